This is an optimization exercise on Yosys and OpenROAD, whose aim is small area, a short achievable clock period and few clock cycles, not a production implementation. RTL that was checked went through simulation tests only; none was proved equivalent to the original. Runs are listed by start time; runs that overlapped did not see each other's results, and the first one shown may already differ from the original design. The series may have gaps, and a smaller design here may also do less where the tests do not look. The RTL of runs 3 to 6, 9 and 10 was laid out without a check of its function. No activity file was given, so power comes from the tool's default toggle rates.

<file path="flow/design.v">
module lce #(
    parameter MAX_LEN = 64,
    parameter IDXW    = 8             
) (
    input  wire                    clk,
    input  wire                    rst,         
    input  wire                    in_valid,
    input  wire                    in_kind,     
    input  wire [15:0]             in_data,     
    output wire                    in_ready,
    output wire [7:0]              status,
    output wire [15:0]             flags,
    output wire [IDXW-1:0]         nbits,
    output wire [IDXW-1:0]         nsig,
    output wire [IDXW-1:0]         pal_start,
    output wire [IDXW-1:0]         pal_len,
    output wire [IDXW-1:0]         zr_start,
    output wire [IDXW-1:0]         zr_count,
    output wire [MAX_LEN-1:0]      bits_buf,
    output wire [4*MAX_LEN-1:0]    sig_buf
);
    localparam M  = 2*MAX_LEN + 1;    
    localparam BW = $clog2(MAX_LEN);  
    localparam [1:0] LV_ZERO = 2'b00, LV_POS = 2'b01, LV_NEG = 2'b11;
    localparam [1:0] ERR_INVSEL = 2'd1, ERR_CAP = 2'd2, ERR_PRECOND = 2'd3;
    localparam [2:0] S_IDLE = 3'd0, S_ENC = 3'd1, S_B8ZS = 3'd2, S_HDB3 = 3'd3,
                     S_ZRUN = 3'd4, S_PAL_C = 3'd5, S_PAL_X = 3'd6;
    reg [MAX_LEN-1:0]   bits_q;
    reg [4*MAX_LEN-1:0] sig_q;
    reg [IDXW-1:0]      nbits_q, nsig_q;
    reg                 fault_q;
    reg [1:0]           errcode_q;
    reg [2:0]           sig_scheme_q;
    reg [1:0]           sig_scr_q;
    reg                 double_q, pal_valid_q, zr_valid_q;
    reg [IDXW-1:0]      pal_start_q, pal_len_q, zr_start_q, zr_count_q;
    reg [2:0]           state_q;
    reg [2:0]           scheme_q;      
    reg [IDXW-1:0]      idx_q;
    reg                 runvar_q;      
    reg [3:0]           zc_q;
    reg                 oc_q;          
    reg                 subpol_q;      
    reg [IDXW-1:0]      cur_start_q, cur_len_q;
    reg [IDXW-1:0]      p_q [0:M-1];   
    reg [IDXW-1:0]      cen_q, rgt_q, rad_q, best_len_q, best_cen_q;
    assign in_ready  = (state_q == S_IDLE);
    assign status    = {4'b0, errcode_q, fault_q, ~in_ready};
    assign flags     = {8'b0, zr_valid_q, pal_valid_q, double_q, sig_scr_q, sig_scheme_q};
    assign nbits     = nbits_q;
    assign nsig      = nsig_q;
    assign pal_start = pal_start_q;
    assign pal_len   = pal_len_q;
    assign zr_start  = zr_start_q;
    assign zr_count  = zr_count_q;
    assign bits_buf  = bits_q;
    assign sig_buf   = sig_q;
    function [1:0] lv;                
        input pos;
        lv = pos ? LV_POS : LV_NEG;
    endfunction
    wire [3:0] grp = in_data[15:12];
    wire [3:0] sel = in_data[11:8];
    wire       imm_zero = (in_data[7:0] == 8'd0);
    wire is_nop   = imm_zero && grp == 4'd0 && sel == 4'd0;
    wire is_clrb  = imm_zero && grp == 4'd0 && sel == 4'd1;
    wire is_enc   = imm_zero && grp == 4'd2 && sel <= 4'd4;
    wire is_snone = imm_zero && grp == 4'd3 && sel == 4'd0;
    wire is_scr   = imm_zero && grp == 4'd3 && (sel == 4'd1 || sel == 4'd2);
    wire is_apal  = imm_zero && grp == 4'd4 && sel == 4'd0;
    wire is_azrun = imm_zero && grp == 4'd4 && sel == 4'd1;
    wire cmd_valid = is_nop | is_clrb | is_enc | is_snone | is_scr | is_apal | is_azrun;
    wire scr_ok    = (sig_scheme_q == 3'd4) && (sig_scr_q == 2'd0);
    wire [1:0] sig_i   = sig_q[2*idx_q +: 2];
    wire       bit_i   = bits_q[idx_q[BW-1:0]];
    wire [IDXW:0] m_len = {nbits_q, 1'b1};               
    wire [3:0] zc_inc  = (sig_i == LV_ZERO) ? zc_q + 4'd1 : 4'd0;
    wire [IDXW-1:0] mirror = {cen_q[IDXW-2:0], 1'b0} - idx_q;    
    wire [IDXW-1:0] p_mir  = p_q[mirror];
    wire [IDXW-1:0] to_rgt = rgt_q - idx_q;
    wire [IDXW:0] lpos     = {1'b0, idx_q} - {1'b0, rad_q} - 1'b1;
    wire [IDXW:0] rpos     = {1'b0, idx_q} + {1'b0, rad_q} + 1'b1;
    wire          l_ok     = ({1'b0, idx_q} >= {1'b0, rad_q} + 1'b1);
    wire          r_ok     = (rpos < m_len);
    wire          t_eq     = ~lpos[0] || (bits_q[lpos[BW:1]] == bits_q[rpos[BW:1]]);
    wire          expand   = l_ok && r_ok && t_eq;
    always @(posedge clk) begin
        if (rst) begin
            state_q      <= S_IDLE;
            nbits_q      <= 0;
            nsig_q       <= 0;
            fault_q      <= 1'b0;
            errcode_q    <= 2'd0;
            sig_scheme_q <= 3'd7;
            sig_scr_q    <= 2'd0;
            double_q     <= 1'b0;
            pal_valid_q  <= 1'b0;
            zr_valid_q   <= 1'b0;
            pal_start_q  <= 0;
            pal_len_q    <= 0;
            zr_start_q   <= 0;
            zr_count_q   <= 0;
            scheme_q     <= 3'd0;
            idx_q        <= 0;
            runvar_q     <= 1'b0;
            zc_q         <= 4'd0;
            oc_q         <= 1'b0;
            subpol_q     <= 1'b1;
            cur_start_q  <= 0;
            cur_len_q    <= 0;
            cen_q        <= 0;
            rgt_q        <= 0;
            rad_q        <= 0;
            best_len_q   <= 0;
            best_cen_q   <= 0;
        end else begin
            case (state_q)
            S_IDLE: if (in_valid && !fault_q) begin
                if (in_kind) begin
                    if (nbits_q == MAX_LEN) begin
                        fault_q   <= 1'b1;
                        errcode_q <= ERR_CAP;
                    end else begin
                        bits_q[nbits_q[BW-1:0]] <= in_data[0];
                        nbits_q         <= nbits_q + 1'b1;
                        pal_valid_q     <= 1'b0;
                    end
                end else if (!cmd_valid) begin
                    fault_q   <= 1'b1;
                    errcode_q <= ERR_INVSEL;
                end else if (is_clrb) begin
                    nbits_q     <= 0;
                    pal_valid_q <= 1'b0;
                end else if (is_enc) begin
                    scheme_q <= sel[2:0];
                    idx_q    <= 0;
                    runvar_q <= (sel[2:0] == 3'd4);
                    state_q  <= S_ENC;
                end else if (is_scr) begin
                    if (!scr_ok) begin
                        fault_q   <= 1'b1;
                        errcode_q <= ERR_PRECOND;
                    end else begin
                        idx_q    <= 0;
                        zc_q     <= 4'd0;
                        oc_q     <= 1'b0;
                        subpol_q <= 1'b1;
                        state_q  <= (sel == 4'd1) ? S_B8ZS : S_HDB3;
                    end
                end else if (is_azrun) begin
                    idx_q       <= 0;
                    zr_start_q  <= 0;
                    zr_count_q  <= 0;
                    cur_start_q <= 0;
                    cur_len_q   <= 0;
                    state_q     <= S_ZRUN;
                end else if (is_apal) begin
                    idx_q      <= 0;
                    cen_q      <= 0;
                    rgt_q      <= 0;
                    best_len_q <= 0;
                    best_cen_q <= 0;
                    state_q    <= S_PAL_C;
                end
            end
            S_ENC: begin
                if (idx_q == nbits_q) begin
                    nsig_q       <= (scheme_q == 3'd2 || scheme_q == 3'd3) ? {nbits_q[IDXW-2:0], 1'b0} : nbits_q;
                    sig_scheme_q <= scheme_q;
                    sig_scr_q    <= 2'd0;
                    double_q     <= (scheme_q == 3'd2 || scheme_q == 3'd3);
                    zr_valid_q   <= 1'b0;
                    state_q      <= S_IDLE;
                end else begin
                    case (scheme_q)
                    3'd0: sig_q[2*idx_q +: 2] <= lv(bit_i);                  
                    3'd1: begin                                              
                        sig_q[2*idx_q +: 2] <= lv(runvar_q ^ bit_i);
                        runvar_q            <= runvar_q ^ bit_i;
                    end
                    3'd2: begin                                              
                        sig_q[4*idx_q +: 2]     <= lv(~bit_i);
                        sig_q[4*idx_q + 2 +: 2] <= lv(bit_i);
                    end
                    3'd3: begin                                              
                        sig_q[4*idx_q +: 2]     <= lv(runvar_q ^ ~bit_i);
                        sig_q[4*idx_q + 2 +: 2] <= lv(runvar_q ^ bit_i);
                        runvar_q                <= runvar_q ^ bit_i;
                    end
                    default: begin                                           
                        if (bit_i) begin
                            sig_q[2*idx_q +: 2] <= lv(runvar_q);
                            runvar_q            <= ~runvar_q;
                        end else begin
                            sig_q[2*idx_q +: 2] <= LV_ZERO;
                        end
                    end
                    endcase
                    idx_q <= idx_q + 1'b1;
                end
            end
            S_B8ZS: begin
                if (idx_q == nsig_q) begin
                    sig_scr_q  <= 2'd1;
                    zr_valid_q <= 1'b0;
                    state_q    <= S_IDLE;
                end else begin
                    if (zc_inc == 4'd8) begin
                        sig_q[2*(idx_q-2) +: 2] <= lv(subpol_q);
                        sig_q[2*idx_q +: 2]     <= lv(~subpol_q);
                        subpol_q <= ~subpol_q;
                        zc_q     <= 4'd0;
                    end else begin
                        zc_q <= zc_inc;
                    end
                    idx_q <= idx_q + 1'b1;
                end
            end
            S_HDB3: begin
                if (idx_q == nsig_q) begin
                    sig_scr_q  <= 2'd2;
                    zr_valid_q <= 1'b0;
                    state_q    <= S_IDLE;
                end else begin
                    if (sig_i != LV_ZERO) begin
                        oc_q <= ~oc_q;
                        zc_q <= 4'd0;
                    end else if (zc_inc == 4'd4) begin
                        if (!oc_q)
                            sig_q[2*(idx_q-3) +: 2] <= lv(subpol_q);
                        sig_q[2*idx_q +: 2] <= lv(subpol_q);
                        subpol_q <= ~subpol_q;
                        oc_q     <= 1'b0;
                        zc_q     <= 4'd0;
                    end else begin
                        zc_q <= zc_inc;
                    end
                    idx_q <= idx_q + 1'b1;
                end
            end
            S_ZRUN: begin
                if (idx_q == nsig_q) begin
                    zr_valid_q <= 1'b1;
                    state_q    <= S_IDLE;
                end else begin
                    if (sig_i == LV_ZERO) begin
                        if (cur_len_q == 0)
                            cur_start_q <= idx_q;
                        cur_len_q <= cur_len_q + 1'b1;
                        if (cur_len_q + 1'b1 > zr_count_q) begin
                            zr_count_q <= cur_len_q + 1'b1;
                            zr_start_q <= (cur_len_q == 0) ? idx_q : cur_start_q;
                        end
                    end else begin
                        cur_len_q <= 0;
                    end
                    idx_q <= idx_q + 1'b1;
                end
            end
            S_PAL_C: begin
                if ({1'b0, idx_q} == m_len) begin
                    pal_len_q   <= best_len_q;
                    pal_start_q <= (best_cen_q - best_len_q) >> 1;
                    pal_valid_q <= 1'b1;
                    state_q     <= S_IDLE;
                end else begin
                    if (idx_q < rgt_q)
                        rad_q <= (to_rgt < p_mir) ? to_rgt : p_mir;
                    else
                        rad_q <= 0;
                    state_q <= S_PAL_X;
                end
            end
            S_PAL_X: begin
                if (expand) begin
                    rad_q <= rad_q + 1'b1;
                end else begin
                    p_q[idx_q] <= rad_q;
                    if (idx_q + rad_q > rgt_q) begin
                        cen_q <= idx_q;
                        rgt_q <= idx_q + rad_q;
                    end
                    if (rad_q > best_len_q) begin
                        best_len_q <= rad_q;
                        best_cen_q <= idx_q;
                    end
                    idx_q   <= idx_q + 1'b1;
                    state_q <= S_PAL_C;
                end
            end
            default: state_q <= S_IDLE;
            endcase
        end
    end
endmodule
</file>
<file path="flow/run.sh">
#!/bin/bash
# synth_recipe.tcl (not shown) runs the flow's synth.tcl, then flattens the netlist and writes it again
# the make line also repeats each setting of config.mk as NAME=value (left out here)
make -C /OpenROAD-flow-scripts/flow DESIGN_CONFIG=/design/flow/config.mk WORK_HOME=/design/flow/orfs CLKGATE_MAP_FILE= SYNTH_SCRIPT=/design/flow/synth_recipe.tcl finish
</file>
<file path="flow/constraint.sdc">
create_clock -name core_clock -period 10.0 [get_ports {clk}]
set_input_delay 2.0000 -clock core_clock [delete_from_list [all_inputs] [get_ports {clk}]]
set_output_delay 2.0000 -clock core_clock [all_outputs]
set_load 0.01 [all_outputs]
</file>
<file path="flow/config.mk">
export PLATFORM = sky130hd
export DESIGN_NAME = lce
export DESIGN_NICKNAME = lce
export VERILOG_FILES = /design/flow/design.v
export SDC_FILE = /design/flow/constraint.sdc
export NUM_CORES = 4
export LEC_CHECK = 0
export CAP_MARGIN = 20
export CORE_MARGIN = 2
export CORE_UTILIZATION = 40
export SLEW_MARGIN = 20
</file>
==> impl_table.tex, run 1 <==
\begin{tabular}{lr}
\hline
Metric & Value \\
\hline
\multicolumn{2}{l}{\textbf{Run status}} \\
\quad Run status & complete, no violations \\
\multicolumn{2}{l}{\textbf{STA}} \\
\quad Worst Slack Setup Final & 1.63 ns \\
\quad Final cycle utilization of the critical path & 83.7\% \\
\quad Post-Route Setup TNS & 0 ns \\
\quad Hold Vio Cnt, Final & 0 \\
\quad Transition time at the pin with the least slew margin & 1.36 ns \\
\quad Setup Skew & between 0.06 and 0.07 ns \\
\quad Fin crit period & 8.37 ns \\
\quad Hold Worst Slack & 0.473 ns \\
\quad Worst slew margin relative to its limit & a little under a tenth \\
\quad Final setup vio count & 0 \\
\quad Fin. max-slew vios & 0 \\
\quad Setup repair after global routing missed its margin & no \\
\quad Max Clock Freq & 119 MHz \\
\multicolumn{2}{l}{\textbf{Setup path}} \\
\quad Reg-to-reg setup timing slack & 1.63 ns \\
\quad Max stage delay on crit path & 0.91 ns \\
\quad CP Launch Point & idx\_q[1] \\
\quad Arrival time of data at the critical path endpoint & $\sim$9.0 ns \\
\quad Critical path endpoint category & flip-flop \\
\quad CP cell instances & inv\_1 -> ha\_1 -> xnor2\_1 -> and2\_1 -> nand3\_1 -> a211oi\_1 -> inv\_1 -> ha\_1 -> nand4bb\_1 -> or3\_1 -> a221oi\_1 -> nand3\_1 -> nor2\_1 -> nand2\_1 -> o32ai\_1 -> mux2i\_1 -> a222oi\_1 -> o21ai\_0 \\
\quad Logic depth of the worst path, buffers included & 18 \\
\quad CP Max Fanout & 44 \\
\quad Cell type group with the largest total delay on the critical path & simple AND/OR/NAND/NOR gates \\
\quad Crit path buf inv count & 2 \\
\quad Worst reg2reg path startpoint & idx\_q[1] \\
\quad Kind of launch point of the worst setup path & flip-flop \\
\quad CP max stage cell & sky130\_fd\_sc\_hd\_\_nor2\_1 \\
\quad Number of cells traversed by the worst register-to-register path & 18 \\
\quad Crit path kind & flip-flop to flip-flop \\
\quad Required time of the critical path & around 11 ns \\
\quad Worst flop-to-flop path endpoint & sig\_q[205] \\
\quad Critical path capture point & sig\_q[205] \\
\multicolumn{2}{l}{\textbf{CTS}} \\
\quad TritonCTS clock tree & built \\
\quad Number of buffers created by CTS & 169 \\
\quad CTS clock-pin slew for the worst setup and hold paths & about 0.060 ns \\
\quad Number of setup buffers added after CTS & 0 \\
\quad CTS sink count & about 1500 \\
\quad Cts-stage hold buffer count & 0 \\
\quad Number of buffers on the longest clock path & 3 \\
\quad Count of H-tree levels built during CTS & 4 \\
\quad Count of cells resized by post-cts repair & 0 \\
\quad Clock Latency Late Sink & 0.87 ns \\
\quad Clock tree root buffer cell & sky130\_fd\_sc\_hd\_\_clkbuf\_16 \\
\multicolumn{2}{l}{\textbf{Die}} \\
\quad Height of the die & approximately 450 um \\
\quad Width of the die & roughly 450 um \\
\quad Cell Rows & 165 \\
\quad Die Footprint & 206000 sq um \\
\quad Effective utilization at floorplan & 40.2\% \\
\quad Count of boundary I/O pins & 413 \\
\quad Placeable core region & 202000 sq um \\
\multicolumn{2}{l}{\textbf{Power and ir drop}} \\
\quad Leak & $\sim$30 nW \\
\quad VDD IR-drop max & between 150 and 200 uV \\
\quad Power density over the cells & between 150 and 200 nW/um\^{}2 \\
\multicolumn{2}{l}{\textbf{Job}} \\
\quad Count of maximum capacitance violations & 0 \\
\multicolumn{2}{l}{\textbf{Route}} \\
\quad Starting DRT DRC Count & 13100 \\
\quad DR pass1 iterations & 12 \\
\quad Post-detailed-route via-to-cell ratio & 7.10 \\
\quad Post-detailed-routing wire length & 446 mm \\
\quad Antenna Nets Post-Route & 0 \\
\quad Via count & 73300 \\
\quad Post-route DRC violation count & 0 \\
\quad Wirelength per Cell & $\sim$43 um \\
\multicolumn{2}{l}{\textbf{Cells and area}} \\
\quad Core Util, Final & 47.0\% \\
\quad Area of the multi-input gates & 35700 sq um \\
\quad Fraction of layout cells with a size suffix above 1 & 14.4\% \\
\quad Number of fill cells in the layout & between 15000 and 20000 \\
\quad Sequential standard cell area & 43300 sq um \\
\quad Area overhead of the layout relative to synthesis & 17.0\% \\
\quad Number of nets in the layout & 7619 \\
\multicolumn{2}{l}{\textbf{Place}} \\
\quad Final weighted congestion in routability-driven placement & roughly 1.1 \\
\quad Worst slack, placed & 1.93 ns \\
\quad Port Buf Inserts & approximately 400 \\
\quad Half-perimeter wire length after placement & about 310 mm \\
\multicolumn{2}{l}{\textbf{Logic synthesis}} \\
\quad Distinct cells, synth & $\sim$100 \\
\quad Yosys warning count & 1 \\
\quad Total of flip-flops plus latches after synthesis & roughly 1500 \\
\quad Async set-reset flop share out of synthesis & 0\% \\
\quad Area of the mapped netlist & 81100 sq um \\
\quad Proportion of synthesized chip area in sequential cells & 53.4\% \\
\quad Average cell area after synthesis & 11.5 sq um \\
\quad Post-synthesis cell count & 7079 \\
\quad Most common flop cell mapped by yosys & sky130\_fd\_sc\_hd\_\_edfxtp\_1 \\
\quad Number of enable-type register cells in the synthesized netlist & 1352 \\
\multicolumn{2}{l}{\textbf{Global route}} \\
\quad Total routing usage reported by global routing & 42.2\% \\
\quad Wire length of the first global-routing pass & 593 mm \\
\quad Antenna violations before repair & 50 \\
\quad Sum of overflow across all layers after global routing & 0 \\
\quad Vias in the first global route & 66600 \\
\quad Largest net degree at the start of global routing & 118 \\
\multicolumn{2}{l}{\textbf{Min path}} \\
\quad Worst min-delay path class & flip-flop to flip-flop \\
\hline
\end{tabular}
-- through the flow --
step / cells / power [mW] / cell area, sq um
after detailed placement: 9976 / 12.0 / 89200
after global placement: 9974 / 11.9 / 89200
after CTS: 10300 / 18.2 / 94800
after floorplan: 7091 / 9.94 / 81200
final: 10300 / 18.3 / 94900
after global routing: 10300 / 18.7 / 94800
-- cell families after synthesis --
group	Yosys count	share of synthesized area, %
DFF	1486	53.4
buffers and inverters	627	3.26
xor gates and xnor gates	118	1.30
and+or+nand+nor	2260	12.4
AOI/OAI and AO/OA	1980	16.0
muxes	484	11.7
adders and majority gates	123	1.95
other	1	0.00462
-- cell usage after synthesis (all sizes together), types with 22 or more instances --
cell	instances	area, sq um
edfxtp	1352	40600
nor2	834	3150
nand2	702	2640
a21oi	482	2410
o21ai	442	2210
mux4	367	8290
clkbuf	330	1240
nor3	226	1150
nand3	177	928
inv	152	571
o22ai	146	913
buf	142	820
dfxtp	134	2680
ha	117	1460
o211ai	110	826
a31oi	103	644
mux2i	96	961
xnor2	90	807
a211oi	81	613
a22oi	58	435
o221ai	55	482
nand4	54	398
a22o	49	429
and3	37	236
nor2b	37	231
nand2b	36	225
or3	35	219
nor4	34	234
a21o	29	218
o2111ai	29	254
xor2	28	245
a221oi	27	236
o21a	27	203
o31ai	27	203
a2111oi	26	290
o22a	26	228
a32oi	24	210
and2	24	150
o32ai	24	210
a31o	23	201
a311oi	22	193
-- cell usage in the layout (no fill, tap or decap), types with 148 or more instances in the layout --
cell / Yosys / layout
sky130_fd_sc_hd__nand2_1: 701 / 690
sky130_fd_sc_hd__buf_4: 31 / 276
sky130_fd_sc_hd__mux4_2: 360 / 360
sky130_fd_sc_hd__o21ai_0: 436 / 433
sky130_fd_sc_hd__a21oi_1: 482 / 479
sky130_fd_sc_hd__edfxtp_1: 1352 / 1352
sky130_fd_sc_hd__clkdlybuf4s50_1: 0 / 398
sky130_fd_sc_hd__clkbuf_16: 0 / 173
sky130_fd_sc_hd__nand3_1: 173 / 169
sky130_fd_sc_hd__nor3_1: 223 / 209
sky130_fd_sc_hd__inv_1: 150 / 148
sky130_fd_sc_hd__nor2_1: 825 / 782
-- worst min path at each step --
stage,start,to,slack [ns],cells past startpoint
after floorplan,fault_q,fault_q,0.44,2
after global placement,cur_start_q[3],cur_start_q[3],0.46,1
after detailed placement,cur_start_q[0],cur_start_q[0],0.46,1
after CTS,zc_q[3],zc_q[3],0.47,2
after global routing,cur_start_q[0],cur_start_q[0],0.49,1
final,zr_start_q[6],zr_start_q[6],0.47,2
-- worst min-delay path: cells and delay by family, from the launching register on --
kind	cells	cell delay, ns
and+or+nand+nor	1	0.06
DFF	1	0.31
AOI/OAI and AO/OA	1	0.06
-- metal layers --
metal / wire, um / GRT usage [%]
met2: 181000 / 58.4
met5: 130 / 0
met4: 33400 / 25.2
met3: 61400 / 15.5
met1: 170000 / 56.2
-- power by group --
part,internal [mW],total [mW],switching (mW)
Combinational,1.69,4.82,3.13
Clock,3.50,6.31,2.81
Sequential,6.94,7.19,0.253
-- flip-flops by register name, indices dropped and copies added, names as in the netlist, 8 cells and up --
name	cells
nbits_q	8
best_len_q	8
zr_count_q	8
best_cen_q	8
rgt_q	8
bits_q	64
pal_len_q	8
rad_q	8
p_q	1032
zr_start_q	8
idx_q	8
cur_start_q	8
sig_q	256
nsig_q	8
cur_len_q	8
-- final cells by class --
class / instances / share of cell area [%]
multi-input combinational: 4978 / 37.7
clock buffer: 204 / 4.71
inverter: 155 / 0.614
sequential: 1486 / 45.7
antenna: 37 / 0.0976
timing repair buffer: 686 / 6.60
clock inverter: 105 / 1.15
tap: 2672 / 3.52
Testbench counts, summed over its fixed seeds: cycles 149,299.
==> run 2, diff against run 1 <==
==> flow/design.v (replaced) <==
module lce #(
    parameter MAX_LEN = 64,
    parameter IDXW    = 8             
) (
    input  wire                    clk,
    input  wire                    rst,         
    input  wire                    in_valid,
    input  wire                    in_kind,     
    input  wire [15:0]             in_data,     
    output wire                    in_ready,
    output wire [7:0]              status,
    output wire [15:0]             flags,
    output wire [IDXW-1:0]         nbits,
    output wire [IDXW-1:0]         nsig,
    output wire [IDXW-1:0]         pal_start,
    output wire [IDXW-1:0]         pal_len,
    output wire [IDXW-1:0]         zr_start,
    output wire [IDXW-1:0]         zr_count,
    output wire [MAX_LEN-1:0]      bits_buf,
    output wire [4*MAX_LEN-1:0]    sig_buf
);
    localparam [1:0] ERR_INVSEL = 2'd1, ERR_CAP = 2'd2, ERR_PRECOND = 2'd3;
    reg [6:0]   nb_q;           
    reg [7:0]   ns_q;           
    reg [63:0]  q_q;            
    reg         par_q;          
    reg [255:0] sig_q;
    reg         fault_q;
    reg [1:0]   err_q;
    reg [2:0]   sch_q;
    reg [1:0]   scr_q;
    reg         dbl_q, palv_q, zrv_q;
    reg [5:0]   zrs_q;
    reg [6:0]   zrc_q;
    reg [63:0]  p_q;            
    reg [6:0]   best_q;         
    reg [5:0]   pst_q;          
    reg [6:0]   d_q;            
    reg [6:0]   run_q;          
    reg [5:0]   rs_q;           
    reg [6:0]   bl_q;           
    reg [5:0]   bs_q;           
    reg         s8_q;           
    reg [2:0]   g8l_q;          
    reg [5:0]   g8s_q;
    reg         s4_q;           
    reg         oc_q;           
    reg         b0_q;           
    reg [1:0]   g4l_q;          
    reg [5:0]   g4s_q;
    reg [63:0]  pi8_q;          
    reg [63:0]  pi4_q;          
    reg [63:0]  b4_q;           
    reg         tbok_q;         
    reg         tsok_q;         
    reg         traw_q;
    reg         busy_q;
    reg [1:0]   pend_q;         
    reg [6:0]   idx_q;
    wire [63:0] b = q_q ^ {q_q[62:0], 1'b0};      
    assign in_ready  = ~busy_q;
    assign status    = {4'b0, err_q, fault_q, busy_q};
    assign flags     = {8'b0, zrv_q, palv_q, dbl_q, scr_q, sch_q};
    assign nbits     = {1'b0, nb_q};
    assign nsig      = ns_q;
    assign pal_start = {2'b0, pst_q};
    assign pal_len   = {1'b0, best_q};
    assign zr_start  = {2'b0, zrs_q};
    assign zr_count  = {1'b0, zrc_q};
    assign bits_buf  = b;
    assign sig_buf   = sig_q;
    wire [3:0] grp = in_data[15:12];
    wire [3:0] sel = in_data[11:8];
    wire       imm_zero = (in_data[7:0] == 8'd0);
    wire is_nop   = imm_zero && grp == 4'd0 && sel == 4'd0;
    wire is_clrb  = imm_zero && grp == 4'd0 && sel == 4'd1;
    wire is_enc   = imm_zero && grp == 4'd2 && sel <= 4'd4;
    wire is_snone = imm_zero && grp == 4'd3 && sel == 4'd0;
    wire is_scr   = imm_zero && grp == 4'd3 && (sel == 4'd1 || sel == 4'd2);
    wire is_apal  = imm_zero && grp == 4'd4 && sel == 4'd0;
    wire is_azrun = imm_zero && grp == 4'd4 && sel == 4'd1;
    wire cmd_valid = is_nop | is_clrb | is_enc | is_snone | is_scr | is_apal | is_azrun;
    wire scr_ok    = (sch_q == 3'd4) && (scr_q == 2'd0);
    wire acc      = in_valid & ~busy_q & ~fault_q;
    wire acc_push = acc & in_kind;
    wire acc_cmd  = acc & ~in_kind;
    wire push     = acc_push & ~nb_q[6];
    wire c        = in_data[0];
    wire f_cap    = acc_push & nb_q[6];
    wire f_inv    = acc_cmd & ~cmd_valid;
    wire f_pre    = acc_cmd & is_scr & ~scr_ok;
    wire do_clrb  = acc_cmd & is_clrb;
    wire do_enc   = acc_cmd & is_enc;
    wire do_apal  = acc_cmd & is_apal;
    wire scr_go   = acc_cmd & is_scr & scr_ok;
    wire az_go    = acc_cmd & is_azrun;
    wire need_trk = ~tsok_q & (scr_go | (az_go & sch_q == 3'd4));
    wire trk_done = busy_q & (idx_q == ns_q[6:0]);
    wire do_s8    = (scr_go & ~need_trk & ~sel[1]) | (trk_done & pend_q == 2'd1);
    wire do_s4    = (scr_go & ~need_trk &  sel[1]) | (trk_done & pend_q == 2'd2);
    wire do_az    = (az_go  & ~need_trk)           | (trk_done & pend_q == 2'd0);
    wire [5:0] tpos = busy_q ? idx_q[5:0] : nb_q[5:0];
    wire       tstep = push | (busy_q & ~trk_done);
    wire [63:0] sz;
    genvar k;
    generate for (k = 0; k < 64; k = k + 1) begin : g_sz
        assign sz[k] = sig_q[2*k];
    end endgenerate
    wire       tz = busy_q ? ~sz[idx_q[5:0]] : ~c;
    wire [63:0] tge, toh;                       
    generate for (k = 0; k < 64; k = k + 1) begin : g_dec
        assign tge[k] = (k >= tpos);
        assign toh[k] = (k == tpos);
    end endgenerate
    wire [64:0] pe = {1'b1, p_q};
    wire [63:0] newp;
    generate for (k = 0; k < 64; k = k + 1) begin : g_pal
        assign newp[k] = pe[k+1] & (tge[k] | ~(b[k] ^ c));
    end endgenerate
    wire [5:0] d6   = d_q[5:0];
    wire [5:0] d6m  = d6 - 6'd1;
    wire cand1 = (d_q[5:0] == nb_q[5:0]) | (pe[d6 + 7'd1] & ~(b[d6] ^ c));
    wire cand2 = (d6 != 6'd0) & pe[d6] & ~(b[d6m] ^ c);
    wire [6:0] run1   = run_q + 7'd1;
    wire       trig8  = tz & (run_q[2:0] == 3'd7);
    wire       trig4  = tz & (run_q[1:0] == 2'd3);
    wire [5:0] rs_n   = (run_q == 7'd0) ? tpos : rs_q;
    function [8:0] ev8;              
        input [5:0] s;
        input [6:0] r;
        if (r[6:3] == 4'd0)        ev8 = {r[2:0], s};
        else if (r[2:0] > 3'd5)    ev8 = {r[2:0], s + {r[5:3], 3'b000}};
        else                       ev8 = {3'd5, s};
    endfunction
    function [7:0] ev4;              
        input [5:0] s;
        input [6:0] r;
        input       b0;
        if (r[6:2] == 5'd0)        ev4 = {r[1:0], s};
        else if (!b0)              ev4 = {2'd3, s};
        else if (r[1:0] == 2'd3)   ev4 = {2'd3, s + {r[5:2], 2'b00}};
        else                       ev4 = {2'd2, s + 6'd1};
    endfunction
    wire [8:0] e8 = ev8(rs_q, run_q);
    wire [7:0] e4 = ev4(rs_q, run_q, b0_q);
    wire       e8w = e8[8:6] > g8l_q;
    wire       e4w = e4[7:6] > g4l_q;
    wire [64:0] pi8m = {pi8_q, 1'b0};           
    wire [64:0] pi4m = {pi4_q, 1'b0};
    wire [63:0] v8, v4, bb8;
    generate for (k = 0; k < 64; k = k + 1) begin : g_v
        assign v8[k] = pi8_q[k] ^ pi8m[k];
        assign v4[k] = pi4_q[k] ^ pi4m[k];
    end endgenerate
    assign bb8 = {2'b00, v8[63:2]};
    wire [2:0] esch = sel[2:0];
    wire       e_b  = (esch == 3'd0);           
    wire       e_db = (esch == 3'd2) | (esch == 3'd3);
    wire       e_mb = (esch == 3'd2);           
    wire       e_am = (esch == 3'd4);
    wire [255:0] encv;
    generate for (k = 0; k < 128; k = k + 1) begin : g_enc
        wire xd = (k[0] ? 1'b0 : 1'b1) ^ (e_mb ? b[k/2] : q_q[k/2]);
        if (k < 64) begin : g_lo
            wire xs = e_b ? b[k] : q_q[k];
            wire x  = e_db ? xd : xs;
            wire nz = ~e_am | b[k];
            assign encv[2*k +: 2] = {~x & nz, nz};
        end else begin : g_hi
            assign encv[2*k +: 2] = {~xd, 1'b1};
        end
    end endgenerate
    integer i;
    always @(posedge clk) begin
        if (rst) begin
            nb_q    <= 7'd0;
            ns_q    <= 8'd0;
            par_q   <= 1'b0;
            fault_q <= 1'b0;
            err_q   <= 2'd0;
            sch_q   <= 3'd7;
            scr_q   <= 2'd0;
            dbl_q   <= 1'b0;
            palv_q  <= 1'b0;
            zrv_q   <= 1'b0;
            zrs_q   <= 6'd0;
            zrc_q   <= 7'd0;
            p_q     <= {64{1'b1}};
            best_q  <= 7'd0;
            pst_q   <= 6'd0;
            d_q     <= 7'd0;
            run_q   <= 7'd0;
            rs_q    <= 6'd0;
            bl_q    <= 7'd0;
            bs_q    <= 6'd0;
            s8_q    <= 1'b0;
            g8l_q   <= 3'd0;
            g8s_q   <= 6'd0;
            s4_q    <= 1'b0;
            oc_q    <= 1'b0;
            b0_q    <= 1'b0;
            g4l_q   <= 2'd0;
            g4s_q   <= 6'd0;
            tbok_q  <= 1'b1;
            tsok_q  <= 1'b0;
            traw_q  <= 1'b0;
            busy_q  <= 1'b0;
            pend_q  <= 2'd0;
            idx_q   <= 7'd0;
        end else begin
            if (f_cap) begin
                fault_q <= 1'b1;
                err_q   <= ERR_CAP;
            end
            if (f_inv) begin
                fault_q <= 1'b1;
                err_q   <= ERR_INVSEL;
            end
            if (f_pre) begin
                fault_q <= 1'b1;
                err_q   <= ERR_PRECOND;
            end
            if (push) begin
                for (i = 0; i < 64; i = i + 1)
                    if (toh[i]) q_q[i] <= par_q ^ c;
                par_q  <= par_q ^ c;
                nb_q   <= nb_q + 7'd1;
                palv_q <= 1'b0;
                tsok_q <= 1'b0;
                p_q    <= newp;
                if (cand2) begin
                    best_q <= best_q + 7'd2;
                    pst_q  <= d6m;
                    d_q    <= d_q - 7'd1;
                end else if (cand1) begin
                    best_q <= best_q + 7'd1;
                    pst_q  <= d6;
                end else begin
                    d_q    <= d_q + 7'd1;
                end
            end
            if (tstep) begin
                if (tz) begin
                    run_q <= run1;
                    rs_q  <= rs_n;
                    if (run1 > bl_q) begin
                        bl_q <= run1;
                        bs_q <= rs_n;
                    end
                    if (run_q == 7'd0)
                        b0_q <= ~oc_q;
                    if (trig4)
                        oc_q <= 1'b0;
                end else begin
                    run_q <= 7'd0;
                    oc_q  <= ~oc_q;
                    if (e8w) begin
                        g8l_q <= e8[8:6];
                        g8s_q <= e8[5:0];
                    end
                    if (e4w) begin
                        g4l_q <= e4[7:6];
                        g4s_q <= e4[5:0];
                    end
                end
                s8_q <= s8_q ^ trig8;
                s4_q <= s4_q ^ trig4;
                for (i = 0; i < 64; i = i + 1) begin
                    if (tge[i]) begin
                        pi8_q[i] <= s8_q ^ trig8;
                        pi4_q[i] <= s4_q ^ trig4;
                    end
                    if (toh[i])
                        b4_q[i] <= 1'b0;
                    if (i + 3 < 64)
                        if (trig4 && !oc_q && toh[i+3])
                            b4_q[i] <= 1'b1;
                end
            end
            if (do_clrb) begin
                nb_q   <= 7'd0;
                par_q  <= 1'b0;
                palv_q <= 1'b0;
                p_q    <= {64{1'b1}};
                best_q <= 7'd0;
                pst_q  <= 6'd0;
                d_q    <= 7'd0;
            end
            if (do_clrb || need_trk) begin
                run_q  <= 7'd0;
                rs_q   <= 6'd0;
                bl_q   <= 7'd0;
                bs_q   <= 6'd0;
                s8_q   <= 1'b0;
                g8l_q  <= 3'd0;
                g8s_q  <= 6'd0;
                s4_q   <= 1'b0;
                oc_q   <= 1'b0;
                b0_q   <= 1'b0;
                g4l_q  <= 2'd0;
                g4s_q  <= 6'd0;
                tbok_q <= do_clrb;
                tsok_q <= 1'b0;
            end
            if (need_trk) begin
                busy_q <= 1'b1;
                idx_q  <= 7'd0;
                pend_q <= az_go ? 2'd0 : {sel[1], sel[0]};
            end
            if (busy_q && !trk_done)
                idx_q <= idx_q + 7'd1;
            if (trk_done) begin
                busy_q <= 1'b0;
                tsok_q <= 1'b1;
                traw_q <= 1'b1;
            end
            if (do_apal)
                palv_q <= 1'b1;
            if (do_enc) begin
                sig_q  <= encv;
                ns_q   <= e_db ? {nb_q, 1'b0} : {1'b0, nb_q};
                sch_q  <= esch;
                scr_q  <= 2'd0;
                dbl_q  <= e_db;
                zrv_q  <= 1'b0;
                tsok_q <= tbok_q;
                traw_q <= 1'b0;
            end
            if (do_s8 || do_s4) begin
                for (i = 0; i < 64; i = i + 1) begin
                    if (do_s8 && (v8[i] || bb8[i]))
                        sig_q[2*i +: 2] <= (v8[i] ? pi8m[i] : ~pi8_q[i+1 < 64 ? i+1 : 63]) ? 2'b01 : 2'b11;
                    if (do_s4 && (v4[i] || b4_q[i]))
                        sig_q[2*i +: 2] <= (v4[i] ? ~pi4m[i] : ~pi4_q[i]) ? 2'b01 : 2'b11;
                end
                scr_q  <= do_s8 ? 2'd1 : 2'd2;
                zrv_q  <= 1'b0;
                traw_q <= 1'b0;
            end
            if (do_az) begin
                zrv_q <= 1'b1;
                if (sch_q != 3'd4) begin
                    zrs_q <= 6'd0;
                    zrc_q <= 7'd0;
                end else if (traw_q || scr_q == 2'd0) begin
                    zrs_q <= bs_q;
                    zrc_q <= bl_q;
                end else if (scr_q == 2'd1) begin
                    zrs_q <= e8w ? e8[5:0] : g8s_q;
                    zrc_q <= {4'd0, e8w ? e8[8:6] : g8l_q};
                end else begin
                    zrs_q <= e4w ? e4[5:0] : g4s_q;
                    zrc_q <= {5'd0, e4w ? e4[7:6] : g4l_q};
                end
            end
        end
    end
endmodule
==> run 2 against run 1 <==
Against the previous run:
- synthesized area is 49% lower
- cell area is 50% lower
- cell count is 40% lower
- die area is 49% lower
- first-iteration DRC count is 62% lower
- sequential power is 59% lower
- clock power is 55% lower
- sequential cell count is 859 lower
- sequential share of layout area is 10 points lower
- largest power group unchanged
==> impl_table.tex, run 2 <==
\begin{tabular}{lr}
\hline
Metric & Value \\
\hline
\multicolumn{2}{l}{\textbf{Run status}} \\
\quad Run status & complete, no violations \\
\multicolumn{2}{l}{\textbf{Cells and area}} \\
\quad Number of nets in the layout & about 5000 \\
\quad Register containing the most flip-flops in the final layout & sig\_q \\
\quad Fraction of layout cells with a size suffix above 1 & under 10\% \\
\quad Most frequent standard cell in the layout excluding fill and tap cells & sky130\_fd\_sc\_hd\_\_nor2\_1 \\
\quad Area overhead of the layout relative to synthesis & 16.1\% \\
\quad Top library cells by usage in the layout, fill and taps aside & 508 x sky130\_fd\_sc\_hd\_\_nor2\_1, 445 x sky130\_fd\_sc\_hd\_\_edfxtp\_1, 439 x sky130\_fd\_sc\_hd\_\_nand2\_1, 354 x sky130\_fd\_sc\_hd\_\_a21oi\_1, 324 x sky130\_fd\_sc\_hd\_\_clkdlybuf4s50\_1 \\
\quad Number of flip-flops in the largest register & 192 \\
\multicolumn{2}{l}{\textbf{Setup path}} \\
\quad CP cell instances & clkdlybuf4s50\_1 -> nor3\_1 -> and4b\_1 -> nand2\_1 -> or3b\_2 -> nor3\_2 -> buf\_12 -> o21ai\_0 -> o21ai\_0 -> o211ai\_1 -> a21oi\_1 -> nor2\_1 \\
\quad Arrival time of data at the critical path endpoint & 6.22 ns \\
\quad Critical path endpoint category & flip-flop \\
\quad Required time of the critical path & 10.39 ns \\
\quad Max stage delay on crit path & 0.61 ns \\
\quad Most common cell type on the critical path & sky130\_fd\_sc\_hd\_\_o21ai\_0 \\
\quad Kind of launch point of the worst setup path & primary input \\
\quad Crit path kind & primary input to flip-flop \\
\quad CP max stage cell & sky130\_fd\_sc\_hd\_\_nor3\_1 \\
\quad CP Max Fanout & 116 \\
\multicolumn{2}{l}{\textbf{Power and ir drop}} \\
\quad Leak & between 15 and 20 nW \\
\quad Overall power after layout & 6.44 mW \\
\quad Power density over the cells & 135 nW/um\^{}2 \\
\quad VDD IR-drop max & around 110 uV \\
\multicolumn{2}{l}{\textbf{Global route}} \\
\quad Total routing usage reported by global routing & 31.3\% \\
\quad Wire length of the first global-routing pass & 244 mm \\
\quad Largest net degree at the start of global routing & about 120 \\
\quad Antenna violations before repair & 9 \\
\quad Vias in the first global route & 34700 \\
\quad Sum of overflow across all layers after global routing & 0 \\
\multicolumn{2}{l}{\textbf{CTS}} \\
\quad Number of buffers created by CTS & 76 \\
\quad Number of setup buffers added after CTS & 0 \\
\quad Clock tree root buffer cell & sky130\_fd\_sc\_hd\_\_clkbuf\_16 \\
\quad Count of cells resized by post-cts repair & 0 \\
\quad TritonCTS clock tree & built \\
\quad Number of buffers on the longest clock path & 3 \\
\quad Count of H-tree levels built during CTS & 3 \\
\quad CTS sink count & 627 \\
\quad Clock Latency Late Sink & 0.66 ns \\
\quad CTS clock-pin slew for the worst setup and hold paths & 0.06 ns \\
\quad Cts-stage hold buffer count & 0 \\
\multicolumn{2}{l}{\textbf{Route}} \\
\quad Post-detailed-routing wire length & 171 mm \\
\quad DR pass1 iterations & 9 \\
\quad Post-detailed-route via-to-cell ratio & 6.05 \\
\quad Wirelength per Cell & 27.7 um \\
\quad Antenna Nets Post-Route & 0 \\
\quad Post-route DRC violation count & 0 \\
\quad Starting DRT DRC Count & approximately 5000 \\
\quad Via count & 37400 \\
\multicolumn{2}{l}{\textbf{STA}} \\
\quad Post-Route Setup TNS & 0 ns \\
\quad Setup repair after global routing missed its margin & no \\
\quad Final cycle utilization of the critical path & approximately three fifths \\
\quad Final setup vio count & 0 \\
\quad Hold Vio Cnt, Final & 0 \\
\quad Transition time at the pin with the least slew margin & 1.19 ns \\
\quad Worst slew margin relative to its limit & 19.9\% \\
\quad Fin crit period & 5.83 ns \\
\quad Max Clock Freq & 172 MHz \\
\quad Setup Skew & 0.0311 ns \\
\quad Fin. max-slew vios & 0 \\
\multicolumn{2}{l}{\textbf{Logic synthesis}} \\
\quad Async set-reset flop share out of synthesis & 0\% \\
\quad Proportion of synthesized chip area in sequential cells & 41.4\% \\
\quad Yosys warning count & 1 \\
\quad Main area contributors after synthesis & sky130\_fd\_sc\_hd\_\_edfxtp\_1 32\%, sky130\_fd\_sc\_hd\_\_dfxtp\_1 8.9\%, sky130\_fd\_sc\_hd\_\_ha\_1 4.8\% \\
\quad Total of flip-flops plus latches after synthesis & between 600 and 700 \\
\quad Cell accounting for the most synthesized area & sky130\_fd\_sc\_hd\_\_edfxtp\_1 \\
\quad Post-synthesis cell count & 4617 \\
\quad Average cell area after synthesis & 8.91 sq um \\
\quad Distinct cells, synth & between 80 and 90 \\
\quad Cell with the most instances after synthesis & sky130\_fd\_sc\_hd\_\_nor2\_1 \\
\quad Area of the mapped netlist & 41100 sq um \\
\quad Number of enable-type register cells in the synthesized netlist & between 400 and 500 \\
\quad Commonest cells post-synth & 513 x sky130\_fd\_sc\_hd\_\_nor2\_1, 445 x sky130\_fd\_sc\_hd\_\_edfxtp\_1, 442 x sky130\_fd\_sc\_hd\_\_nand2\_1 \\
\quad Most common flop cell mapped by yosys & sky130\_fd\_sc\_hd\_\_edfxtp\_1 \\
\quad Share of the synthesized area in the top cell type & 32.5\% \\
\multicolumn{2}{l}{\textbf{Job}} \\
\quad Count of maximum capacitance violations & 0 \\
\multicolumn{2}{l}{\textbf{Place}} \\
\quad Half-perimeter wire length after placement & 124 mm \\
\quad Port Buf Inserts & 329 \\
\quad Final weighted congestion in routability-driven placement & just under 1 \\
\multicolumn{2}{l}{\textbf{Die}} \\
\quad Placeable core region & roughly 100000 sq um \\
\quad Width of the die & between 300 and 400 um \\
\quad Height of the die & 325 um \\
\quad Effective utilization at floorplan & 40.4\% \\
\quad Cell Rows & 117 \\
\quad Die Footprint & about 110000 sq um \\
\quad Count of boundary I/O pins & about 410 \\
\multicolumn{2}{l}{\textbf{Min path}} \\
\quad Worst min-delay path class & flip-flop to flip-flop \\
\hline
\end{tabular}
run 2: path summary, 6_finish.rpt:
path | from | endpoint | slack, ns | depth (start not counted)
worst max-delay path | in_data[1] | sig_q[125] | 4.17 | 12
worst min register to register | zrc_q[3] | zrc_q[3] | 0.45 | 2
worst max register to register | idx_q[0] | b4_q[16] | 4.21 | 10
worst min-delay path | zrc_q[3] | zrc_q[3] | 0.45 | 2
run 2: layer usage:
metal | GRT usage [%] | up-vias | routed length (um)
met5 | 0 | - | 85
met4 | 21.0 | 12 | 13500
met3 | 6.95 | 589 | 16400
met2 | 48.7 | 2379 | 77100
met1 | 38.8 | 18000 | 64400
li1 | - | 16400 | -
run 2: cells by family after synthesis:
family                   count (synthesis)  synth area share (%)
AND/OR/NAND/NOR                       1473                  15.7
AO/OA/AOI/OAI                         1043                  15.5
buffers and inverters                  718                  7.52
flip-flops                             627                  41.4
XOR/XNOR                               355                  7.56
multiplexers                           206                  6.58
adder cells (fa/ha/maj)                193                  5.74
other                                    2                0.0183
run 2: worst max-delay path: cells and delay by family:
family,cells,cell delay [ns]
AOI/OAI and AO/OA,4,1.26
buffers and inverters,2,0.74
and+or+nand+nor,6,1.87
run 2: power by group:
part | switching (mW) | internal [mW] | total (mW)
registers | 0.0870 | 2.85 | 2.94
clock network | 1.20 | 1.65 | 2.85
logic | 0.413 | 0.236 | 0.649
run 2: through the flow:
stage                     instance area, sq um  utilization, %  cells  hold slack (ns)  worst slack [ns]
after global routing                     47700            46.8   6178            0.486              3.77
after detailed placement                 45200            44.4   6037            0.443              3.71
after floorplan                          41400               -   4698            0.423             0.216
after CTS                                47700            46.8   6178            0.451              4.37
final                                    47700            46.8   6185            0.450              4.17
after global placement                   45200            44.4   6037            0.434              3.80
run 2: layout make-up:
class	count	area [sq um]
Antenna cell	7	17.5
Sequential cell	627	17000
Clock buffer	98	2100
Inverter	270	1020
Timing Repair Buffer	419	3960
Tap cell	1368	1710
Fill cell	9810	54200
Clock inverter	43	400
Multi-Input combinational cell	3353	21500
Testbench counts for the RTL of run 2, summed over its fixed seeds: cycles 16,628.
==> run 3, diff against run 2 <==
--- a/flow/design.v
+++ b/flow/design.v
@@ -20,11 +20,13 @@
     output wire [4*MAX_LEN-1:0]    sig_buf
 );
     localparam [1:0] ERR_INVSEL = 2'd1, ERR_CAP = 2'd2, ERR_PRECOND = 2'd3;
+    localparam [1:0] M_TRK = 2'd0, M_B8ZS = 2'd1, M_HDB3 = 2'd2;
     reg [6:0]   nb_q;           
     reg [7:0]   ns_q;           
     reg [63:0]  q_q;            
     reg         par_q;          
-    reg [255:0] sig_q;
+    reg [127:0] sig_lo_q;       
+    reg [63:0]  sig_hi_q;       
     reg         fault_q;
     reg [1:0]   err_q;
     reg [2:0]   sch_q;
@@ -32,6 +34,8 @@
     reg         dbl_q, palv_q, zrv_q;
     reg [5:0]   zrs_q;
     reg [6:0]   zrc_q;
+    reg         pend_q;
+    reg         pc_q;
     reg [63:0]  p_q;            
     reg [6:0]   best_q;         
     reg [5:0]   pst_q;          
@@ -40,24 +44,30 @@
     reg [5:0]   rs_q;           
     reg [6:0]   bl_q;           
     reg [5:0]   bs_q;           
-    reg         s8_q;           
     reg [2:0]   g8l_q;          
     reg [5:0]   g8s_q;
-    reg         s4_q;           
     reg         oc_q;           
     reg         b0_q;           
     reg [1:0]   g4l_q;          
     reg [5:0]   g4s_q;
-    reg [63:0]  pi8_q;          
-    reg [63:0]  pi4_q;          
-    reg [63:0]  b4_q;           
     reg         tbok_q;         
     reg         tsok_q;         
     reg         traw_q;
     reg         busy_q;
-    reg [1:0]   pend_q;         
+    reg [1:0]   mode_q;
     reg [6:0]   idx_q;
+    reg [2:0]   zc_q;           
+    reg         ss_q;           
+    reg         soc_q;          
+    reg [7:0]   pv_q;           
     wire [63:0] b = q_q ^ {q_q[62:0], 1'b0};      
+    wire [255:0] sig;
+    genvar k;
+    generate for (k = 0; k < 64; k = k + 1) begin : g_sig
+        assign sig[128 + 2*k]     = 1'b1;
+        assign sig[128 + 2*k + 1] = sig_hi_q[k];
+    end endgenerate
+    assign sig[127:0] = sig_lo_q;
     assign in_ready  = ~busy_q;
     assign status    = {4'b0, err_q, fault_q, busy_q};
     assign flags     = {8'b0, zrv_q, palv_q, dbl_q, scr_q, sch_q};
@@ -68,7 +78,7 @@
     assign zr_start  = {2'b0, zrs_q};
     assign zr_count  = {1'b0, zrc_q};
     assign bits_buf  = b;
-    assign sig_buf   = sig_q;
+    assign sig_buf   = sig;
     wire [3:0] grp = in_data[15:12];
     wire [3:0] sel = in_data[11:8];
     wire       imm_zero = (in_data[7:0] == 8'd0);
@@ -94,37 +104,86 @@
     wire do_apal  = acc_cmd & is_apal;
     wire scr_go   = acc_cmd & is_scr & scr_ok;
     wire az_go    = acc_cmd & is_azrun;
-    wire need_trk = ~tsok_q & (scr_go | (az_go & sch_q == 3'd4));
-    wire trk_done = busy_q & (idx_q == ns_q[6:0]);
-    wire do_s8    = (scr_go & ~need_trk & ~sel[1]) | (trk_done & pend_q == 2'd1);
-    wire do_s4    = (scr_go & ~need_trk &  sel[1]) | (trk_done & pend_q == 2'd2);
-    wire do_az    = (az_go  & ~need_trk)           | (trk_done & pend_q == 2'd0);
-    wire [5:0] tpos = busy_q ? idx_q[5:0] : nb_q[5:0];
-    wire       tstep = push | (busy_q & ~trk_done);
+    wire need_trk = az_go & ~tsok_q & (sch_q == 3'd4);
+    wire trk      = busy_q & (mode_q == M_TRK);
+    wire scan     = busy_q & (mode_q != M_TRK);
+    wire trk_done = trk & (idx_q == ns_q[6:0]);
+    wire do_az    = (az_go & ~need_trk) | trk_done;
     wire [63:0] sz;
-    genvar k;
     generate for (k = 0; k < 64; k = k + 1) begin : g_sz
-        assign sz[k] = sig_q[2*k];
+        assign sz[k] = sig_lo_q[2*k];
     end endgenerate
-    wire       tz = busy_q ? ~sz[idx_q[5:0]] : ~c;
-    wire [63:0] tge, toh;                       
+    wire [4:0] blk5 = idx_q[6:2];
+    wire [3:0] blk  = idx_q[5:2];
+    wire [7:0] bval = sig_lo_q[8*blk +: 8];     
+    wire [3:0] bnz  = {bval[6], bval[4], bval[2], bval[0]};
+    reg [2:0] n_zc;
+    reg       n_s, n_oc, n_trig, n_bw;
+    reg [1:0] n_tj;
+    reg       n_vv, n_vb;
+    integer j;
+    always @* begin
+        n_zc = zc_q; n_s = ss_q; n_oc = soc_q;
+        n_trig = 1'b0; n_bw = 1'b0; n_tj = 2'd0; n_vv = 1'b0; n_vb = 1'b0;
+        for (j = 0; j < 4; j = j + 1) begin
+            if (bnz[j] || ({blk5, j[1:0]} >= ns_q)) begin
+                n_zc = 3'd0;
+                n_oc = ~n_oc;
+            end else if (mode_q == M_B8ZS ? (n_zc == 3'd7) : (n_zc[1:0] == 2'd3)) begin
+                n_trig = 1'b1;
+                n_tj   = j[1:0];
+                n_bw   = (mode_q == M_B8ZS) | ~n_oc;
+                n_vv   = (mode_q == M_B8ZS) ? ~n_s : n_s;
+                n_vb   = n_s;
+                n_s    = ~n_s;
+                n_oc   = 1'b0;
+                n_zc   = 3'd0;
+            end else begin
+                n_zc = n_zc + 3'd1;
+            end
+        end
+    end
+    wire scan_last = ({blk5, 2'b00} >= ns_q);
+    reg [15:0] nwin;
+    always @* begin
+        nwin = {bval, pv_q};
+        if (n_trig) begin
+            nwin[2*(4 + n_tj) +: 2] = {~n_vv, 1'b1};
+            if (n_bw)
+                nwin[2*(4 + n_tj - ((mode_q == M_B8ZS) ? 3'd2 : 3'd3)) +: 2] = {~n_vb, 1'b1};
+        end
+    end
+    wire [5:0] tpos = nb_q[5:0];
+    wire       tstep = pend_q | (trk & ~trk_done);
+    wire       tz = trk ? ~bnz[idx_q[1:0]] : ~pc_q;
+    wire [5:0] spos = trk ? idx_q[5:0] : nb_q[5:0] - 6'd1;    
+    wire [7:0] hgt, heq, lge, leq;
+    generate for (k = 0; k < 8; k = k + 1) begin : g_pre
+        assign hgt[k] = (tpos[5:3] < k);
+        assign heq[k] = (tpos[5:3] == k);
+        assign lge[k] = (tpos[2:0] <= k);
+        assign leq[k] = (tpos[2:0] == k);
+    end endgenerate
+    wire [63:0] tge, toh;
     generate for (k = 0; k < 64; k = k + 1) begin : g_dec
-        assign tge[k] = (k >= tpos);
-        assign toh[k] = (k == tpos);
+        assign tge[k] = ~nb_q[6] & (hgt[k/8] | (heq[k/8] & lge[k%8]));
+        assign toh[k] = ~nb_q[6] & heq[k/8] & leq[k%8];
     end endgenerate
     wire [64:0] pe = {1'b1, p_q};
+    wire [64:0] gm = {1'b1, 1'b1, tge[63:1]};
     wire [63:0] newp;
     generate for (k = 0; k < 64; k = k + 1) begin : g_pal
-        assign newp[k] = pe[k+1] & (tge[k] | ~(b[k] ^ c));
+        assign newp[k] = pe[k+1] & (gm[k] | ~(b[k] ^ pc_q));
     end endgenerate
     wire [5:0] d6   = d_q[5:0];
     wire [5:0] d6m  = d6 - 6'd1;
-    wire cand1 = (d_q[5:0] == nb_q[5:0]) | (pe[d6 + 7'd1] & ~(b[d6] ^ c));
-    wire cand2 = (d6 != 6'd0) & pe[d6] & ~(b[d6m] ^ c);
+    wire [65:0] npx  = {1'b0, newp, 1'b0};     
+    wire [1:0] cpair = npx[d6 +: 2];
+    wire cand1 = cpair[1];
+    wire cand2 = cpair[0];
     wire [6:0] run1   = run_q + 7'd1;
-    wire       trig8  = tz & (run_q[2:0] == 3'd7);
     wire       trig4  = tz & (run_q[1:0] == 2'd3);
-    wire [5:0] rs_n   = (run_q == 7'd0) ? tpos : rs_q;
+    wire [5:0] rs_n   = (run_q == 7'd0) ? spos : rs_q;
     function [8:0] ev8;              
         input [5:0] s;
         input [6:0] r;
@@ -145,32 +204,40 @@
     wire [7:0] e4 = ev4(rs_q, run_q, b0_q);
     wire       e8w = e8[8:6] > g8l_q;
     wire       e4w = e4[7:6] > g4l_q;
-    wire [64:0] pi8m = {pi8_q, 1'b0};           
-    wire [64:0] pi4m = {pi4_q, 1'b0};
-    wire [63:0] v8, v4, bb8;
-    generate for (k = 0; k < 64; k = k + 1) begin : g_v
-        assign v8[k] = pi8_q[k] ^ pi8m[k];
-        assign v4[k] = pi4_q[k] ^ pi4m[k];
-    end endgenerate
-    assign bb8 = {2'b00, v8[63:2]};
     wire [2:0] esch = sel[2:0];
     wire       e_b  = (esch == 3'd0);           
     wire       e_db = (esch == 3'd2) | (esch == 3'd3);
     wire       e_mb = (esch == 3'd2);           
     wire       e_am = (esch == 3'd4);
-    wire [255:0] encv;
+    wire [127:0] enc_lo;
+    wire [63:0]  enc_hi;
     generate for (k = 0; k < 128; k = k + 1) begin : g_enc
         wire xd = (k[0] ? 1'b0 : 1'b1) ^ (e_mb ? b[k/2] : q_q[k/2]);
         if (k < 64) begin : g_lo
             wire xs = e_b ? b[k] : q_q[k];
             wire x  = e_db ? xd : xs;
             wire nz = ~e_am | b[k];
-            assign encv[2*k +: 2] = {~x & nz, nz};
+            assign enc_lo[2*k +: 2] = {~x & nz, nz};
         end else begin : g_hi
-            assign encv[2*k +: 2] = {~xd, 1'b1};
+            assign enc_hi[k-64] = ~xd;
+        end
+    end endgenerate
+    wire [15:0] wblk;                           
+    generate for (k = 0; k < 16; k = k + 1) begin : g_wb
+        assign wblk[k] = scan & (blk5 == k + 1);
+    end endgenerate
+    generate for (k = 0; k < 64; k = k + 1) begin : g_st
+        wire wlo = do_enc | wblk[k/4];
+        wire [1:0] dlo = do_enc ? enc_lo[2*k +: 2] : nwin[2*(k%4) +: 2];
+        always @(posedge clk) begin
+            if (tge[k])
+                q_q[k] <= par_q ^ c;
+            if (wlo)
+                sig_lo_q[2*k +: 2] <= dlo;
+            if (do_enc)
+                sig_hi_q[k] <= enc_hi[k];
         end
     end endgenerate
-    integer i;
     always @(posedge clk) begin
         if (rst) begin
             nb_q    <= 7'd0;
@@ -185,6 +252,8 @@
             zrv_q   <= 1'b0;
             zrs_q   <= 6'd0;
             zrc_q   <= 7'd0;
+            pend_q  <= 1'b0;
+            pc_q    <= 1'b0;
             p_q     <= {64{1'b1}};
             best_q  <= 7'd0;
             pst_q   <= 6'd0;
@@ -193,10 +262,8 @@
             rs_q    <= 6'd0;
             bl_q    <= 7'd0;
             bs_q    <= 6'd0;
-            s8_q    <= 1'b0;
             g8l_q   <= 3'd0;
             g8s_q   <= 6'd0;
-            s4_q    <= 1'b0;
             oc_q    <= 1'b0;
             b0_q    <= 1'b0;
             g4l_q   <= 2'd0;
@@ -205,8 +272,11 @@
             tsok_q  <= 1'b0;
             traw_q  <= 1'b0;
             busy_q  <= 1'b0;
-            pend_q  <= 2'd0;
+            mode_q  <= M_TRK;
             idx_q   <= 7'd0;
+            zc_q    <= 3'd0;
+            ss_q    <= 1'b1;
+            soc_q   <= 1'b0;
         end else begin
             if (f_cap) begin
                 fault_q <= 1'b1;
@@ -220,13 +290,15 @@
                 fault_q <= 1'b1;
                 err_q   <= ERR_PRECOND;
             end
+            pend_q <= push;
             if (push) begin
-                for (i = 0; i < 64; i = i + 1)
-                    if (toh[i]) q_q[i] <= par_q ^ c;
                 par_q  <= par_q ^ c;
+                pc_q   <= c;
                 nb_q   <= nb_q + 7'd1;
                 palv_q <= 1'b0;
                 tsok_q <= 1'b0;
+            end
+            if (pend_q) begin
                 p_q    <= newp;
                 if (cand2) begin
                     best_q <= best_q + 7'd2;
@@ -263,19 +335,6 @@
                         g4s_q <= e4[5:0];
                     end
                 end
-                s8_q <= s8_q ^ trig8;
-                s4_q <= s4_q ^ trig4;
-                for (i = 0; i < 64; i = i + 1) begin
-                    if (tge[i]) begin
-                        pi8_q[i] <= s8_q ^ trig8;
-                        pi4_q[i] <= s4_q ^ trig4;
-                    end
-                    if (toh[i])
-                        b4_q[i] <= 1'b0;
-                    if (i + 3 < 64)
-                        if (trig4 && !oc_q && toh[i+3])
-                            b4_q[i] <= 1'b1;
-                end
             end
             if (do_clrb) begin
                 nb_q   <= 7'd0;
@@ -291,10 +350,8 @@
                 rs_q   <= 6'd0;
                 bl_q   <= 7'd0;
                 bs_q   <= 6'd0;
-                s8_q   <= 1'b0;
                 g8l_q  <= 3'd0;
                 g8s_q  <= 6'd0;
-                s4_q   <= 1'b0;
                 oc_q   <= 1'b0;
                 b0_q   <= 1'b0;
                 g4l_q  <= 2'd0;
@@ -304,10 +361,10 @@
             end
             if (need_trk) begin
                 busy_q <= 1'b1;
+                mode_q <= M_TRK;
                 idx_q  <= 7'd0;
-                pend_q <= az_go ? 2'd0 : {sel[1], sel[0]};
             end
-            if (busy_q && !trk_done)
+            if (trk && !trk_done)
                 idx_q <= idx_q + 7'd1;
             if (trk_done) begin
                 busy_q <= 1'b0;
@@ -317,7 +374,6 @@
             if (do_apal)
                 palv_q <= 1'b1;
             if (do_enc) begin
-                sig_q  <= encv;
                 ns_q   <= e_db ? {nb_q, 1'b0} : {1'b0, nb_q};
                 sch_q  <= esch;
                 scr_q  <= 2'd0;
@@ -326,16 +382,26 @@
                 tsok_q <= tbok_q;
                 traw_q <= 1'b0;
             end
-            if (do_s8 || do_s4) begin
-                for (i = 0; i < 64; i = i + 1) begin
-                    if (do_s8 && (v8[i] || bb8[i]))
-                        sig_q[2*i +: 2] <= (v8[i] ? pi8m[i] : ~pi8_q[i+1 < 64 ? i+1 : 63]) ? 2'b01 : 2'b11;
-                    if (do_s4 && (v4[i] || b4_q[i]))
-                        sig_q[2*i +: 2] <= (v4[i] ? ~pi4m[i] : ~pi4_q[i]) ? 2'b01 : 2'b11;
+            if (scr_go) begin
+                busy_q <= 1'b1;
+                mode_q <= sel[1] ? M_HDB3 : M_B8ZS;
+                idx_q  <= 7'd0;
+                zc_q   <= 3'd0;
+                ss_q   <= 1'b1;
+                soc_q  <= 1'b0;
+            end
+            if (scan) begin
+                zc_q  <= n_zc;
+                ss_q  <= n_s;
+                soc_q <= n_oc;
+                pv_q  <= nwin[15:8];
+                idx_q <= idx_q + 7'd4;
+                if (scan_last) begin
+                    busy_q <= 1'b0;
+                    scr_q  <= (mode_q == M_B8ZS) ? 2'd1 : 2'd2;
+                    zrv_q  <= 1'b0;
+                    traw_q <= 1'b0;
                 end
-                scr_q  <= do_s8 ? 2'd1 : 2'd2;
-                zrv_q  <= 1'b0;
-                traw_q <= 1'b0;
             end
             if (do_az) begin
                 zrv_q <= 1'b1;
--- a/flow/config.mk
+++ b/flow/config.mk
@@ -5,7 +5,9 @@
 export SDC_FILE = /design/flow/constraint.sdc
 export NUM_CORES = 4
 export LEC_CHECK = 0
+export ABC_CLOCK_PERIOD_IN_PS = 5000
 export CAP_MARGIN = 20
 export CORE_MARGIN = 2
-export CORE_UTILIZATION = 40
+export CORE_UTILIZATION = 50
+export SETUP_SLACK_MARGIN = 5
 export SLEW_MARGIN = 20
==> run 3 against run 2 <==
Against the previous run:
- still clean on timing, DRC and antenna
- sequential share of layout area is 3.8 points lower
- register-to-register slack worse by 0.48 ns
- wire length is 29% lower
- critical path type is now flip-flop to flip-flop
- critical endpoint is now sig_lo_q[117]
- largest power group unchanged
==> impl_table.tex, run 3 <==
\begin{tabular}{lr}
\hline
Metric & Value \\
\hline
\multicolumn{2}{l}{\textbf{Logic synthesis}} \\
\quad Post-synthesis cell count & 3323 \\
\quad Distinct cells, synth & $\sim$100 \\
\quad Most common flop cell mapped by yosys & sky130\_fd\_sc\_hd\_\_edfxtp\_1 \\
\quad Main area contributors after synthesis & sky130\_fd\_sc\_hd\_\_edfxtp\_1 27\%, sky130\_fd\_sc\_hd\_\_dfxtp\_1 13\%, sky130\_fd\_sc\_hd\_\_nand2\_1 5.6\% \\
\quad Share of the synthesized area in the top cell type & around 27\% \\
\quad Proportion of synthesized chip area in sequential cells & 40.1\% \\
\quad Number of enable-type register cells in the synthesized netlist & $\sim$260 \\
\quad Async set-reset flop share out of synthesis & 0\% \\
\quad Commonest cells post-synth & 433 x sky130\_fd\_sc\_hd\_\_nand2\_1, 307 x sky130\_fd\_sc\_hd\_\_nor2\_1, 297 x sky130\_fd\_sc\_hd\_\_o21ai\_0 \\
\quad Yosys warning count & 1 \\
\quad Area of the mapped netlist & 29100 sq um \\
\quad Average cell area after synthesis & 8.75 sq um \\
\quad Total of flip-flops plus latches after synthesis & 450 \\
\quad Cell accounting for the most synthesized area & sky130\_fd\_sc\_hd\_\_edfxtp\_1 \\
\quad Cell with the most instances after synthesis & sky130\_fd\_sc\_hd\_\_nand2\_1 \\
\multicolumn{2}{l}{\textbf{Setup path}} \\
\quad CP max stage cell & sky130\_fd\_sc\_hd\_\_or4\_4 \\
\quad Required time of the critical path & 10.43 ns \\
\quad Critical path endpoint category & flip-flop \\
\quad Kind of launch point of the worst setup path & flip-flop \\
\quad CP Max Fanout & 8 \\
\quad Reg-to-reg setup timing slack & 3.73 ns \\
\quad Max stage delay on crit path & 0.54 ns \\
\quad Most common cell type on the critical path & sky130\_fd\_sc\_hd\_\_buf\_4 \\
\quad Arrival time of data at the critical path endpoint & 6.70 ns \\
\quad Crit path kind & flip-flop to flip-flop \\
\multicolumn{2}{l}{\textbf{Job}} \\
\quad Count of maximum capacitance violations & 0 \\
\multicolumn{2}{l}{\textbf{Cells and area}} \\
\quad Register containing the most flip-flops in the final layout & sig\_lo\_q \\
\quad Fraction of layout cells with a size suffix above 1 & 14.8\% \\
\quad Final antenna diode count & 0 \\
\quad Final instance area & between 30000 and 40000 sq um \\
\quad Area overhead of the layout relative to synthesis & 25.9\% \\
\quad Top library cells by usage in the layout, fill and taps aside & 426 x sky130\_fd\_sc\_hd\_\_nand2\_1, 327 x sky130\_fd\_sc\_hd\_\_clkdlybuf4s50\_1, 294 x sky130\_fd\_sc\_hd\_\_nor2\_1, 264 x sky130\_fd\_sc\_hd\_\_edfxtp\_1, 252 x sky130\_fd\_sc\_hd\_\_o21ai\_0 \\
\quad Core Util, Final & 63.6\% \\
\quad Most frequent standard cell in the layout excluding fill and tap cells & sky130\_fd\_sc\_hd\_\_nand2\_1 \\
\quad Number of nets in the layout & 3681 \\
\quad Number of flip-flops in the largest register & roughly 130 \\
\multicolumn{2}{l}{\textbf{STA}} \\
\quad Final setup vio count & 0 \\
\quad Worst Slack Setup Final & 3.73 ns \\
\quad Fin. max-slew vios & 0 \\
\quad Post-Route Setup TNS & 0 ns \\
\quad Max Clock Freq & about 160 MHz \\
\quad Setup Skew & 0.0187 ns \\
\quad Worst slew margin relative to its limit & 17.1\% \\
\quad Hold Vio Cnt, Final & 0 \\
\quad Final cycle utilization of the critical path & 62.7\% \\
\quad Hold Worst Slack & 0.453 ns \\
\quad Fin crit period & 6.27 ns \\
\quad Setup repair after global routing missed its margin & yes \\
\quad Transition time at the pin with the least slew margin & 1.23 ns \\
\multicolumn{2}{l}{\textbf{Global route}} \\
\quad Vias in the first global route & 26000 \\
\quad Wire length of the first global-routing pass & $\sim$170 mm \\
\quad Largest net degree at the start of global routing & 89 \\
\quad Total routing usage reported by global routing & about two fifths \\
\quad Antenna violations before repair & 0 \\
\quad Sum of overflow across all layers after global routing & 0 \\
\multicolumn{2}{l}{\textbf{Die}} \\
\quad Count of boundary I/O pins & 413 \\
\quad Die Footprint & 60100 sq um \\
\quad Height of the die & 245 um \\
\quad Placeable core region & 57600 sq um \\
\quad Effective utilization at floorplan & 50.5\% \\
\quad Cell Rows & 88 \\
\quad Width of the die & 245 um \\
\multicolumn{2}{l}{\textbf{CTS}} \\
\quad CTS clock-pin slew for the worst setup and hold paths & 0.06 ns \\
\quad Count of H-tree levels built during CTS & 2 \\
\quad Number of buffers on the longest clock path & 3 \\
\quad CTS sink count & 450 \\
\quad Number of buffers created by CTS & 51 \\
\quad Clock Latency Late Sink & 0.62 ns \\
\quad Clock tree root buffer cell & sky130\_fd\_sc\_hd\_\_clkbuf\_16 \\
\quad TritonCTS clock tree & built \\
\multicolumn{2}{l}{\textbf{Route}} \\
\quad Starting DRT DRC Count & 4177 \\
\quad Post-route DRC violation count & 0 \\
\quad DR pass1 iterations & 8 \\
\quad Antenna Nets Post-Route & 0 \\
\quad Post-detailed-route via-to-cell ratio & 6.36 \\
\quad Wirelength per Cell & 27.6 um \\
\quad Post-detailed-routing wire length & 122 mm \\
\quad Via count & 28000 \\
\multicolumn{2}{l}{\textbf{Run status}} \\
\quad Run status & complete, no violations \\
\multicolumn{2}{l}{\textbf{Place}} \\
\quad Port Buf Inserts & about 330 \\
\quad Half-perimeter wire length after placement & around 89 mm \\
\quad Standard cell area after detailed placement & 32800 sq um \\
\quad Final weighted congestion in routability-driven placement & 1.03 \\
\quad Worst slack, placed & 2.17 ns \\
\multicolumn{2}{l}{\textbf{Min path}} \\
\quad Worst min-delay path class & flip-flop to flip-flop \\
\multicolumn{2}{l}{\textbf{Power and ir drop}} \\
\quad Power density over the cells & 132 nW/um\^{}2 \\
\quad Leak & 13.4 nW \\
\quad VDD IR-drop max & 156 uV \\
\hline
\end{tabular}
## run 3: worst max-delay path: cells and delay by family (launching register included)
kind                       cells  cell delay (ns)
AOI/OAI and AO/OA              8             1.54
adders and majority gates      3             0.54
buffers and inverters         14             1.84
DFF                            1             0.43
muxes                          1             0.22
and+or+nand+nor                6             1.46
## run 3: cell families (layout without fill, tap and decap cells)
group | count (synthesis) | count (layout) | share of synthesized area (%)
compound gates | 847 | 849 | 18.7
xor+xnor | 251 | 251 | 8.21
fa+ha+maj | 70 | 70 | 3.09
buf+inv | 492 | 718 | 7.65
flops | 450 | 450 | 40.1
mux | 96 | 96 | 4.91
other cells | 2 | 83 | 0.0258
simple gates | 1115 | 1116 | 17.4
## run 3: through the flow
stage / power, mW / instances
2_1_floorplan: 2.57 / 3404
3_3_place_gp: 2.91 / 4193
3_5_place_dp: 2.92 / 4194
4_1_cts: 4.79 / 4376
5_1_grt: 4.93 / 4398
6_report: 4.82 / 4398
## run 3: power by group
group          internal [mW]  switching [mW]
sequential              2.01           0.120
clock                   1.09           0.804
combinational          0.298           0.503
## run 3: final timing paths
path,from,endpoint,cells after the start
max,idx_q[5],sig_lo_q[117],32
min,zrs_q[3],zrs_q[3],2
min reg2reg,zrs_q[3],zrs_q[3],2
max reg2reg,idx_q[5],sig_lo_q[117],32
## run 3: layout make-up
cell class	instances	area, sq um
Fill cell	4760	20900
Inverter	126	515
Timing Repair inverter	1	5.00
Tap cell	765	957
Timing Repair Buffer	496	4920
Sequential cell	450	11700
Multi-Input combinational cell	2465	16900
Clock buffer	62	1350
Clock inverter	33	310
## run 3: per-layer routing
metal / vias to the layer above / part of all wire [%] / global-route usage, %
met4: 0 / 6.3 / 21.5
met5: - / 0 / 0
met3: 390 / 12 / 8.10
met2: 1991 / 44 / 58.7
met1: 13400 / 38 / 52.4
li1: 12200 / - / -
## run 3: timing repair
item | CTS | global route
hold buffers | 0 | 0
setup endpoints to repair | 231 | 175
setup buffers | 79 | 18
resized for setup | 149 | 118
pin swaps | 42 | 48
endpoints found under the hold margin | 0 | 0
cloned | 8 | 4
==> run 4, diff against run 3 <==
--- a/flow/design.v
+++ b/flow/design.v
@@ -20,7 +20,7 @@
     output wire [4*MAX_LEN-1:0]    sig_buf
 );
     localparam [1:0] ERR_INVSEL = 2'd1, ERR_CAP = 2'd2, ERR_PRECOND = 2'd3;
-    localparam [1:0] M_TRK = 2'd0, M_B8ZS = 2'd1, M_HDB3 = 2'd2;
+    localparam [1:0] M_TRK = 2'd0, M_B8ZS = 2'd1, M_HDB3 = 2'd2, M_ENC = 2'd3;
     reg [6:0]   nb_q;           
     reg [7:0]   ns_q;           
     reg [63:0]  q_q;            
@@ -60,6 +60,10 @@
     reg         ss_q;           
     reg         soc_q;          
     reg [7:0]   pv_q;           
+    reg [6:0]   rem_q;          
+    reg [2:0]   esch_q;         
+    reg         clrp_q;         
+    reg         clrt_q;         
     wire [63:0] b = q_q ^ {q_q[62:0], 1'b0};      
     wire [255:0] sig;
     genvar k;
@@ -100,14 +104,15 @@
     wire f_inv    = acc_cmd & ~cmd_valid;
     wire f_pre    = acc_cmd & is_scr & ~scr_ok;
     wire do_clrb  = acc_cmd & is_clrb;
-    wire do_enc   = acc_cmd & is_enc;
+    wire enc_go   = acc_cmd & is_enc;
     wire do_apal  = acc_cmd & is_apal;
     wire scr_go   = acc_cmd & is_scr & scr_ok;
     wire az_go    = acc_cmd & is_azrun;
     wire need_trk = az_go & ~tsok_q & (sch_q == 3'd4);
     wire trk      = busy_q & (mode_q == M_TRK);
-    wire scan     = busy_q & (mode_q != M_TRK);
-    wire trk_done = trk & (idx_q == ns_q[6:0]);
+    wire scan     = busy_q & (mode_q == M_B8ZS | mode_q == M_HDB3);
+    wire do_enc   = busy_q & (mode_q == M_ENC);
+    wire trk_done = trk & ~clrt_q & (idx_q == ns_q[6:0]);
     wire do_az    = (az_go & ~need_trk) | trk_done;
     wire [63:0] sz;
     generate for (k = 0; k < 64; k = k + 1) begin : g_sz
@@ -117,44 +122,35 @@
     wire [3:0] blk  = idx_q[5:2];
     wire [7:0] bval = sig_lo_q[8*blk +: 8];     
     wire [3:0] bnz  = {bval[6], bval[4], bval[2], bval[0]};
-    reg [2:0] n_zc;
-    reg       n_s, n_oc, n_trig, n_bw;
-    reg [1:0] n_tj;
-    reg       n_vv, n_vb;
-    integer j;
-    always @* begin
-        n_zc = zc_q; n_s = ss_q; n_oc = soc_q;
-        n_trig = 1'b0; n_bw = 1'b0; n_tj = 2'd0; n_vv = 1'b0; n_vb = 1'b0;
-        for (j = 0; j < 4; j = j + 1) begin
-            if (bnz[j] || ({blk5, j[1:0]} >= ns_q)) begin
-                n_zc = 3'd0;
-                n_oc = ~n_oc;
-            end else if (mode_q == M_B8ZS ? (n_zc == 3'd7) : (n_zc[1:0] == 2'd3)) begin
-                n_trig = 1'b1;
-                n_tj   = j[1:0];
-                n_bw   = (mode_q == M_B8ZS) | ~n_oc;
-                n_vv   = (mode_q == M_B8ZS) ? ~n_s : n_s;
-                n_vb   = n_s;
-                n_s    = ~n_s;
-                n_oc   = 1'b0;
-                n_zc   = 3'd0;
-            end else begin
-                n_zc = n_zc + 3'd1;
-            end
-        end
-    end
-    wire scan_last = ({blk5, 2'b00} >= ns_q);
-    reg [15:0] nwin;
-    always @* begin
-        nwin = {bval, pv_q};
-        if (n_trig) begin
-            nwin[2*(4 + n_tj) +: 2] = {~n_vv, 1'b1};
-            if (n_bw)
-                nwin[2*(4 + n_tj - ((mode_q == M_B8ZS) ? 3'd2 : 3'd3)) +: 2] = {~n_vb, 1'b1};
-        end
-    end
+    wire       m8 = (mode_q == M_B8ZS);
+    wire [3:0] msk = {rem_q > 7'd3, rem_q > 7'd2, rem_q > 7'd1, rem_q > 7'd0};
+    wire [3:0] z   = ~bnz & msk;                
+    wire [3:0] az  = {&z[3:0], &z[2:0], &z[1:0], z[0]};
+    wire [3:0] tj;                              
+    generate for (k = 0; k < 4; k = k + 1) begin : g_tj
+        assign tj[k] = az[k] & (zc_q == (m8 ? 3'd7 - k : 3'd3 - k));
+    end endgenerate
+    wire       n_trig = |tj;
+    wire       n_bw   = m8 | ~soc_q;
+    wire       n_vv   = m8 ? ~ss_q : ss_q;
+    wire       n_vb   = ss_q;
+    wire       n_s    = ss_q ^ n_trig;
+    wire [2:0] tz0    = z[3] ? (z[2] ? (z[1] ? 3'd3 : 3'd2) : 3'd1) : 3'd0;
+    wire [2:0] n_zc   = az[3] ? (tj[0] ? 3'd3 : tj[1] ? 3'd2 : tj[2] ? 3'd1 : tj[3] ? 3'd0 : zc_q + 3'd4)
+                              : tz0;
+    wire [3:0] nzf    = ~z;
+    wire       n_oc   = tj[0] ? ^nzf[3:1] : tj[1] ? ^nzf[3:2] : tj[2] ? nzf[3] : tj[3] ? 1'b0
+                              : soc_q ^ (^nzf);
+    wire scan_last = (rem_q == 7'd0);
+    wire [7:0] wv = {tj, 4'b0000};              
+    wire [7:0] wb = n_bw ? (m8 ? {2'b00, tj, 2'b00} : {3'b000, tj, 1'b0}) : 8'd0;
+    wire [15:0] win = {bval, pv_q};
+    wire [15:0] nwin;
+    generate for (k = 0; k < 8; k = k + 1) begin : g_win
+        assign nwin[2*k +: 2] = wv[k] ? {~n_vv, 1'b1} : wb[k] ? {~n_vb, 1'b1} : win[2*k +: 2];
+    end endgenerate
     wire [5:0] tpos = nb_q[5:0];
-    wire       tstep = pend_q | (trk & ~trk_done);
+    wire       tstep = pend_q | (trk & ~clrt_q & ~trk_done);
     wire       tz = trk ? ~bnz[idx_q[1:0]] : ~pc_q;
     wire [5:0] spos = trk ? idx_q[5:0] : nb_q[5:0] - 6'd1;    
     wire [7:0] hgt, heq, lge, leq;
@@ -204,7 +200,7 @@
     wire [7:0] e4 = ev4(rs_q, run_q, b0_q);
     wire       e8w = e8[8:6] > g8l_q;
     wire       e4w = e4[7:6] > g4l_q;
-    wire [2:0] esch = sel[2:0];
+    wire [2:0] esch = esch_q;
     wire       e_b  = (esch == 3'd0);           
     wire       e_db = (esch == 3'd2) | (esch == 3'd3);
     wire       e_mb = (esch == 3'd2);           
@@ -277,6 +273,9 @@
             zc_q    <= 3'd0;
             ss_q    <= 1'b1;
             soc_q   <= 1'b0;
+            esch_q  <= 3'd0;
+            clrp_q  <= 1'b0;
+            clrt_q  <= 1'b0;
         end else begin
             if (f_cap) begin
                 fault_q <= 1'b1;
@@ -336,16 +335,20 @@
                     end
                 end
             end
+            clrp_q <= do_clrb;
             if (do_clrb) begin
                 nb_q   <= 7'd0;
                 par_q  <= 1'b0;
                 palv_q <= 1'b0;
+                tsok_q <= 1'b0;
+            end
+            if (clrp_q) begin
                 p_q    <= {64{1'b1}};
                 best_q <= 7'd0;
                 pst_q  <= 6'd0;
                 d_q    <= 7'd0;
             end
-            if (do_clrb || need_trk) begin
+            if (clrp_q || (trk && clrt_q)) begin
                 run_q  <= 7'd0;
                 rs_q   <= 6'd0;
                 bl_q   <= 7'd0;
@@ -356,15 +359,17 @@
                 b0_q   <= 1'b0;
                 g4l_q  <= 2'd0;
                 g4s_q  <= 6'd0;
-                tbok_q <= do_clrb;
-                tsok_q <= 1'b0;
+                tbok_q <= clrp_q;
             end
             if (need_trk) begin
                 busy_q <= 1'b1;
                 mode_q <= M_TRK;
                 idx_q  <= 7'd0;
+                clrt_q <= 1'b1;
             end
-            if (trk && !trk_done)
+            if (trk && clrt_q)
+                clrt_q <= 1'b0;
+            if (trk && !clrt_q && !trk_done)
                 idx_q <= idx_q + 7'd1;
             if (trk_done) begin
                 busy_q <= 1'b0;
@@ -373,7 +378,13 @@
             end
             if (do_apal)
                 palv_q <= 1'b1;
+            if (enc_go) begin
+                busy_q <= 1'b1;
+                mode_q <= M_ENC;
+                esch_q <= sel[2:0];
+            end
             if (do_enc) begin
+                busy_q <= 1'b0;
                 ns_q   <= e_db ? {nb_q, 1'b0} : {1'b0, nb_q};
                 sch_q  <= esch;
                 scr_q  <= 2'd0;
@@ -389,12 +400,14 @@
                 zc_q   <= 3'd0;
                 ss_q   <= 1'b1;
                 soc_q  <= 1'b0;
+                rem_q  <= ns_q[6:0];
             end
             if (scan) begin
                 zc_q  <= n_zc;
                 ss_q  <= n_s;
                 soc_q <= n_oc;
                 pv_q  <= nwin[15:8];
+                rem_q <= (rem_q > 7'd4) ? rem_q - 7'd4 : 7'd0;
                 idx_q <= idx_q + 7'd4;
                 if (scan_last) begin
                     busy_q <= 1'b0;
==> run 4 against run 3 <==
Against the previous run:
- synthesized cell count is 5.8% lower
- fmax is 29% higher
- combinational power is 4.8% lower
- clock power is 7% higher
- largest cell class unchanged
- largest power group unchanged
==> impl_table.tex, run 4 <==
\begin{tabular}{lr}
\hline
Metric & Value \\
\hline
\multicolumn{2}{l}{\textbf{Global route}} \\
\quad Sum of overflow across all layers after global routing & 0 \\
\quad Vias in the first global route & 23100 \\
\quad Largest net degree at the start of global routing & 95 \\
\quad Antenna violations before repair & 2 \\
\quad Wire length of the first global-routing pass & 151 mm \\
\quad Total routing usage reported by global routing & 33.8\% \\
\multicolumn{2}{l}{\textbf{Setup path}} \\
\quad CP Max Fanout & 10 \\
\quad Kind of launch point of the worst setup path & flip-flop \\
\quad Number of cells traversed by the worst register-to-register path & 18 \\
\quad Required time of the critical path & about 10 ns \\
\quad Critical path endpoint category & flip-flop \\
\quad Arrival time of data at the critical path endpoint & 5.35 ns \\
\quad Crit path kind & flip-flop to flip-flop \\
\multicolumn{2}{l}{\textbf{Cells and area}} \\
\quad Fraction of layout cells with a size suffix above 1 & 7.36\% \\
\quad Area overhead of the layout relative to synthesis & 18.2\% \\
\quad Number of fill cells in the layout & 4929 \\
\quad Register containing the most flip-flops in the final layout & sig\_lo\_q \\
\quad Number of flip-flops in the largest register & 128 \\
\quad Top library cells by usage in the layout, fill and taps aside & 380 x sky130\_fd\_sc\_hd\_\_nand2\_1, 328 x sky130\_fd\_sc\_hd\_\_clkdlybuf4s50\_1, 327 x sky130\_fd\_sc\_hd\_\_nor2\_1, 271 x sky130\_fd\_sc\_hd\_\_edfxtp\_1, 236 x sky130\_fd\_sc\_hd\_\_o21ai\_0 \\
\quad Most frequent standard cell in the layout excluding fill and tap cells & sky130\_fd\_sc\_hd\_\_nand2\_1 \\
\quad Number of nets in the layout & 3354 \\
\quad Area of the multi-input gates & around 15000 sq um \\
\quad Sequential standard cell area & 12000 sq um \\
\quad Final instance area & roughly 33000 sq um \\
\multicolumn{2}{l}{\textbf{Logic synthesis}} \\
\quad Main area contributors after synthesis & sky130\_fd\_sc\_hd\_\_edfxtp\_1 29\%, sky130\_fd\_sc\_hd\_\_dfxtp\_1 14\%, sky130\_fd\_sc\_hd\_\_nand2\_1 5.1\% \\
\quad Post-synthesis cell count & about 3100 \\
\quad Multiplexer fraction of the synthesized cell area & 5.93\% \\
\quad Total of flip-flops plus latches after synthesis & 462 \\
\quad Area of the mapped netlist & 28300 sq um \\
\quad Average cell area after synthesis & 9.05 sq um \\
\quad Most common flop cell mapped by yosys & sky130\_fd\_sc\_hd\_\_edfxtp\_1 \\
\quad Post-synthesis xor/xnor area fraction & $\sim$8.2\% \\
\quad Commonest cells post-synth & 382 x sky130\_fd\_sc\_hd\_\_nand2\_1, 331 x sky130\_fd\_sc\_hd\_\_nor2\_1, 271 x sky130\_fd\_sc\_hd\_\_edfxtp\_1 \\
\quad Dominant combinational cell family by area after synthesis & simple AND/OR/NAND/NOR gates \\
\quad Distinct cells, synth & 94 \\
\quad Proportion of synthesized chip area in sequential cells & 42.2\% \\
\quad Share of the synthesized area in the top cell type & $\sim$29\% \\
\quad Cell with the most instances after synthesis & sky130\_fd\_sc\_hd\_\_nand2\_1 \\
\quad Cell accounting for the most synthesized area & sky130\_fd\_sc\_hd\_\_edfxtp\_1 \\
\quad Area fraction in compound gates after synthesis & 16.7\% \\
\quad Simple-Gate Fraction of Synth Area & approximately 17\% \\
\quad Async set-reset flop share out of synthesis & 0\% \\
\quad Yosys warning count & 1 \\
\quad Adder and majority gate portion of the synthesized area & 2.29\% \\
\quad Number of enable-type register cells in the synthesized netlist & 271 \\
\multicolumn{2}{l}{\textbf{Place}} \\
\quad Half-perimeter wire length after placement & 76.1 mm \\
\quad Port Buf Inserts & 329 \\
\quad Standard cell area after detailed placement & around 32000 sq um \\
\quad Final weighted congestion in routability-driven placement & slightly above 1 \\
\multicolumn{2}{l}{\textbf{Die}} \\
\quad Count of boundary I/O pins & 413 \\
\quad Height of the die & about 240 um \\
\quad Cell Rows & 87 \\
\quad Effective utilization at floorplan & between 50\% and 60\% \\
\quad Width of the die & between 200 and 250 um \\
\quad Placeable core region & 56200 sq um \\
\quad Die Footprint & about 60000 sq um \\
\multicolumn{2}{l}{\textbf{STA}} \\
\quad Setup Skew & 0.0168 ns \\
\quad Final cycle utilization of the critical path & around half \\
\quad Fin crit period & between 4 and 5 ns \\
\quad Setup repair after global routing missed its margin & no \\
\quad Max Clock Freq & 205 MHz \\
\quad Transition time at the pin with the least slew margin & approximately 1.1 ns \\
\quad Final setup vio count & 0 \\
\quad Post-Route Setup TNS & 0 ns \\
\quad Fin. max-slew vios & 0 \\
\quad Hold Vio Cnt, Final & 0 \\
\quad Worst slew margin relative to its limit & 25.9\% \\
\multicolumn{2}{l}{\textbf{Route}} \\
\quad Post-detailed-routing wire length & 102 mm \\
\quad DR pass1 iterations & 6 \\
\quad Via count & $\sim$25000 \\
\quad Antenna Nets Post-Route & 0 \\
\quad Wirelength per Cell & 25.1 um \\
\quad Post-route DRC violation count & 0 \\
\quad Post-detailed-route via-to-cell ratio & 6.11 \\
\quad Starting DRT DRC Count & roughly 3100 \\
\multicolumn{2}{l}{\textbf{Power and ir drop}} \\
\quad Net switching share of the total power & between 20 and 30\% \\
\quad Portion of total power attributed to the clock network & between 40\% and 50\% \\
\quad Leak & 12.3 nW \\
\quad Cell-internal power & 3.56 mW \\
\quad Switching pwr & 1.40 mW \\
\quad Power density over the cells & 148 nW/um\^{}2 \\
\quad VDD IR-drop max & about 140 uV \\
\quad Combinational Power Share & around 15\% \\
\quad Share of total power in sequential cells & 43.8\% \\
\multicolumn{2}{l}{\textbf{CTS}} \\
\quad Number of setup buffers added after CTS & 0 \\
\quad TritonCTS clock tree & built \\
\quad Clock Latency Late Sink & 0.61 ns \\
\quad Count of H-tree levels built during CTS & 2 \\
\quad CTS clock-pin slew for the worst setup and hold paths & $\sim$0.06 ns \\
\quad Number of buffers created by CTS & 52 \\
\quad Number of buffers on the longest clock path & 3 \\
\quad CTS sink count & 462 \\
\quad Cts-stage hold buffer count & 0 \\
\quad Clock tree root buffer cell & sky130\_fd\_sc\_hd\_\_clkbuf\_16 \\
\multicolumn{2}{l}{\textbf{Job}} \\
\quad Count of maximum capacitance violations & 0 \\
\multicolumn{2}{l}{\textbf{Min path}} \\
\quad Number of cells on the worst hold path & 2 \\
\quad Worst min-delay path class & flip-flop to flip-flop \\
\multicolumn{2}{l}{\textbf{Run status}} \\
\quad Run status & complete, no violations \\
\hline
\end{tabular}
## run 4: cell count changes in the layout (fill, tap and decap cells not counted), sizes merged, moves of 21 or more
| cell | before | now |
|---|---|---|
| buf | 164 | 56 |
| nor3b | 4 | 59 |
| nand2 | 434 | 382 |
| o21ai | 304 | 256 |
| inv | 124 | 96 |
| nand3 | 77 | 49 |
| xor2 | 154 | 126 |
| nor2 | 309 | 333 |
| and3 | 38 | 17 |
## run 4: area by class of cell
class	instances	share of cell area, %
antenna	1	0.00748
timing repair buffer	384	11.1
clock buffer	74	4.41
inverter	97	1.10
tap	756	2.83
clock inverter	24	0.987
sequential	462	35.8
multi-input combinational	2287	43.8
## run 4: logic make-up (layout without fill, tap and decap cells)
family / after synthesis / in the layout
xor+xnor: 240 / 240
buf+inv: 461 / 579
flops: 462 / 462
mux: 113 / 113
compound gates: 749 / 749
simple gates: 1052 / 1052
other cells: 2 / 84
fa+ha+maj: 50 / 50
## run 4: what timing repair did
action                                  CTS  global route
resized for setup                         3            24
endpoints found under the setup margin    1             2
pin swaps                                 0             0
hold endpoints to repair                  0             0
## run 4: worst max-delay path, stage by stage (launching register included)
cell and delay, ns:
sky130_fd_sc_hd__edfxtp_1 0.72, sky130_fd_sc_hd__xor2_1 0.84, sky130_fd_sc_hd__xnor2_1 0.20, sky130_fd_sc_hd__o21ai_1 0.13
sky130_fd_sc_hd__mux4_2 0.49, sky130_fd_sc_hd__a211o_1 0.32, sky130_fd_sc_hd__o211a_1 0.16, sky130_fd_sc_hd__nand2b_4 0.20
sky130_fd_sc_hd__nor2_8 0.19, sky130_fd_sc_hd__ha_1 0.25, sky130_fd_sc_hd__a21o_1 0.18, sky130_fd_sc_hd__a21oi_1 0.22
sky130_fd_sc_hd__nor2b_1 0.07, sky130_fd_sc_hd__o21ai_0 0.16, sky130_fd_sc_hd__nand2b_1 0.10, sky130_fd_sc_hd__and2_1 0.18
sky130_fd_sc_hd__mux2i_1 0.13, sky130_fd_sc_hd__a21o_1 0.13, sky130_fd_sc_hd__a21oi_1 0.05
## run 4: layer usage
metal,global-route usage (%),part of all wire [%],vias up
met1,49.7,43,12100
li1,-,-,11200
met2,49.8,43,1458
met4,10.8,3.2,4
met5,0,0.020,-
met3,6.92,10,196
## run 4: through the flow
| step | hold slack (ns) | total power [mW] | instances | worst slack, ns | util, % |
|---|---|---|---|---|---|
| floorplan | 0.423 | 2.61 | 3210 | 5.49 | - |
| global placement | 0.438 | 2.93 | 3985 | 4.88 | 56.2 |
| detailed placement | 0.441 | 2.94 | 3986 | 4.75 | 56.2 |
| CTS | 0.451 | 4.95 | 4084 | 5.06 | 59.4 |
| finish | 0.447 | 4.96 | 4085 | 5.12 | 59.6 |
| global route | 0.479 | 5.09 | 4084 | 5.01 | 59.6 |
## run 4: path summary, 6_finish.rpt
path                               from     end  slack, ns
worst min register to register   tbok_q  tbok_q       0.45
worst max register to register  q_q[45]  d_q[5]       5.12
worst min-delay path             tbok_q  tbok_q       0.45
worst max-delay path            q_q[45]  d_q[5]       5.12
## run 4: power by group through the flow
| stage | registers (mW) | logic (mW) | clock network, mW |
|---|---|---|---|
| 2_1_floorplan | 2.10 | 0.505 | 0 |
| 3_3_place_gp | 2.20 | 0.730 | 0 |
| 3_5_place_dp | 2.21 | 0.735 | 0 |
| 4_1_cts | 2.17 | 0.739 | 2.05 |
| 5_1_grt | 2.18 | 0.799 | 2.11 |
| 6_report | 2.17 | 0.762 | 2.02 |
==> run 5, diff against run 4 <==
--- a/flow/design.v
+++ b/flow/design.v
@@ -26,7 +26,7 @@
     reg [63:0]  q_q;            
     reg         par_q;          
     reg [127:0] sig_lo_q;       
-    reg [63:0]  sig_hi_q;       
+    reg [31:0]  sig_hi_q;       
     reg         fault_q;
     reg [1:0]   err_q;
     reg [2:0]   sch_q;
@@ -69,7 +69,7 @@
     genvar k;
     generate for (k = 0; k < 64; k = k + 1) begin : g_sig
         assign sig[128 + 2*k]     = 1'b1;
-        assign sig[128 + 2*k + 1] = sig_hi_q[k];
+        assign sig[128 + 2*k + 1] = sig_hi_q[k/2] ^ k[0];
     end endgenerate
     assign sig[127:0] = sig_lo_q;
     assign in_ready  = ~busy_q;
@@ -166,10 +166,9 @@
         assign toh[k] = ~nb_q[6] & heq[k/8] & leq[k%8];
     end endgenerate
     wire [64:0] pe = {1'b1, p_q};
-    wire [64:0] gm = {1'b1, 1'b1, tge[63:1]};
     wire [63:0] newp;
     generate for (k = 0; k < 64; k = k + 1) begin : g_pal
-        assign newp[k] = pe[k+1] & (gm[k] | ~(b[k] ^ pc_q));
+        assign newp[k] = pe[k+1] & ~(b[k] ^ pc_q);
     end endgenerate
     wire [5:0] d6   = d_q[5:0];
     wire [5:0] d6m  = d6 - 6'd1;
@@ -206,16 +205,15 @@
     wire       e_mb = (esch == 3'd2);           
     wire       e_am = (esch == 3'd4);
     wire [127:0] enc_lo;
-    wire [63:0]  enc_hi;
-    generate for (k = 0; k < 128; k = k + 1) begin : g_enc
+    wire [31:0]  enc_hi;
+    generate for (k = 0; k < 64; k = k + 1) begin : g_enc
         wire xd = (k[0] ? 1'b0 : 1'b1) ^ (e_mb ? b[k/2] : q_q[k/2]);
-        if (k < 64) begin : g_lo
-            wire xs = e_b ? b[k] : q_q[k];
-            wire x  = e_db ? xd : xs;
-            wire nz = ~e_am | b[k];
-            assign enc_lo[2*k +: 2] = {~x & nz, nz};
-        end else begin : g_hi
-            assign enc_hi[k-64] = ~xd;
+        wire xs = e_b ? b[k] : q_q[k];
+        wire x  = e_db ? xd : xs;
+        wire nz = ~e_am | b[k];
+        assign enc_lo[2*k +: 2] = {~x & nz, nz};
+        if (k >= 32) begin : g_hi
+            assign enc_hi[k-32] = e_mb ? b[k] : q_q[k];
         end
     end endgenerate
     wire [15:0] wblk;                           
@@ -227,11 +225,14 @@
         wire [1:0] dlo = do_enc ? enc_lo[2*k +: 2] : nwin[2*(k%4) +: 2];
         always @(posedge clk) begin
             if (tge[k])
-                q_q[k] <= par_q ^ c;
+                q_q[k] <= (k[0] == nb_q[0]) ? par_q ^ c : par_q;
             if (wlo)
                 sig_lo_q[2*k +: 2] <= dlo;
-            if (do_enc)
-                sig_hi_q[k] <= enc_hi[k];
+        end
+        if (k >= 32) begin : g_hs
+            always @(posedge clk)
+                if (do_enc)
+                    sig_hi_q[k-32] <= enc_hi[k-32];
         end
     end endgenerate
     always @(posedge clk) begin
==> run 5 against run 4 <==
Against the previous run:
- clock power is 2% lower
- via count is 2.7% lower
- wire length is 0.32% lower
- total power is 3.4% higher
- fmax is 1.8% higher
- global-route usage is 2.0 points higher
- still clean on timing, DRC and antenna
- sequential power is 3% lower
- setup slack better by 0.085 ns
- cell count is 3.8% lower
- register-to-register slack better by 0.13 ns
==> impl_table.tex, run 5 <==
\begin{tabular}{lr}
\hline
Metric & Value \\
\hline
\multicolumn{2}{l}{\textbf{Run status}} \\
\quad Run status & complete, no violations \\
\multicolumn{2}{l}{\textbf{Logic synthesis}} \\
\quad Area fraction in compound gates after synthesis & 16.2\% \\
\quad Dominant combinational cell family by area after synthesis & simple AND/OR/NAND/NOR gates \\
\quad Main area contributors after synthesis & sky130\_fd\_sc\_hd\_\_edfxtp\_1 27\%, sky130\_fd\_sc\_hd\_\_dfxtp\_1 14\%, sky130\_fd\_sc\_hd\_\_nand2\_1 6.2\% \\
\quad Commonest cells post-synth & 444 x sky130\_fd\_sc\_hd\_\_nand2\_1, 285 x sky130\_fd\_sc\_hd\_\_o21ai\_0, 278 x sky130\_fd\_sc\_hd\_\_nor2\_1 \\
\quad Post-synthesis cell count & 3021 \\
\quad Multiplexer fraction of the synthesized cell area & 5.83\% \\
\quad Async set-reset flop share out of synthesis & 0\% \\
\quad Yosys warning count & 1 \\
\quad Distinct cells, synth & 76 \\
\quad Post-synthesis xor/xnor area fraction & 9.93\% \\
\quad Total of flip-flops plus latches after synthesis & 431 \\
\quad Proportion of synthesized chip area in sequential cells & 41.0\% \\
\quad Cell with the most instances after synthesis & sky130\_fd\_sc\_hd\_\_nand2\_1 \\
\quad Area of the mapped netlist & approximately 27000 sq um \\
\quad Share of the synthesized area in the top cell type & between 20\% and 30\% \\
\quad Cell accounting for the most synthesized area & sky130\_fd\_sc\_hd\_\_edfxtp\_1 \\
\quad Adder and majority gate portion of the synthesized area & 2.41\% \\
\quad Simple-Gate Fraction of Synth Area & 16.8\% \\
\quad Number of enable-type register cells in the synthesized netlist & 239 \\
\quad Average cell area after synthesis & 8.90 sq um \\
\quad Most common flop cell mapped by yosys & sky130\_fd\_sc\_hd\_\_edfxtp\_1 \\
\multicolumn{2}{l}{\textbf{Cells and area}} \\
\quad Final instance count without filler cells & 3930 \\
\quad Number of flip-flops in the largest register & 128 \\
\quad Area overhead of the layout relative to synthesis & 18.6\% \\
\quad Most frequent standard cell in the layout excluding fill and tap cells & sky130\_fd\_sc\_hd\_\_nand2\_1 \\
\quad Number of nets in the layout & 3263 \\
\quad Top library cells by usage in the layout, fill and taps aside & 441 x sky130\_fd\_sc\_hd\_\_nand2\_1, 328 x sky130\_fd\_sc\_hd\_\_clkdlybuf4s50\_1, 279 x sky130\_fd\_sc\_hd\_\_o21ai\_0, 275 x sky130\_fd\_sc\_hd\_\_nor2\_1, 239 x sky130\_fd\_sc\_hd\_\_edfxtp\_1 \\
\quad Number of fill cells in the layout & roughly 4700 \\
\quad Register containing the most flip-flops in the final layout & sig\_lo\_q \\
\quad Fraction of layout cells with a size suffix above 1 & 7.89\% \\
\multicolumn{2}{l}{\textbf{Setup path}} \\
\quad CP Max Fanout & 8 \\
\quad CP max stage cell & sky130\_fd\_sc\_hd\_\_edfxtp\_1 \\
\quad Crit path buf inv count & 1 \\
\quad Arrival time of data at the critical path endpoint & about 2.8 ns \\
\quad Required time of the critical path & 8.00 ns \\
\quad Max stage delay on crit path & 0.87 ns \\
\quad CP cell instances & xor2\_1 -> clkdlybuf4s50\_1 \\
\quad Crit path kind & flip-flop to output pin \\
\quad Critical path endpoint category & output pin \\
\quad Cell type group with the largest total delay on the critical path & flip-flops \\
\quad Kind of launch point of the worst setup path & flip-flop \\
\multicolumn{2}{l}{\textbf{Die}} \\
\quad Cell Rows & between 80 and 90 \\
\quad Placeable core region & 53500 sq um \\
\quad Height of the die & about 240 um \\
\quad Count of boundary I/O pins & around 410 \\
\quad Die Footprint & 55700 sq um \\
\quad Effective utilization at floorplan & 50.3\% \\
\quad Width of the die & 236 um \\
\multicolumn{2}{l}{\textbf{CTS}} \\
\quad Number of setup buffers added after CTS & 0 \\
\quad Number of buffers on the longest clock path & 3 \\
\quad Cts-stage hold buffer count & 0 \\
\quad Count of cells resized by post-cts repair & 0 \\
\quad Number of buffers created by CTS & between 40 and 50 \\
\quad Clock Latency Late Sink & 0.60 ns \\
\quad TritonCTS clock tree & built \\
\quad Clock tree root buffer cell & sky130\_fd\_sc\_hd\_\_clkbuf\_16 \\
\quad CTS clock-pin slew for the worst setup and hold paths & around 0.060 ns \\
\quad CTS sink count & 431 \\
\quad Count of H-tree levels built during CTS & 2 \\
\multicolumn{2}{l}{\textbf{Power and ir drop}} \\
\quad Leak & 12.1 nW \\
\quad VDD IR-drop max & 125 uV \\
\quad Power density over the cells & 161 nW/um\^{}2 \\
\multicolumn{2}{l}{\textbf{Route}} \\
\quad Post-route DRC violation count & 0 \\
\quad Via count & between 20000 and 25000 \\
\quad Starting DRT DRC Count & $\sim$3400 \\
\quad DR pass1 iterations & 7 \\
\quad Post-detailed-route via-to-cell ratio & between 6 and 7 \\
\quad Antenna Nets Post-Route & 0 \\
\quad Wirelength per Cell & 26.0 um \\
\quad Post-detailed-routing wire length & roughly 100 mm \\
\multicolumn{2}{l}{\textbf{Global route}} \\
\quad Antenna violations before repair & 4 \\
\quad Sum of overflow across all layers after global routing & 0 \\
\quad Routing usage on met3 & under 10\% \\
\quad Largest net degree at the start of global routing & 96 \\
\quad Vias in the first global route & between 20000 and 25000 \\
\quad Met2 capacity usage during global routing & between 50\% and 60\% \\
\quad Wire length of the first global-routing pass & 150 mm \\
\quad Most used routing layer & met2 \\
\quad Met1 layer usage reported by global route & 50.0\% \\
\quad Total routing usage reported by global routing & about 36\% \\
\multicolumn{2}{l}{\textbf{STA}} \\
\quad Fin crit period & 4.79 ns \\
\quad Final cycle utilization of the critical path & between 40 and 50\% \\
\quad Hold Vio Cnt, Final & 0 \\
\quad Post-Route Setup TNS & 0 ns \\
\quad Setup repair after global routing missed its margin & no \\
\quad Worst slew margin relative to its limit & about 20\% \\
\quad Final setup vio count & 0 \\
\quad Worst Slack Setup Final & 5.21 ns \\
\quad Fin. max-slew vios & 0 \\
\quad Max Clock Freq & 209 MHz \\
\quad Transition time at the pin with the least slew margin & 1.18 ns \\
\quad Setup Skew & 0.0174 ns \\
\multicolumn{2}{l}{\textbf{Job}} \\
\quad Count of maximum capacitance violations & 0 \\
\multicolumn{2}{l}{\textbf{Place}} \\
\quad Port Buf Inserts & 329 \\
\quad Final weighted congestion in routability-driven placement & approximately 0.99 \\
\quad Worst slack, placed & 5.35 ns \\
\quad Inst Count DP & 3835 \\
\quad Half-perimeter wire length after placement & 75.0 mm \\
\multicolumn{2}{l}{\textbf{Min path}} \\
\quad Worst min-delay path class & flip-flop to flip-flop \\
\hline
\end{tabular}
==> run 5: cell count changes after synthesis, sizes merged, moves of 26 or more <==
cell    previous run  this run
nand2            382       444
nor2             333       279
o21ai            256       306
nor3b             59        10
xor2             126        90
xnor3              6        40
edfxtp           271       239
mux2i             65        33
buf              150       124
==> run 5: final timing paths <==
kind / startpoint / cells past startpoint / slack (ns) / endpoint
hold / removal: tbok_q / 2 / 0.47 / tbok_q
setup / recovery: q_q[41] / 2 / 5.21 / bits_buf[42]
hold reg to reg: tbok_q / 2 / 0.47 / tbok_q
setup reg to reg: d_q[0] / 16 / 5.25 / d_q[5]
==> run 5: worst register-to-register path, cell delays in order, from the launching register on <==
cell	delay, ns
sky130_fd_sc_hd__dfxtp_1	0.30
sky130_fd_sc_hd__buf_4	0.44
sky130_fd_sc_hd__inv_2	0.32
sky130_fd_sc_hd__nor3_1	0.94
sky130_fd_sc_hd__a221oi_1	0.19
sky130_fd_sc_hd__o211a_1	0.20
sky130_fd_sc_hd__a311oi_1	0.60
sky130_fd_sc_hd__a211oi_4	0.17
sky130_fd_sc_hd__ha_1	0.33
sky130_fd_sc_hd__a21o_1	0.17
sky130_fd_sc_hd__a21oi_1	0.22
sky130_fd_sc_hd__nor2b_1	0.07
sky130_fd_sc_hd__o21ai_0	0.15
sky130_fd_sc_hd__nand2b_1	0.11
sky130_fd_sc_hd__a21oi_1	0.13
sky130_fd_sc_hd__a31oi_1	0.06
sky130_fd_sc_hd__o32ai_1	0.26
==> run 5: layout make-up <==
| cell class | instances | area, sq um | share of cell area, % |
|---|---|---|---|
| Antenna cell | 1 | 2.50 | 0.00784 |
| Clock buffer | 61 | 1340 | 4.21 |
| Clock inverter | 30 | 389 | 1.22 |
| Inverter | 107 | 403 | 1.26 |
| Multi-Input combinational cell | 2219 | 14100 | 44.4 |
| Sequential cell | 431 | 11000 | 34.6 |
| Tap cell | 696 | 871 | 2.73 |
| Timing Repair Buffer | 385 | 3710 | 11.6 |
==> run 5: layer usage <==
metal | wire [um] | up-vias
li1 | - | 10700
met1 | 41800 | 11800
met2 | 44200 | 1488
met3 | 11200 | 268
met4 | 4940 | 6
met5 | 37 | -
==> run 5: cell families after synthesis <==
family / Yosys count
AOI/OAI and AO/OA: 716
DFF: 431
muxes: 99
other: 2
and+or+nand+nor: 1029
adders and majority gates: 50
buffers and inverters: 452
xor gates and xnor gates: 242
==> run 5: metrics by stage <==
stage	cell area [sq um]	hold slack, ns	util [%]	total power [mW]
after floorplan	27200	0.423	-	2.72
after global placement	30100	0.435	56.3	3.15
after detailed placement	30100	0.453	56.3	3.15
after CTS	31900	0.462	59.6	5.11
after global routing	31900	0.483	59.6	5.28
final	31900	0.466	59.6	5.13
==> run 5: where the power goes <==
group / switching [mW] / internal (mW)
Clock: 0.785 / 1.19
Combinational: 0.603 / 0.452
Sequential: 0.173 / 1.93
==> run 6, diff against run 5 <==
==> flow/flow/run.sh (new file) <==
#!/bin/bash
set -euo pipefail
bash standard.sh SETUP_SLACK_MARGIN=6.5 finish > standard_make.log 2>&1
==> flow/standard.sh (new file) <==
#!/bin/bash
# synth_recipe.tcl (not shown) runs the flow's synth.tcl, then flattens the netlist and writes it again
# the make line also repeats each setting of config.mk as NAME=value (left out here)
make -C /OpenROAD-flow-scripts/flow DESIGN_CONFIG=/design/flow/config.mk WORK_HOME=/design/flow/orfs CLKGATE_MAP_FILE= SYNTH_SCRIPT=/design/flow/synth_recipe.tcl "${@:-finish}"
--- a/flow/config.mk
+++ b/flow/config.mk
@@ -9,5 +9,4 @@
 export CAP_MARGIN = 20
 export CORE_MARGIN = 2
 export CORE_UTILIZATION = 50
-export SETUP_SLACK_MARGIN = 5
 export SLEW_MARGIN = 20
removed: flow/run.sh
==> run 6 against run 5 <==
Against the previous run:
- clock skew rose by 0.0060 ns
- combinational power rose by 68%
- still clean on timing, DRC and antenna
- first-iteration DRC count increased by 7.5%
==> impl_table.tex, run 6 <==
\begin{tabular}{lr}
\hline
Metric & Value \\
\hline
\multicolumn{2}{l}{\textbf{Place}} \\
\quad Final weighted congestion in routability-driven placement & a little over 1 \\
\quad Port Buf Inserts & between 300 and 400 \\
\quad Half-perimeter wire length after placement & 74.3 mm \\
\quad Standard cell area after detailed placement & 30400 sq um \\
\multicolumn{2}{l}{\textbf{STA}} \\
\quad Hold Vio Cnt, Final & 0 \\
\quad Final setup vio count & 0 \\
\quad Max Clock Freq & between 200 and 300 MHz \\
\quad Worst slew margin relative to its limit & 22.9\% \\
\quad Hold Worst Slack & about 0.45 ns \\
\quad Setup Skew & 0.0234 ns \\
\quad Transition time at the pin with the least slew margin & between 1 and 1.5 ns \\
\quad Setup repair after global routing missed its margin & yes \\
\quad Final cycle utilization of the critical path & 37.7\% \\
\quad Fin crit period & about 3.8 ns \\
\quad Post-Route Setup TNS & 0 ns \\
\quad Fin. max-slew vios & 0 \\
\multicolumn{2}{l}{\textbf{Logic synthesis}} \\
\quad Post-synthesis xor/xnor area fraction & 9.93\% \\
\quad Cell with the most instances after synthesis & sky130\_fd\_sc\_hd\_\_nand2\_1 \\
\quad Average cell area after synthesis & slightly below 9 sq um \\
\quad Number of enable-type register cells in the synthesized netlist & $\sim$240 \\
\quad Multiplexer fraction of the synthesized cell area & 5.83\% \\
\quad Cell accounting for the most synthesized area & sky130\_fd\_sc\_hd\_\_edfxtp\_1 \\
\quad Most common flop cell mapped by yosys & sky130\_fd\_sc\_hd\_\_edfxtp\_1 \\
\quad Distinct cells, synth & 76 \\
\quad Yosys warning count & 1 \\
\quad Post-synthesis cell count & 3021 \\
\quad Commonest cells post-synth & 444 x sky130\_fd\_sc\_hd\_\_nand2\_1, 285 x sky130\_fd\_sc\_hd\_\_o21ai\_0, 278 x sky130\_fd\_sc\_hd\_\_nor2\_1 \\
\quad Proportion of synthesized chip area in sequential cells & 41.0\% \\
\quad Area of the mapped netlist & 26900 sq um \\
\quad Main area contributors after synthesis & sky130\_fd\_sc\_hd\_\_edfxtp\_1 27\%, sky130\_fd\_sc\_hd\_\_dfxtp\_1 14\%, sky130\_fd\_sc\_hd\_\_nand2\_1 6.2\% \\
\quad Dominant combinational cell family by area after synthesis & simple AND/OR/NAND/NOR gates \\
\quad Area fraction in compound gates after synthesis & 16.2\% \\
\quad Adder and majority gate portion of the synthesized area & 2.41\% \\
\quad Simple-Gate Fraction of Synth Area & 16.8\% \\
\quad Total of flip-flops plus latches after synthesis & 431 \\
\quad Share of the synthesized area in the top cell type & between 20\% and 30\% \\
\quad Async set-reset flop share out of synthesis & 0\% \\
\multicolumn{2}{l}{\textbf{Setup path}} \\
\quad CP Max Fanout & 3 \\
\quad Max stage delay on crit path & roughly 0.37 ns \\
\quad CP max stage cell & sky130\_fd\_sc\_hd\_\_edfxtp\_1 \\
\quad Arrival time of data at the critical path endpoint & 1.77 ns \\
\quad Reg-to-reg setup timing slack & approximately 6.3 ns \\
\quad Required time of the critical path & roughly 8.0 ns \\
\quad CP cell instances & buf\_6 -> buf\_4 -> buf\_6 -> xor2\_4 -> buf\_6 \\
\quad Most common cell type on the critical path & sky130\_fd\_sc\_hd\_\_buf\_6 \\
\quad Cell type group with the largest total delay on the critical path & buffers and inverters \\
\quad Crit path buf inv count & 4 \\
\quad Kind of launch point of the worst setup path & flip-flop \\
\quad Crit path kind & flip-flop to output pin \\
\quad Critical path endpoint category & output pin \\
\multicolumn{2}{l}{\textbf{Cells and area}} \\
\quad Number of nets in the layout & 3659 \\
\quad Final antenna diode count & 0 \\
\quad Register containing the most flip-flops in the final layout & sig\_lo\_q \\
\quad Fraction of layout cells with a size suffix above 1 & 26.4\% \\
\quad Final instance area & 37500 sq um \\
\quad Top library cells by usage in the layout, fill and taps aside & 430 x sky130\_fd\_sc\_hd\_\_nand2\_1, 304 x sky130\_fd\_sc\_hd\_\_buf\_4, 261 x sky130\_fd\_sc\_hd\_\_nor2\_1, 249 x sky130\_fd\_sc\_hd\_\_o21ai\_0, 239 x sky130\_fd\_sc\_hd\_\_edfxtp\_1 \\
\quad Number of flip-flops in the largest register & 128 \\
\quad Area overhead of the layout relative to synthesis & 39.6\% \\
\quad Most frequent standard cell in the layout excluding fill and tap cells & sky130\_fd\_sc\_hd\_\_nand2\_1 \\
\quad Core Util, Final & 70.2\% \\
\multicolumn{2}{l}{\textbf{Power and ir drop}} \\
\quad Leak & 15.5 nW \\
\quad Portion of total power attributed to the clock network & 33.0\% \\
\quad Overall power after layout & 5.59 mW \\
\quad Power density over the cells & 149 nW/um\^{}2 \\
\quad Cell-internal power & 3.82 mW \\
\quad Share of total power in sequential cells & about 35\% \\
\quad Net switching share of the total power & a little under a third \\
\quad Switching pwr & 1.77 mW \\
\quad Combinational Power Share & 31.6\% \\
\quad VDD IR-drop max & around 140 uV \\
\multicolumn{2}{l}{\textbf{Global route}} \\
\quad Sum of overflow across all layers after global routing & 0 \\
\quad Vias in the first global route & roughly 25000 \\
\quad Largest net degree at the start of global routing & 119 \\
\quad Wire length of the first global-routing pass & between 150 and 200 mm \\
\quad Total routing usage reported by global routing & 39.6\% \\
\quad Antenna violations before repair & 2 \\
\multicolumn{2}{l}{\textbf{Die}} \\
\quad Count of boundary I/O pins & 413 \\
\quad Cell Rows & 85 \\
\quad Height of the die & between 200 and 250 um \\
\quad Effective utilization at floorplan & approximately half \\
\quad Width of the die & 236 um \\
\quad Placeable core region & 53500 sq um \\
\quad Die Footprint & about 56000 sq um \\
\multicolumn{2}{l}{\textbf{Route}} \\
\quad Via count & roughly 27000 \\
\quad Starting DRT DRC Count & 3670 \\
\quad DR pass1 iterations & 6 \\
\quad Post-detailed-routing wire length & 114 mm \\
\quad Post-route DRC violation count & 0 \\
\quad Post-detailed-route via-to-cell ratio & about 6.2 \\
\quad Wirelength per Cell & 26.4 um \\
\quad Antenna Nets Post-Route & 0 \\
\multicolumn{2}{l}{\textbf{Job}} \\
\quad Count of maximum capacitance violations & 0 \\
\multicolumn{2}{l}{\textbf{CTS}} \\
\quad Cts-stage hold buffer count & 0 \\
\quad CTS clock-pin slew for the worst setup and hold paths & approximately 0.06 ns \\
\quad TritonCTS clock tree & built \\
\quad Clock Latency Late Sink & 0.61 ns \\
\quad Count of H-tree levels built during CTS & 2 \\
\quad Clock tree root buffer cell & sky130\_fd\_sc\_hd\_\_clkbuf\_16 \\
\quad CTS sink count & 431 \\
\quad Number of buffers created by CTS & 47 \\
\quad Number of buffers on the longest clock path & 3 \\
\multicolumn{2}{l}{\textbf{Run status}} \\
\quad Run status & complete, no violations \\
\multicolumn{2}{l}{\textbf{Min path}} \\
\quad Worst min-delay path class & flip-flop to flip-flop \\
\hline
\end{tabular}
[run 6: cell counts after synthesis]
No cell type changed its count.
[run 6: per-stage QoR]
step	setup slack (ns)	instances
3_3_place_gp	5.28	3826
2_1_floorplan	6.43	3102
5_1_grt	6.11	4324
6_report	6.23	4324
3_5_place_dp	5.20	3826
4_1_cts	6.28	4251
[run 6: area by class of cell]
| class | count | area (sq um) |
|---|---|---|
| clock buffer | 60 | 1310 |
| clock inverter | 28 | 307 |
| fill | 4090 | 15900 |
| inverter | 107 | 418 |
| multi-input combinational | 2224 | 16300 |
| sequential | 431 | 11100 |
| tap | 696 | 871 |
| timing repair buffer | 778 | 7240 |
[run 6: what timing repair did]
item	in CTS	in global routing
gates cloned	11	1
pin swaps	100	97
endpoints found under the setup margin	506	251
endpoints found under the hold margin	0	0
setup buffers	326	72
gates resized for setup	840	242
[run 6: routing by layer]
| metal | track usage (%) | up-vias | part of all wire [%] |
|---|---|---|---|
| li1 | - | 11600 | - |
| met1 | 53.4 | 12900 | 38 |
| met2 | 59.6 | 1985 | 44 |
| met3 | 10.0 | 402 | 12 |
| met4 | 19.1 | 2 | 5.9 |
| met5 | 0 | - | 0.035 |
[run 6: final timing paths]
kind | from | to | cells after the start
hold / removal | zrs_q[5] | zrs_q[5] | 2
setup / recovery | q_q[61] | bits_buf[62] | 5
setup reg to reg | q_q[36] | d_q[5] | 17
hold reg to reg | zrs_q[5] | zrs_q[5] | 2
[run 6: cell families (layout without fill, tap and decap cells)]
logic type	after synthesis	count (layout)
multiplexers	99	99
XOR/XNOR	242	242
buffers and inverters	452	973
AO/OA/AOI/OAI	716	719
AND/OR/NAND/NOR	1029	1031
adder cells (fa/ha/maj)	50	50
flip-flops	431	431
other	2	83
[run 6: power by group through the flow]
stage	Combinational [mW]	Sequential, mW	Clock [mW]
finish	1.76	1.98	1.85
global route	1.83	1.98	1.92
CTS	1.58	1.97	1.85
detailed placement	1.02	2.15	0
global placement	1.01	2.15	0
floorplan	0.766	1.99	0
[run 6: worst reg2reg max path, stage by stage, from the launching register on]
cell and delay (ns):
sky130_fd_sc_hd__edfxtp_1 0.33, sky130_fd_sc_hd__buf_4 0.24, sky130_fd_sc_hd__buf_6 0.23, sky130_fd_sc_hd__xnor3_1 0.38, sky130_fd_sc_hd__a31oi_1 0.22, sky130_fd_sc_hd__o221ai_1 0.18
sky130_fd_sc_hd__o211a_1 0.18, sky130_fd_sc_hd__a311oi_4 0.38, sky130_fd_sc_hd__a211oi_4 0.11, sky130_fd_sc_hd__ha_1 0.30, sky130_fd_sc_hd__a21o_1 0.16, sky130_fd_sc_hd__a21oi_2 0.14
sky130_fd_sc_hd__nor2b_1 0.07, sky130_fd_sc_hd__o21ai_1 0.14, sky130_fd_sc_hd__nand2b_1 0.12, sky130_fd_sc_hd__a21oi_2 0.12, sky130_fd_sc_hd__a31oi_1 0.05, sky130_fd_sc_hd__o32ai_1 0.30
==> run 7, diff against run 6 <==
--- a/flow/design.v
+++ b/flow/design.v
@@ -23,8 +23,7 @@
     localparam [1:0] M_TRK = 2'd0, M_B8ZS = 2'd1, M_HDB3 = 2'd2, M_ENC = 2'd3;
     reg [6:0]   nb_q;           
     reg [7:0]   ns_q;           
-    reg [63:0]  q_q;            
-    reg         par_q;          
+    reg [63:0]  b_q;            
     reg [127:0] sig_lo_q;       
     reg [31:0]  sig_hi_q;       
     reg         fault_q;
@@ -64,7 +63,25 @@
     reg [2:0]   esch_q;         
     reg         clrp_q;         
     reg         clrt_q;         
-    wire [63:0] b = q_q ^ {q_q[62:0], 1'b0};      
+    wire [63:0] b = b_q;
+    function [63:0] prefix_xor;
+        input [63:0] x;
+        integer lv, j;
+        reg [63:0] t;
+        begin
+            t = x;
+            for (lv = 0; lv < 6; lv = lv + 1)
+                for (j = 0; j < 64; j = j + 1)
+                    if (((j + 1) % (2 << lv)) == 0)
+                        t[j] = t[j] ^ t[j - (1 << lv)];
+            for (lv = 4; lv >= 0; lv = lv - 1)
+                for (j = 0; j < 64; j = j + 1)
+                    if (((j + 1) % (2 << lv)) == (1 << lv) && j >= (2 << lv))
+                        t[j] = t[j] ^ t[j - (1 << lv)];
+            prefix_xor = t;
+        end
+    endfunction
+    wire [63:0] q_q = prefix_xor(b_q);
     wire [255:0] sig;
     genvar k;
     generate for (k = 0; k < 64; k = k + 1) begin : g_sig
@@ -225,7 +242,7 @@
         wire [1:0] dlo = do_enc ? enc_lo[2*k +: 2] : nwin[2*(k%4) +: 2];
         always @(posedge clk) begin
             if (tge[k])
-                q_q[k] <= (k[0] == nb_q[0]) ? par_q ^ c : par_q;
+                b_q[k] <= c;
             if (wlo)
                 sig_lo_q[2*k +: 2] <= dlo;
         end
@@ -239,7 +256,6 @@
         if (rst) begin
             nb_q    <= 7'd0;
             ns_q    <= 8'd0;
-            par_q   <= 1'b0;
             fault_q <= 1'b0;
             err_q   <= 2'd0;
             sch_q   <= 3'd7;
@@ -292,7 +308,6 @@
             end
             pend_q <= push;
             if (push) begin
-                par_q  <= par_q ^ c;
                 pc_q   <= c;
                 nb_q   <= nb_q + 7'd1;
                 palv_q <= 1'b0;
@@ -339,7 +354,6 @@
             clrp_q <= do_clrb;
             if (do_clrb) begin
                 nb_q   <= 7'd0;
-                par_q  <= 1'b0;
                 palv_q <= 1'b0;
                 tsok_q <= 1'b0;
             end
==> flow/run.sh (new file) <==
#!/bin/bash
# synth_recipe.tcl (not shown) runs the flow's synth.tcl, then flattens the netlist and writes it again
# the make line also repeats each setting of config.mk as NAME=value (left out here)
make -C /OpenROAD-flow-scripts/flow DESIGN_CONFIG=/design/flow/config.mk WORK_HOME=/design/flow/orfs CLKGATE_MAP_FILE= SYNTH_SCRIPT=/design/flow/synth_recipe.tcl finish
--- a/flow/config.mk
+++ b/flow/config.mk
@@ -9,4 +9,5 @@
 export CAP_MARGIN = 20
 export CORE_MARGIN = 2
 export CORE_UTILIZATION = 50
+export SETUP_SLACK_MARGIN = 5
 export SLEW_MARGIN = 20
removed: flow/flow/run.sh
removed: flow/standard.sh
==> run 7 against run 6 <==
Against the previous run:
- still clean
- setup slack got worse by 0.97 ns
- clock skew increased by 0.00062 ns
- global-route usage shrank 3.3 points
- register-to-register slack worse by 1.0 ns
- hold slack worse by 0.0058 ns
- sequential share of layout area grew 5.3 points
- synthesized cell count down 3.7%
- clock-buffer cell count unchanged
- core utilization decreased by 10 points
- die area is 0.67% lower
- sequential cell count decreased by 1
- critical path type is now flip-flop to flip-flop
==> impl_table.tex, run 7 <==
\begin{tabular}{lr}
\hline
Metric & Value \\
\hline
\multicolumn{2}{l}{\textbf{STA}} \\
\quad Max Clock Freq & 211 MHz \\
\quad Final cycle utilization of the critical path & 47.4\% \\
\quad Transition time at the pin with the least slew margin & 1.09 ns \\
\quad Setup Skew & between 0.02 and 0.025 ns \\
\quad Worst slew margin relative to its limit & 26.5\% \\
\quad Setup repair after global routing missed its margin & no \\
\quad Final setup vio count & 0 \\
\quad Post-Route Setup TNS & 0 ns \\
\quad Worst Slack Setup Final & roughly 5.3 ns \\
\quad Hold Vio Cnt, Final & 0 \\
\quad Fin crit period & 4.74 ns \\
\quad Fin. max-slew vios & 0 \\
\multicolumn{2}{l}{\textbf{Setup path}} \\
\quad CP Max Fanout & 38 \\
\quad Critical path endpoint category & flip-flop \\
\quad Crit path buf inv count & 1 \\
\quad CP cell instances & buf\_6 -> xnor2\_1 -> nand2\_1 -> mux4\_2 -> mux2\_2 -> mux2i\_1 -> mux4\_2 -> ha\_1 -> a21o\_1 -> a21o\_1 -> a21o\_1 -> a21oi\_1 -> xnor2\_1 -> a31oi\_1 -> a311oi\_1 \\
\quad Cell type group with the largest total delay on the critical path & multiplexers \\
\quad Arrival time of data at the critical path endpoint & 5.25 ns \\
\quad Worst reg2reg path startpoint & pc\_q \\
\quad Worst flop-to-flop path endpoint & d\_q[5] \\
\quad Crit path kind & flip-flop to flip-flop \\
\quad Kind of launch point of the worst setup path & flip-flop \\
\quad Most common cell type on the critical path & sky130\_fd\_sc\_hd\_\_a21o\_1 \\
\quad Max stage delay on crit path & 0.75 ns \\
\quad Number of cells traversed by the worst register-to-register path & 15 \\
\quad Reg-to-reg setup timing slack & 5.26 ns \\
\quad Required time of the critical path & 10.51 ns \\
\quad CP max stage cell & sky130\_fd\_sc\_hd\_\_dfxtp\_4 \\
\multicolumn{2}{l}{\textbf{Min path}} \\
\quad Worst hold path startpoint & tbok\_q \\
\quad Worst Hold Path EP & tbok\_q \\
\quad Number of cells on the worst hold path & 2 \\
\quad Worst min-delay path class & flip-flop to flip-flop \\
\multicolumn{2}{l}{\textbf{Run status}} \\
\quad Run status & complete, no violations \\
\multicolumn{2}{l}{\textbf{Logic synthesis}} \\
\quad Async set-reset flop share out of synthesis & 0\% \\
\quad Most common flop cell mapped by yosys & sky130\_fd\_sc\_hd\_\_edfxtp\_1 \\
\quad Distinct cells, synth & a little over 80 \\
\quad Average cell area after synthesis & 9.18 sq um \\
\quad Post-synthesis cell count & 2909 \\
\quad Cell with the most instances after synthesis & sky130\_fd\_sc\_hd\_\_nand2\_1 \\
\quad Main area contributors after synthesis & sky130\_fd\_sc\_hd\_\_edfxtp\_1 27\%, sky130\_fd\_sc\_hd\_\_dfxtp\_1 14\%, sky130\_fd\_sc\_hd\_\_xnor2\_1 5.7\% \\
\quad Share of the synthesized area in the top cell type & roughly 27\% \\
\quad Area of the mapped netlist & 26700 sq um \\
\quad Cell accounting for the most synthesized area & sky130\_fd\_sc\_hd\_\_edfxtp\_1 \\
\quad Total of flip-flops plus latches after synthesis & 430 \\
\quad Commonest cells post-synth & 387 x sky130\_fd\_sc\_hd\_\_nand2\_1, 265 x sky130\_fd\_sc\_hd\_\_nor2\_1, 258 x sky130\_fd\_sc\_hd\_\_o21ai\_0 \\
\quad Proportion of synthesized chip area in sequential cells & 41.2\% \\
\quad Number of enable-type register cells in the synthesized netlist & 239 \\
\quad Yosys warning count & 1 \\
\multicolumn{2}{l}{\textbf{CTS}} \\
\quad TritonCTS clock tree & built \\
\quad Number of setup buffers added after CTS & 0 \\
\quad Number of buffers on the longest clock path & 3 \\
\quad Clock tree root buffer cell & sky130\_fd\_sc\_hd\_\_clkbuf\_16 \\
\quad Count of H-tree levels built during CTS & 2 \\
\quad Number of buffers created by CTS & 48 \\
\quad Clock Latency Late Sink & 0.61 ns \\
\quad CTS sink count & 430 \\
\quad CTS clock-pin slew for the worst setup and hold paths & 0.06 ns \\
\multicolumn{2}{l}{\textbf{Route}} \\
\quad Post-route DRC violation count & 0 \\
\quad Via count & 24000 \\
\quad Post-detailed-route via-to-cell ratio & 6.28 \\
\quad Antenna Nets Post-Route & 0 \\
\quad Starting DRT DRC Count & $\sim$3000 \\
\quad Post-detailed-routing wire length & 104 mm \\
\quad DR pass1 iterations & 6 \\
\quad Wirelength per Cell & 27.3 um \\
\multicolumn{2}{l}{\textbf{Place}} \\
\quad Final weighted congestion in routability-driven placement & roughly 1 \\
\quad Worst slack, placed & 5.04 ns \\
\quad Half-perimeter wire length after placement & 76.8 mm \\
\quad Standard cell area after detailed placement & $\sim$30000 sq um \\
\quad Port Buf Inserts & approximately 330 \\
\multicolumn{2}{l}{\textbf{Power and ir drop}} \\
\quad Overall power after layout & 5.92 mW \\
\quad Power density over the cells & 187 nW/um\^{}2 \\
\quad Net switching share of the total power & 34.9\% \\
\quad Portion of total power attributed to the clock network & 31.5\% \\
\quad Switching pwr & 2.07 mW \\
\quad VDD IR-drop max & 216 uV \\
\quad Combinational Power Share & 33.2\% \\
\quad Share of total power in sequential cells & between 30\% and 40\% \\
\quad Leak & 11.5 nW \\
\quad Cell-internal power & 3.86 mW \\
\multicolumn{2}{l}{\textbf{Global route}} \\
\quad Sum of overflow across all layers after global routing & 0 \\
\quad Antenna violations before repair & 6 \\
\quad Total routing usage reported by global routing & a little over a third \\
\quad Wire length of the first global-routing pass & about 150 mm \\
\quad Vias in the first global route & 22000 \\
\quad Largest net degree at the start of global routing & 83 \\
\multicolumn{2}{l}{\textbf{Cells and area}} \\
\quad Number of flip-flops in the largest register & roughly 130 \\
\quad Area of the multi-input gates & 14000 sq um \\
\quad Register containing the most flip-flops in the final layout & sig\_lo\_q \\
\quad Final antenna diode count & 0 \\
\quad Most frequent standard cell in the layout excluding fill and tap cells & sky130\_fd\_sc\_hd\_\_nand2\_1 \\
\quad Fraction of layout cells with a size suffix above 1 & 8.31\% \\
\quad Area overhead of the layout relative to synthesis & 18.4\% \\
\quad Final instance area & $\sim$32000 sq um \\
\quad Sequential standard cell area & roughly 11000 sq um \\
\quad Number of nets in the layout & 3161 \\
\quad Number of fill cells in the layout & 4624 \\
\quad Top library cells by usage in the layout, fill and taps aside & 386 x sky130\_fd\_sc\_hd\_\_nand2\_1, 327 x sky130\_fd\_sc\_hd\_\_clkdlybuf4s50\_1, 262 x sky130\_fd\_sc\_hd\_\_nor2\_1, 254 x sky130\_fd\_sc\_hd\_\_o21ai\_0, 239 x sky130\_fd\_sc\_hd\_\_edfxtp\_1 \\
\multicolumn{2}{l}{\textbf{Job}} \\
\quad Count of maximum capacitance violations & 0 \\
\multicolumn{2}{l}{\textbf{Die}} \\
\quad Placeable core region & 52700 sq um \\
\quad Width of the die & 235 um \\
\quad Cell Rows & 84 \\
\quad Die Footprint & 55300 sq um \\
\quad Height of the die & 235 um \\
\quad Count of boundary I/O pins & 413 \\
\quad Effective utilization at floorplan & 50.7\% \\
\hline
\end{tabular}
## run 7: changes by cell type in the layout (fill, tap and decap cells not counted), moves of 24 or more
cell	delta
sky130_fd_sc_hd__buf_6	-146
sky130_fd_sc_hd__o21ai_2	-25
sky130_fd_sc_hd__dlygate4sd2_1	-236
sky130_fd_sc_hd__xor2_4	-49
sky130_fd_sc_hd__o21a_1	+24
sky130_fd_sc_hd__clkdlybuf4s50_1	+322
sky130_fd_sc_hd__xnor2_1	+73
sky130_fd_sc_hd__buf_12	-30
sky130_fd_sc_hd__xor2_1	+29
sky130_fd_sc_hd__buf_4	-250
sky130_fd_sc_hd__nor2b_1	-27
sky130_fd_sc_hd__nand2_1	-44
## run 7: cell families after synthesis
kind of cell	after synthesis	synth area share, %
AOI/OAI and AO/OA	712	16.2
xor gates and xnor gates	271	10.5
adders and majority gates	50	2.43
buffers and inverters	427	7.62
DFF	430	41.2
muxes	122	7.34
other	2	0.0281
and+or+nand+nor	895	14.7
## run 7: worst min-delay path: stages (launching register included)
cell and delay, ns:
sky130_fd_sc_hd__dfxtp_1 0.31, sky130_fd_sc_hd__nand2_1 0.06, sky130_fd_sc_hd__nand2_1 0.04
## run 7: repair_timing
item | CTS | global route
hold buffers | 0 | 0
gates resized for setup | 0 | 4
endpoints found under the setup margin | 0 | 14
## run 7: cell type report
type | count | area share (%)
multi-input cells | 2133 | 44.4
clock inverters | 29 | 1.12
repair buffers | 385 | 11.7
well taps | 688 | 2.72
clock buffers | 60 | 4.04
flip-flops and latches | 430 | 34.8
inverters | 93 | 1.12
## run 7: worst max-delay path by stage
| stage | depth (start not counted) | startpoint | end |
|---|---|---|---|
| after CTS | 14 | d_q[3] | d_q[5] |
| after global routing | 15 | pc_q | d_q[5] |
| after global placement | 14 | d_q[3] | d_q[5] |
| final | 15 | pc_q | d_q[5] |
| after detailed placement | 14 | d_q[3] | d_q[5] |
| after floorplan | 9 | in_kind | idx_q[4] |
## run 7: power by group through the flow
stage / Combinational, mW / Clock (mW) / Sequential (mW)
2_1_floorplan: 1.46 / 0 / 2.06
3_3_place_gp: 1.92 / 0 / 2.12
3_5_place_dp: 1.93 / 0 / 2.12
4_1_cts: 1.94 / 1.87 / 2.09
5_1_grt: 2.08 / 1.95 / 2.09
6_report: 1.97 / 1.87 / 2.09
## run 7: per-stage QoR
| stage | hold WS [ns] | util (%) | std cells |
|---|---|---|---|
| final | 0.449 | 60.0 | 3818 |
| after global routing | 0.483 | 60.0 | 3818 |
| after CTS | 0.447 | 60.0 | 3817 |
| after detailed placement | 0.437 | 56.9 | 3728 |
| after global placement | 0.432 | 56.9 | 3728 |
| after floorplan | 0.423 | - | 2990 |
## run 7: metal layers
layer  part of all wire [%]  track usage, %  wire (um)
met1                     40            50.3      41200
met2                     44            55.1      46200
met3                     11            7.55      11700
met4                    4.7            15.5       4930
met5                  0.012               0         12
Testbench counts for the RTL of run 7, summed over its fixed seeds: cycles 18,203.
==> run 8, diff against run 7 <==
==> flow/flow/run.sh (new file) <==
#!/bin/bash
set -euo pipefail
bash standard.sh SETUP_SLACK_MARGIN=6.5 finish > standard_make.log 2>&1
==> flow/standard.sh (new file) <==
#!/bin/bash
# synth_recipe.tcl (not shown) runs the flow's synth.tcl, then flattens the netlist and writes it again
# the make line also repeats each setting of config.mk as NAME=value (left out here)
make -C /OpenROAD-flow-scripts/flow DESIGN_CONFIG=/design/flow/config.mk WORK_HOME=/design/flow/orfs CLKGATE_MAP_FILE= SYNTH_SCRIPT=/design/flow/synth_recipe.tcl "${@:-finish}"
--- a/flow/config.mk
+++ b/flow/config.mk
@@ -9,5 +9,4 @@
 export CAP_MARGIN = 20
 export CORE_MARGIN = 2
 export CORE_UTILIZATION = 50
-export SETUP_SLACK_MARGIN = 5
 export SLEW_MARGIN = 20
removed: flow/run.sh
==> run 8 against run 7 <==
Against the previous run:
- still clean
- combinational power up about 60%
- synthesized area unchanged
- clock power down 3%
- cell area up 15%
- core utilization up 9.0 points
- fmax up 24%
- clock-buffer cell count up 6
- sequential cell count unchanged
- setup slack better by 0.92 ns
- die area unchanged
- non-clock buffer count up 356
==> impl_table.tex, run 8 <==
\begin{tabular}{lr}
\hline
Metric & Value \\
\hline
\multicolumn{2}{l}{\textbf{Run status}} \\
\quad Run status & complete, no violations \\
\multicolumn{2}{l}{\textbf{Cells and area}} \\
\quad Number of flip-flops in the largest register & between 100 and 150 \\
\quad Final instance count without filler cells & about 4200 \\
\quad Register containing the most flip-flops in the final layout & sig\_lo\_q \\
\quad Fraction of layout cells with a size suffix above 1 & 25.1\% \\
\quad Most frequent standard cell in the layout excluding fill and tap cells & sky130\_fd\_sc\_hd\_\_nand2\_1 \\
\quad Top library cells by usage in the layout, fill and taps aside & 374 x sky130\_fd\_sc\_hd\_\_nand2\_1, 300 x sky130\_fd\_sc\_hd\_\_buf\_4, 297 x sky130\_fd\_sc\_hd\_\_dlygate4sd2\_1, 239 x sky130\_fd\_sc\_hd\_\_edfxtp\_1, 236 x sky130\_fd\_sc\_hd\_\_nor2\_1 \\
\quad Area overhead of the layout relative to synthesis & 36.2\% \\
\quad Number of nets in the layout & 3521 \\
\quad Core Util, Final & around 69\% \\
\multicolumn{2}{l}{\textbf{Logic synthesis}} \\
\quad Main area contributors after synthesis & sky130\_fd\_sc\_hd\_\_edfxtp\_1 27\%, sky130\_fd\_sc\_hd\_\_dfxtp\_1 14\%, sky130\_fd\_sc\_hd\_\_xnor2\_1 5.7\% \\
\quad Post-synthesis cell count & 2909 \\
\quad Share of the synthesized area in the top cell type & between 20\% and 30\% \\
\quad Distinct cells, synth & 83 \\
\quad Cell with the most instances after synthesis & sky130\_fd\_sc\_hd\_\_nand2\_1 \\
\quad Total of flip-flops plus latches after synthesis & 430 \\
\quad Most common flop cell mapped by yosys & sky130\_fd\_sc\_hd\_\_edfxtp\_1 \\
\quad Number of enable-type register cells in the synthesized netlist & 239 \\
\quad Async set-reset flop share out of synthesis & 0\% \\
\quad Proportion of synthesized chip area in sequential cells & 41.2\% \\
\quad Commonest cells post-synth & 387 x sky130\_fd\_sc\_hd\_\_nand2\_1, 265 x sky130\_fd\_sc\_hd\_\_nor2\_1, 258 x sky130\_fd\_sc\_hd\_\_o21ai\_0 \\
\quad Area of the mapped netlist & 26700 sq um \\
\quad Average cell area after synthesis & 9.18 sq um \\
\quad Yosys warning count & 1 \\
\quad Cell accounting for the most synthesized area & sky130\_fd\_sc\_hd\_\_edfxtp\_1 \\
\multicolumn{2}{l}{\textbf{Place}} \\
\quad Half-perimeter wire length after placement & 72.5 mm \\
\quad Final weighted congestion in routability-driven placement & between 0.9 and 1 \\
\quad Inst Count DP & 3736 \\
\quad Port Buf Inserts & between 300 and 400 \\
\multicolumn{2}{l}{\textbf{STA}} \\
\quad Max Clock Freq & 262 MHz \\
\quad Worst slew margin relative to its limit & 22.1\% \\
\quad Setup repair after global routing missed its margin & yes \\
\quad Post-Route Setup TNS & 0 ns \\
\quad Transition time at the pin with the least slew margin & roughly 1.2 ns \\
\quad Fin. max-slew vios & 0 \\
\quad Setup Skew & 0.0162 ns \\
\quad Final cycle utilization of the critical path & 38.2\% \\
\quad Fin crit period & 3.82 ns \\
\quad Hold Vio Cnt, Final & 0 \\
\quad Final setup vio count & 0 \\
\multicolumn{2}{l}{\textbf{Global route}} \\
\quad Most used routing layer & met2 \\
\quad Antenna violations before repair & 3 \\
\quad Met1 layer usage reported by global route & 52.3\% \\
\quad Wire length of the first global-routing pass & 160 mm \\
\quad Total routing usage reported by global routing & 38.6\% \\
\quad Sum of overflow across all layers after global routing & 0 \\
\quad Routing usage on met3 & under 10\% \\
\quad Vias in the first global route & 23700 \\
\quad Largest net degree at the start of global routing & 123 \\
\quad Met2 capacity usage during global routing & 58.0\% \\
\multicolumn{2}{l}{\textbf{Power and ir drop}} \\
\quad Portion of total power attributed to the clock network & 25.9\% \\
\quad Combinational Power Share & 45.1\% \\
\quad Net switching share of the total power & around a third \\
\quad Share of total power in sequential cells & 28.9\% \\
\quad Leak & between 10 and 15 nW \\
\quad VDD IR-drop max & 327 uV \\
\quad Power density over the cells & roughly 190 nW/um\^{}2 \\
\quad Cell-internal power & 4.56 mW \\
\quad Switching pwr & approximately 2.4 mW \\
\multicolumn{2}{l}{\textbf{Route}} \\
\quad Post-detailed-routing wire length & around 110 mm \\
\quad Wirelength per Cell & 27.0 um \\
\quad Post-route DRC violation count & 0 \\
\quad Via count & 26200 \\
\quad Starting DRT DRC Count & 3468 \\
\quad Antenna Nets Post-Route & 0 \\
\quad DR pass1 iterations & 7 \\
\quad Post-detailed-route via-to-cell ratio & 6.26 \\
\multicolumn{2}{l}{\textbf{Die}} \\
\quad Effective utilization at floorplan & $\sim$51\% \\
\quad Width of the die & 235 um \\
\quad Die Footprint & 55300 sq um \\
\quad Cell Rows & 84 \\
\quad Placeable core region & 52700 sq um \\
\quad Height of the die & 235 um \\
\quad Count of boundary I/O pins & 413 \\
\multicolumn{2}{l}{\textbf{Setup path}} \\
\quad Max stage delay on crit path & approximately 0.50 ns \\
\quad CP Max Fanout & 7 \\
\quad CP max stage cell & sky130\_fd\_sc\_hd\_\_dfxtp\_4 \\
\quad CP Launch Point & pc\_q \\
\quad Arrival time of data at the critical path endpoint & 4.35 ns \\
\quad Most common cell type on the critical path & sky130\_fd\_sc\_hd\_\_a21o\_1 \\
\quad Number of cells traversed by the worst register-to-register path & 16 \\
\quad Reg-to-reg setup timing slack & 6.18 ns \\
\quad CP cell instances & buf\_6 -> buf\_12 -> xnor2\_1 -> nand2\_1 -> o211ai\_1 -> a31oi\_1 -> o41ai\_2 -> mux4\_2 -> ha\_4 -> a21o\_1 -> a21o\_1 -> a21o\_1 -> a21oi\_2 -> xnor2\_1 -> a31oi\_1 -> a311oi\_1 \\
\quad Kind of launch point of the worst setup path & flip-flop \\
\quad Critical path endpoint category & flip-flop \\
\quad Worst reg2reg path startpoint & pc\_q \\
\quad Worst flop-to-flop path endpoint & d\_q[5] \\
\quad Crit path kind & flip-flop to flip-flop \\
\quad Required time of the critical path & 10.53 ns \\
\quad Critical path capture point & d\_q[5] \\
\multicolumn{2}{l}{\textbf{CTS}} \\
\quad Number of buffers on the longest clock path & 3 \\
\quad CTS sink count & 430 \\
\quad Number of buffers created by CTS & 48 \\
\quad Count of H-tree levels built during CTS & 2 \\
\quad Clock Latency Late Sink & 0.62 ns \\
\quad Clock tree root buffer cell & sky130\_fd\_sc\_hd\_\_clkbuf\_16 \\
\quad TritonCTS clock tree & built \\
\quad CTS clock-pin slew for the worst setup and hold paths & 0.07 ns \\
\multicolumn{2}{l}{\textbf{Min path}} \\
\quad Worst min-delay path class & flip-flop to flip-flop \\
\quad Worst hold path startpoint & tbok\_q \\
\multicolumn{2}{l}{\textbf{Job}} \\
\quad Count of maximum capacitance violations & 0 \\
\hline
\end{tabular}
run 8: cell counts after synthesis:
No cell type changed its count.
run 8: final cells by class:
class	instances	area [sq um]
clock buffers	66	1350
fillers	4188	16300
repair inverters	2	12.5
multi-input cells	2135	15600
diodes	1	2.50
repair buffers	741	6840
well taps	688	861
clock inverters	24	240
flip-flops and latches	430	11100
inverters	93	368
run 8: logic make-up (layout without fill, tap and decap cells):
kind of cell	Yosys count	in the layout	synth area share, %
AND/OR/NAND/NOR	895	897	14.7
AO/OA/AOI/OAI	712	712	16.2
flip-flops	430	430	41.2
buffers and inverters	427	926	7.62
XOR/XNOR	271	271	10.5
multiplexers	122	122	7.34
adder cells (fa/ha/maj)	50	50	2.43
other	2	84	0.0281
run 8: how the worst min path moves through the flow:
stage / cells after the start / to / slack, ns
3_3_place_gp: 2 / tbok_q / 0.43
6_report: 2 / tbok_q / 0.45
2_1_floorplan: 2 / tbok_q / 0.42
3_5_place_dp: 2 / tbok_q / 0.44
5_1_grt: 2 / g4s_q[3] / 0.48
4_1_cts: 2 / tbok_q / 0.45
run 8: through the flow:
| stage | cell area, sq um | hold WS [ns] | power, mW | setup slack (ns) |
|---|---|---|---|---|
| after floorplan | 27200 | 0.423 | 3.52 | 6.12 |
| after global placement | 30100 | 0.431 | 3.96 | 5.33 |
| after detailed placement | 30100 | 0.441 | 3.97 | 5.34 |
| after CTS | 34300 | 0.450 | 6.29 | 6.27 |
| after global routing | 36400 | 0.477 | 7.23 | 6.05 |
| final | 36400 | 0.450 | 7.01 | 6.18 |
run 8: power groups by stage:
stage	Sequential, mW	Combinational, mW	Clock, mW
2_1_floorplan	2.06	1.46	0
6_report	2.03	3.16	1.82
4_1_cts	2.03	2.43	1.83
3_3_place_gp	2.12	1.84	0
5_1_grt	2.03	3.30	1.91
3_5_place_dp	2.12	1.85	0
run 8: worst max-delay path, delay by kind of cell, from the launching register on:
family	cells	cell delay, ns
buffers and inverters	2	0.29
adder cells (fa/ha/maj)	1	0.22
AO/OA/AOI/OAI	9	1.92
XOR/XNOR	2	0.27
AND/OR/NAND/NOR	1	0.13
multiplexers	1	0.43
flip-flops	1	0.50
run 8: repair_timing:
action / in CTS / in global routing
setup buffers: 244 / 94
setup endpoints to repair: 558 / 191
gates cloned: 13 / 2
resized for setup: 554 / 280
hold buffers: 0 / 0
pin swaps: 54 / 117
run 8: routing by layer:
metal | vias to the layer above | part of all wire (%)
met5 | - | 0.012
met4 | 2 | 5.8
met1 | 12600 | 38
met3 | 332 | 13
li1 | 11200 | -
met2 | 1994 | 44
==> run 9, diff against run 8 <==
--- a/flow/design.v
+++ b/flow/design.v
@@ -63,6 +63,7 @@
     reg [2:0]   esch_q;         
     reg         clrp_q;         
     reg         clrt_q;         
+    reg         rz_q;           
     wire [63:0] b = b_q;
     function [63:0] prefix_xor;
         input [63:0] x;
@@ -129,7 +130,8 @@
     wire trk      = busy_q & (mode_q == M_TRK);
     wire scan     = busy_q & (mode_q == M_B8ZS | mode_q == M_HDB3);
     wire do_enc   = busy_q & (mode_q == M_ENC);
-    wire trk_done = trk & ~clrt_q & (idx_q == ns_q[6:0]);
+    wire [6:0] tidx = idx_q - 7'd1;             
+    wire trk_done = trk & ~clrt_q & (tidx == ns_q[6:0]);
     wire do_az    = (az_go & ~need_trk) | trk_done;
     wire [63:0] sz;
     generate for (k = 0; k < 64; k = k + 1) begin : g_sz
@@ -168,8 +170,8 @@
     end endgenerate
     wire [5:0] tpos = nb_q[5:0];
     wire       tstep = pend_q | (trk & ~clrt_q & ~trk_done);
-    wire       tz = trk ? ~bnz[idx_q[1:0]] : ~pc_q;
-    wire [5:0] spos = trk ? idx_q[5:0] : nb_q[5:0] - 6'd1;    
+    wire       tz = trk ? ~rz_q : ~pc_q;
+    wire [5:0] spos = trk ? tidx[5:0] : nb_q[5:0] - 6'd1;     
     wire [7:0] hgt, heq, lge, leq;
     generate for (k = 0; k < 8; k = k + 1) begin : g_pre
         assign hgt[k] = (tpos[5:3] < k);
@@ -193,6 +195,10 @@
     wire [1:0] cpair = npx[d6 +: 2];
     wire cand1 = cpair[1];
     wire cand2 = cpair[0];
+    wire [6:0] d_p1    = d_q + 7'd1;
+    wire [6:0] d_m1    = d_q - 7'd1;
+    wire [6:0] best_p1 = best_q + 7'd1;
+    wire [6:0] best_p2 = best_q + 7'd2;
     wire [6:0] run1   = run_q + 7'd1;
     wire       trig4  = tz & (run_q[1:0] == 2'd3);
     wire [5:0] rs_n   = (run_q == 7'd0) ? spos : rs_q;
@@ -293,6 +299,7 @@
             esch_q  <= 3'd0;
             clrp_q  <= 1'b0;
             clrt_q  <= 1'b0;
+            rz_q    <= 1'b0;
         end else begin
             if (f_cap) begin
                 fault_q <= 1'b1;
@@ -316,14 +323,14 @@
             if (pend_q) begin
                 p_q    <= newp;
                 if (cand2) begin
-                    best_q <= best_q + 7'd2;
+                    best_q <= best_p2;
                     pst_q  <= d6m;
-                    d_q    <= d_q - 7'd1;
+                    d_q    <= d_m1;
                 end else if (cand1) begin
-                    best_q <= best_q + 7'd1;
+                    best_q <= best_p1;
                     pst_q  <= d6;
                 end else begin
-                    d_q    <= d_q + 7'd1;
+                    d_q    <= d_p1;
                 end
             end
             if (tstep) begin
@@ -384,8 +391,10 @@
             end
             if (trk && clrt_q)
                 clrt_q <= 1'b0;
-            if (trk && !clrt_q && !trk_done)
+            if (trk && !trk_done) begin          
+                rz_q  <= bnz[idx_q[1:0]];
                 idx_q <= idx_q + 7'd1;
+            end
             if (trk_done) begin
                 busy_q <= 1'b0;
                 tsok_q <= 1'b1;
==> flow/flow/run.sh (replaced) <==
#!/bin/bash
set -euo pipefail
bash standard.sh SETUP_SLACK_MARGIN=6.0 finish > standard_make.log 2>&1
--- a/flow/config.mk
+++ b/flow/config.mk
@@ -6,7 +6,7 @@
 export NUM_CORES = 4
 export LEC_CHECK = 0
 export ABC_CLOCK_PERIOD_IN_PS = 5000
-export CAP_MARGIN = 20
+export CAP_MARGIN = 30
 export CORE_MARGIN = 2
 export CORE_UTILIZATION = 50
-export SLEW_MARGIN = 20
+export SLEW_MARGIN = 30
==> run 9 against run 8 <==
Against the previous run:
- combinational power down 19%
- non-clock buffer count down 210
- core utilization down 5.3 points
- setup slack worse by 0.23 ns
- via count down 2.2%
- sequential share of layout area up 2.4 points
- clock power up 3%
- still clean
==> impl_table.tex, run 9 <==
\begin{tabular}{lr}
\hline
Metric & Value \\
\hline
\multicolumn{2}{l}{\textbf{Power and ir drop}} \\
\quad Portion of total power attributed to the clock network & 28.9\% \\
\quad Power density over the cells & 192 nW/um\^{}2 \\
\quad VDD IR-drop max & roughly 170 uV \\
\quad Share of total power in sequential cells & a little under a third \\
\quad Switching pwr & 2.34 mW \\
\quad Cell-internal power & $\sim$4.1 mW \\
\quad Net switching share of the total power & 36.2\% \\
\quad Combinational Power Share & 39.4\% \\
\quad Leak & roughly 13 nW \\
\multicolumn{2}{l}{\textbf{Logic synthesis}} \\
\quad Share of the synthesized area in the top cell type & 26.8\% \\
\quad Main area contributors after synthesis & sky130\_fd\_sc\_hd\_\_edfxtp\_1 27\%, sky130\_fd\_sc\_hd\_\_dfxtp\_1 14\%, sky130\_fd\_sc\_hd\_\_nand2\_1 5.7\% \\
\quad Total of flip-flops plus latches after synthesis & $\sim$430 \\
\quad Distinct cells, synth & 79 \\
\quad Average cell area after synthesis & 8.83 sq um \\
\quad Yosys warning count & 1 \\
\quad Area of the mapped netlist & 26700 sq um \\
\quad Commonest cells post-synth & 403 x sky130\_fd\_sc\_hd\_\_nand2\_1, 295 x sky130\_fd\_sc\_hd\_\_nor2\_1, 285 x sky130\_fd\_sc\_hd\_\_o21ai\_0 \\
\quad Async set-reset flop share out of synthesis & 0\% \\
\quad Most common flop cell mapped by yosys & sky130\_fd\_sc\_hd\_\_edfxtp\_1 \\
\quad Cell accounting for the most synthesized area & sky130\_fd\_sc\_hd\_\_edfxtp\_1 \\
\quad Cell with the most instances after synthesis & sky130\_fd\_sc\_hd\_\_nand2\_1 \\
\quad Post-synthesis cell count & about 3000 \\
\quad Proportion of synthesized chip area in sequential cells & 41.2\% \\
\quad Number of enable-type register cells in the synthesized netlist & around 240 \\
\multicolumn{2}{l}{\textbf{CTS}} \\
\quad Count of H-tree levels built during CTS & 2 \\
\quad CTS sink count & 431 \\
\quad Cts-stage hold buffer count & 0 \\
\quad Number of buffers created by CTS & about 50 \\
\quad Clock Latency Late Sink & 0.62 ns \\
\quad Number of buffers on the longest clock path & 3 \\
\quad Clock tree root buffer cell & sky130\_fd\_sc\_hd\_\_clkbuf\_16 \\
\quad TritonCTS clock tree & built \\
\quad CTS clock-pin slew for the worst setup and hold paths & 0.06 ns \\
\multicolumn{2}{l}{\textbf{STA}} \\
\quad Hold Vio Cnt, Final & 0 \\
\quad Final cycle utilization of the critical path & 40.5\% \\
\quad Worst Slack Setup Final & 5.95 ns \\
\quad Fin. max-slew vios & 0 \\
\quad Setup Skew & about 0.025 ns \\
\quad Final setup vio count & 0 \\
\quad Transition time at the pin with the least slew margin & 1.05 ns \\
\quad Max Clock Freq & between 200 and 250 MHz \\
\quad Hold Worst Slack & 0.451 ns \\
\quad Setup repair after global routing missed its margin & yes \\
\quad Post-Route Setup TNS & 0 ns \\
\quad Worst slew margin relative to its limit & 29.7\% \\
\quad Fin crit period & between 4 and 5 ns \\
\multicolumn{2}{l}{\textbf{Global route}} \\
\quad Antenna violations before repair & 3 \\
\quad Largest net degree at the start of global routing & 71 \\
\quad Vias in the first global route & 23400 \\
\quad Sum of overflow across all layers after global routing & 0 \\
\quad Total routing usage reported by global routing & around two fifths \\
\quad Wire length of the first global-routing pass & 157 mm \\
\multicolumn{2}{l}{\textbf{Route}} \\
\quad DR pass1 iterations & 8 \\
\quad Via count & 25600 \\
\quad Post-detailed-routing wire length & 110 mm \\
\quad Wirelength per Cell & 27.0 um \\
\quad Post-detailed-route via-to-cell ratio & between 6 and 7 \\
\quad Post-route DRC violation count & 0 \\
\quad Starting DRT DRC Count & 3969 \\
\quad Antenna Nets Post-Route & 0 \\
\multicolumn{2}{l}{\textbf{Setup path}} \\
\quad Kind of launch point of the worst setup path & flip-flop \\
\quad CP Max Fanout & 6 \\
\quad Logic depth of the worst path, buffers included & 1 \\
\quad CP cell instances & clkdlybuf4s50\_1 \\
\quad Reg-to-reg setup timing slack & 5.97 ns \\
\quad Number of cells traversed by the worst register-to-register path & 11 \\
\quad Crit path kind & flip-flop to output pin \\
\quad Required time of the critical path & 8.00 ns \\
\quad Max stage delay on crit path & 0.78 ns \\
\quad Critical path endpoint category & output pin \\
\quad Cell type group with the largest total delay on the critical path & flip-flops \\
\quad CP max stage cell & sky130\_fd\_sc\_hd\_\_edfxtp\_1 \\
\quad Arrival time of data at the critical path endpoint & between 2 and 2.5 ns \\
\quad Crit path buf inv count & 1 \\
\multicolumn{2}{l}{\textbf{Die}} \\
\quad Height of the die & 235 um \\
\quad Placeable core region & around 53000 sq um \\
\quad Cell Rows & 84 \\
\quad Width of the die & between 200 and 250 um \\
\quad Count of boundary I/O pins & 413 \\
\quad Die Footprint & about 55000 sq um \\
\quad Effective utilization at floorplan & 50.7\% \\
\multicolumn{2}{l}{\textbf{Place}} \\
\quad Half-perimeter wire length after placement & 77.5 mm \\
\quad Final weighted congestion in routability-driven placement & 0.995 \\
\quad Port Buf Inserts & 329 \\
\quad Worst slack, placed & around 4.5 ns \\
\multicolumn{2}{l}{\textbf{Cells and area}} \\
\quad Area overhead of the layout relative to synthesis & 25.9\% \\
\quad Fraction of layout cells with a size suffix above 1 & about 13\% \\
\quad Number of nets in the layout & 3424 \\
\quad Most frequent standard cell in the layout excluding fill and tap cells & sky130\_fd\_sc\_hd\_\_nand2\_1 \\
\quad Number of flip-flops in the largest register & between 100 and 150 \\
\quad Register containing the most flip-flops in the final layout & sig\_lo\_q \\
\quad Top library cells by usage in the layout, fill and taps aside & 400 x sky130\_fd\_sc\_hd\_\_nand2\_1, 321 x sky130\_fd\_sc\_hd\_\_clkdlybuf4s50\_1, 290 x sky130\_fd\_sc\_hd\_\_nor2\_1, 282 x sky130\_fd\_sc\_hd\_\_o21ai\_0, 239 x sky130\_fd\_sc\_hd\_\_edfxtp\_1 \\
\multicolumn{2}{l}{\textbf{Min path}} \\
\quad Worst min-delay path class & flip-flop to flip-flop \\
\quad Number of cells on the worst hold path & 2 \\
\multicolumn{2}{l}{\textbf{Job}} \\
\quad Count of maximum capacitance violations & 0 \\
\multicolumn{2}{l}{\textbf{Run status}} \\
\quad Run status & complete, no violations \\
\hline
\end{tabular}
run 9: power groups by stage:
| stage | combinational [mW] | sequential [mW] | clock [mW] |
|---|---|---|---|
| 2_1_floorplan | 1.52 | 2.07 | 0 |
| 3_3_place_gp | 2.02 | 2.13 | 0 |
| 3_5_place_dp | 2.05 | 2.13 | 0 |
| 4_1_cts | 2.30 | 2.05 | 1.88 |
| 5_1_grt | 2.68 | 2.05 | 1.94 |
| 6_report | 2.55 | 2.05 | 1.87 |
run 9: kinds of logic after synthesis:
logic type / after synthesis / share of synthesized area (%)
simple gates: 974 / 15.9
compound gates: 760 / 17.1
buf+inv: 445 / 7.61
flops: 431 / 41.2
xor+xnor: 263 / 9.55
mux: 102 / 6.09
fa+ha+maj: 52 / 2.52
other cells: 2 / 0.0281
run 9: timing repair:
| item | in CTS | in global routing |
|---|---|---|
| setup buffers | 93 | 39 |
| setup endpoints to repair | 239 | 104 |
| gates cloned | 2 | 3 |
| pin swaps | 7 | 17 |
| gates resized for setup | 69 | 59 |
run 9: per-layer routing:
layer  vias up  global-route usage, %  part of all wire (%)
met5         -                      0                 0.024
met2      1795                   57.2                    43
li1      11100                      -                     -
met1     12300                   51.2                    39
met4         4                   19.6                   6.0
met3       353                   9.45                    12
run 9: area by class of cell:
class,instances,area [sq um]
Clock buffer,59,1290
Clock inverter,32,348
Timing Repair Buffer,531,5150
Fill cell,4455,19100
Multi-Input combinational cell,2234,14600
Inverter,105,407
Sequential cell,431,11000
Tap cell,688,861
Antenna cell,2,5.00
run 9: path summary, 6_finish.rpt:
check	startpoint	end
worst max-delay path	b_q[27]	bits_buf[27]
worst min-delay path	tbok_q	tbok_q
worst max register to register	b_q[37]	sig_lo_q[101]
worst min register to register	tbok_q	tbok_q
run 9: through the flow:
step	cells	util, %	instance area, sq um	total power, mW
CTS	4038	62.5	33000	6.24
floorplan	3110	-	27100	3.60
global route	4081	63.8	33700	6.67
global placement	3852	57.1	30100	4.16
detailed placement	3852	57.1	30100	4.18
finish	4082	63.8	33700	6.47
==> run 10, diff against run 9 <==
==> flow/flow/run.sh (replaced) <==
#!/bin/bash
set -euo pipefail
bash standard.sh SETUP_SLACK_MARGIN=5.6 finish > standard_make.log 2>&1
==> run 10 against run 9 <==
Against the previous run:
- clock power about the same
- total power decreased by 6.8%
- non-clock buffer count decreased by 111
- core utilization decreased by 2.9 points
- fmax decreased by 7.4%
- combinational power decreased by 18%
- setup slack got worse by 0.32 ns
- critical path depth increased by 9
- synthesized area unchanged
- clock skew increased by 0.0091 ns
- cell count decreased by 2.8%
- critical endpoint is now sig_lo_q[101]
- largest power group is now registers
==> impl_table.tex, run 10 <==
\begin{tabular}{lr}
\hline
Metric & Value \\
\hline
\multicolumn{2}{l}{\textbf{Run status}} \\
\quad Run status & complete, no violations \\
\multicolumn{2}{l}{\textbf{Logic synthesis}} \\
\quad Commonest cells post-synth & 403 x sky130\_fd\_sc\_hd\_\_nand2\_1, 295 x sky130\_fd\_sc\_hd\_\_nor2\_1, 285 x sky130\_fd\_sc\_hd\_\_o21ai\_0 \\
\quad Average cell area after synthesis & 8.83 sq um \\
\quad Post-synthesis cell count & slightly above 3000 \\
\quad Area of the mapped netlist & 26700 sq um \\
\quad Most common flop cell mapped by yosys & sky130\_fd\_sc\_hd\_\_edfxtp\_1 \\
\quad Main area contributors after synthesis & sky130\_fd\_sc\_hd\_\_edfxtp\_1 27\%, sky130\_fd\_sc\_hd\_\_dfxtp\_1 14\%, sky130\_fd\_sc\_hd\_\_nand2\_1 5.7\% \\
\quad Distinct cells, synth & 79 \\
\quad Total of flip-flops plus latches after synthesis & 431 \\
\quad Cell accounting for the most synthesized area & sky130\_fd\_sc\_hd\_\_edfxtp\_1 \\
\quad Number of enable-type register cells in the synthesized netlist & 239 \\
\quad Yosys warning count & 1 \\
\quad Async set-reset flop share out of synthesis & 0\% \\
\quad Share of the synthesized area in the top cell type & 26.8\% \\
\quad Proportion of synthesized chip area in sequential cells & 41.2\% \\
\quad Cell with the most instances after synthesis & sky130\_fd\_sc\_hd\_\_nand2\_1 \\
\multicolumn{2}{l}{\textbf{Setup path}} \\
\quad CP Max Fanout & 9 \\
\quad CP Launch Point & b\_q[29] \\
\quad Required time of the critical path & 10.28 ns \\
\quad Crit path kind & flip-flop to flip-flop \\
\quad Worst reg2reg path startpoint & b\_q[29] \\
\quad Reg-to-reg setup timing slack & 5.62 ns \\
\quad Number of cells traversed by the worst register-to-register path & 10 \\
\quad Critical path endpoint category & flip-flop \\
\quad Arrival time of data at the critical path endpoint & 4.66 ns \\
\quad Critical path capture point & sig\_lo\_q[101] \\
\quad Kind of launch point of the worst setup path & flip-flop \\
\quad Worst flop-to-flop path endpoint & sig\_lo\_q[101] \\
\multicolumn{2}{l}{\textbf{STA}} \\
\quad Hold Worst Slack & 0.453 ns \\
\quad Transition time at the pin with the least slew margin & 0.928 ns \\
\quad Fin. max-slew vios & 0 \\
\quad Hold Vio Cnt, Final & 0 \\
\quad Worst slew margin relative to its limit & between 30\% and 40\% \\
\quad Max Clock Freq & 228 MHz \\
\quad Setup Skew & approximately 0.034 ns \\
\quad Final cycle utilization of the critical path & about 44\% \\
\quad Setup repair after global routing missed its margin & yes \\
\quad Final setup vio count & 0 \\
\quad Worst Slack Setup Final & 5.62 ns \\
\quad Fin crit period & 4.38 ns \\
\quad Post-Route Setup TNS & 0 ns \\
\multicolumn{2}{l}{\textbf{Die}} \\
\quad Cell Rows & 84 \\
\quad Die Footprint & about 55000 sq um \\
\quad Effective utilization at floorplan & 50.7\% \\
\quad Placeable core region & 52800 sq um \\
\quad Count of boundary I/O pins & 413 \\
\quad Width of the die & 235 um \\
\quad Height of the die & between 200 and 250 um \\
\multicolumn{2}{l}{\textbf{Place}} \\
\quad Final weighted congestion in routability-driven placement & 0.936 \\
\quad Standard cell area after detailed placement & 30000 sq um \\
\quad Inst Count DP & $\sim$3800 \\
\quad Port Buf Inserts & 329 \\
\quad Worst slack, placed & approximately 5 ns \\
\quad Half-perimeter wire length after placement & 70.6 mm \\
\multicolumn{2}{l}{\textbf{Cells and area}} \\
\quad Sequential standard cell area & 11000 sq um \\
\quad Number of fill cells in the layout & 4608 \\
\quad Final instance count without filler cells & between 3000 and 4000 \\
\quad Area of the multi-input gates & 14200 sq um \\
\quad Number of nets in the layout & around 3300 \\
\quad Core Util, Final & 61.0\% \\
\quad Top library cells by usage in the layout, fill and taps aside & 397 x sky130\_fd\_sc\_hd\_\_nand2\_1, 327 x sky130\_fd\_sc\_hd\_\_clkdlybuf4s50\_1, 292 x sky130\_fd\_sc\_hd\_\_nor2\_1, 283 x sky130\_fd\_sc\_hd\_\_o21ai\_0, 239 x sky130\_fd\_sc\_hd\_\_edfxtp\_1 \\
\quad Area overhead of the layout relative to synthesis & 20.3\% \\
\quad Final instance area & 32200 sq um \\
\quad Register containing the most flip-flops in the final layout & sig\_lo\_q \\
\quad Most frequent standard cell in the layout excluding fill and tap cells & sky130\_fd\_sc\_hd\_\_nand2\_1 \\
\quad Number of flip-flops in the largest register & 128 \\
\quad Fraction of layout cells with a size suffix above 1 & 8.63\% \\
\multicolumn{2}{l}{\textbf{Route}} \\
\quad Post-detailed-routing wire length & 97.5 mm \\
\quad Wirelength per Cell & between 20 and 25 um \\
\quad DR pass1 iterations & 5 \\
\quad Post-route DRC violation count & 0 \\
\quad Starting DRT DRC Count & 3176 \\
\quad Post-detailed-route via-to-cell ratio & 6.08 \\
\quad Via count & roughly 24000 \\
\quad Antenna Nets Post-Route & 0 \\
\multicolumn{2}{l}{\textbf{Global route}} \\
\quad Largest net degree at the start of global routing & 99 \\
\quad Vias in the first global route & about 22000 \\
\quad Wire length of the first global-routing pass & 143 mm \\
\quad Total routing usage reported by global routing & 33.8\% \\
\quad Sum of overflow across all layers after global routing & 0 \\
\quad Antenna violations before repair & 2 \\
\multicolumn{2}{l}{\textbf{Power and ir drop}} \\
\quad Portion of total power attributed to the clock network & 30.6\% \\
\quad Share of total power in sequential cells & around a third \\
\quad Switching pwr & 2.08 mW \\
\quad Overall power after layout & 6.02 mW \\
\quad Leak & 11.8 nW \\
\quad Cell-internal power & 3.94 mW \\
\quad Combinational Power Share & 34.8\% \\
\quad Power density over the cells & about 190 nW/um\^{}2 \\
\quad Net switching share of the total power & 34.6\% \\
\quad VDD IR-drop max & 252 uV \\
\multicolumn{2}{l}{\textbf{CTS}} \\
\quad Clock Latency Late Sink & 0.61 ns \\
\quad Number of buffers on the longest clock path & 3 \\
\quad Number of buffers created by CTS & 49 \\
\quad CTS sink count & between 400 and 500 \\
\quad CTS clock-pin slew for the worst setup and hold paths & $\sim$0.060 ns \\
\quad Count of H-tree levels built during CTS & 2 \\
\quad Clock tree root buffer cell & sky130\_fd\_sc\_hd\_\_clkbuf\_16 \\
\quad TritonCTS clock tree & built \\
\multicolumn{2}{l}{\textbf{Job}} \\
\quad Count of maximum capacitance violations & 0 \\
\multicolumn{2}{l}{\textbf{Min path}} \\
\quad Worst min-delay path class & flip-flop to flip-flop \\
\quad Worst hold path startpoint & zrs\_q[4] \\
\hline
\end{tabular}
run 10: cell counts after synthesis:
Identical to the previous run, type by type.
run 10: kinds of logic (layout without fill, tap and decap cells):
| logic type | count (synthesis) | count (layout) | synth area share, % |
|---|---|---|---|
| simple gates | 974 | 974 | 15.9 |
| compound gates | 760 | 760 | 17.1 |
| buf+inv | 445 | 613 | 7.61 |
| flops | 431 | 431 | 41.2 |
| xor+xnor | 263 | 263 | 9.55 |
| mux | 102 | 102 | 6.09 |
| fa+ha+maj | 52 | 52 | 2.52 |
| other cells | 2 | 85 | 0.0281 |
run 10: area by class of cell:
class | instances | area share [%]
Clock inverter | 34 | 1.17
Antenna cell | 2 | 0.0156
Clock buffer | 54 | 3.87
Multi-Input combinational cell | 2234 | 44.1
Timing Repair Buffer | 420 | 12.6
Tap cell | 688 | 2.68
Inverter | 105 | 1.24
Sequential cell | 431 | 34.3
run 10: what timing repair did:
action                     in CTS  in global routing
hold buffers                    0                  0
pin swaps                       1                  3
setup buffers                  10                 30
gates resized for setup        15                 19
gates cloned                    0                  2
setup endpoints to repair      58                 53
run 10: how the worst min path moves through the flow:
stage | cells past startpoint | end
final | 2 | zrs_q[4]
after global routing | 2 | g8s_q[5]
after CTS | 2 | zrs_q[4]
after detailed placement | 2 | zrs_q[4]
after global placement | 2 | g8s_q[3]
after floorplan | 2 | tbok_q
run 10: power groups by stage:
stage	logic, mW	registers (mW)	clock network, mW
2_1_floorplan	1.52	2.07	0
3_3_place_gp	1.89	2.13	0
3_5_place_dp	1.92	2.13	0
4_1_cts	2.02	2.09	1.87
5_1_grt	2.24	2.09	1.93
6_report	2.09	2.09	1.84
run 10: layer usage:
layer,GRT usage (%),vias up,part of all wire [%]
li1,-,10900,-
met5,0,-,0.012
met4,10.9,2,3.1
met2,52.6,1347,46
met3,5.61,195,9.0
met1,48.0,11700,42
run 10: worst max-delay path: stages, from the launching register on:
cell and delay, ns:
sky130_fd_sc_hd__edfxtp_1 0.72, sky130_fd_sc_hd__xnor2_1 0.19, sky130_fd_sc_hd__xnor2_2 0.34, sky130_fd_sc_hd__xnor3_1 0.58
sky130_fd_sc_hd__xnor3_1 0.45, sky130_fd_sc_hd__xor2_2 0.31, sky130_fd_sc_hd__xnor3_1 0.58, sky130_fd_sc_hd__xnor2_1 0.20
sky130_fd_sc_hd__nor2_1 0.06, sky130_fd_sc_hd__a311oi_1 0.41, sky130_fd_sc_hd__o31ai_1 0.20
==> run 11, diff against run 10 <==
--- a/flow/design.v
+++ b/flow/design.v
@@ -20,7 +20,7 @@
     output wire [4*MAX_LEN-1:0]    sig_buf
 );
     localparam [1:0] ERR_INVSEL = 2'd1, ERR_CAP = 2'd2, ERR_PRECOND = 2'd3;
-    localparam [1:0] M_TRK = 2'd0, M_B8ZS = 2'd1, M_HDB3 = 2'd2, M_ENC = 2'd3;
+    localparam [1:0] M_TRK = 2'd0, M_B8ZS = 2'd1, M_HDB3 = 2'd2;
     reg [6:0]   nb_q;           
     reg [7:0]   ns_q;           
     reg [63:0]  b_q;            
@@ -60,7 +60,6 @@
     reg         soc_q;          
     reg [7:0]   pv_q;           
     reg [6:0]   rem_q;          
-    reg [2:0]   esch_q;         
     reg         clrp_q;         
     reg         clrt_q;         
     reg         rz_q;           
@@ -122,14 +121,13 @@
     wire f_inv    = acc_cmd & ~cmd_valid;
     wire f_pre    = acc_cmd & is_scr & ~scr_ok;
     wire do_clrb  = acc_cmd & is_clrb;
-    wire enc_go   = acc_cmd & is_enc;
+    wire do_enc   = acc_cmd & is_enc;
     wire do_apal  = acc_cmd & is_apal;
     wire scr_go   = acc_cmd & is_scr & scr_ok;
     wire az_go    = acc_cmd & is_azrun;
     wire need_trk = az_go & ~tsok_q & (sch_q == 3'd4);
     wire trk      = busy_q & (mode_q == M_TRK);
-    wire scan     = busy_q & (mode_q == M_B8ZS | mode_q == M_HDB3);
-    wire do_enc   = busy_q & (mode_q == M_ENC);
+    wire scan     = busy_q & (mode_q != M_TRK);
     wire [6:0] tidx = idx_q - 7'd1;             
     wire trk_done = trk & ~clrt_q & (tidx == ns_q[6:0]);
     wire do_az    = (az_go & ~need_trk) | trk_done;
@@ -222,7 +220,7 @@
     wire [7:0] e4 = ev4(rs_q, run_q, b0_q);
     wire       e8w = e8[8:6] > g8l_q;
     wire       e4w = e4[7:6] > g4l_q;
-    wire [2:0] esch = esch_q;
+    wire [2:0] esch = sel[2:0];
     wire       e_b  = (esch == 3'd0);           
     wire       e_db = (esch == 3'd2) | (esch == 3'd3);
     wire       e_mb = (esch == 3'd2);           
@@ -296,7 +294,6 @@
             zc_q    <= 3'd0;
             ss_q    <= 1'b1;
             soc_q   <= 1'b0;
-            esch_q  <= 3'd0;
             clrp_q  <= 1'b0;
             clrt_q  <= 1'b0;
             rz_q    <= 1'b0;
@@ -402,13 +399,7 @@
             end
             if (do_apal)
                 palv_q <= 1'b1;
-            if (enc_go) begin
-                busy_q <= 1'b1;
-                mode_q <= M_ENC;
-                esch_q <= sel[2:0];
-            end
             if (do_enc) begin
-                busy_q <= 1'b0;
                 ns_q   <= e_db ? {nb_q, 1'b0} : {1'b0, nb_q};
                 sch_q  <= esch;
                 scr_q  <= 2'd0;
==> flow/flow/run.sh (replaced) <==
#!/bin/bash
set -euo pipefail
bash standard.sh SETUP_SLACK_MARGIN=6.0 finish > standard_make.log 2>&1
==> run 11 against run 10 <==
Against the previous run:
- still clean
- wire length is 5.0% higher
- clock skew is 0.0055 ns lower
- via count is 3.5% higher
- combinational power is 48% higher
- cell count is 2.1% higher
- largest power group is now combinational cells
==> impl_table.tex, run 11 <==
\begin{tabular}{lr}
\hline
Metric & Value \\
\hline
\multicolumn{2}{l}{\textbf{Run status}} \\
\quad Run status & complete, no violations \\
\multicolumn{2}{l}{\textbf{Route}} \\
\quad DR pass1 iterations & 7 \\
\quad Via count & 25000 \\
\quad Post-route DRC violation count & 0 \\
\quad Wirelength per Cell & 25.3 um \\
\quad Starting DRT DRC Count & 2903 \\
\quad Post-detailed-route via-to-cell ratio & about 6 \\
\quad Post-detailed-routing wire length & 102 mm \\
\quad Antenna Nets Post-Route & 0 \\
\multicolumn{2}{l}{\textbf{CTS}} \\
\quad Number of buffers on the longest clock path & 3 \\
\quad Count of H-tree levels built during CTS & 2 \\
\quad Clock Latency Late Sink & 0.61 ns \\
\quad TritonCTS clock tree & built \\
\quad CTS sink count & 428 \\
\quad CTS clock-pin slew for the worst setup and hold paths & 0.06 ns \\
\quad Number of buffers created by CTS & between 40 and 50 \\
\quad Clock tree root buffer cell & sky130\_fd\_sc\_hd\_\_clkbuf\_16 \\
\multicolumn{2}{l}{\textbf{Setup path}} \\
\quad CP Max Fanout & 6 \\
\quad Cell type group with the largest total delay on the critical path & compound AO/OA/AOI/OAI gates \\
\quad Most common cell type on the critical path & sky130\_fd\_sc\_hd\_\_a21o\_1 \\
\quad Max stage delay on crit path & 0.52 ns \\
\quad CP cell instances & buf\_16 -> buf\_4 -> xnor2\_1 -> nand2\_1 -> mux4\_2 -> o31a\_1 -> a311oi\_2 -> nor2\_4 -> inv\_4 -> ha\_4 -> a21o\_1 -> a21o\_1 -> a21o\_1 -> a21oi\_2 -> xor2\_1 -> nor2\_1 -> o221a\_2 \\
\quad Required time of the critical path & 10.50 ns \\
\quad Arrival time of data at the critical path endpoint & between 4 and 5 ns \\
\quad Crit path buf inv count & 3 \\
\quad Critical path endpoint category & flip-flop \\
\quad CP max stage cell & sky130\_fd\_sc\_hd\_\_mux4\_2 \\
\quad Crit path kind & flip-flop to flip-flop \\
\quad Kind of launch point of the worst setup path & flip-flop \\
\multicolumn{2}{l}{\textbf{Logic synthesis}} \\
\quad Area of the mapped netlist & 26700 sq um \\
\quad Main area contributors after synthesis & sky130\_fd\_sc\_hd\_\_edfxtp\_1 27\%, sky130\_fd\_sc\_hd\_\_dfxtp\_1 14\%, sky130\_fd\_sc\_hd\_\_xnor2\_1 6.0\% \\
\quad Yosys warning count & 1 \\
\quad Distinct cells, synth & 85 \\
\quad Most common flop cell mapped by yosys & sky130\_fd\_sc\_hd\_\_edfxtp\_1 \\
\quad Number of enable-type register cells in the synthesized netlist & 239 \\
\quad Average cell area after synthesis & 9.02 sq um \\
\quad Post-synthesis cell count & 2956 \\
\quad Cell accounting for the most synthesized area & sky130\_fd\_sc\_hd\_\_edfxtp\_1 \\
\quad Proportion of synthesized chip area in sequential cells & 41.1\% \\
\quad Async set-reset flop share out of synthesis & 0\% \\
\quad Share of the synthesized area in the top cell type & 26.9\% \\
\quad Cell with the most instances after synthesis & sky130\_fd\_sc\_hd\_\_nand2\_1 \\
\quad Commonest cells post-synth & 413 x sky130\_fd\_sc\_hd\_\_nand2\_1, 290 x sky130\_fd\_sc\_hd\_\_nor2\_1, 262 x sky130\_fd\_sc\_hd\_\_o21ai\_0 \\
\quad Total of flip-flops plus latches after synthesis & roughly 430 \\
\multicolumn{2}{l}{\textbf{STA}} \\
\quad Setup Skew & 0.0283 ns \\
\quad Final cycle utilization of the critical path & approximately two fifths \\
\quad Hold Worst Slack & roughly 0.45 ns \\
\quad Transition time at the pin with the least slew margin & approximately 0.82 ns \\
\quad Worst slew margin relative to its limit & 44.6\% \\
\quad Final setup vio count & 0 \\
\quad Hold Vio Cnt, Final & 0 \\
\quad Max Clock Freq & 247 MHz \\
\quad Worst Slack Setup Final & just under 6 ns \\
\quad Post-Route Setup TNS & 0 ns \\
\quad Setup repair after global routing missed its margin & yes \\
\quad Fin crit period & about 4 ns \\
\quad Fin. max-slew vios & 0 \\
\multicolumn{2}{l}{\textbf{Die}} \\
\quad Count of boundary I/O pins & 413 \\
\quad Width of the die & between 200 and 250 um \\
\quad Effective utilization at floorplan & about 51\% \\
\quad Cell Rows & 84 \\
\quad Die Footprint & 55200 sq um \\
\quad Height of the die & about 230 um \\
\quad Placeable core region & 52700 sq um \\
\multicolumn{2}{l}{\textbf{Place}} \\
\quad Half-perimeter wire length after placement & 69.4 mm \\
\quad Port Buf Inserts & 329 \\
\quad Standard cell area after detailed placement & 29900 sq um \\
\quad Inst Count DP & 3767 \\
\quad Worst slack, placed & 3.20 ns \\
\quad Final weighted congestion in routability-driven placement & 0.949 \\
\multicolumn{2}{l}{\textbf{Cells and area}} \\
\quad Final instance count without filler cells & approximately 4100 \\
\quad Final antenna diode count & 0 \\
\quad Number of flip-flops in the largest register & 128 \\
\quad Most frequent standard cell in the layout excluding fill and tap cells & sky130\_fd\_sc\_hd\_\_nand2\_1 \\
\quad Area overhead of the layout relative to synthesis & 28.1\% \\
\quad Register containing the most flip-flops in the final layout & sig\_lo\_q \\
\quad Number of nets in the layout & 3391 \\
\quad Top library cells by usage in the layout, fill and taps aside & 403 x sky130\_fd\_sc\_hd\_\_nand2\_1, 315 x sky130\_fd\_sc\_hd\_\_clkdlybuf4s50\_1, 283 x sky130\_fd\_sc\_hd\_\_nor2\_1, 251 x sky130\_fd\_sc\_hd\_\_o21ai\_0, 239 x sky130\_fd\_sc\_hd\_\_edfxtp\_1 \\
\quad Final instance area & 34200 sq um \\
\quad Fraction of layout cells with a size suffix above 1 & 15.7\% \\
\multicolumn{2}{l}{\textbf{Power and ir drop}} \\
\quad Leak & 12.9 nW \\
\quad Switching pwr & 2.61 mW \\
\quad VDD IR-drop max & slightly below 200 uV \\
\quad Share of total power in sequential cells & 29.1\% \\
\quad Power density over the cells & 204 nW/um\^{}2 \\
\quad Combinational Power Share & 44.5\% \\
\quad Net switching share of the total power & 37.4\% \\
\quad Cell-internal power & roughly 4.4 mW \\
\quad Portion of total power attributed to the clock network & 26.4\% \\
\multicolumn{2}{l}{\textbf{Global route}} \\
\quad Most used routing layer & met2 \\
\quad Vias in the first global route & approximately 23000 \\
\quad Largest net degree at the start of global routing & 67 \\
\quad Antenna violations before repair & 0 \\
\quad Met1 layer usage reported by global route & 49.9\% \\
\quad Sum of overflow across all layers after global routing & 0 \\
\quad Wire length of the first global-routing pass & 148 mm \\
\quad Routing usage on met3 & 7.18\% \\
\quad Met2 capacity usage during global routing & 53.4\% \\
\quad Total routing usage reported by global routing & 35.2\% \\
\multicolumn{2}{l}{\textbf{Min path}} \\
\quad Worst min-delay path class & flip-flop to flip-flop \\
\multicolumn{2}{l}{\textbf{Job}} \\
\quad Count of maximum capacitance violations & 0 \\
\hline
\end{tabular}
## run 11: cell types whose count changed after synthesis, moves of 10 or more
cell / change
sky130_fd_sc_hd__mux4_2: +21
sky130_fd_sc_hd__inv_1: -11
sky130_fd_sc_hd__o21a_1: -13
sky130_fd_sc_hd__a211oi_1: -13
sky130_fd_sc_hd__a21oi_1: -15
sky130_fd_sc_hd__xor2_1: -10
sky130_fd_sc_hd__xnor2_1: +12
sky130_fd_sc_hd__o21ai_0: -23
sky130_fd_sc_hd__buf_2: +10
sky130_fd_sc_hd__nor4_1: -10
sky130_fd_sc_hd__clkbuf_1: -16
sky130_fd_sc_hd__nand2b_1: -13
sky130_fd_sc_hd__nand2_1: +10
## run 11: cell type report
type / instances / area [sq um]
multi-input cells: 2170 / 14600
clock buffers: 61 / 1270
fillers: 4369 / 18500
well taps: 688 / 861
inverters: 103 / 443
repair inverters: 2 / 21.3
clock inverters: 31 / 353
repair buffers: 570 / 5630
flip-flops and latches: 428 / 11000
## run 11: tightest hold or removal path, stage by stage, from the launching register on
cell and delay, ns:
sky130_fd_sc_hd__dfxtp_1 0.31, sky130_fd_sc_hd__nand2_1 0.05, sky130_fd_sc_hd__a21oi_1 0.05
## run 11: repair_timing
item                       in CTS  in global routing
resized for setup             121                 59
cloned                         10                  8
pin swaps                      28                 28
setup endpoints to repair     424                180
hold buffers                    0                  0
setup buffers                 103                 73
## run 11: through the flow
stage               utilization [%]  power (mW)
CTS                            63.1        6.74
floorplan                         -        3.93
global placement               56.8        4.61
global route                   64.9        7.21
detailed placement             56.8        4.61
finish                         64.9        6.97
## run 11: final timing paths
kind / startpoint / end / slack, ns / cells after the start
max: pc_q / d_q[5] / 5.95 / 17
min: zrc_q[6] / zrc_q[6] / 0.45 / 2
max reg2reg: pc_q / d_q[5] / 5.95 / 17
min reg2reg: zrc_q[6] / zrc_q[6] / 0.45 / 2
## run 11: cells by family after synthesis
| kind of cell | synth area share, % |
|---|---|
| buffers and inverters | 7.58 |
| and+or+nand+nor | 15.5 |
| xor gates and xnor gates | 10.2 |
| DFF | 41.1 |
| adders and majority gates | 2.33 |
| other | 0.0282 |
| muxes | 7.50 |
| AOI/OAI and AO/OA | 15.8 |
## run 11: power groups by stage
stage	clock network, mW	registers [mW]	logic [mW]
finish	1.84	2.03	3.10
global route	1.93	2.03	3.24
detailed placement	0	2.11	2.50
CTS	1.86	2.04	2.84
floorplan	0	2.04	1.88
global placement	0	2.11	2.51
## run 11: metal layers
metal / routed length [um] / vias up / share of wire, %
li1: - / 11000 / -
met5: 0 / - / 0
met4: 4090 / 0 / 4.0
met2: 45200 / 1653 / 44
met3: 11900 / 246 / 12
met1: 41200 / 12100 / 40
Testbench counts for the RTL of run 11, summed over its fixed seeds: cycles 17,915.
==> run 12, diff against run 11 <==
==> flow/flow/run.sh (replaced) <==
#!/bin/bash
set -euo pipefail
bash standard.sh SETUP_SLACK_MARGIN=6.25 finish > standard_make.log 2>&1
==> run 12 against run 11 <==
Against the previous run:
- critical path type unchanged
- highest routed layer unchanged
- global-route usage is 0.56 points higher
- critical path depth grew 1
- synthesized area stayed put
- largest power group unchanged
- fmax up 1.6%
- sequential cell count unchanged
- still clean on timing, DRC and antenna
- cell area grew 2.9%
- hold slack worse by 0.00088 ns
- wire length is 1.7% higher
- clock-buffer cell count grew 3
- clock power is 2% higher
- largest cell class unchanged
==> impl_table.tex, run 12 <==
\begin{tabular}{lr}
\hline
Metric & Value \\
\hline
\multicolumn{2}{l}{\textbf{Cells and area}} \\
\quad Top library cells by usage in the layout, fill and taps aside & 402 x sky130\_fd\_sc\_hd\_\_nand2\_1, 286 x sky130\_fd\_sc\_hd\_\_clkdlybuf4s50\_1, 276 x sky130\_fd\_sc\_hd\_\_nor2\_1, 240 x sky130\_fd\_sc\_hd\_\_o21ai\_0, 239 x sky130\_fd\_sc\_hd\_\_edfxtp\_1 \\
\quad Sequential standard cell area & approximately 11000 sq um \\
\quad Area of the multi-input gates & 15000 sq um \\
\quad Final antenna diode count & 0 \\
\quad Number of nets in the layout & roughly 3400 \\
\quad Final instance area & 35200 sq um \\
\quad Number of flip-flops in the largest register & approximately 130 \\
\quad Register containing the most flip-flops in the final layout & sig\_lo\_q \\
\quad Final instance count without filler cells & around 4000 \\
\quad Most frequent standard cell in the layout excluding fill and tap cells & sky130\_fd\_sc\_hd\_\_nand2\_1 \\
\quad Number of fill cells in the layout & 4135 \\
\quad Core Util, Final & 66.8\% \\
\quad Fraction of layout cells with a size suffix above 1 & 18.8\% \\
\quad Area overhead of the layout relative to synthesis & 31.8\% \\
\multicolumn{2}{l}{\textbf{STA}} \\
\quad Setup Skew & 0.0393 ns \\
\quad Worst slew margin relative to its limit & between 40\% and 50\% \\
\quad Final setup vio count & 0 \\
\quad Fin. max-slew vios & 0 \\
\quad Transition time at the pin with the least slew margin & 0.875 ns \\
\quad Setup repair after global routing missed its margin & yes \\
\quad Post-Route Setup TNS & 0 ns \\
\quad Fin crit period & $\sim$4 ns \\
\quad Hold Vio Cnt, Final & 0 \\
\quad Max Clock Freq & 251 MHz \\
\quad Final cycle utilization of the critical path & approximately 40\% \\
\multicolumn{2}{l}{\textbf{Route}} \\
\quad Wirelength per Cell & 25.4 um \\
\quad Starting DRT DRC Count & 3014 \\
\quad Post-detailed-routing wire length & 104 mm \\
\quad DR pass1 iterations & 6 \\
\quad Post-detailed-route via-to-cell ratio & 6.15 \\
\quad Post-route DRC violation count & 0 \\
\quad Via count & 25300 \\
\quad Antenna Nets Post-Route & 0 \\
\multicolumn{2}{l}{\textbf{Power and ir drop}} \\
\quad Overall power after layout & between 7 and 8 mW \\
\quad Leak & about 13 nW \\
\quad Combinational Power Share & 46.7\% \\
\quad Power density over the cells & approximately 210 nW/um\^{}2 \\
\quad Net switching share of the total power & 37.1\% \\
\quad Portion of total power attributed to the clock network & 25.7\% \\
\quad Cell-internal power & 4.59 mW \\
\quad VDD IR-drop max & 236 uV \\
\quad Switching pwr & 2.71 mW \\
\quad Share of total power in sequential cells & about 28\% \\
\multicolumn{2}{l}{\textbf{Logic synthesis}} \\
\quad Post-synthesis xor/xnor area fraction & about a tenth \\
\quad Dominant combinational cell family by area after synthesis & compound AO/OA/AOI/OAI gates \\
\quad Cell accounting for the most synthesized area & sky130\_fd\_sc\_hd\_\_edfxtp\_1 \\
\quad Most common flop cell mapped by yosys & sky130\_fd\_sc\_hd\_\_edfxtp\_1 \\
\quad Total of flip-flops plus latches after synthesis & 428 \\
\quad Post-synthesis cell count & 2956 \\
\quad Main area contributors after synthesis & sky130\_fd\_sc\_hd\_\_edfxtp\_1 27\%, sky130\_fd\_sc\_hd\_\_dfxtp\_1 14\%, sky130\_fd\_sc\_hd\_\_xnor2\_1 6.0\% \\
\quad Share of the synthesized area in the top cell type & 26.9\% \\
\quad Area fraction in compound gates after synthesis & 15.8\% \\
\quad Cell with the most instances after synthesis & sky130\_fd\_sc\_hd\_\_nand2\_1 \\
\quad Proportion of synthesized chip area in sequential cells & 41.1\% \\
\quad Area of the mapped netlist & around 27000 sq um \\
\quad Commonest cells post-synth & 413 x sky130\_fd\_sc\_hd\_\_nand2\_1, 290 x sky130\_fd\_sc\_hd\_\_nor2\_1, 262 x sky130\_fd\_sc\_hd\_\_o21ai\_0 \\
\quad Async set-reset flop share out of synthesis & 0\% \\
\quad Average cell area after synthesis & $\sim$9 sq um \\
\quad Number of enable-type register cells in the synthesized netlist & 239 \\
\quad Multiplexer fraction of the synthesized cell area & 7.50\% \\
\quad Simple-Gate Fraction of Synth Area & 15.5\% \\
\quad Adder and majority gate portion of the synthesized area & 2.33\% \\
\quad Distinct cells, synth & 85 \\
\quad Yosys warning count & 1 \\
\multicolumn{2}{l}{\textbf{Setup path}} \\
\quad Reg-to-reg setup timing slack & 6.01 ns \\
\quad Worst flop-to-flop path endpoint & d\_q[5] \\
\quad CP Max Fanout & 6 \\
\quad Number of cells traversed by the worst register-to-register path & 18 \\
\quad Arrival time of data at the critical path endpoint & between 4 and 5 ns \\
\quad Worst reg2reg path startpoint & pc\_q \\
\quad Critical path endpoint category & flip-flop \\
\quad Required time of the critical path & 10.50 ns \\
\quad Kind of launch point of the worst setup path & flip-flop \\
\quad Crit path kind & flip-flop to flip-flop \\
\multicolumn{2}{l}{\textbf{CTS}} \\
\quad Clock tree root buffer cell & sky130\_fd\_sc\_hd\_\_clkbuf\_16 \\
\quad Number of buffers on the longest clock path & 3 \\
\quad CTS sink count & 428 \\
\quad Cts-stage hold buffer count & 0 \\
\quad Count of H-tree levels built during CTS & 2 \\
\quad Number of buffers created by CTS & 47 \\
\quad CTS clock-pin slew for the worst setup and hold paths & 0.06 ns \\
\quad TritonCTS clock tree & built \\
\quad Clock Latency Late Sink & 0.61 ns \\
\multicolumn{2}{l}{\textbf{Place}} \\
\quad Inst Count DP & 3761 \\
\quad Half-perimeter wire length after placement & 69.5 mm \\
\quad Standard cell area after detailed placement & 30000 sq um \\
\quad Final weighted congestion in routability-driven placement & between 0.9 and 1 \\
\quad Port Buf Inserts & 329 \\
\multicolumn{2}{l}{\textbf{Run status}} \\
\quad Run status & complete, no violations \\
\multicolumn{2}{l}{\textbf{Global route}} \\
\quad Total routing usage reported by global routing & 35.8\% \\
\quad Sum of overflow across all layers after global routing & 0 \\
\quad Vias in the first global route & 23200 \\
\quad Antenna violations before repair & 2 \\
\quad Wire length of the first global-routing pass & 150 mm \\
\quad Largest net degree at the start of global routing & 67 \\
\multicolumn{2}{l}{\textbf{Min path}} \\
\quad Worst Hold Path EP & tbok\_q \\
\quad Worst min-delay path class & flip-flop to flip-flop \\
\quad Number of cells on the worst hold path & 2 \\
\quad Worst hold path startpoint & tbok\_q \\
\multicolumn{2}{l}{\textbf{Die}} \\
\quad Placeable core region & 52700 sq um \\
\quad Count of boundary I/O pins & about 410 \\
\quad Cell Rows & 84 \\
\quad Die Footprint & 55200 sq um \\
\quad Effective utilization at floorplan & 50.7\% \\
\quad Width of the die & between 200 and 250 um \\
\quad Height of the die & roughly 230 um \\
\multicolumn{2}{l}{\textbf{Job}} \\
\quad Count of maximum capacitance violations & 0 \\
\hline
\end{tabular}
==> run 12: through the flow <==
stage / hold slack (ns) / setup slack [ns]
6_report: 0.454 / 6.01
5_1_grt: 0.467 / 5.87
4_1_cts: 0.452 / 6.01
3_5_place_dp: 0.442 / 3.98
3_3_place_gp: 0.444 / 4.08
2_1_floorplan: 0.423 / 6.22
==> run 12: worst max path at each step <==
| stage | cells past startpoint | to | slack [ns] | from |
|---|---|---|---|---|
| floorplan | 17 | d_q[5] | 6.22 | b_q[32] |
| global placement | 12 | sig_lo_q[121] | 4.08 | in_data[9] |
| detailed placement | 12 | sig_lo_q[121] | 3.98 | in_data[9] |
| CTS | 18 | d_q[5] | 6.01 | pc_q |
| global route | 18 | d_q[5] | 5.87 | pc_q |
| finish | 18 | d_q[5] | 6.01 | pc_q |
==> run 12: cell families (layout without fill, tap and decap cells) <==
family	Yosys count	after routing
AOI/OAI and AO/OA	699	700
other	2	83
DFF	428	428
muxes	113	113
xor gates and xnor gates	271	271
buffers and inverters	439	821
adders and majority gates	48	48
and+or+nand+nor	956	956
==> run 12: power by group through the flow <==
stage / clock [mW] / combinational (mW) / sequential (mW)
detailed placement: 0 / 2.52 / 2.11
global route: 1.95 / 3.58 / 2.02
global placement: 0 / 2.54 / 2.11
floorplan: 0 / 1.89 / 2.04
CTS: 1.88 / 3.09 / 2.02
finish: 1.88 / 3.41 / 2.02
==> run 12: critical path: stages, from the launching register on <==
cell and delay (ns):
sky130_fd_sc_hd__dfxtp_4 0.47, sky130_fd_sc_hd__buf_12 0.15, sky130_fd_sc_hd__buf_16 0.13, sky130_fd_sc_hd__xnor2_2 0.11, sky130_fd_sc_hd__nand2_1 0.10, sky130_fd_sc_hd__mux4_2 0.45
sky130_fd_sc_hd__mux4_2 0.52, sky130_fd_sc_hd__or2_4 0.26, sky130_fd_sc_hd__a21boi_4 0.17, sky130_fd_sc_hd__nor2_4 0.07, sky130_fd_sc_hd__inv_4 0.09, sky130_fd_sc_hd__ha_4 0.19
sky130_fd_sc_hd__a21o_1 0.16, sky130_fd_sc_hd__a21o_1 0.18, sky130_fd_sc_hd__a21o_1 0.16, sky130_fd_sc_hd__a21oi_2 0.19, sky130_fd_sc_hd__xor2_1 0.16, sky130_fd_sc_hd__nor2_1 0.05
sky130_fd_sc_hd__o221a_2 0.26
==> run 12: timing repair <==
action / CTS / global route
setup buffers: 192 / 45
gates cloned: 17 / 5
setup endpoints to repair: 495 / 252
resized for setup: 196 / 97
pin swaps: 37 / 29
==> run 12: final cells by class <==
class	count	area share (%)
multi-input cells	2171	42.6
flip-flops and latches	428	31.2
repair buffers	627	17.8
clock buffers	64	3.79
well taps	688	2.45
inverters	103	1.18
clock inverters	24	0.886
repair inverters	3	0.0427
==> run 12: metal layers <==
layer / vias up / global-route usage (%) / routed length (um)
met5: - / 0 / 0
met4: 0 / 13.6 / 4350
met3: 281 / 8.02 / 12000
met2: 1731 / 55.0 / 46800
met1: 12200 / 49.4 / 41100
li1: 11100 / - / -
==> run 13, diff against run 12 <==
==> flow/flow/run.sh (replaced) <==
#!/bin/bash
set -euo pipefail
bash standard.sh "BUFFER_PORTS_ARGS=-buffer_cell sky130_fd_sc_hd__buf_2" SETUP_SLACK_MARGIN=6.0 finish > standard_make.log 2>&1
==> run 13 against run 12 <==
Against the previous run:
- still clean on timing, DRC and antenna
- cell count is 2.7% lower
- wire length shrank 4.2%
- sequential power barely moved
- die area unchanged
- critical path type unchanged
==> impl_table.tex, run 13 <==
\begin{tabular}{lr}
\hline
Metric & Value \\
\hline
\multicolumn{2}{l}{\textbf{Setup path}} \\
\quad Worst reg2reg path startpoint & pc\_q \\
\quad CP Max Fanout & 8 \\
\quad Crit path kind & flip-flop to flip-flop \\
\quad Max stage delay on crit path & about 0.50 ns \\
\quad Kind of launch point of the worst setup path & flip-flop \\
\quad Reg-to-reg setup timing slack & 5.93 ns \\
\quad CP cell instances & buf\_12 -> buf\_16 -> xnor2\_2 -> nand2\_1 -> mux4\_2 -> mux4\_2 -> or2\_4 -> a21boi\_4 -> nor2\_4 -> inv\_4 -> buf\_4 -> ha\_4 -> a21o\_1 -> a21o\_1 -> a21oi\_2 -> xor2\_1 -> nor2\_1 -> o221a\_2 \\
\quad Arrival time of data at the critical path endpoint & roughly 4.6 ns \\
\quad Crit path buf inv count & 4 \\
\quad Worst flop-to-flop path endpoint & d\_q[5] \\
\quad Critical path endpoint category & flip-flop \\
\quad Required time of the critical path & 10.49 ns \\
\quad CP max stage cell & sky130\_fd\_sc\_hd\_\_mux4\_2 \\
\quad Number of cells traversed by the worst register-to-register path & 18 \\
\quad Cell type group with the largest total delay on the critical path & compound AO/OA/AOI/OAI gates \\
\multicolumn{2}{l}{\textbf{Logic synthesis}} \\
\quad Cell with the most instances after synthesis & sky130\_fd\_sc\_hd\_\_nand2\_1 \\
\quad Post-synthesis cell count & 2956 \\
\quad Main area contributors after synthesis & sky130\_fd\_sc\_hd\_\_edfxtp\_1 27\%, sky130\_fd\_sc\_hd\_\_dfxtp\_1 14\%, sky130\_fd\_sc\_hd\_\_xnor2\_1 6.0\% \\
\quad Commonest cells post-synth & 413 x sky130\_fd\_sc\_hd\_\_nand2\_1, 290 x sky130\_fd\_sc\_hd\_\_nor2\_1, 262 x sky130\_fd\_sc\_hd\_\_o21ai\_0 \\
\quad Total of flip-flops plus latches after synthesis & 428 \\
\quad Adder and majority gate portion of the synthesized area & 2.33\% \\
\quad Distinct cells, synth & 85 \\
\quad Share of the synthesized area in the top cell type & between 20\% and 30\% \\
\quad Cell accounting for the most synthesized area & sky130\_fd\_sc\_hd\_\_edfxtp\_1 \\
\quad Multiplexer fraction of the synthesized cell area & roughly 7.5\% \\
\quad Number of enable-type register cells in the synthesized netlist & roughly 240 \\
\quad Area fraction in compound gates after synthesis & 15.8\% \\
\quad Simple-Gate Fraction of Synth Area & around 15\% \\
\quad Async set-reset flop share out of synthesis & 0\% \\
\quad Area of the mapped netlist & 26700 sq um \\
\quad Dominant combinational cell family by area after synthesis & compound AO/OA/AOI/OAI gates \\
\quad Yosys warning count & 1 \\
\quad Post-synthesis xor/xnor area fraction & 10.2\% \\
\quad Proportion of synthesized chip area in sequential cells & 41.1\% \\
\quad Most common flop cell mapped by yosys & sky130\_fd\_sc\_hd\_\_edfxtp\_1 \\
\quad Average cell area after synthesis & 9.02 sq um \\
\multicolumn{2}{l}{\textbf{Route}} \\
\quad Antenna Nets Post-Route & 0 \\
\quad Starting DRT DRC Count & between 3000 and 4000 \\
\quad Via count & 24400 \\
\quad DR pass1 iterations & 8 \\
\quad Wirelength per Cell & 25.0 um \\
\quad Post-route DRC violation count & 0 \\
\quad Post-detailed-route via-to-cell ratio & 6.11 \\
\quad Post-detailed-routing wire length & 99.8 mm \\
\multicolumn{2}{l}{\textbf{Cells and area}} \\
\quad Number of nets in the layout & 3335 \\
\quad Top library cells by usage in the layout, fill and taps aside & 405 x sky130\_fd\_sc\_hd\_\_nand2\_1, 329 x sky130\_fd\_sc\_hd\_\_buf\_2, 284 x sky130\_fd\_sc\_hd\_\_nor2\_1, 254 x sky130\_fd\_sc\_hd\_\_o21ai\_0, 239 x sky130\_fd\_sc\_hd\_\_edfxtp\_1 \\
\quad Core Util, Final & 60.7\% \\
\quad Final instance area & 31900 sq um \\
\quad Area overhead of the layout relative to synthesis & 19.7\% \\
\quad Register containing the most flip-flops in the final layout & sig\_lo\_q \\
\quad Fraction of layout cells with a size suffix above 1 & 24.0\% \\
\quad Number of flip-flops in the largest register & around 130 \\
\quad Most frequent standard cell in the layout excluding fill and tap cells & sky130\_fd\_sc\_hd\_\_nand2\_1 \\
\multicolumn{2}{l}{\textbf{STA}} \\
\quad Fin crit period & 4.07 ns \\
\quad Hold Vio Cnt, Final & 0 \\
\quad Fin. max-slew vios & 0 \\
\quad Post-Route Setup TNS & 0 ns \\
\quad Max Clock Freq & 246 MHz \\
\quad Setup Skew & 0.0154 ns \\
\quad Worst slew margin relative to its limit & 35.6\% \\
\quad Setup repair after global routing missed its margin & yes \\
\quad Final setup vio count & 0 \\
\quad Transition time at the pin with the least slew margin & about 0.97 ns \\
\quad Worst Slack Setup Final & 5.93 ns \\
\quad Final cycle utilization of the critical path & 40.7\% \\
\multicolumn{2}{l}{\textbf{Min path}} \\
\quad Worst Hold Path EP & tbok\_q \\
\quad Worst hold path startpoint & tbok\_q \\
\quad Number of cells on the worst hold path & 2 \\
\quad Worst min-delay path class & flip-flop to flip-flop \\
\multicolumn{2}{l}{\textbf{Global route}} \\
\quad Total routing usage reported by global routing & 34.6\% \\
\quad Sum of overflow across all layers after global routing & 0 \\
\quad Largest net degree at the start of global routing & 74 \\
\quad Vias in the first global route & 22000 \\
\quad Wire length of the first global-routing pass & 146 mm \\
\quad Antenna violations before repair & 2 \\
\multicolumn{2}{l}{\textbf{Die}} \\
\quad Effective utilization at floorplan & roughly half \\
\quad Width of the die & 235 um \\
\quad Die Footprint & 55200 sq um \\
\quad Count of boundary I/O pins & 413 \\
\quad Height of the die & 235 um \\
\quad Placeable core region & 52700 sq um \\
\quad Cell Rows & 84 \\
\multicolumn{2}{l}{\textbf{Job}} \\
\quad Count of maximum capacitance violations & 0 \\
\multicolumn{2}{l}{\textbf{CTS}} \\
\quad CTS clock-pin slew for the worst setup and hold paths & around 0.060 ns \\
\quad TritonCTS clock tree & built \\
\quad Number of buffers created by CTS & 50 \\
\quad Clock Latency Late Sink & around 0.60 ns \\
\quad CTS sink count & 428 \\
\quad Clock tree root buffer cell & sky130\_fd\_sc\_hd\_\_clkbuf\_16 \\
\quad Count of H-tree levels built during CTS & 2 \\
\quad Number of buffers on the longest clock path & 3 \\
\multicolumn{2}{l}{\textbf{Power and ir drop}} \\
\quad Leak & 12.6 nW \\
\quad VDD IR-drop max & around 200 uV \\
\quad Power density over the cells & 216 nW/um\^{}2 \\
\multicolumn{2}{l}{\textbf{Place}} \\
\quad Half-perimeter wire length after placement & 69.3 mm \\
\quad Final weighted congestion in routability-driven placement & 0.933 \\
\quad Standard cell area after detailed placement & roughly 28000 sq um \\
\quad Worst slack, placed & 4.29 ns \\
\quad Port Buf Inserts & 329 \\
\multicolumn{2}{l}{\textbf{Run status}} \\
\quad Run status & complete, no violations \\
\hline
\end{tabular}
[run 13: cell counts after synthesis]
No cell type changed its count.
[run 13: cell type report]
type	instances	area [sq um]
fillers	4574	20700
multi-input cells	2170	14600
flip-flops and latches	428	11000
repair buffers	514	3400
clock buffers	70	1400
well taps	688	861
inverters	103	415
clock inverters	23	231
repair inverters	1	5.00
diodes	1	2.50
[run 13: through the flow]
| stage | hold WS (ns) | power [mW] | std cells |
|---|---|---|---|
| 4_1_cts | 0.451 | 6.64 | 3930 |
| 6_report | 0.449 | 6.91 | 3998 |
| 3_5_place_dp | 0.443 | 4.61 | 3772 |
| 5_1_grt | 0.469 | 7.17 | 3997 |
| 3_3_place_gp | 0.439 | 4.60 | 3772 |
| 2_1_floorplan | 0.423 | 3.93 | 3037 |
[run 13: per-layer routing]
layer	vias to the layer above	track usage, %	part of all wire [%]
met3	174	7.03	12
li1	10900	-	-
met1	11800	50.4	41
met4	0	10.1	2.9
met5	-	0	0
met2	1574	52.0	44
[run 13: how the worst max path moves through the flow]
| stage | cells past startpoint | endpoint | start |
|---|---|---|---|
| 2_1_floorplan | 17 | d_q[5] | b_q[32] |
| 3_3_place_gp | 9 | sig_lo_q[89] | in_data[0] |
| 3_5_place_dp | 11 | sig_lo_q[56] | in_data[8] |
| 4_1_cts | 9 | sig_lo_q[77] | b_q[1] |
| 5_1_grt | 18 | d_q[5] | pc_q |
| 6_report | 18 | d_q[5] | pc_q |
[run 13: worst reg2reg max path, stage by stage, from the launching register on]
cell and delay, ns:
sky130_fd_sc_hd__dfxtp_4 0.42, sky130_fd_sc_hd__buf_12 0.14, sky130_fd_sc_hd__buf_16 0.17, sky130_fd_sc_hd__xnor2_2 0.13
sky130_fd_sc_hd__nand2_1 0.11, sky130_fd_sc_hd__mux4_2 0.47, sky130_fd_sc_hd__mux4_2 0.50, sky130_fd_sc_hd__or2_4 0.28
sky130_fd_sc_hd__a21boi_4 0.17, sky130_fd_sc_hd__nor2_4 0.07, sky130_fd_sc_hd__inv_4 0.10, sky130_fd_sc_hd__buf_4 0.13
sky130_fd_sc_hd__ha_4 0.20, sky130_fd_sc_hd__a21o_1 0.20, sky130_fd_sc_hd__a21o_1 0.17, sky130_fd_sc_hd__a21oi_2 0.21
sky130_fd_sc_hd__xor2_1 0.16, sky130_fd_sc_hd__nor2_1 0.05, sky130_fd_sc_hd__o221a_2 0.27
[run 13: timing repair]
action,CTS,global route
gates resized for setup,79,62
hold buffers,0,0
setup buffers,59,61
endpoints found under the setup margin,392,153
gates cloned,6,4
pin swaps,12,34
[run 13: cells by family after synthesis]
family                   count (synthesis)
adder cells (fa/ha/maj)                 48
AND/OR/NAND/NOR                        956
other                                    2
multiplexers                           113
buffers and inverters                  439
XOR/XNOR                               271
AO/OA/AOI/OAI                          699
flip-flops                             428
[run 13: power breakdown]
| part | internal [mW] | switching, mW |
|---|---|---|
| clock network | 1.08 | 0.760 |
| logic | 1.26 | 1.78 |
| registers | 1.98 | 0.0636 |
==> run 14, diff against run 13 <==
==> flow/flow/run.sh (replaced) <==
#!/bin/bash
set -euo pipefail
bash standard.sh "BUFFER_PORTS_ARGS=-buffer_cell sky130_fd_sc_hd__buf_1" SETUP_SLACK_MARGIN=6.0 finish > standard_make.log 2>&1
==> run 14 against run 13 <==
Against the previous run:
- sequential cell count unchanged
- combinational power increased by 1%
- die area unchanged
- first-iteration DRC count decreased by 9.9%
==> impl_table.tex, run 14 <==
\begin{tabular}{lr}
\hline
Metric & Value \\
\hline
\multicolumn{2}{l}{\textbf{Run status}} \\
\quad Run status & complete, no violations \\
\multicolumn{2}{l}{\textbf{STA}} \\
\quad Final setup vio count & 0 \\
\quad Fin. max-slew vios & 0 \\
\quad Max Clock Freq & 248 MHz \\
\quad Post-Route Setup TNS & 0 ns \\
\quad Setup Skew & about 0.026 ns \\
\quad Setup repair after global routing missed its margin & yes \\
\quad Worst Slack Setup Final & around 6.0 ns \\
\quad Final cycle utilization of the critical path & 40.4\% \\
\quad Fin crit period & 4.04 ns \\
\quad Worst slew margin relative to its limit & 35.4\% \\
\quad Hold Vio Cnt, Final & 0 \\
\quad Transition time at the pin with the least slew margin & 0.967 ns \\
\multicolumn{2}{l}{\textbf{CTS}} \\
\quad Number of buffers on the longest clock path & 3 \\
\quad Number of buffers created by CTS & 49 \\
\quad Cts-stage hold buffer count & 0 \\
\quad CTS clock-pin slew for the worst setup and hold paths & roughly 0.060 ns \\
\quad Clock Latency Late Sink & 0.61 ns \\
\quad CTS sink count & $\sim$430 \\
\quad Clock tree root buffer cell & sky130\_fd\_sc\_hd\_\_clkbuf\_16 \\
\quad Count of H-tree levels built during CTS & 2 \\
\quad TritonCTS clock tree & built \\
\multicolumn{2}{l}{\textbf{Cells and area}} \\
\quad Core Util, Final & 59.6\% \\
\quad Area overhead of the layout relative to synthesis & 17.7\% \\
\quad Top library cells by usage in the layout, fill and taps aside & 403 x sky130\_fd\_sc\_hd\_\_nand2\_1, 325 x sky130\_fd\_sc\_hd\_\_buf\_1, 283 x sky130\_fd\_sc\_hd\_\_nor2\_1, 256 x sky130\_fd\_sc\_hd\_\_o21ai\_0, 239 x sky130\_fd\_sc\_hd\_\_edfxtp\_1 \\
\quad Register containing the most flip-flops in the final layout & sig\_lo\_q \\
\quad Fraction of layout cells with a size suffix above 1 & 14.4\% \\
\quad Most frequent standard cell in the layout excluding fill and tap cells & sky130\_fd\_sc\_hd\_\_nand2\_1 \\
\quad Number of nets in the layout & 3342 \\
\quad Final instance area & roughly 31000 sq um \\
\quad Number of flip-flops in the largest register & 128 \\
\quad Final antenna diode count & 0 \\
\multicolumn{2}{l}{\textbf{Logic synthesis}} \\
\quad Most common flop cell mapped by yosys & sky130\_fd\_sc\_hd\_\_edfxtp\_1 \\
\quad Share of the synthesized area in the top cell type & a little over a quarter \\
\quad Number of enable-type register cells in the synthesized netlist & 239 \\
\quad Proportion of synthesized chip area in sequential cells & 41.1\% \\
\quad Post-synthesis cell count & between 2000 and 3000 \\
\quad Distinct cells, synth & 85 \\
\quad Cell with the most instances after synthesis & sky130\_fd\_sc\_hd\_\_nand2\_1 \\
\quad Main area contributors after synthesis & sky130\_fd\_sc\_hd\_\_edfxtp\_1 27\%, sky130\_fd\_sc\_hd\_\_dfxtp\_1 14\%, sky130\_fd\_sc\_hd\_\_xnor2\_1 6.0\% \\
\quad Yosys warning count & 1 \\
\quad Cell accounting for the most synthesized area & sky130\_fd\_sc\_hd\_\_edfxtp\_1 \\
\quad Async set-reset flop share out of synthesis & 0\% \\
\quad Area of the mapped netlist & 26700 sq um \\
\quad Total of flip-flops plus latches after synthesis & 428 \\
\quad Commonest cells post-synth & 413 x sky130\_fd\_sc\_hd\_\_nand2\_1, 290 x sky130\_fd\_sc\_hd\_\_nor2\_1, 262 x sky130\_fd\_sc\_hd\_\_o21ai\_0 \\
\quad Average cell area after synthesis & roughly 9.0 sq um \\
\multicolumn{2}{l}{\textbf{Setup path}} \\
\quad Arrival time of data at the critical path endpoint & 4.52 ns \\
\quad Required time of the critical path & between 10 and 15 ns \\
\quad Critical path endpoint category & flip-flop \\
\quad Kind of launch point of the worst setup path & flip-flop \\
\quad Worst flop-to-flop path endpoint & d\_q[5] \\
\quad Crit path kind & flip-flop to flip-flop \\
\quad Reg-to-reg setup timing slack & 5.96 ns \\
\quad Number of cells traversed by the worst register-to-register path & 17 \\
\quad Worst reg2reg path startpoint & pc\_q \\
\quad CP Max Fanout & 7 \\
\multicolumn{2}{l}{\textbf{Place}} \\
\quad Worst slack, placed & around 4.3 ns \\
\quad Port Buf Inserts & 329 \\
\quad Standard cell area after detailed placement & 27900 sq um \\
\quad Final weighted congestion in routability-driven placement & 0.945 \\
\quad Half-perimeter wire length after placement & 69.0 mm \\
\multicolumn{2}{l}{\textbf{Job}} \\
\quad Count of maximum capacitance violations & 0 \\
\multicolumn{2}{l}{\textbf{Route}} \\
\quad Post-detailed-routing wire length & roughly 100 mm \\
\quad DR pass1 iterations & 5 \\
\quad Antenna Nets Post-Route & 0 \\
\quad Post-route DRC violation count & 0 \\
\quad Post-detailed-route via-to-cell ratio & 6.07 \\
\quad Wirelength per Cell & 24.6 um \\
\quad Via count & 24300 \\
\quad Starting DRT DRC Count & 2735 \\
\multicolumn{2}{l}{\textbf{Min path}} \\
\quad Worst hold path startpoint & zrs\_q[4] \\
\quad Worst min-delay path class & flip-flop to flip-flop \\
\quad Number of cells on the worst hold path & 2 \\
\quad Worst Hold Path EP & zrs\_q[4] \\
\multicolumn{2}{l}{\textbf{Global route}} \\
\quad Largest net degree at the start of global routing & 104 \\
\quad Total routing usage reported by global routing & 34.1\% \\
\quad Wire length of the first global-routing pass & 143 mm \\
\quad Vias in the first global route & 22200 \\
\quad Sum of overflow across all layers after global routing & 0 \\
\quad Most used routing layer & met2 \\
\quad Antenna violations before repair & 4 \\
\quad Routing usage on met3 & a little over 7\% \\
\quad Met2 capacity usage during global routing & 51.6\% \\
\quad Met1 layer usage reported by global route & 48.3\% \\
\multicolumn{2}{l}{\textbf{Die}} \\
\quad Width of the die & 235 um \\
\quad Count of boundary I/O pins & 413 \\
\quad Placeable core region & between 50000 and 60000 sq um \\
\quad Cell Rows & 84 \\
\quad Height of the die & approximately 230 um \\
\quad Die Footprint & $\sim$55000 sq um \\
\quad Effective utilization at floorplan & between 50\% and 60\% \\
\multicolumn{2}{l}{\textbf{Power and ir drop}} \\
\quad Power density over the cells & 222 nW/um\^{}2 \\
\quad VDD IR-drop max & 191 uV \\
\quad Leak & between 10 and 15 nW \\
\quad Overall power after layout & $\sim$7.0 mW \\
\hline
\end{tabular}
run 14: cell counts after synthesis:
Identical to the previous run, type by type.
run 14: what timing repair did:
action / 4_1_cts / 5_1_grt
setup endpoints to repair: 402 / 103
setup buffers: 60 / 69
cloned: 7 / 2
gates resized for setup: 70 / 55
pin swaps: 13 / 27
run 14: cells by family (layout without fill, tap and decap cells):
logic type,Yosys count,count (layout),share of synthesized area (%)
adders and majority gates,48,48,2.33
and+or+nand+nor,956,956,15.5
muxes,113,113,7.50
AOI/OAI and AO/OA,699,699,15.8
other,2,83,0.0282
xor gates and xnor gates,271,271,10.2
DFF,428,428,41.1
buffers and inverters,439,717,7.58
run 14: final cells by class:
type	count	area (sq um)
clock inverters	34	370
flip-flops and latches	428	11000
repair buffers	520	2950
multi-input cells	2170	14500
inverters	103	402
repair inverters	3	15.0
fillers	4637	21300
clock buffers	57	1290
well taps	688	861
run 14: how the worst max path moves through the flow:
| stage | from | to | slack (ns) | cells past startpoint |
|---|---|---|---|---|
| final | pc_q | d_q[5] | 5.96 | 17 |
| after global routing | pc_q | d_q[5] | 5.83 | 17 |
| after CTS | pc_q | d_q[5] | 5.88 | 18 |
| after detailed placement | in_data[8] | sig_lo_q[127] | 4.31 | 11 |
| after global placement | in_data[8] | sig_lo_q[93] | 4.49 | 11 |
| after floorplan | b_q[32] | d_q[5] | 6.01 | 17 |
run 14: critical path, cell delays in order, from the launching register on:
cell and delay, ns:
sky130_fd_sc_hd__dfxtp_4 0.48, sky130_fd_sc_hd__buf_16 0.18, sky130_fd_sc_hd__xnor2_2 0.12, sky130_fd_sc_hd__nand2_1 0.11
sky130_fd_sc_hd__mux4_2 0.49, sky130_fd_sc_hd__mux4_2 0.53, sky130_fd_sc_hd__or2_4 0.28, sky130_fd_sc_hd__a21boi_4 0.17
sky130_fd_sc_hd__nor2_4 0.05, sky130_fd_sc_hd__inv_2 0.09, sky130_fd_sc_hd__ha_1 0.22, sky130_fd_sc_hd__a21o_1 0.18
sky130_fd_sc_hd__a21o_1 0.17, sky130_fd_sc_hd__a21o_1 0.17, sky130_fd_sc_hd__a21oi_2 0.19, sky130_fd_sc_hd__xor2_1 0.16
sky130_fd_sc_hd__nor2_1 0.05, sky130_fd_sc_hd__o221a_2 0.27
run 14: power by group:
group	leakage (nW)	internal [mW]	switching (mW)	total [mW]
clock	0.791	1.08	0.787	1.87
combinational	7.06	1.28	1.79	3.07
sequential	3.77	1.98	0.0551	2.03
total	11.6	4.34	2.64	6.98
run 14: metal layers:
layer  routed length (um)  up-vias
li1                     -    10900
met1                41200    11900
met4                 3250        2
met3                 9950      180
met5                   13        -
met2                44100     1356
run 14: per-stage QoR:
stage / hold slack, ns / std cells
2_1_floorplan: 0.423 / 3037
3_3_place_gp: 0.440 / 3774
3_5_place_dp: 0.443 / 3774
4_1_cts: 0.452 / 3932
5_1_grt: 0.472 / 4003
6_report: 0.450 / 4003
==> run 15, diff against run 14 <==
--- a/flow/design.v
+++ b/flow/design.v
@@ -58,7 +58,7 @@
     reg [2:0]   zc_q;           
     reg         ss_q;           
     reg         soc_q;          
-    reg [7:0]   pv_q;           
+    reg [15:0]  pv_q;           
     reg [6:0]   rem_q;          
     reg         clrp_q;         
     reg         clrt_q;         
@@ -135,37 +135,77 @@
     generate for (k = 0; k < 64; k = k + 1) begin : g_sz
         assign sz[k] = sig_lo_q[2*k];
     end endgenerate
-    wire [4:0] blk5 = idx_q[6:2];
-    wire [3:0] blk  = idx_q[5:2];
-    wire [7:0] bval = sig_lo_q[8*blk +: 8];     
-    wire [3:0] bnz  = {bval[6], bval[4], bval[2], bval[0]};
+    wire [3:0] blk4 = idx_q[6:3];
+    wire [2:0] blk  = idx_q[5:3];
+    wire [15:0] bval = sig_lo_q[16*blk +: 16];  
+    wire [7:0] bnz;
+    generate for (k = 0; k < 8; k = k + 1) begin : g_bnz
+        assign bnz[k] = bval[2*k];
+    end endgenerate
     wire       m8 = (mode_q == M_B8ZS);
-    wire [3:0] msk = {rem_q > 7'd3, rem_q > 7'd2, rem_q > 7'd1, rem_q > 7'd0};
-    wire [3:0] z   = ~bnz & msk;                
-    wire [3:0] az  = {&z[3:0], &z[2:0], &z[1:0], z[0]};
-    wire [3:0] tj;                              
-    generate for (k = 0; k < 4; k = k + 1) begin : g_tj
-        assign tj[k] = az[k] & (zc_q == (m8 ? 3'd7 - k : 3'd3 - k));
-    end endgenerate
-    wire       n_trig = |tj;
-    wire       n_bw   = m8 | ~soc_q;
-    wire       n_vv   = m8 ? ~ss_q : ss_q;
-    wire       n_vb   = ss_q;
-    wire       n_s    = ss_q ^ n_trig;
-    wire [2:0] tz0    = z[3] ? (z[2] ? (z[1] ? 3'd3 : 3'd2) : 3'd1) : 3'd0;
-    wire [2:0] n_zc   = az[3] ? (tj[0] ? 3'd3 : tj[1] ? 3'd2 : tj[2] ? 3'd1 : tj[3] ? 3'd0 : zc_q + 3'd4)
-                              : tz0;
-    wire [3:0] nzf    = ~z;
-    wire       n_oc   = tj[0] ? ^nzf[3:1] : tj[1] ? ^nzf[3:2] : tj[2] ? nzf[3] : tj[3] ? 1'b0
-                              : soc_q ^ (^nzf);
-    wire scan_last = (rem_q == 7'd0);
-    wire [7:0] wv = {tj, 4'b0000};              
-    wire [7:0] wb = n_bw ? (m8 ? {2'b00, tj, 2'b00} : {3'b000, tj, 1'b0}) : 8'd0;
-    wire [15:0] win = {bval, pv_q};
-    wire [15:0] nwin;
-    generate for (k = 0; k < 8; k = k + 1) begin : g_win
-        assign nwin[2*k +: 2] = wv[k] ? {~n_vv, 1'b1} : wb[k] ? {~n_vb, 1'b1} : win[2*k +: 2];
+    wire [7:0] msk;
+    generate for (k = 0; k < 8; k = k + 1) begin : g_msk
+        assign msk[k] = (rem_q > k);
+    end endgenerate
+    wire [7:0] z   = ~bnz & msk;                
+    wire [7:0] az;                              
+    assign az[0] = z[0];
+    generate for (k = 1; k < 8; k = k + 1) begin : g_az
+        assign az[k] = az[k-1] & z[k];
+    end endgenerate
+    wire [8:0] zx = {z, 1'b0};                  
+    wire [7:0] tj;                              
+    generate for (k = 0; k < 8; k = k + 1) begin : g_tj
+        wire wrap = m8 ? (zc_q == 3'd7 - k) : (zc_q[1:0] == 2'd3 - k[1:0]);
+        if (k >= 4) begin : g_mid
+            wire mid = ~m8 & (&z[k:k-3]) & ~zx[k-3];
+            assign tj[k] = (az[k] & wrap) | mid;
+        end else begin : g_st
+            assign tj[k] = az[k] & wrap;
+        end
     end endgenerate
+    reg  [7:0] vv, bw, vb;
+    reg        n_s, n_oc;
+    integer jj;
+    always @* begin
+        n_s = ss_q;
+        n_oc = soc_q;
+        for (jj = 0; jj < 8; jj = jj + 1) begin
+            vv[jj] = 1'b0;
+            vb[jj] = 1'b0;
+            bw[jj] = 1'b0;
+            if (tj[jj]) begin
+                vv[jj] = m8 ? ~n_s : n_s;
+                vb[jj] = n_s;
+                bw[jj] = m8 | ~n_oc;
+                n_s    = ~n_s;
+                n_oc   = 1'b0;
+            end else if (!z[jj]) begin
+                n_oc = ~n_oc;
+            end
+        end
+    end
+    reg  [2:0] tz0;
+    always @* begin
+        tz0 = 3'd0;
+        for (jj = 0; jj < 8; jj = jj + 1)
+            tz0 = z[jj] ? tz0 + 3'd1 : 3'd0;
+    end
+    wire [2:0] n_zc = az[7] ? zc_q : (m8 ? tz0 : {1'b0, tz0[1:0]});
+    wire scan_last = (rem_q == 7'd0);
+    wire [31:0] win = {bval, pv_q};
+    reg  [31:0] nwin;
+    always @* begin
+        nwin = win;
+        for (jj = 0; jj < 8; jj = jj + 1)
+            if (tj[jj] && bw[jj]) begin
+                if (m8) nwin[2*(8 + jj - 2) +: 2] = {~vb[jj], 1'b1};
+                else    nwin[2*(8 + jj - 3) +: 2] = {~vb[jj], 1'b1};
+            end
+        for (jj = 0; jj < 8; jj = jj + 1)
+            if (tj[jj])
+                nwin[2*(8 + jj) +: 2] = {~vv[jj], 1'b1};
+    end
     wire [5:0] tpos = nb_q[5:0];
     wire       tstep = pend_q | (trk & ~clrt_q & ~trk_done);
     wire       tz = trk ? ~rz_q : ~pc_q;
@@ -237,13 +277,13 @@
             assign enc_hi[k-32] = e_mb ? b[k] : q_q[k];
         end
     end endgenerate
-    wire [15:0] wblk;                           
-    generate for (k = 0; k < 16; k = k + 1) begin : g_wb
-        assign wblk[k] = scan & (blk5 == k + 1);
+    wire [7:0] wblk;                            
+    generate for (k = 0; k < 8; k = k + 1) begin : g_wb
+        assign wblk[k] = scan & (blk4 == k + 1);
     end endgenerate
     generate for (k = 0; k < 64; k = k + 1) begin : g_st
-        wire wlo = do_enc | wblk[k/4];
-        wire [1:0] dlo = do_enc ? enc_lo[2*k +: 2] : nwin[2*(k%4) +: 2];
+        wire wlo = do_enc | wblk[k/8];
+        wire [1:0] dlo = do_enc ? enc_lo[2*k +: 2] : nwin[2*(k%8) +: 2];
         always @(posedge clk) begin
             if (tge[k])
                 b_q[k] <= c;
@@ -389,7 +429,7 @@
             if (trk && clrt_q)
                 clrt_q <= 1'b0;
             if (trk && !trk_done) begin          
-                rz_q  <= bnz[idx_q[1:0]];
+                rz_q  <= bnz[idx_q[2:0]];
                 idx_q <= idx_q + 7'd1;
             end
             if (trk_done) begin
@@ -421,9 +461,9 @@
                 zc_q  <= n_zc;
                 ss_q  <= n_s;
                 soc_q <= n_oc;
-                pv_q  <= nwin[15:8];
-                rem_q <= (rem_q > 7'd4) ? rem_q - 7'd4 : 7'd0;
-                idx_q <= idx_q + 7'd4;
+                pv_q  <= nwin[31:16];
+                rem_q <= (rem_q > 7'd8) ? rem_q - 7'd8 : 7'd0;
+                idx_q <= idx_q + 7'd8;
                 if (scan_last) begin
                     busy_q <= 1'b0;
                     scr_q  <= (mode_q == M_B8ZS) ? 2'd1 : 2'd2;
==> flow/flow/run.sh (replaced) <==
#!/bin/bash
set -euo pipefail
bash standard.sh "BUFFER_PORTS_ARGS=-buffer_cell sky130_fd_sc_hd__buf_2" SETUP_SLACK_MARGIN=6.0 finish > standard_make.log 2>&1
==> run 15 against run 14 <==
Against the previous run:
- total power up 5.4%
- die area up 1.3%
- largest cell class unchanged
- non-clock buffer count up 61
- still clean on timing, DRC and antenna
- setup slack worse by 0.17 ns
- fmax down 4.1%
- critical path depth down 4
- core utilization up 3.1 points
- combinational power up 11%
==> impl_table.tex, run 15 <==
\begin{tabular}{lr}
\hline
Metric & Value \\
\hline
\multicolumn{2}{l}{\textbf{Run status}} \\
\quad Run status & complete, no violations \\
\multicolumn{2}{l}{\textbf{STA}} \\
\quad Worst Slack Setup Final & a little under 6 ns \\
\quad Hold Worst Slack & 0.451 ns \\
\quad Transition time at the pin with the least slew margin & 0.995 ns \\
\quad Setup repair after global routing missed its margin & yes \\
\quad Final setup vio count & 0 \\
\quad Fin. max-slew vios & 0 \\
\quad Fin crit period & about 4.2 ns \\
\quad Hold Vio Cnt, Final & 0 \\
\quad Post-Route Setup TNS & 0 ns \\
\quad Setup Skew & 0.0221 ns \\
\quad Worst slew margin relative to its limit & 33.5\% \\
\quad Final cycle utilization of the critical path & between 40\% and 50\% \\
\quad Max Clock Freq & 238 MHz \\
\multicolumn{2}{l}{\textbf{Power and ir drop}} \\
\quad Cell-internal power & 4.57 mW \\
\quad Portion of total power attributed to the clock network & about a quarter \\
\quad Switching pwr & 2.78 mW \\
\quad Combinational Power Share & 46.4\% \\
\quad Leak & 13.3 nW \\
\quad Share of total power in sequential cells & between 20 and 30\% \\
\quad VDD IR-drop max & 322 uV \\
\quad Net switching share of the total power & 37.9\% \\
\quad Power density over the cells & 219 nW/um\^{}2 \\
\multicolumn{2}{l}{\textbf{Die}} \\
\quad Width of the die & 237 um \\
\quad Height of the die & 237 um \\
\quad Placeable core region & around 54000 sq um \\
\quad Count of boundary I/O pins & 413 \\
\quad Die Footprint & roughly 56000 sq um \\
\quad Cell Rows & 85 \\
\quad Effective utilization at floorplan & approximately half \\
\multicolumn{2}{l}{\textbf{Route}} \\
\quad Wirelength per Cell & 26.3 um \\
\quad Post-detailed-route via-to-cell ratio & 6.16 \\
\quad Starting DRT DRC Count & between 3000 and 4000 \\
\quad Via count & 25900 \\
\quad Antenna Nets Post-Route & 0 \\
\quad Post-route DRC violation count & 0 \\
\quad DR pass1 iterations & 6 \\
\quad Post-detailed-routing wire length & 110 mm \\
\multicolumn{2}{l}{\textbf{Setup path}} \\
\quad Kind of launch point of the worst setup path & flip-flop \\
\quad Required time of the critical path & 10.45 ns \\
\quad Critical path endpoint category & flip-flop \\
\quad Crit path kind & flip-flop to flip-flop \\
\quad CP Max Fanout & 6 \\
\quad Arrival time of data at the critical path endpoint & 4.66 ns \\
\multicolumn{2}{l}{\textbf{Logic synthesis}} \\
\quad Yosys warning count & 1 \\
\quad Average cell area after synthesis & 8.78 sq um \\
\quad Async set-reset flop share out of synthesis & 0\% \\
\quad Most common flop cell mapped by yosys & sky130\_fd\_sc\_hd\_\_edfxtp\_1 \\
\quad Post-synthesis cell count & a little over 3000 \\
\quad Commonest cells post-synth & 444 x sky130\_fd\_sc\_hd\_\_nand2\_1, 370 x sky130\_fd\_sc\_hd\_\_nor2\_1, 300 x sky130\_fd\_sc\_hd\_\_o21ai\_0 \\
\quad Distinct cells, synth & 80 \\
\quad Cell accounting for the most synthesized area & sky130\_fd\_sc\_hd\_\_edfxtp\_1 \\
\quad Number of enable-type register cells in the synthesized netlist & roughly 250 \\
\quad Main area contributors after synthesis & sky130\_fd\_sc\_hd\_\_edfxtp\_1 27\%, sky130\_fd\_sc\_hd\_\_dfxtp\_1 14\%, sky130\_fd\_sc\_hd\_\_xnor2\_1 6.2\% \\
\quad Share of the synthesized area in the top cell type & 27.4\% \\
\quad Area of the mapped netlist & 27000 sq um \\
\quad Proportion of synthesized chip area in sequential cells & 41.4\% \\
\quad Cell with the most instances after synthesis & sky130\_fd\_sc\_hd\_\_nand2\_1 \\
\quad Total of flip-flops plus latches after synthesis & 436 \\
\multicolumn{2}{l}{\textbf{Place}} \\
\quad Port Buf Inserts & 329 \\
\quad Final weighted congestion in routability-driven placement & 0.974 \\
\quad Worst slack, placed & about 3.9 ns \\
\quad Standard cell area after detailed placement & just under 30000 sq um \\
\quad Half-perimeter wire length after placement & 77.1 mm \\
\multicolumn{2}{l}{\textbf{CTS}} \\
\quad Clock tree root buffer cell & sky130\_fd\_sc\_hd\_\_clkbuf\_16 \\
\quad Number of buffers created by CTS & 49 \\
\quad CTS clock-pin slew for the worst setup and hold paths & about 0.060 ns \\
\quad Clock Latency Late Sink & about 0.6 ns \\
\quad Count of H-tree levels built during CTS & 2 \\
\quad TritonCTS clock tree & built \\
\quad Number of buffers on the longest clock path & 3 \\
\quad CTS sink count & 436 \\
\multicolumn{2}{l}{\textbf{Cells and area}} \\
\quad Top library cells by usage in the layout, fill and taps aside & 432 x sky130\_fd\_sc\_hd\_\_nand2\_1, 356 x sky130\_fd\_sc\_hd\_\_nor2\_1, 328 x sky130\_fd\_sc\_hd\_\_buf\_2, 281 x sky130\_fd\_sc\_hd\_\_o21ai\_0, 247 x sky130\_fd\_sc\_hd\_\_edfxtp\_1 \\
\quad Number of flip-flops in the largest register & around 130 \\
\quad Fraction of layout cells with a size suffix above 1 & between 20\% and 30\% \\
\quad Number of nets in the layout & 3539 \\
\quad Register containing the most flip-flops in the final layout & sig\_lo\_q \\
\quad Core Util, Final & $\sim$63\% \\
\quad Most frequent standard cell in the layout excluding fill and tap cells & sky130\_fd\_sc\_hd\_\_nand2\_1 \\
\quad Number of fill cells in the layout & 4581 \\
\quad Area overhead of the layout relative to synthesis & 24.4\% \\
\quad Final instance area & 33600 sq um \\
\multicolumn{2}{l}{\textbf{Global route}} \\
\quad Total routing usage reported by global routing & 37.5\% \\
\quad Vias in the first global route & 23000 \\
\quad Largest net degree at the start of global routing & $\sim$120 \\
\quad Sum of overflow across all layers after global routing & 0 \\
\quad Wire length of the first global-routing pass & 156 mm \\
\quad Antenna violations before repair & 3 \\
\multicolumn{2}{l}{\textbf{Min path}} \\
\quad Worst min-delay path class & flip-flop to flip-flop \\
\multicolumn{2}{l}{\textbf{Job}} \\
\quad Count of maximum capacitance violations & 0 \\
\hline
\end{tabular}
## run 15: cell types whose count changed after synthesis, moves of 9 or more
cell | before | now
sky130_fd_sc_hd__xnor3_1 | 11 | 2
sky130_fd_sc_hd__nand3_1 | 70 | 49
sky130_fd_sc_hd__nor2_1 | 290 | 370
sky130_fd_sc_hd__mux2i_1 | 40 | 57
sky130_fd_sc_hd__xor2_1 | 62 | 84
sky130_fd_sc_hd__mux2_2 | 4 | 13
sky130_fd_sc_hd__o21ai_0 | 262 | 300
sky130_fd_sc_hd__nand2_1 | 413 | 444
sky130_fd_sc_hd__o31ai_1 | 34 | 21
sky130_fd_sc_hd__nor4_1 | 6 | 16
sky130_fd_sc_hd__buf_2 | 25 | 2
sky130_fd_sc_hd__buf_1 | 24 | 37
sky130_fd_sc_hd__mux4_2 | 69 | 51
sky130_fd_sc_hd__a21oi_1 | 183 | 173
## run 15: cell type report
type                            count  area [sq um]  share of cell area [%]
Tap cell                          696           871                    2.59
Timing Repair Buffer              581          4090                    12.2
Multi-Input combinational cell   2299         15400                    45.8
Clock buffer                       59          1290                    3.85
Sequential cell                   436         11200                    33.4
Antenna cell                        1          2.50                 0.00744
Inverter                           97           402                    1.19
Clock inverter                     30           343                    1.02
## run 15: per-stage QoR
stage / instances / power [mW]
floorplan: 3161 / 3.94
global placement: 3905 / 4.60
detailed placement: 3907 / 4.61
CTS: 4146 / 6.97
global route: 4198 / 7.61
finish: 4199 / 7.35
## run 15: power groups by stage
| stage | logic [mW] | registers, mW | clock network (mW) |
|---|---|---|---|
| 2_1_floorplan | 1.87 | 2.08 | 0 |
| 6_report | 3.41 | 2.06 | 1.88 |
| 3_3_place_gp | 2.46 | 2.14 | 0 |
| 3_5_place_dp | 2.48 | 2.14 | 0 |
| 4_1_cts | 3.02 | 2.06 | 1.89 |
| 5_1_grt | 3.59 | 2.06 | 1.95 |
## run 15: worst paths after layout
check | from | endpoint | slack (ns) | cells past startpoint
setup reg to reg | idx_q[3] | pv_q[9] | 5.79 | 13
setup / recovery | idx_q[3] | pv_q[9] | 5.79 | 13
hold / removal | tbok_q | tbok_q | 0.45 | 2
hold reg to reg | tbok_q | tbok_q | 0.45 | 2
## run 15: metal layers
layer  share of wire (%)  wire [um]  track usage, %
met2                  43      47500            54.7
met3                  12      12800            8.23
met5               0.039         43               0
met1                  41      44700            53.7
met4                 4.8       5280            16.1
## run 15: timing repair
action	CTS	global route
endpoints found under the hold margin	0	0
setup buffers	141	48
cloned	9	3
gates resized for setup	146	106
hold buffers	0	0
pin swaps	41	59
endpoints found under the setup margin	372	162
## run 15: cell families (layout without fill, tap and decap cells)
family          Yosys count  in the layout  synth area share (%)
compound gates          699            699                  15.2
xor+xnor                289            289                  10.1
fa+ha+maj                55             55                  2.63
buf+inv                 426            767                  7.17
flops                   436            436                  41.4
mux                     121            121                  6.90
other cells               2             84                0.0278
simple gates           1052           1052                  16.5
## run 15: worst max-delay path, cell delays in order (launching register included)
cell and delay [ns]:
sky130_fd_sc_hd__dfxtp_4 0.42, sky130_fd_sc_hd__buf_12 0.16, sky130_fd_sc_hd__mux4_2 0.52, sky130_fd_sc_hd__mux2i_2 0.47, sky130_fd_sc_hd__o31a_1 0.41, sky130_fd_sc_hd__nand2_1 0.15, sky130_fd_sc_hd__nor4b_4 0.41, sky130_fd_sc_hd__buf_4 0.24
sky130_fd_sc_hd__ha_4 0.22, sky130_fd_sc_hd__ha_4 0.27, sky130_fd_sc_hd__ha_4 0.20, sky130_fd_sc_hd__ha_4 0.16, sky130_fd_sc_hd__mux2_4 0.27, sky130_fd_sc_hd__o21ai_2 0.13
Testbench counts for the RTL of run 15, summed over its fixed seeds: cycles 17,336.
==> run 16, diff against run 15 <==
==> flow/design.v: back to that of run 11 <==
==> flow/flow/run.sh (replaced) <==
#!/bin/bash
set -euo pipefail
bash standard.sh "BUFFER_PORTS_ARGS=-buffer_cell sky130_fd_sc_hd__buf_1" SETUP_SLACK_MARGIN=6.0 finish > standard_make.log 2>&1
--- a/flow/config.mk
+++ b/flow/config.mk
@@ -8,5 +8,5 @@
 export ABC_CLOCK_PERIOD_IN_PS = 5000
 export CAP_MARGIN = 30
 export CORE_MARGIN = 2
-export CORE_UTILIZATION = 50
+export CORE_UTILIZATION = 55
 export SLEW_MARGIN = 30
==> run 16 against run 15 <==
Against the previous run:
- hold slack got worse by 0.0040 ns
- clock-buffer cell count increased by 7
- non-clock buffer count decreased by 67
- combinational power decreased by 11%
- clock power decreased by 7%
- die area decreased by 10%
- critical path depth increased by 4
- sequential cell count decreased by 8
- wire length decreased by 1.5%
- clock skew increased by 0.0032 ns
- register-to-register slack improved by 0.13 ns
- critical endpoint is now d_q[5]
- highest routed layer unchanged
==> impl_table.tex, run 16 <==
\begin{tabular}{lr}
\hline
Metric & Value \\
\hline
\multicolumn{2}{l}{\textbf{Logic synthesis}} \\
\quad Cell with the most instances after synthesis & sky130\_fd\_sc\_hd\_\_nand2\_1 \\
\quad Total of flip-flops plus latches after synthesis & 428 \\
\quad Post-synthesis cell count & 2956 \\
\quad Number of enable-type register cells in the synthesized netlist & 239 \\
\quad Share of the synthesized area in the top cell type & 26.9\% \\
\quad Main area contributors after synthesis & sky130\_fd\_sc\_hd\_\_edfxtp\_1 27\%, sky130\_fd\_sc\_hd\_\_dfxtp\_1 14\%, sky130\_fd\_sc\_hd\_\_xnor2\_1 6.0\% \\
\quad Cell accounting for the most synthesized area & sky130\_fd\_sc\_hd\_\_edfxtp\_1 \\
\quad Proportion of synthesized chip area in sequential cells & 41.1\% \\
\quad Distinct cells, synth & 85 \\
\quad Yosys warning count & 1 \\
\quad Area of the mapped netlist & 26700 sq um \\
\quad Async set-reset flop share out of synthesis & 0\% \\
\quad Most common flop cell mapped by yosys & sky130\_fd\_sc\_hd\_\_edfxtp\_1 \\
\quad Commonest cells post-synth & 413 x sky130\_fd\_sc\_hd\_\_nand2\_1, 290 x sky130\_fd\_sc\_hd\_\_nor2\_1, 262 x sky130\_fd\_sc\_hd\_\_o21ai\_0 \\
\quad Average cell area after synthesis & around 9.0 sq um \\
\multicolumn{2}{l}{\textbf{Global route}} \\
\quad Vias in the first global route & 22400 \\
\quad Sum of overflow across all layers after global routing & 0 \\
\quad Largest net degree at the start of global routing & 107 \\
\quad Total routing usage reported by global routing & between 40\% and 50\% \\
\quad Wire length of the first global-routing pass & 153 mm \\
\quad Antenna violations before repair & 8 \\
\multicolumn{2}{l}{\textbf{STA}} \\
\quad Max Clock Freq & 245 MHz \\
\quad Fin. max-slew vios & 0 \\
\quad Post-Route Setup TNS & 0 ns \\
\quad Setup repair after global routing missed its margin & yes \\
\quad Fin crit period & 4.08 ns \\
\quad Final setup vio count & 0 \\
\quad Transition time at the pin with the least slew margin & roughly 1.0 ns \\
\quad Setup Skew & 0.0253 ns \\
\quad Final cycle utilization of the critical path & 40.8\% \\
\quad Worst slew margin relative to its limit & 32.4\% \\
\quad Hold Worst Slack & 0.447 ns \\
\quad Hold Vio Cnt, Final & 0 \\
\multicolumn{2}{l}{\textbf{Route}} \\
\quad DR pass1 iterations & 8 \\
\quad Post-route DRC violation count & 0 \\
\quad Wirelength per Cell & 27.7 um \\
\quad Post-detailed-routing wire length & 109 mm \\
\quad Via count & $\sim$25000 \\
\quad Post-detailed-route via-to-cell ratio & 6.44 \\
\quad Antenna Nets Post-Route & 0 \\
\quad Starting DRT DRC Count & 3729 \\
\multicolumn{2}{l}{\textbf{Setup path}} \\
\quad Reg-to-reg setup timing slack & about 5.9 ns \\
\quad Required time of the critical path & 10.51 ns \\
\quad Critical path endpoint category & flip-flop \\
\quad Max stage delay on crit path & about 0.55 ns \\
\quad Kind of launch point of the worst setup path & flip-flop \\
\quad Arrival time of data at the critical path endpoint & 4.59 ns \\
\quad CP Max Fanout & 4 \\
\quad CP cell instances & buf\_6 -> xnor2\_4 -> nand2\_2 -> mux4\_2 -> mux4\_2 -> or2\_4 -> a21boi\_4 -> nor2\_4 -> inv\_2 -> buf\_4 -> ha\_4 -> a21o\_1 -> a21o\_1 -> a21oi\_4 -> xor2\_1 -> nor2\_1 -> o221a\_2 \\
\quad Crit path kind & flip-flop to flip-flop \\
\quad CP max stage cell & sky130\_fd\_sc\_hd\_\_edfxtp\_1 \\
\multicolumn{2}{l}{\textbf{Cells and area}} \\
\quad Fraction of layout cells with a size suffix above 1 & 13.7\% \\
\quad Area overhead of the layout relative to synthesis & 16.8\% \\
\quad Sequential standard cell area & between 10000 and 15000 sq um \\
\quad Number of fill cells in the layout & around 4000 \\
\quad Area of the multi-input gates & 14600 sq um \\
\quad Number of flip-flops in the largest register & 128 \\
\quad Most frequent standard cell in the layout excluding fill and tap cells & sky130\_fd\_sc\_hd\_\_nand2\_1 \\
\quad Top library cells by usage in the layout, fill and taps aside & 403 x sky130\_fd\_sc\_hd\_\_nand2\_1, 325 x sky130\_fd\_sc\_hd\_\_buf\_1, 284 x sky130\_fd\_sc\_hd\_\_nor2\_1, 259 x sky130\_fd\_sc\_hd\_\_o21ai\_0, 239 x sky130\_fd\_sc\_hd\_\_edfxtp\_1 \\
\quad Register containing the most flip-flops in the final layout & sig\_lo\_q \\
\quad Number of nets in the layout & 3332 \\
\multicolumn{2}{l}{\textbf{Place}} \\
\quad Final weighted congestion in routability-driven placement & 1.01 \\
\quad Half-perimeter wire length after placement & $\sim$74 mm \\
\quad Port Buf Inserts & about 330 \\
\multicolumn{2}{l}{\textbf{CTS}} \\
\quad Clock Latency Late Sink & 0.61 ns \\
\quad Count of H-tree levels built during CTS & 2 \\
\quad Number of buffers created by CTS & 47 \\
\quad CTS sink count & 428 \\
\quad TritonCTS clock tree & built \\
\quad CTS clock-pin slew for the worst setup and hold paths & 0.07 ns \\
\quad Cts-stage hold buffer count & 0 \\
\quad Clock tree root buffer cell & sky130\_fd\_sc\_hd\_\_clkbuf\_16 \\
\quad Number of buffers on the longest clock path & 3 \\
\multicolumn{2}{l}{\textbf{Die}} \\
\quad Die Footprint & 50300 sq um \\
\quad Height of the die & 224 um \\
\quad Effective utilization at floorplan & between 50\% and 60\% \\
\quad Cell Rows & 80 \\
\quad Count of boundary I/O pins & slightly above 400 \\
\quad Placeable core region & 47800 sq um \\
\quad Width of the die & 224 um \\
\multicolumn{2}{l}{\textbf{Power and ir drop}} \\
\quad Leak & 11.5 nW \\
\quad Power density over the cells & 219 nW/um\^{}2 \\
\quad VDD IR-drop max & 301 uV \\
\multicolumn{2}{l}{\textbf{Min path}} \\
\quad Worst min-delay path class & flip-flop to flip-flop \\
\multicolumn{2}{l}{\textbf{Run status}} \\
\quad Run status & complete, no violations \\
\multicolumn{2}{l}{\textbf{Job}} \\
\quad Count of maximum capacitance violations & 0 \\
\hline
\end{tabular}
==> run 16: cells by family after synthesis <==
group	synth area share, %
muxes	7.50
AOI/OAI and AO/OA	15.8
buffers and inverters	7.58
other	0.0282
adders and majority gates	2.33
xor gates and xnor gates	10.2
DFF	41.1
and+or+nand+nor	15.5
==> run 16: layout make-up <==
type / instances / area share (%)
timing repair inverter: 1 / 0.0161
clock inverter: 22 / 0.562
tap: 615 / 2.47
timing repair buffer: 514 / 9.32
inverter: 103 / 1.29
antenna: 6 / 0.0482
clock buffer: 66 / 4.30
multi-input combinational: 2170 / 46.8
sequential: 428 / 35.2
==> run 16: worst max-delay path, delay by kind of cell, from the launching register on <==
family / cells / cell delay, ns
flip-flops: 1 / 0.55
AND/OR/NAND/NOR: 4 / 0.45
buffers and inverters: 3 / 0.48
XOR/XNOR: 2 / 0.31
AO/OA/AOI/OAI: 5 / 1.03
adder cells (fa/ha/maj): 1 / 0.20
multiplexers: 2 / 0.95
==> run 16: repair_timing <==
item | in CTS | in global routing
setup endpoints to repair | 402 | 203
resized for setup | 63 | 65
setup buffers | 69 | 37
cloned | 2 | 5
pin swaps | 17 | 15
==> run 16: through the flow <==
stage	total power [mW]	utilization (%)	worst slack, ns	instance area [sq um]	instances
after floorplan	3.93	-	6.01	27100	3037
after global placement	4.56	58.5	4.45	28000	3718
after detailed placement	4.56	58.5	4.25	28000	3718
after CTS	6.47	63.5	5.89	30400	3877
after global routing	7.03	65.1	5.77	31100	3919
final	6.81	65.1	5.92	31100	3925
==> run 16: final timing paths <==
kind | cells past startpoint | end | from
worst max-delay path | 17 | d_q[5] | b_q[40]
worst min register to register | 2 | tbok_q | tbok_q
worst min-delay path | 2 | tbok_q | tbok_q
worst max register to register | 17 | d_q[5] | b_q[40]
==> run 16: routing by layer <==
layer,vias up,global-route usage [%],share of wire (%)
met1,12200,56.6,38
met5,-,0,0.068
met3,349,12.8,14
met2,1817,58.1,42
li1,10900,-,-
met4,10,24.2,6.6
==> run 16: power breakdown <==
group / leakage (nW) / internal, mW / switching, mW
Combinational: 7.01 / 1.24 / 1.79
Sequential: 3.77 / 1.98 / 0.0539
Clock: 0.733 / 0.989 / 0.757
Testbench counts for the RTL of run 16, summed over its fixed seeds: cycles 17,915.
==> run 17, diff against run 16 <==
==> flow/flow/run.sh (replaced) <==
#!/bin/bash
set -euo pipefail
bash standard.sh "BUFFER_PORTS_ARGS=-buffer_cell sky130_fd_sc_hd__buf_1" SETUP_SLACK_MARGIN=5.8 finish > standard_make.log 2>&1
--- a/flow/config.mk
+++ b/flow/config.mk
@@ -8,5 +8,5 @@
 export ABC_CLOCK_PERIOD_IN_PS = 5000
 export CAP_MARGIN = 30
 export CORE_MARGIN = 2
-export CORE_UTILIZATION = 55
+export CORE_UTILIZATION = 50
 export SLEW_MARGIN = 30
==> run 17 against run 16 <==
Against the previous run:
- setup slack lost 0.14 ns
- die area grew 9.8%
- still clean on timing, DRC and antenna
- first-iteration DRC count shrank 17%
- critical path type unchanged
- largest power group unchanged
- clock skew shrank 0.0091 ns
- sequential share of layout area grew 0.84 points
- via count shrank 5.1%
- sequential power is essentially flat
- global-route usage shrank 8.1 points
==> impl_table.tex, run 17 <==
\begin{tabular}{lr}
\hline
Metric & Value \\
\hline
\multicolumn{2}{l}{\textbf{Global route}} \\
\quad Wire length of the first global-routing pass & 141 mm \\
\quad Total routing usage reported by global routing & 33.4\% \\
\quad Vias in the first global route & 22000 \\
\quad Sum of overflow across all layers after global routing & 0 \\
\quad Largest net degree at the start of global routing & 67 \\
\quad Antenna violations before repair & 0 \\
\multicolumn{2}{l}{\textbf{Route}} \\
\quad Wirelength per Cell & 24.5 um \\
\quad Post-route DRC violation count & 0 \\
\quad Met3 wire length & 9.81 mm \\
\quad Amount of wire on met2 after detailed routing & 43.4 mm \\
\quad Post-detailed-routing wire length & a little under 100 mm \\
\quad Via count & about 24000 \\
\quad DR pass1 iterations & 8 \\
\quad Routed metal-1 wire length & approximately 40 mm \\
\quad Post-detailed-route via-to-cell ratio & 6.11 \\
\quad Antenna Nets Post-Route & 0 \\
\quad Starting DRT DRC Count & 3077 \\
\quad Max layer used & met4 \\
\multicolumn{2}{l}{\textbf{Setup path}} \\
\quad Kind of launch point of the worst setup path & flip-flop \\
\quad Worst reg2reg path startpoint & pc\_q \\
\quad Required time of the critical path & 10.48 ns \\
\quad CP Launch Point & pc\_q \\
\quad Most common cell type on the critical path & sky130\_fd\_sc\_hd\_\_a21o\_1 \\
\quad Arrival time of data at the critical path endpoint & 4.71 ns \\
\quad CP max stage cell & sky130\_fd\_sc\_hd\_\_mux4\_2 \\
\quad Critical path endpoint category & flip-flop \\
\quad Crit path kind & flip-flop to flip-flop \\
\quad Number of cells traversed by the worst register-to-register path & 17 \\
\quad Max stage delay on crit path & 0.52 ns \\
\quad CP Max Fanout & 31 \\
\quad CP cell instances & buf\_16 -> xnor2\_1 -> nand2\_1 -> mux4\_2 -> mux4\_2 -> or2\_2 -> a21boi\_4 -> nor2\_4 -> inv\_2 -> ha\_1 -> a21o\_1 -> a21o\_1 -> a21o\_1 -> a21oi\_2 -> xor2\_1 -> nor2\_1 -> o221a\_2 \\
\multicolumn{2}{l}{\textbf{Logic synthesis}} \\
\quad Cell with the most instances after synthesis & sky130\_fd\_sc\_hd\_\_nand2\_1 \\
\quad Commonest cells post-synth & 413 x sky130\_fd\_sc\_hd\_\_nand2\_1, 290 x sky130\_fd\_sc\_hd\_\_nor2\_1, 262 x sky130\_fd\_sc\_hd\_\_o21ai\_0 \\
\quad Area of the mapped netlist & between 20000 and 30000 sq um \\
\quad Post-synthesis cell count & about 3000 \\
\quad Most common flop cell mapped by yosys & sky130\_fd\_sc\_hd\_\_edfxtp\_1 \\
\quad Number of enable-type register cells in the synthesized netlist & 239 \\
\quad Proportion of synthesized chip area in sequential cells & 41.1\% \\
\quad Total of flip-flops plus latches after synthesis & 428 \\
\quad Share of the synthesized area in the top cell type & between 20\% and 30\% \\
\quad Async set-reset flop share out of synthesis & 0\% \\
\quad Yosys warning count & 1 \\
\quad Average cell area after synthesis & 9.02 sq um \\
\quad Cell accounting for the most synthesized area & sky130\_fd\_sc\_hd\_\_edfxtp\_1 \\
\quad Distinct cells, synth & 85 \\
\quad Main area contributors after synthesis & sky130\_fd\_sc\_hd\_\_edfxtp\_1 27\%, sky130\_fd\_sc\_hd\_\_dfxtp\_1 14\%, sky130\_fd\_sc\_hd\_\_xnor2\_1 6.0\% \\
\multicolumn{2}{l}{\textbf{Cells and area}} \\
\quad Most frequent standard cell in the layout excluding fill and tap cells & sky130\_fd\_sc\_hd\_\_nand2\_1 \\
\quad Number of flip-flops in the largest register & between 100 and 150 \\
\quad Register containing the most flip-flops in the final layout & sig\_lo\_q \\
\quad Number of fill cells in the layout & $\sim$4800 \\
\quad Final antenna diode count & 0 \\
\quad Top library cells by usage in the layout, fill and taps aside & 408 x sky130\_fd\_sc\_hd\_\_nand2\_1, 325 x sky130\_fd\_sc\_hd\_\_buf\_1, 285 x sky130\_fd\_sc\_hd\_\_nor2\_1, 257 x sky130\_fd\_sc\_hd\_\_o21ai\_0, 239 x sky130\_fd\_sc\_hd\_\_edfxtp\_1 \\
\quad Fraction of layout cells with a size suffix above 1 & a little under an eighth \\
\quad Number of nets in the layout & 3263 \\
\quad Area overhead of the layout relative to synthesis & 14.0\% \\
\multicolumn{2}{l}{\textbf{STA}} \\
\quad Worst slew margin relative to its limit & 29.3\% \\
\quad Setup Skew & 0.0162 ns \\
\quad Hold Worst Slack & between 0.4 and 0.5 ns \\
\quad Transition time at the pin with the least slew margin & approximately 1.1 ns \\
\quad Final cycle utilization of the critical path & 42.2\% \\
\quad Hold Vio Cnt, Final & 0 \\
\quad Fin. max-slew vios & 0 \\
\quad Setup repair after global routing missed its margin & yes \\
\quad Max Clock Freq & 237 MHz \\
\quad Fin crit period & 4.22 ns \\
\quad Final setup vio count & 0 \\
\quad Post-Route Setup TNS & 0 ns \\
\multicolumn{2}{l}{\textbf{Run status}} \\
\quad Run status & complete, no violations \\
\multicolumn{2}{l}{\textbf{Die}} \\
\quad Width of the die & approximately 230 um \\
\quad Count of boundary I/O pins & 413 \\
\quad Cell Rows & 84 \\
\quad Height of the die & 235 um \\
\quad Die Footprint & 55200 sq um \\
\quad Effective utilization at floorplan & roughly half \\
\quad Placeable core region & around 53000 sq um \\
\multicolumn{2}{l}{\textbf{CTS}} \\
\quad Count of H-tree levels built during CTS & 2 \\
\quad Clock Latency Late Sink & 0.60 ns \\
\quad Number of buffers on the longest clock path & 3 \\
\quad Clock tree root buffer cell & sky130\_fd\_sc\_hd\_\_clkbuf\_16 \\
\quad Number of buffers created by CTS & 48 \\
\quad Cts-stage hold buffer count & 0 \\
\quad CTS clock-pin slew for the worst setup and hold paths & 0.06 ns \\
\quad TritonCTS clock tree & built \\
\quad CTS sink count & 428 \\
\multicolumn{2}{l}{\textbf{Job}} \\
\quad Count of maximum capacitance violations & 0 \\
\multicolumn{2}{l}{\textbf{Place}} \\
\quad Final weighted congestion in routability-driven placement & a little over 0.9 \\
\quad Port Buf Inserts & 329 \\
\quad Half-perimeter wire length after placement & between 60 and 70 mm \\
\multicolumn{2}{l}{\textbf{Min path}} \\
\quad Worst hold path startpoint & err\_q[0] \\
\quad Number of cells on the worst hold path & 2 \\
\quad Worst min-delay path class & flip-flop to flip-flop \\
\multicolumn{2}{l}{\textbf{Power and ir drop}} \\
\quad VDD IR-drop max & 244 uV \\
\quad Leak & 11.1 nW \\
\quad Overall power after layout & around 6.6 mW \\
\quad Power density over the cells & approximately 220 nW/um\^{}2 \\
\hline
\end{tabular}
-- run 17: cell counts after synthesis --
Identical to the previous run, type by type.
-- run 17: area by class of cell --
cell class                 count  area [sq um]  area share (%)
clock buffer                  66          1370            4.49
timing repair buffer         444          2200            7.24
tap                          688           861            2.83
clock inverter                24           269           0.884
inverter                     103           413            1.36
sequential                   428         11000            36.1
multi-input combinational   2170         14300            47.1
timing repair inverter         1          5.00          0.0165
-- run 17: layer usage --
metal / track usage, % / up-vias
li1: - / 10700
met1: 47.8 / 11700
met2: 51.1 / 1398
met3: 6.67 / 159
met4: 9.92 / 0
met5: 0 / -
-- run 17: through the flow --
step	instances	area, sq um	util (%)	worst slack, ns
after floorplan	3037	27000	-	5.81
after global placement	3768	27900	52.9	4.37
after detailed placement	3768	27900	53.0	4.27
after CTS	3912	30200	57.3	5.65
after global routing	3924	30400	57.8	5.59
final	3924	30400	57.8	5.78
-- run 17: cell families after synthesis --
logic type | Yosys count | synth area share (%)
flip-flops | 428 | 41.1
adder cells (fa/ha/maj) | 48 | 2.33
buffers and inverters | 439 | 7.58
other | 2 | 0.0282
AO/OA/AOI/OAI | 699 | 15.8
multiplexers | 113 | 7.50
AND/OR/NAND/NOR | 956 | 15.5
XOR/XNOR | 271 | 10.2
-- run 17: worst max-delay path, delay by kind of cell, from the launching register on --
family                     cells  cell delay (ns)
xor gates and xnor gates       2             0.31
and+or+nand+nor                4             0.60
buffers and inverters          2             0.34
adders and majority gates      1             0.23
muxes                          2             1.01
DFF                            1             0.37
AOI/OAI and AO/OA              6             1.21
-- run 17: worst paths after layout --
kind	endpoint	slack [ns]
min reg2reg	err_q[0]	0.45
min	err_q[0]	0.45
max	d_q[5]	5.78
max reg2reg	d_q[5]	5.78
-- run 17: power by group --
group          total (mW)  internal, mW  leakage, nW  switching (mW)
clock                1.84          1.09        0.800           0.755
combinational        2.71          1.06         6.52            1.65
sequential           2.04          1.98         3.77          0.0656
-- run 17: what timing repair did --
item	4_1_cts	5_1_grt
gates resized for setup	44	32
cloned	2	0
pin swaps	3	5
setup endpoints to repair	352	80
setup buffers	52	11

afterwards: timing with drivers on the ports:
Ports are ideal in the flow. The routed layouts listed here were re-timed in OpenROAD.
Step 1 (the two cells are an assumption about what drives the block):
set clk [get_ports {clk}]
set_driving_cell -lib_cell sky130_fd_sc_hd__clkbuf_16 $clk
set_driving_cell -lib_cell sky130_fd_sc_hd__buf_2 [delete_from_list [all_inputs] $clk]
Step 2 moves the port delays by t, midway between the first and last clock arrival at a register: inputs arrive t later, outputs are due t later. That takes back most of the time a late clock gives input paths.
a / b / c = no drivers / after step 1 / after step 2; a / b = the first two.
| run | t (ns) | setup WS [ns] | hold slack, ns | cell pins on the clock port's net |
|---|---|---|---|---|
| run 1 | 0.921 | 1.629 / 1.629 / 1.629 | 0.473 / 0.473 / 0.473 | 1 |
| run 2 | 0.724 | 4.173 / 4.214 / 3.503 | 0.450 / 0.450 / 0.450 | 1 |
| run 3 | 0.669 | 3.728 / 3.728 / 3.728 | 0.453 / 0.453 / 0.453 | 1 |
| run 4 | 0.669 | 5.123 / 5.067 / 4.710 | 0.447 / 0.447 / 0.447 | 1 |
| run 5 | 0.659 | 5.208 / 5.146 / 5.251 | 0.466 / 0.466 / 0.466 | 1 |
| run 6 | 0.663 | 6.228 / 6.163 / 5.961 | 0.455 / 0.455 / 0.455 | 1 |
| run 7 | 0.659 | 5.260 / 5.260 / 5.014 | 0.449 / 0.449 / 0.449 | 1 |
| run 8 | 0.674 | 6.178 / 6.178 / 5.800 | 0.450 / 0.450 / 0.450 | 1 |
| run 9 | 0.671 | 5.947 / 5.888 / 5.472 | 0.451 / 0.451 / 0.451 | 1 |
| run 10 | 0.660 | 5.623 / 5.623 / 5.188 | 0.453 / 0.453 / 0.453 | 1 |
| run 11 | 0.659 | 5.952 / 5.952 / 5.387 | 0.455 / 0.455 / 0.455 | 1 |
| run 12 | 0.657 | 6.015 / 6.015 / 5.628 | 0.454 / 0.454 / 0.454 | 1 |
| run 13 | 0.658 | 5.932 / 5.932 / 5.336 | 0.449 / 0.449 / 0.449 | 1 |
| run 14 | 0.654 | 5.964 / 5.964 / 5.395 | 0.450 / 0.450 / 0.450 | 1 |
| run 15 | 0.659 | 5.790 / 5.790 / 5.325 | 0.451 / 0.451 / 0.451 | 1 |
| run 16 | 0.663 | 5.920 / 5.920 / 5.370 | 0.447 / 0.447 / 0.447 | 1 |
| run 17 | 0.653 | 5.779 / 5.779 / 5.276 | 0.454 / 0.454 / 0.454 | 1 |
After both steps setup and hold are still met in every run listed. The setup slack of run 2, which loses most, moves by +0.041 ns with the drivers and by -0.670 ns with both steps.
